What follows belongs to an exercise in optimizing a design on an open flow for small area; a production flow would make more cautious choices. RTL that was checked went through simulation tests only; none was proved equivalent to the original. Runs are listed by start time; runs that overlapped did not see each other's results, and the first one shown may already differ from the original design. Some runs may be left out. An edit can pass the tests and still lose a function that they never use. Function not checked in run 4: the RTL went through the layout flow alone. The flow treats the clock pin as an ideal source, which a real chip does not have. Power and IR drop assume default switching activity.

==> design/flow/design.v <==
module piacom_rch (
    input  wire        clk,
    input  wire        rst_n,
    input  wire        op_valid,
    input  wire [31:0] op_word,
    output wire        op_ready,
    output reg  [2:0]  fault,
    output reg         started,
    input  wire        sw_n,
    output reg         sw_pullup,
    output reg         rst_out,
    output reg         rst_oe,
    output reg         tclk,
    output reg         tclk_oe,
    output reg         stb,
    output reg         stb_oe,
    input  wire        rdy,
    output reg         rtr,
    output reg         rtr_oe,
    input  wire        da,
    output reg         exp_init,
    output reg         exp_req,
    output reg         exp_we,
    output reg         exp_dev,
    output reg  [1:0]  exp_reg,
    output reg  [7:0]  exp_wdata,
    input  wire        exp_ack,
    input  wire [7:0]  exp_rdata,
    output reg         ser_init,
    input  wire        rx_avail,
    input  wire [7:0]  rx_data,
    output reg         rx_pop,
    output reg         tx_valid,
    output reg  [7:0]  tx_data,
    input  wire        tx_ready,
    output reg         have,
    output reg  [7:0]  rxb
);
    localparam [7:0]  CLK_COMPARE   = 8'd5;
    localparam [11:0] HOLD_CYCLES   = 12'd1000;
    localparam [3:0]  SETTLE_CYCLES = 4'd4;
    localparam [4:0]  POLL_LIMIT    = 5'd23;
    localparam        ACK_HANDSHAKE = 1'b1;
    localparam        DEV_KBD    = 1'b0;
    localparam        DEV_VID    = 1'b1;
    localparam [1:0]  REG_DIR    = 2'd0;
    localparam [1:0]  REG_PULLUP = 2'd1;
    localparam [1:0]  REG_DATA   = 2'd2;
    localparam [7:0]  DIR_ALL_OUT = 8'h00;
    localparam [7:0]  DIR_ALL_IN  = 8'hFF;
    localparam [2:0]  BANNER_LEN = 3'd6;
    localparam [2:0]  F_NONE       = 3'd0;
    localparam [2:0]  F_ILLEGAL    = 3'd1;
    localparam [2:0]  F_RESERVED   = 3'd2;
    localparam [2:0]  F_NOTSTARTED = 3'd3;
    localparam [2:0]  F_RESTARTED  = 3'd4;
    localparam [2:0]  F_CLKRECONF  = 3'd5;
    localparam [7:0]  OP_STARTUP = 8'h01;
    localparam [7:0]  OP_CLKINIT = 8'h02;
    localparam [7:0]  OP_KEYXFER = 8'h10;
    localparam [7:0]  OP_VIDPOLL = 8'h11;
    localparam [7:0]  OP_EMIT    = 8'h12;
    localparam [7:0]  OP_VIDSVC  = 8'h13;
    localparam [7:0]  OP_SERVICE = 8'h20;
    localparam [5:0]
        M_IDLE      = 6'd0,
        M_FAULTED   = 6'd1,
        M_SERINIT   = 6'd2,
        M_BANNER    = 6'd3,
        M_BANNER_W  = 6'd4,
        M_EXPINIT   = 6'd5,
        M_DIR_KBD   = 6'd6,
        M_DIR_VID   = 6'd7,
        M_DIR_MISC  = 6'd8,
        M_CLKSTART  = 6'd9,
        M_PULSE_ON  = 6'd10,
        M_PULSE_HLD = 6'd11,
        M_PULSE_OFF = 6'd12,
        M_IRQEN     = 6'd13,
        M_CFG0      = 6'd14,
        M_CFG0_W    = 6'd15,
        M_CFG1      = 6'd16,
        M_CFG1_W    = 6'd17,
        M_CFG2      = 6'd18,
        M_CFG2_W    = 6'd19,
        M_STARTED   = 6'd20,
        M_CLKINIT   = 6'd21,
        M_SVC_AVAIL = 6'd22,
        M_SVC_POP   = 6'd23,
        M_KEY_STB0  = 6'd24,
        M_KEY_MAP   = 6'd25,
        M_KEY_WR    = 6'd26,
        M_KEY_WR_W  = 6'd27,
        M_KEY_STB1  = 6'd28,
        M_KEY_WAIT1 = 6'd29,
        M_KEY_STB2  = 6'd30,
        M_KEY_WAIT0 = 6'd31,
        M_VID_RTR   = 6'd32,
        M_VID_SETL  = 6'd33,
        M_VID_DA    = 6'd34,
        M_VID_RD    = 6'd35,
        M_VID_RD_W  = 6'd36,
        M_VID_RTR0  = 6'd37,
        M_EMIT      = 6'd38,
        M_EMIT_LF   = 6'd39,
        M_EMIT_LF_W = 6'd40,
        M_EMIT_B    = 6'd41,
        M_EMIT_B_W  = 6'd42,
        M_OPDONE    = 6'd43;
    localparam [2:0]
        K_STARTUP = 3'd0,
        K_CLKINIT = 3'd1,
        K_KEYXFER = 3'd2,
        K_VIDPOLL = 3'd3,
        K_EMIT    = 3'd4,
        K_VIDSVC  = 3'd5,
        K_SERVICE = 3'd6;
    localparam [1:0]
        I_IDLE   = 2'd0,
        I_SAMPLE = 2'd1,
        I_HOLD   = 2'd2,
        I_EXIT   = 2'd3;
    function [15:0] map_key;
        input [15:0] v;
        begin
            if (v == 16'd203)
                map_key = 16'd27;
            else if (v >= 16'd577 && v <= 16'd602)
                map_key = v - 16'd576;
            else if (v >= 16'd97 && v <= 16'd122)
                map_key = v - 16'd32;
            else
                map_key = v;
        end
    endfunction
    function [7:0] banner_byte;
        input [2:0] idx;
        begin
            case (idx)
                3'd0:    banner_byte = "P";
                3'd1:    banner_byte = "I";
                3'd2:    banner_byte = "A";
                3'd3:    banner_byte = ">";
                3'd4:    banner_byte = 8'h0D;
                default: banner_byte = 8'h0A;
            endcase
        end
    endfunction
    reg [5:0]  mstate;
    reg [2:0]  kind;
    reg [15:0] val;
    reg [15:0] mv;
    reg [7:0]  ebyte;
    reg [4:0]  cnt;
    reg [3:0]  settle_cnt;
    reg [2:0]  bidx;
    reg        clk_run;
    reg [7:0]  tcnt;
    reg        irq_en;
    reg        irq_pend;
    reg        in_isr;
    reg [1:0]  istate;
    reg [11:0] hold_cnt;
    reg        sw_meta, sw_sync, sw_prev;
    wire [7:0]  d_op  = op_word[31:24];
    wire [7:0]  d_rsv = op_word[23:16];
    wire [15:0] d_imm = op_word[15:0];
    reg        d_legal;
    reg        d_resv_bad;
    reg [2:0]  d_kind;
    always @(*) begin
        d_legal = 1'b1;
        d_kind  = K_STARTUP;
        case (d_op)
            OP_STARTUP: d_kind = K_STARTUP;
            OP_CLKINIT: d_kind = K_CLKINIT;
            OP_KEYXFER: d_kind = K_KEYXFER;
            OP_VIDPOLL: d_kind = K_VIDPOLL;
            OP_EMIT:    d_kind = K_EMIT;
            OP_VIDSVC:  d_kind = K_VIDSVC;
            OP_SERVICE: d_kind = K_SERVICE;
            default:    d_legal = 1'b0;
        endcase
        if (d_rsv != 8'd0)
            d_resv_bad = 1'b1;
        else if (d_kind == K_KEYXFER)
            d_resv_bad = 1'b0;
        else if (d_kind == K_EMIT)
            d_resv_bad = (d_imm[15:8] != 8'd0);
        else
            d_resv_bad = (d_imm != 16'd0);
    end
    wire bus_busy = exp_req | tx_valid;
    wire isr_take = irq_en & irq_pend & ~in_isr & ~bus_busy;
    wire main_run = ~in_isr & ~isr_take;
    assign op_ready = (mstate == M_IDLE) & main_run;
    wire op_fire = op_valid & op_ready & ~isr_take;
    wire holding = (mstate == M_PULSE_HLD) | (istate == I_HOLD);
    always @(posedge clk) begin
        if (!rst_n) begin
            sw_meta <= 1'b1;
            sw_sync <= 1'b1;
            sw_prev <= 1'b1;
        end else begin
            sw_meta <= sw_n;
            sw_sync <= sw_meta;
            sw_prev <= sw_sync;
        end
    end
    wire sw_change = (sw_sync != sw_prev);
    always @(posedge clk) begin
        if (!rst_n) begin
            irq_pend <= 1'b0;
        end else if (irq_en && sw_change) begin
            irq_pend <= 1'b1;
        end else if (isr_take) begin
            irq_pend <= 1'b0;
        end
    end
    always @(posedge clk) begin
        if (!rst_n) begin
            tcnt <= 8'd0;
            tclk <= 1'b0;
        end else if (clk_run) begin
            if (tcnt == CLK_COMPARE) begin
                tcnt <= 8'd0;
                tclk <= ~tclk;
            end else begin
                tcnt <= tcnt + 8'd1;
            end
        end
    end
    wire hold_start_main = main_run && (mstate == M_PULSE_ON);
    wire hold_start_isr  = (istate == I_SAMPLE) && !sw_sync;
    wire hold_done       = (hold_cnt == 12'd0);
    always @(posedge clk) begin
        if (!rst_n) begin
            hold_cnt <= 12'd0;
        end else if (hold_start_main || hold_start_isr) begin
            hold_cnt <= HOLD_CYCLES - 12'd1;
        end else if (holding && !hold_done) begin
            hold_cnt <= hold_cnt - 12'd1;
        end
    end
    always @(posedge clk) begin
        if (!rst_n) begin
            istate <= I_IDLE;
            in_isr <= 1'b0;
        end else begin
            case (istate)
                I_IDLE: begin
                    if (isr_take) begin
                        in_isr <= 1'b1;
                        istate <= I_SAMPLE;
                    end
                end
                I_SAMPLE: begin
                    if (!sw_sync)
                        istate <= I_HOLD;
                    else
                        istate <= I_EXIT;
                end
                I_HOLD: begin
                    if (hold_done)
                        istate <= I_EXIT;
                end
                default: begin
                    in_isr <= 1'b0;
                    istate <= I_IDLE;
                end
            endcase
        end
    end
    always @(posedge clk) begin
        if (!rst_n) begin
            mstate     <= M_IDLE;
            kind       <= K_STARTUP;
            val        <= 16'd0;
            mv         <= 16'd0;
            ebyte      <= 8'd0;
            cnt        <= 5'd0;
            settle_cnt <= 4'd0;
            bidx       <= 3'd0;
            fault      <= F_NONE;
            started    <= 1'b0;
            clk_run    <= 1'b0;
            irq_en     <= 1'b0;
            sw_pullup  <= 1'b0;
            rst_out    <= 1'b0;
            rst_oe     <= 1'b0;
            tclk_oe    <= 1'b0;
            stb        <= 1'b0;
            stb_oe     <= 1'b0;
            rtr        <= 1'b0;
            rtr_oe     <= 1'b0;
            exp_init   <= 1'b0;
            exp_req    <= 1'b0;
            exp_we     <= 1'b0;
            exp_dev    <= 1'b0;
            exp_reg    <= 2'd0;
            exp_wdata  <= 8'd0;
            ser_init   <= 1'b0;
            rx_pop     <= 1'b0;
            tx_valid   <= 1'b0;
            tx_data    <= 8'd0;
            have       <= 1'b0;
            rxb        <= 8'd0;
        end else begin
            rx_pop <= 1'b0;
            if (istate == I_SAMPLE)
                rst_out <= !sw_sync;
            else if (istate == I_HOLD && hold_done)
                rst_out <= 1'b0;
            if (main_run) begin
                case (mstate)
                    M_IDLE: begin
                        if (op_fire) begin
                            kind <= d_kind;
                            if (!d_legal) begin
                                fault  <= F_ILLEGAL;
                                mstate <= M_FAULTED;
                            end else if (d_resv_bad) begin
                                fault  <= F_RESERVED;
                                mstate <= M_FAULTED;
                            end else begin
                                case (d_kind)
                                    K_STARTUP: begin
                                        if (started) begin
                                            fault  <= F_RESTARTED;
                                            mstate <= M_FAULTED;
                                        end else begin
                                            mstate <= M_SERINIT;
                                        end
                                    end
                                    K_CLKINIT: begin
                                        mstate <= M_CLKINIT;
                                    end
                                    default: begin
                                        if (!started) begin
                                            fault  <= F_NOTSTARTED;
                                            mstate <= M_FAULTED;
                                        end else begin
                                            val   <= d_imm;
                                            ebyte <= d_imm[7:0];
                                            case (d_kind)
                                                K_KEYXFER: mstate <= M_KEY_STB0;
                                                K_EMIT:    mstate <= M_EMIT;
                                                K_SERVICE: mstate <= M_SVC_AVAIL;
                                                default:   mstate <= M_VID_RTR;
                                            endcase
                                        end
                                    end
                                endcase
                            end
                        end
                    end
                    M_FAULTED: begin
                        mstate <= M_FAULTED;
                    end
                    M_SERINIT: begin
                        ser_init <= 1'b1;
                        bidx     <= 3'd0;
                        mstate   <= M_BANNER;
                    end
                    M_BANNER: begin
                        tx_valid <= 1'b1;
                        tx_data  <= banner_byte(bidx);
                        mstate   <= M_BANNER_W;
                    end
                    M_BANNER_W: begin
                        if (tx_ready) begin
                            tx_valid <= 1'b0;
                            if (bidx == BANNER_LEN - 3'd1) begin
                                mstate <= M_EXPINIT;
                            end else begin
                                bidx   <= bidx + 3'd1;
                                mstate <= M_BANNER;
                            end
                        end
                    end
                    M_EXPINIT: begin
                        exp_init <= 1'b1;
                        mstate   <= M_DIR_KBD;
                    end
                    M_DIR_KBD: begin
                        stb_oe <= 1'b1;
                        mstate <= M_DIR_VID;
                    end
                    M_DIR_VID: begin
                        rtr_oe <= 1'b1;
                        mstate <= M_DIR_MISC;
                    end
                    M_DIR_MISC: begin
                        tclk_oe   <= 1'b1;
                        sw_pullup <= 1'b1;
                        mstate    <= M_CLKSTART;
                    end
                    M_CLKSTART: begin
                        if (clk_run) begin
                            fault  <= F_CLKRECONF;
                            mstate <= M_FAULTED;
                        end else begin
                            clk_run <= 1'b1;
                            mstate  <= M_PULSE_ON;
                        end
                    end
                    M_PULSE_ON: begin
                        rst_oe  <= 1'b1;
                        rst_out <= 1'b1;
                        mstate  <= M_PULSE_HLD;
                    end
                    M_PULSE_HLD: begin
                        if (hold_done)
                            mstate <= M_PULSE_OFF;
                    end
                    M_PULSE_OFF: begin
                        rst_out <= 1'b0;
                        mstate  <= M_IRQEN;
                    end
                    M_IRQEN: begin
                        irq_en <= 1'b1;
                        mstate <= M_CFG0;
                    end
                    M_CFG0: begin
                        exp_req   <= 1'b1;
                        exp_we    <= 1'b1;
                        exp_dev   <= DEV_VID;
                        exp_reg   <= REG_DIR;
                        exp_wdata <= DIR_ALL_IN;
                        mstate    <= M_CFG0_W;
                    end
                    M_CFG0_W: begin
                        if (exp_ack) begin
                            exp_req <= 1'b0;
                            mstate  <= M_CFG1;
                        end
                    end
                    M_CFG1: begin
                        exp_req   <= 1'b1;
                        exp_we    <= 1'b1;
                        exp_dev   <= DEV_VID;
                        exp_reg   <= REG_PULLUP;
                        exp_wdata <= 8'h80;
                        mstate    <= M_CFG1_W;
                    end
                    M_CFG1_W: begin
                        if (exp_ack) begin
                            exp_req <= 1'b0;
                            mstate  <= M_CFG2;
                        end
                    end
                    M_CFG2: begin
                        exp_req   <= 1'b1;
                        exp_we    <= 1'b1;
                        exp_dev   <= DEV_KBD;
                        exp_reg   <= REG_DIR;
                        exp_wdata <= DIR_ALL_OUT;
                        mstate    <= M_CFG2_W;
                    end
                    M_CFG2_W: begin
                        if (exp_ack) begin
                            exp_req <= 1'b0;
                            mstate  <= M_STARTED;
                        end
                    end
                    M_STARTED: begin
                        started <= 1'b1;
                        mstate  <= M_IDLE;
                    end
                    M_CLKINIT: begin
                        if (clk_run) begin
                            fault  <= F_CLKRECONF;
                            mstate <= M_FAULTED;
                        end else begin
                            clk_run <= 1'b1;
                            mstate  <= M_IDLE;
                        end
                    end
                    M_SVC_AVAIL: begin
                        if (rx_avail) begin
                            rx_pop <= 1'b1;
                            val    <= {8'd0, rx_data};
                            mstate <= M_SVC_POP;
                        end else begin
                            mstate <= M_VID_RTR;
                        end
                    end
                    M_SVC_POP: begin
                        mstate <= M_KEY_STB0;
                    end
                    M_KEY_STB0: begin
                        stb    <= 1'b0;
                        mv     <= map_key(val);
                        mstate <= M_KEY_MAP;
                    end
                    M_KEY_MAP: begin
                        if (mv >= 16'd96)
                            mstate <= (kind == K_SERVICE) ? M_VID_RTR : M_OPDONE;
                        else
                            mstate <= M_KEY_WR;
                    end
                    M_KEY_WR: begin
                        exp_req   <= 1'b1;
                        exp_we    <= 1'b1;
                        exp_dev   <= DEV_KBD;
                        exp_reg   <= REG_DATA;
                        exp_wdata <= mv[7:0] | 8'h80;
                        mstate    <= M_KEY_WR_W;
                    end
                    M_KEY_WR_W: begin
                        if (exp_ack) begin
                            exp_req <= 1'b0;
                            mstate  <= M_KEY_STB1;
                        end
                    end
                    M_KEY_STB1: begin
                        stb    <= 1'b1;
                        cnt    <= 5'd0;
                        if (ACK_HANDSHAKE)
                            mstate <= M_KEY_WAIT1;
                        else
                            mstate <= M_KEY_STB2;
                    end
                    M_KEY_WAIT1: begin
                        if (rdy || cnt == POLL_LIMIT - 5'd1) begin
                            cnt    <= 5'd0;
                            mstate <= M_KEY_STB2;
                        end else begin
                            cnt <= cnt + 5'd1;
                        end
                    end
                    M_KEY_STB2: begin
                        stb <= 1'b0;
                        if (ACK_HANDSHAKE)
                            mstate <= M_KEY_WAIT0;
                        else
                            mstate <= (kind == K_SERVICE) ? M_VID_RTR : M_OPDONE;
                    end
                    M_KEY_WAIT0: begin
                        if (!rdy || cnt == POLL_LIMIT - 5'd1) begin
                            cnt    <= 5'd0;
                            mstate <= (kind == K_SERVICE) ? M_VID_RTR : M_OPDONE;
                        end else begin
                            cnt <= cnt + 5'd1;
                        end
                    end
                    M_VID_RTR: begin
                        rtr        <= 1'b1;
                        settle_cnt <= SETTLE_CYCLES - 4'd1;
                        mstate     <= M_VID_SETL;
                    end
                    M_VID_SETL: begin
                        if (settle_cnt == 4'd0)
                            mstate <= M_VID_DA;
                        else
                            settle_cnt <= settle_cnt - 4'd1;
                    end
                    M_VID_DA: begin
                        if (da) begin
                            mstate <= M_VID_RD;
                        end else begin
                            have   <= 1'b0;
                            mstate <= M_OPDONE;
                        end
                    end
                    M_VID_RD: begin
                        exp_req <= 1'b1;
                        exp_we  <= 1'b0;
                        exp_dev <= DEV_VID;
                        exp_reg <= REG_DATA;
                        mstate  <= M_VID_RD_W;
                    end
                    M_VID_RD_W: begin
                        if (exp_ack) begin
                            exp_req <= 1'b0;
                            rxb     <= exp_rdata & 8'h7F;
                            mstate  <= M_VID_RTR0;
                        end
                    end
                    M_VID_RTR0: begin
                        rtr  <= 1'b0;
                        have <= 1'b1;
                        if (kind == K_VIDPOLL) begin
                            mstate <= M_OPDONE;
                        end else begin
                            ebyte  <= rxb;
                            mstate <= M_EMIT;
                        end
                    end
                    M_EMIT: begin
                        if (ebyte == 8'h0D)
                            mstate <= M_EMIT_LF;
                        else
                            mstate <= M_EMIT_B;
                    end
                    M_EMIT_LF: begin
                        tx_valid <= 1'b1;
                        tx_data  <= 8'h0A;
                        mstate   <= M_EMIT_LF_W;
                    end
                    M_EMIT_LF_W: begin
                        if (tx_ready) begin
                            tx_valid <= 1'b0;
                            mstate   <= M_EMIT_B;
                        end
                    end
                    M_EMIT_B: begin
                        tx_valid <= 1'b1;
                        tx_data  <= ebyte;
                        mstate   <= M_EMIT_B_W;
                    end
                    M_EMIT_B_W: begin
                        if (tx_ready) begin
                            tx_valid <= 1'b0;
                            mstate   <= M_OPDONE;
                        end
                    end
                    M_OPDONE: begin
                        mstate <= M_IDLE;
                    end
                    default: begin
                        mstate <= M_IDLE;
                    end
                endcase
            end
        end
    end
endmodule
==> design/flow/run.sh <==
#!/bin/bash
# synth_recipe.tcl (not shown) runs the flow's synth.tcl, then flattens the netlist and writes it again
# the make line also repeats each setting of config.mk as NAME=value (left out here)
make -C /OpenROAD-flow-scripts/flow DESIGN_CONFIG=/design/flow/config.mk WORK_HOME=/design/flow/orfs CLKGATE_MAP_FILE= SYNTH_SCRIPT=/design/flow/synth_recipe.tcl finish
==> design/flow/config.mk <==
export PLATFORM = sky130hd
export DESIGN_NAME = piacom_rch
export DESIGN_NICKNAME = piacom_rch
export VERILOG_FILES = /design/flow/design.v
export SDC_FILE = /design/flow/constraint.sdc
export NUM_CORES = 4
export LEC_CHECK = 0
export CAP_MARGIN = 20
export CORE_MARGIN = 2
export CORE_UTILIZATION = 40
export SLEW_MARGIN = 20
==> design/flow/constraint.sdc <==
create_clock -name core_clock -period 10.0 [get_ports {clk}]
set_input_delay 2.0000 -clock core_clock [delete_from_list [all_inputs] [get_ports {clk}]]
set_output_delay 2.0000 -clock core_clock [all_outputs]
set_load 0.01 [all_outputs]
==> results of run 1 <==
cell usage after synthesis (all sizes together) (7+ instances only):
| cell type | count | area, sq um |
|---|---|---|
| dfxtp | 135 | 2700 |
| nor2 | 102 | 390 |
| nand2 | 77 | 289 |
| a21oi | 68 | 344 |
| nor3 | 53 | 287 |
| clkbuf | 41 | 154 |
| nand3 | 39 | 195 |
| o21ai | 35 | 175 |
| inv | 26 | 97.6 |
| a211oi | 24 | 180 |
| mux2i | 23 | 230 |
| nand2b | 23 | 144 |
| ha | 22 | 275 |
| buf | 21 | 104 |
| nor2b | 16 | 100 |
| nor4 | 14 | 87.6 |
| or4 | 14 | 109 |
| a22oi | 13 | 97.6 |
| xor2 | 13 | 114 |
| a311oi | 11 | 96.3 |
| or3 | 11 | 68.8 |
| xnor2 | 11 | 96.3 |
| a31oi | 9 | 56.3 |
| and3 | 9 | 56.3 |
| o2bb2ai | 8 | 70.1 |
| nand4 | 7 | 43.8 |
| or2 | 7 | 43.8 |
through the flow:
stage | worst slack (ns) | area (sq um)
3_3_place_gp | 5.20 | 8670
2_1_floorplan | 6.09 | 7530
5_1_grt | 5.20 | 9250
3_5_place_dp | 5.18 | 8670
6_report | 5.34 | 9250
4_1_cts | 5.40 | 9250
worst max path at each step:
stage          slack [ns]  cells after the start       end   startpoint
6_report             5.34                      4  op_ready    mstate[5]
2_1_floorplan        6.09                      8  ebyte[4]  op_word[21]
5_1_grt              5.20                      4  op_ready    mstate[5]
3_5_place_dp         5.18                      7    val[2]   op_word[0]
3_3_place_gp         5.20                      7    val[4]   op_word[0]
4_1_cts              5.40                      5  op_ready    mstate[4]
cells in the final DEF, fill, tap and decap left out, drive strengths merged, types with 16 or more instances in the layout:
| cell type | n |
|---|---|
| o21ai | 35 |
| dfxtp | 135 |
| nor2 | 102 |
| ha | 22 |
| nand3 | 39 |
| clkbuf | 17 |
| nor3 | 53 |
| a211oi | 24 |
| nand2b | 23 |
| a21oi | 68 |
| nor2b | 16 |
| inv | 33 |
| clkdlybuf4s50 | 102 |
| nand2 | 77 |
| mux2i | 23 |
final cells by class:
type,instances,area share [%]
Multi-Input combinational cell,716,48.3
Sequential cell,135,29.2
Timing Repair Buffer,113,11.9
Clock buffer,17,4.60
Tap cell,234,3.16
Clock inverter,15,1.72
Inverter,26,1.05
critical path, stage by stage (launching register included):
cell and delay (ns):
dfxtp_1 0.52, nor2_1 0.64, nand3_1 0.32, nor2_1 0.18, clkdlybuf4s50_1 0.55
cells by family after synthesis:
family / count (synthesis)
AOI/OAI and AO/OA: 238
muxes: 23
buffers and inverters: 88
adders and majority gates: 22
DFF: 135
xor gates and xnor gates: 24
other: 1
and+or+nand+nor: 408
power by group:
part	total (W)	switching [W]	internal (W)
clock	0.000617	0.000265	0.000351
sequential	0.000549	0.00000520	0.000544
combinational	0.000119	0.0000680	0.0000515
total	0.00129	0.000339	0.000947
layer usage:
metal / up-vias / part of all wire (%) / GRT usage, %
li1: 3602 / - / -
met1: 3396 / 47 / 31.2
met2: 285 / 43 / 34.4
met3: 47 / 7.3 / 6.05
met4: 0 / 2.6 / 8.58
met5: - / 0 / 0
==> flow_metrics.py, run 1 <==
metrics = {
    "outcome": {
        "status": "timing/DRC/antenna clean",
    },
    "synthesis": {
        "yosysSeqAreaShare_pct": 35.9,
        "async_reset_ff_share_pct": 0,
        "avgSynthCellArea_sq_um": 8.02,
        "synth_comb_area_leader": "simple AND/OR/NAND/NOR gates",
        "synth_mux_area_share_pct": 3.06,
        "synth_fa_ha_area_share_pct": 3.66,
        "ys_types": 75,
        "synth_flop_cell": "dfxtp_1",
        "synth-simple-area-share_pct": 28.1,
        "synth_xor_area_share_pct": 2.79,
        "synth-seq-cells": 135,
        "synthCells": 939,
        "synth_compound_area_share_pct": 21.7,
        "synth_area_sq_um": 7530,
        "synth_edf_count": 0,
        "synth_fp_nets": 1018,
        "ys_warn_count": 1,
    },
    "final_layout": {
        "layout.cells.non_filler": 1256,
        "register_area_sq_um": 2700,
        "reg.largest.list": "mv x16, val x16, hold_cnt x12",
        "utilization_pct": 49.8,
        "multi_input_area_sq_um": 4470,
        "fin_nets": 1088,
        "drive_gt1_share_pct": 6.36,
        "antennaDiodeCount": 0,
        "syn_to_final_growth_pct": 22.9,
        "fillers": 1826,
    },
    "detailed_routing": {
        "post_drt_wl_per_cell_microns": 17.8,
        "initialDrtViolationCount": 697,
        "detail-route-antenna-nets": 0,
        "via_per_inst": 5.84,
        "via_count": 7330,
        "routed_wl_mm": 22.4,
        "drt_pre_antenna_iters": 7,
        "route.detailed.drc": 0,
    },
    "timing": {
        "worst_hold_slack_ns": 0.413,
        "setup_viol": 0,
        "fin_crit_sh_pct": 46.6,
        "maxSlewHeadroom_pct": 37.4,
        "min_period_ns": 4.66,
        "tightest_slew_ns": 0.931,
        "fin_skew_ns": 0.00679,
        "tns_ns": 0,
        "slew_violations": 0,
        "maxClockFrequency_ghz": 0.215,
        "report.final.hold_viol_count": 0,
        "rsz0062_at_grt": "false",
    },
    "critical_path": {
        "worstReg2RegEnd": "ebyte[3]",
        "r2r-start": "mstate[5]",
        "reg2reg_slack_ns": 6.67,
        "required_ns": 8.00,
        "cp_max_fo": 19,
        "path_class": "flop to primary output",
        "worst_ep_arrival_time_ns": 2.66,
        "worstRegToRegCells": 6,
        "crit_path_start_kind": "flop",
        "end_kind": "primary output",
    },
    "min_path": {
        "hp-start": "sw_meta",
        "min_delay_worst_endpoint": "sw_sync",
        "hold_class": "flop to flop",
        "whs_path_depth": 1,
    },
    "placement": {
        "hpwl_mm": 16.2,
        "place.gp.congestion": 0.979,
        "portBuffers": 102,
        "place_inst": 1224,
    },
    "global_routing": {
        "grt_first_pass_wirelength_mm": 36.1,
        "track_usage_pct": 22.8,
        "grt_start_max_net_pins": 84,
        "antenna_found_initial": 0,
        "gr-total-overflow": 0,
        "grt_pass1_vias": 6822,
    },
    "pwr": {
        "leakage_nw": 3.34,
        "power.total_w": 0.00129,
        "power.density_nw_per_um2": 139,
        "ir_drop_mv": 0.102,
    },
    "clocking": {
        "clk_path_buf_depth": 2,
        "clk_pin_slew_worst_paths_ns": 0.06,
        "cts_tree": "built",
        "cts_setup_buffers": 0,
        "cts_buffers": 17,
        "clk_latency_ns": 0.43,
        "root_buffer": "clkbuf_16",
        "hold_buffers": 0,
        "cts-resized-gates": 0,
        "clock-sinks": 135,
        "cts.htree.levels": 4,
    },
    "die": {
        "start_util_pct": 40.5,
        "core_region_area_sq_um": 18600,
        "die-height_microns": 141,
        "die_area_sq_um": 19900,
        "die_w_microns": 141,
        "rows": 50,
        "ios": 105,
    },
    "flow_run": {
        "drv_cap": 0,
    },
}
==> inputs of run 2 (changes only) <==
==> design/flow/design.v (replaced) <==
module piacom_rch (
    input  wire        clk,
    input  wire        rst_n,
    input  wire        op_valid,
    input  wire [31:0] op_word,
    output wire        op_ready,
    output reg  [2:0]  fault,
    output reg         started,
    input  wire        sw_n,
    output wire        sw_pullup,
    output reg         rst_out,
    output reg         rst_oe,
    output reg         tclk,
    output reg         tclk_oe,
    output reg         stb,
    output reg         stb_oe,
    input  wire        rdy,
    output reg         rtr,
    output reg         rtr_oe,
    input  wire        da,
    output reg         exp_init,
    output reg         exp_req,
    output reg         exp_we,
    output reg         exp_dev,
    output reg  [1:0]  exp_reg,
    output reg  [7:0]  exp_wdata,
    input  wire        exp_ack,
    input  wire [7:0]  exp_rdata,
    output reg         ser_init,
    input  wire        rx_avail,
    input  wire [7:0]  rx_data,
    output reg         rx_pop,
    output reg         tx_valid,
    output reg  [7:0]  tx_data,
    input  wire        tx_ready,
    output reg         have,
    output reg  [7:0]  rxb
);
    localparam [2:0]  F_ILLEGAL    = 3'd1;
    localparam [2:0]  F_RESERVED   = 3'd2;
    localparam [2:0]  F_NOTSTARTED = 3'd3;
    localparam [2:0]  F_RESTARTED  = 3'd4;
    localparam [2:0]  F_CLKRECONF  = 3'd5;
    localparam [5:0]
        M_IDLE      = 6'd0,
        M_FAULTED   = 6'd1,
        M_SERINIT   = 6'd2,
        M_BANNER    = 6'd3,
        M_BANNER_W  = 6'd4,
        M_EXPINIT   = 6'd5,
        M_DIR_KBD   = 6'd6,
        M_DIR_VID   = 6'd7,
        M_DIR_MISC  = 6'd8,
        M_CLKSTART  = 6'd9,
        M_PULSE_ON  = 6'd10,
        M_PULSE_HLD = 6'd11,
        M_PULSE_OFF = 6'd12,
        M_IRQEN     = 6'd13,
        M_CFG0      = 6'd14,
        M_CFG0_W    = 6'd15,
        M_CFG1      = 6'd16,
        M_CFG1_W    = 6'd17,
        M_CFG2      = 6'd18,
        M_CFG2_W    = 6'd19,
        M_STARTED   = 6'd20,
        M_CLKINIT   = 6'd21,
        M_SVC_AVAIL = 6'd22,
        M_SVC_POP   = 6'd23,
        M_KEY_STB0  = 6'd24,
        M_KEY_MAP   = 6'd25,
        M_KEY_WR    = 6'd26,
        M_KEY_WR_W  = 6'd27,
        M_KEY_STB1  = 6'd28,
        M_KEY_WAIT1 = 6'd29,
        M_KEY_STB2  = 6'd30,
        M_KEY_WAIT0 = 6'd31,
        M_VID_RTR   = 6'd32,
        M_VID_SETL  = 6'd33,
        M_VID_DA    = 6'd34,
        M_VID_RD    = 6'd35,
        M_VID_RD_W  = 6'd36,
        M_VID_RTR0  = 6'd37,
        M_EMIT      = 6'd38,
        M_EMIT_LF   = 6'd39,
        M_EMIT_LF_W = 6'd40,
        M_EMIT_B    = 6'd41,
        M_EMIT_B_W  = 6'd42,
        M_OPDONE    = 6'd43;
    localparam [1:0]
        I_IDLE   = 2'd0,
        I_SAMPLE = 2'd1,
        I_HOLD   = 2'd2,
        I_EXIT   = 2'd3;
    localparam [9:0] HOLD_SEED = 10'h3FF;
    localparam [9:0] HOLD_LAST = 10'h14D;
    localparam [4:0] POLL_SEED = 5'h1F;
    localparam [4:0] SETL_SEED = 5'h02;
    localparam [4:0] POLL_LAST = 5'h12;
    function [7:0] map_key;
        input [15:0] v;
        reg hz, is203, in577, in97, ge96;
        begin
            hz    = (v[15:7] == 9'd0);
            is203 = (v == 16'd203);
            in577 = (v[15:6] == 10'h009) && (v[5:0] >= 6'd1) && (v[5:0] <= 6'd26);
            in97  = hz && (v[6:0] >= 7'd97) && (v[6:0] <= 7'd122);
            ge96  = !hz || (v[6] && v[5]);
            map_key[7] = ge96 && !is203 && !in577 && !in97;
            map_key[6] = v[6] && !(in577 || is203);
            map_key[5] = v[5] && !in97;
            map_key[4] = v[4] || is203;
            map_key[3:0] = v[3:0];
        end
    endfunction
    reg [5:0]  mstate;
    reg        cont;        
    reg [7:0]  b;           
    reg [4:0]  cnt;
    reg        clk_run;
    reg [2:0]  tj;          
    reg        irq_en;
    reg        irq_pend;
    reg [1:0]  istate;
    reg [9:0]  hold;
    reg        sw_meta, sw_sync, sw_prev;
    assign sw_pullup = tclk_oe;
    wire [7:0]  d_op  = op_word[31:24];
    wire [7:0]  d_rsv = op_word[23:16];
    wire [15:0] d_imm = op_word[15:0];
    wire d_startup = (d_op == 8'h01);
    wire d_clkinit = (d_op == 8'h02);
    wire d_keyxfer = (d_op == 8'h10);
    wire d_vidpoll = (d_op == 8'h11);
    wire d_emit    = (d_op == 8'h12);
    wire d_vidsvc  = (d_op == 8'h13);
    wire d_service = (d_op == 8'h20);
    wire d_legal   = d_startup | d_clkinit | d_keyxfer | d_vidpoll | d_emit | d_vidsvc | d_service;
    wire d_resv_bad = (d_rsv != 8'd0) |
                      (!d_keyxfer & (d_imm[15:8] != 8'd0)) |
                      (!d_keyxfer & !d_emit & (d_imm[7:0] != 8'd0));
    wire in_isr   = (istate != I_IDLE);
    wire bus_busy = exp_req | tx_valid;
    wire isr_take = irq_en & irq_pend & ~in_isr & ~bus_busy;
    wire main_run = ~in_isr & ~isr_take;
    assign op_ready = (mstate == M_IDLE) & main_run;
    wire op_fire = op_valid & op_ready;
    always @(posedge clk) begin
        if (!rst_n) begin
            sw_meta <= 1'b1;
            sw_sync <= 1'b1;
            sw_prev <= 1'b1;
        end else begin
            sw_meta <= sw_n;
            sw_sync <= sw_meta;
            sw_prev <= sw_sync;
        end
    end
    wire sw_change = (sw_sync != sw_prev);
    always @(posedge clk) begin
        if (!rst_n)
            irq_pend <= 1'b0;
        else if (irq_en && sw_change)
            irq_pend <= 1'b1;
        else if (isr_take)
            irq_pend <= 1'b0;
    end
    always @(posedge clk) begin
        if (!rst_n || !clk_run) begin
            tj   <= 3'b000;
            tclk <= 1'b0;
        end else begin
            tj   <= {tj[1:0], ~tj[2]};
            tclk <= tclk ^ (tj[2] & ~tj[1]);
        end
    end
    wire hold_start = (main_run && (mstate == M_PULSE_ON)) ||
                      ((istate == I_SAMPLE) && !sw_sync);
    wire hold_done  = (hold == HOLD_LAST);
    always @(posedge clk) begin
        if (hold_start)
            hold <= HOLD_SEED;
        else
            hold <= {hold[8:0], hold[9] ^ hold[6]};
    end
    always @(posedge clk) begin
        if (!rst_n) begin
            istate <= I_IDLE;
        end else begin
            case (istate)
                I_IDLE:   if (isr_take) istate <= I_SAMPLE;
                I_SAMPLE: istate <= sw_sync ? I_EXIT : I_HOLD;
                I_HOLD:   if (hold_done) istate <= I_EXIT;
                default:  istate <= I_IDLE;
            endcase
        end
    end
    always @(posedge clk) begin
        if (main_run) begin
            if (mstate == M_KEY_STB1 || mstate == M_KEY_STB2)
                cnt <= POLL_SEED;
            else if (mstate == M_VID_RTR)
                cnt <= SETL_SEED;
            else
                cnt <= {cnt[3:0], cnt[4] ^ cnt[2]};
        end
    end
    wire cnt_last = (cnt == POLL_LAST);
    wire [7:0] tx_nb;
    assign tx_nb[7] = 1'b0;
    assign tx_nb[6] = ~tx_data[2] & ~(tx_data[0] & ~tx_data[3]);
    assign tx_nb[5] = tx_data[6] & tx_data[0] & ~tx_data[3];
    assign tx_nb[4] = ~(tx_data[4] | tx_data[3] | tx_data[2]);
    assign tx_nb[3] = (tx_data[6] | tx_data[2]) & ~(tx_data[6] & tx_data[3]);
    assign tx_nb[2] = (tx_data[6] & tx_data[0] & ~tx_data[3]) | tx_data[5];
    assign tx_nb[1] = tx_data[0] & ~(tx_data[3] & tx_data[6]);
    assign tx_nb[0] = tx_data[4] | (tx_data[3] & tx_data[6]);
    wire tx_banner_last = tx_data[1] & ~tx_data[2];
    always @(posedge clk) begin
        if (!rst_n) begin
            mstate     <= M_IDLE;
            fault      <= 3'd0;
            started    <= 1'b0;
            clk_run    <= 1'b0;
            irq_en     <= 1'b0;
            rst_out    <= 1'b0;
            rst_oe     <= 1'b0;
            tclk_oe    <= 1'b0;
            stb        <= 1'b0;
            stb_oe     <= 1'b0;
            rtr        <= 1'b0;
            rtr_oe     <= 1'b0;
            exp_init   <= 1'b0;
            exp_req    <= 1'b0;
            exp_we     <= 1'b0;
            exp_dev    <= 1'b0;
            exp_reg    <= 2'd0;
            exp_wdata  <= 8'd0;
            ser_init   <= 1'b0;
            rx_pop     <= 1'b0;
            tx_valid   <= 1'b0;
            tx_data    <= 8'd0;
            have       <= 1'b0;
            rxb        <= 8'd0;
        end else begin
            rx_pop <= 1'b0;
            if (istate == I_SAMPLE)
                rst_out <= !sw_sync;
            else if (istate == I_HOLD && hold_done)
                rst_out <= 1'b0;
            if (main_run) begin
                case (mstate)
                    M_IDLE: begin
                        if (op_fire) begin
                            cont <= d_vidsvc | d_service;
                            b    <= d_keyxfer ? map_key(d_imm) : d_imm[7:0];
                            if (!d_legal) begin
                                fault  <= F_ILLEGAL;
                                mstate <= M_FAULTED;
                            end else if (d_resv_bad) begin
                                fault  <= F_RESERVED;
                                mstate <= M_FAULTED;
                            end else if (d_startup) begin
                                if (started) begin
                                    fault  <= F_RESTARTED;
                                    mstate <= M_FAULTED;
                                end else begin
                                    mstate <= M_SERINIT;
                                end
                            end else if (d_clkinit) begin
                                mstate <= M_CLKINIT;
                            end else if (!started) begin
                                fault  <= F_NOTSTARTED;
                                mstate <= M_FAULTED;
                            end else if (d_keyxfer) begin
                                mstate <= M_KEY_STB0;
                            end else if (d_emit) begin
                                mstate <= M_EMIT;
                            end else if (d_service) begin
                                mstate <= M_SVC_AVAIL;
                            end else begin
                                mstate <= M_VID_RTR;
                            end
                        end
                    end
                    M_FAULTED: ;
                    M_SERINIT: begin
                        ser_init <= 1'b1;
                        mstate   <= M_BANNER;
                    end
                    M_BANNER: begin
                        tx_valid <= 1'b1;
                        tx_data  <= tx_nb;
                        mstate   <= M_BANNER_W;
                    end
                    M_BANNER_W: begin
                        if (tx_ready) begin
                            tx_valid <= 1'b0;
                            mstate   <= tx_banner_last ? M_EXPINIT : M_BANNER;
                        end
                    end
                    M_EXPINIT: begin
                        exp_init <= 1'b1;
                        mstate   <= M_DIR_KBD;
                    end
                    M_DIR_KBD: begin
                        stb_oe <= 1'b1;
                        mstate <= M_DIR_VID;
                    end
                    M_DIR_VID: begin
                        rtr_oe <= 1'b1;
                        mstate <= M_DIR_MISC;
                    end
                    M_DIR_MISC: begin
                        tclk_oe <= 1'b1;
                        mstate  <= M_CLKSTART;
                    end
                    M_CLKSTART: begin
                        if (clk_run) begin
                            fault  <= F_CLKRECONF;
                            mstate <= M_FAULTED;
                        end else begin
                            clk_run <= 1'b1;
                            mstate  <= M_PULSE_ON;
                        end
                    end
                    M_PULSE_ON: begin
                        rst_oe  <= 1'b1;
                        rst_out <= 1'b1;
                        mstate  <= M_PULSE_HLD;
                    end
                    M_PULSE_HLD: begin
                        if (hold_done)
                            mstate <= M_PULSE_OFF;
                    end
                    M_PULSE_OFF: begin
                        rst_out <= 1'b0;
                        mstate  <= M_IRQEN;
                    end
                    M_IRQEN: begin
                        irq_en <= 1'b1;
                        mstate <= M_CFG0;
                    end
                    M_CFG0: begin
                        exp_req   <= 1'b1;
                        exp_we    <= 1'b1;
                        exp_dev   <= 1'b1;
                        exp_reg   <= 2'd0;
                        exp_wdata <= 8'hFF;
                        mstate    <= M_CFG0_W;
                    end
                    M_CFG0_W: begin
                        if (exp_ack) begin
                            exp_req <= 1'b0;
                            mstate  <= M_CFG1;
                        end
                    end
                    M_CFG1: begin
                        exp_req   <= 1'b1;
                        exp_we    <= 1'b1;
                        exp_dev   <= 1'b1;
                        exp_reg   <= 2'd1;
                        exp_wdata <= 8'h80;
                        mstate    <= M_CFG1_W;
                    end
                    M_CFG1_W: begin
                        if (exp_ack) begin
                            exp_req <= 1'b0;
                            mstate  <= M_CFG2;
                        end
                    end
                    M_CFG2: begin
                        exp_req   <= 1'b1;
                        exp_we    <= 1'b1;
                        exp_dev   <= 1'b0;
                        exp_reg   <= 2'd0;
                        exp_wdata <= 8'h00;
                        mstate    <= M_CFG2_W;
                    end
                    M_CFG2_W: begin
                        if (exp_ack) begin
                            exp_req <= 1'b0;
                            mstate  <= M_STARTED;
                        end
                    end
                    M_STARTED: begin
                        started <= 1'b1;
                        mstate  <= M_IDLE;
                    end
                    M_CLKINIT: begin
                        if (clk_run) begin
                            fault  <= F_CLKRECONF;
                            mstate <= M_FAULTED;
                        end else begin
                            clk_run <= 1'b1;
                            mstate  <= M_IDLE;
                        end
                    end
                    M_SVC_AVAIL: begin
                        if (rx_avail) begin
                            rx_pop <= 1'b1;
                            b      <= map_key({8'd0, rx_data});
                            mstate <= M_SVC_POP;
                        end else begin
                            mstate <= M_VID_RTR;
                        end
                    end
                    M_SVC_POP: mstate <= M_KEY_STB0;
                    M_KEY_STB0: mstate <= M_KEY_MAP;
                    M_KEY_MAP: begin
                        if (b[7])
                            mstate <= cont ? M_VID_RTR : M_OPDONE;
                        else
                            mstate <= M_KEY_WR;
                    end
                    M_KEY_WR: begin
                        exp_req   <= 1'b1;
                        exp_we    <= 1'b1;
                        exp_dev   <= 1'b0;
                        exp_reg   <= 2'd2;
                        exp_wdata <= {1'b1, b[6:0]};
                        mstate    <= M_KEY_WR_W;
                    end
                    M_KEY_WR_W: begin
                        if (exp_ack) begin
                            exp_req <= 1'b0;
                            mstate  <= M_KEY_STB1;
                        end
                    end
                    M_KEY_STB1: begin
                        stb    <= 1'b1;
                        mstate <= M_KEY_WAIT1;
                    end
                    M_KEY_WAIT1: begin
                        if (rdy || cnt_last)
                            mstate <= M_KEY_STB2;
                    end
                    M_KEY_STB2: begin
                        stb    <= 1'b0;
                        mstate <= M_KEY_WAIT0;
                    end
                    M_KEY_WAIT0: begin
                        if (!rdy || cnt_last)
                            mstate <= cont ? M_VID_RTR : M_OPDONE;
                    end
                    M_VID_RTR: begin
                        rtr    <= 1'b1;
                        mstate <= M_VID_SETL;
                    end
                    M_VID_SETL: begin
                        if (cnt_last)
                            mstate <= M_VID_DA;
                    end
                    M_VID_DA: begin
                        if (da) begin
                            mstate <= M_VID_RD;
                        end else begin
                            have   <= 1'b0;
                            mstate <= M_OPDONE;
                        end
                    end
                    M_VID_RD: begin
                        exp_req <= 1'b1;
                        exp_we  <= 1'b0;
                        exp_dev <= 1'b1;
                        exp_reg <= 2'd2;
                        mstate  <= M_VID_RD_W;
                    end
                    M_VID_RD_W: begin
                        if (exp_ack) begin
                            exp_req <= 1'b0;
                            rxb     <= {1'b0, exp_rdata[6:0]};
                            b       <= {1'b0, exp_rdata[6:0]};
                            mstate  <= M_VID_RTR0;
                        end
                    end
                    M_VID_RTR0: begin
                        rtr    <= 1'b0;
                        have   <= 1'b1;
                        mstate <= cont ? M_EMIT : M_OPDONE;
                    end
                    M_EMIT: begin
                        mstate <= (b == 8'h0D) ? M_EMIT_LF : M_EMIT_B;
                    end
                    M_EMIT_LF: begin
                        tx_valid <= 1'b1;
                        tx_data  <= 8'h0A;
                        mstate   <= M_EMIT_LF_W;
                    end
                    M_EMIT_LF_W: begin
                        if (tx_ready) begin
                            tx_valid <= 1'b0;
                            mstate   <= M_EMIT_B;
                        end
                    end
                    M_EMIT_B: begin
                        tx_valid <= 1'b1;
                        tx_data  <= b;
                        mstate   <= M_EMIT_B_W;
                    end
                    M_EMIT_B_W: begin
                        if (tx_ready) begin
                            tx_valid <= 1'b0;
                            mstate   <= M_OPDONE;
                        end
                    end
                    default: mstate <= M_IDLE;
                endcase
            end
        end
    end
endmodule
==> flow_metrics.py, run 2 <==
metrics = {
    "outcome": {
        "status": "timing/DRC/antenna clean",
    },
    "final_layout": {
        "layout_common_cells": "clkdlybuf4s50_1 (102), nor2_1 (85), dfxtp_1 (72)",
        "final_common_cell": "clkdlybuf4s50_1",
        "syn_to_final_growth_pct": 28.1,
        "drive_gt1_share_pct": 7.13,
        "top_register": "hold",
        "fin_nets": 771,
        "largest_register_ffs": 10,
        "layout.cells.non_filler": 887,
        "antennaDiodeCount": 0,
    },
    "synthesis": {
        "synth-seq-cells": 86,
        "yosysSeqAreaShare_pct": 36.4,
        "synth_flop_cell": "dfxtp_1",
        "synth_edf_count": 14,
        "synth_top_cells_by_count": "nor2_1 (85), dfxtp_1 (72), nand2_1 (52)",
        "ys_types": 88,
        "avgSynthCellArea_sq_um": 8.11,
        "synth_most_common_cell": "nor2_1",
        "synth_top_area_share_pct": 28.2,
        "synthCells": 631,
        "synth.top_cells.by_area": "dfxtp_1 (28%), edfxtp_1 (8.2%), nor2_1 (6.2%)",
        "synth_area_sq_um": 5120,
        "ys_warn_count": 1,
        "yosysTopAreaCell": "dfxtp_1",
        "async_reset_ff_share_pct": 0,
        "synth_fp_nets": 692,
    },
    "critical_path": {
        "crit_path_start_kind": "input pin",
        "worstRegToRegCells": 7,
        "slowest_stage": "clkdlybuf4s50_1",
        "crit_path_max_incr_delay_ns": 0.70,
        "required_ns": 10.22,
        "path_cells": "clkdlybuf4s50_1 > nor4b_1 > and2_4 > o2111ai_4 > o41ai_4 > and2b_1 > nor3_2",
        "worstReg2RegEnd": "tx_data[3]",
        "startpoint": "op_word[25]",
        "r2r-start": "mstate[2]",
        "cp_max_fo": 18,
        "path_class": "input pin to flop",
        "reg2reg_slack_ns": 7.33,
        "end_kind": "flop",
        "worst_ep_arrival_time_ns": 4.47,
        "crit_end": "fault[0]",
    },
    "die": {
        "die_w_microns": 117,
        "start_util_pct": 40.7,
        "core_region_area_sq_um": 12600,
        "die_area_sq_um": 13700,
        "die-height_microns": 117,
        "rows": 41,
        "ios": 105,
    },
    "timing": {
        "tightest_slew_ns": 1.05,
        "fin_skew_ns": 0.00848,
        "maxSlewHeadroom_pct": 29.5,
        "tns_ns": 0,
        "maxClockFrequency_ghz": 0.235,
        "report.final.hold_viol_count": 0,
        "slew_violations": 0,
        "fin_crit_sh_pct": 42.5,
        "setup_viol": 0,
        "worst_hold_slack_ns": 0.417,
        "rsz0062_at_grt": "false",
        "min_period_ns": 4.25,
    },
    "clocking": {
        "cts_buffers": 9,
        "clock-sinks": 86,
        "hold_buffers": 0,
        "cts.htree.levels": 3,
        "root_buffer": "clkbuf_16",
        "clk_pin_slew_worst_paths_ns": 0.07,
        "clk_path_buf_depth": 2,
        "clk_latency_ns": 0.35,
        "cts_setup_buffers": 0,
        "cts-resized-gates": 0,
        "cts_tree": "built",
    },
    "detailed_routing": {
        "routed_wl_mm": 15.8,
        "initialDrtViolationCount": 382,
        "post_drt_wl_per_cell_microns": 17.8,
        "via_per_inst": 5.69,
        "drt_pre_antenna_iters": 5,
        "via_count": 5045,
        "detail-route-antenna-nets": 0,
        "route.detailed.drc": 0,
    },
    "pwr": {
        "ir_drop_mv": 0.0819,
        "power.density_nw_per_um2": 159,
        "leakage_nw": 2.27,
    },
    "global_routing": {
        "antenna_found_initial": 0,
        "grt_first_pass_wirelength_mm": 24.8,
        "track_usage_pct": 23.7,
        "gr-total-overflow": 0,
        "grt_start_max_net_pins": 43,
        "grt_pass1_vias": 4757,
    },
    "min_path": {
        "whs_path_depth": 1,
        "hp-start": "tj[2]",
        "hold_class": "flop to flop",
    },
    "flow_run": {
        "drv_cap": 0,
    },
    "placement": {
        "place.gp.congestion": 0.935,
        "hpwl_mm": 11.4,
        "place_inst": 870,
        "portBuffers": 102,
    },
}
-- run 2: worst min-delay path by stage --
stage                     endpoint  slack, ns
after global placement       tj[0]       0.40
after floorplan              tj[0]       0.38
after CTS                    tj[0]       0.42
final                        tj[0]       0.42
after global routing         tj[0]       0.43
after detailed placement   sw_sync       0.41
-- run 2: cell families (layout without fill, tap and decap cells) --
logic type                 Yosys count  count (layout)  share of synthesized area (%)
xor gates and xnor gates            10              10                           1.71
and+or+nand+nor                    305             305                           32.5
buffers and inverters               61             145                           5.13
muxes                               11              11                           2.18
DFF                                 86              86                           36.4
AOI/OAI and AO/OA                  153             153                           21.1
adders and majority gates            4               4                          0.978
other                                1               1                         0.0733
-- run 2: layout make-up --
cell class	count	area, sq um
Inverter	17	63.8
Clock inverter	5	62.6
Fill cell	1251	6010
Clock buffer	11	264
Multi-Input combinational cell	484	2990
Tap cell	172	215
Sequential cell	86	1860
Timing Repair Buffer	112	1090
-- run 2: worst max-delay path, delay by kind of cell --
| family | cells | cell delay, ns |
|---|---|---|
| AND/OR/NAND/NOR | 4 | 1.03 |
| AO/OA/AOI/OAI | 2 | 0.73 |
| buffers and inverters | 1 | 0.70 |
-- run 2: per-stage QoR --
| step | util (%) | instance area, sq um | total power (W) | setup slack, ns |
|---|---|---|---|---|
| 2_1_floorplan | - | 5120 | 0.000592 | 6.31 |
| 3_5_place_dp | 49.5 | 6220 | 0.000683 | 5.40 |
| 3_3_place_gp | 49.5 | 6220 | 0.000676 | 5.48 |
| 5_1_grt | 52.1 | 6550 | 0.00109 | 5.59 |
| 4_1_cts | 52.1 | 6550 | 0.00105 | 5.77 |
| 6_report | 52.1 | 6550 | 0.00104 | 5.75 |
-- run 2: power by group --
part / internal [W] / switching (W)
Sequential: 0.000405 / 0.0000288
Clock: 0.000217 / 0.000144
Combinational: 0.0000984 / 0.000147
-- run 2: metal layers --
metal / GRT usage, % / share of wire [%] / up-vias
met1: 32.1 / 45 / 2350
met4: 7.06 / 1.7 / 0
li1: - / - / 2472
met3: 5.56 / 7.1 / 24
met5: 0 / 0 / -
met2: 37.6 / 47 / 199
==> inputs of run 3 (changes only) <==
==> design/flow/design.v (replaced) <==
module piacom_rch (
    input  wire        clk,
    input  wire        rst_n,
    input  wire        op_valid,
    input  wire [31:0] op_word,
    output wire        op_ready,
    output wire [2:0]  fault,
    output reg         started,
    input  wire        sw_n,
    output wire        sw_pullup,
    output reg         rst_out,
    output reg         rst_oe,
    output reg         tclk,
    output reg         tclk_oe,
    output reg         stb,
    output reg         stb_oe,
    input  wire        rdy,
    output reg         rtr,
    output reg         rtr_oe,
    input  wire        da,
    output reg         exp_init,
    output reg         exp_req,
    output reg         exp_we,
    output reg         exp_dev,
    output reg  [1:0]  exp_reg,
    output reg  [7:0]  exp_wdata,
    input  wire        exp_ack,
    input  wire [7:0]  exp_rdata,
    output reg         ser_init,
    input  wire        rx_avail,
    input  wire [7:0]  rx_data,
    output reg         rx_pop,
    output reg         tx_valid,
    output reg  [7:0]  tx_data,
    input  wire        tx_ready,
    output reg         have,
    output reg  [7:0]  rxb
);
    localparam [2:0]  F_ILLEGAL    = 3'd1;
    localparam [2:0]  F_RESERVED   = 3'd2;
    localparam [2:0]  F_NOTSTARTED = 3'd3;
    localparam [2:0]  F_RESTARTED  = 3'd4;
    localparam [2:0]  F_CLKRECONF  = 3'd5;
    localparam [4:0]
        M_IDLE      = 5'd0,
        M_SA        = 5'd1,    
        M_SB        = 5'd2,    
        M_CLKINIT   = 5'd3,
        M_SVC_AVAIL = 5'd4,
        M_SVC_POP   = 5'd5,
        M_KEY_STB0  = 5'd6,
        M_KEY_MAP   = 5'd7,
        M_KEY_WR    = 5'd8,
        M_KEY_1     = 5'd9,    
        M_KEY_2     = 5'd10,   
        M_VID_RTR   = 5'd11,
        M_VID_SETL  = 5'd12,
        M_VID_DA    = 5'd13,
        M_VID_RD    = 5'd14,
        M_VID_RTR0  = 5'd15,
        M_EMIT      = 5'd16,
        M_EMIT_LF   = 5'd17,
        M_EMIT_B    = 5'd18,
        M_OPDONE    = 5'd19;
    localparam [1:0]
        I_IDLE   = 2'd0,
        I_SAMPLE = 2'd1,
        I_HOLD   = 2'd2,
        I_EXIT   = 2'd3;
    localparam [9:0] HOLD_SEED = 10'h3FF;
    localparam [9:0] HOLD_LAST = 10'h14D;
    localparam [9:0] HOLD_NEXT = 10'h29B;
    localparam [4:0] POLL_SEED = 5'h1F;
    localparam [4:0] SETL_SEED = 5'h02;
    localparam [4:0] POLL_LAST = 5'h12;
    function [7:0] map_key;
        input [15:0] v;
        reg hz, is203, in577, in97, ge96;
        begin
            hz    = (v[15:7] == 9'd0);
            is203 = (v == 16'd203);
            in577 = (v[15:6] == 10'h009) && (v[5:0] >= 6'd1) && (v[5:0] <= 6'd26);
            in97  = hz && (v[6:0] >= 7'd97) && (v[6:0] <= 7'd122);
            ge96  = !hz || (v[6] && v[5]);
            map_key[7] = ge96 && !is203 && !in577 && !in97;
            map_key[6] = v[6] && !(in577 || is203);
            map_key[5] = v[5] && !in97;
            map_key[4] = v[4] || is203;
            map_key[3:0] = v[3:0];
        end
    endfunction
    reg [4:0]  mstate;
    reg        cont;        
    reg [7:0]  b;           
    reg [4:0]  cnt;
    reg        clk_run;
    reg [2:0]  tj;          
    reg        irq_en;
    reg        irq_pend;
    reg [1:0]  istate;
    reg [9:0]  hold;
    reg        sw_meta, sw_sync, sw_prev;
    assign sw_pullup = tclk_oe;
    wire faulted = (mstate[4:3] == 2'b11);
    assign fault = faulted ? mstate[2:0] : 3'd0;
    wire [7:0]  d_op  = op_word[31:24];
    wire [7:0]  d_rsv = op_word[23:16];
    wire [15:0] d_imm = op_word[15:0];
    wire d_startup = (d_op == 8'h01);
    wire d_clkinit = (d_op == 8'h02);
    wire d_keyxfer = (d_op == 8'h10);
    wire d_vidpoll = (d_op == 8'h11);
    wire d_emit    = (d_op == 8'h12);
    wire d_vidsvc  = (d_op == 8'h13);
    wire d_service = (d_op == 8'h20);
    wire d_legal   = d_startup | d_clkinit | d_keyxfer | d_vidpoll | d_emit | d_vidsvc | d_service;
    wire d_resv_bad = (d_rsv != 8'd0) |
                      (!d_keyxfer & (d_imm[15:8] != 8'd0)) |
                      (!d_keyxfer & !d_emit & (d_imm[7:0] != 8'd0));
    wire in_isr   = (istate != I_IDLE);
    wire bus_busy = exp_req | tx_valid;
    wire isr_take = irq_en & irq_pend & ~in_isr & ~bus_busy;
    wire main_run = ~in_isr & ~isr_take;
    assign op_ready = (mstate == M_IDLE) & main_run;
    wire op_fire = op_valid & op_ready;
    always @(posedge clk) begin
        if (!rst_n) begin
            sw_meta <= 1'b1;
            sw_sync <= 1'b1;
            sw_prev <= 1'b1;
        end else begin
            sw_meta <= sw_n;
            sw_sync <= sw_meta;
            sw_prev <= sw_sync;
        end
    end
    wire sw_change = (sw_sync != sw_prev);
    always @(posedge clk) begin
        if (!rst_n)
            irq_pend <= 1'b0;
        else if (irq_en && sw_change)
            irq_pend <= 1'b1;
        else if (isr_take)
            irq_pend <= 1'b0;
    end
    always @(posedge clk) begin
        if (!rst_n || !clk_run) begin
            tj   <= 3'b000;
            tclk <= 1'b0;
        end else begin
            tj   <= {tj[1:0], ~tj[2]};
            tclk <= tclk ^ (tj[2] & ~tj[1]);
        end
    end
    wire pulse_on   = main_run && (mstate == M_SB) && !rst_oe;
    wire hold_start = pulse_on || ((istate == I_SAMPLE) && !sw_sync);
    wire hold_done  = (hold == HOLD_LAST);
    wire hold_after = (hold == HOLD_NEXT);
    always @(posedge clk) begin
        if (hold_start)
            hold <= HOLD_SEED;
        else
            hold <= {hold[8:0], hold[9] ^ hold[6]};
    end
    always @(posedge clk) begin
        if (!rst_n) begin
            istate <= I_IDLE;
        end else begin
            case (istate)
                I_IDLE:   if (isr_take) istate <= I_SAMPLE;
                I_SAMPLE: istate <= sw_sync ? I_EXIT : I_HOLD;
                I_HOLD:   if (hold_done) istate <= I_EXIT;
                default:  istate <= I_IDLE;
            endcase
        end
    end
    always @(posedge clk) begin
        if (main_run) begin
            if ((mstate == M_KEY_1 && !stb) || (mstate == M_KEY_2 && stb))
                cnt <= POLL_SEED;
            else if (mstate == M_VID_RTR)
                cnt <= SETL_SEED;
            else
                cnt <= {cnt[3:0], cnt[4] ^ cnt[2]};
        end
    end
    wire cnt_last = (cnt == POLL_LAST);
    wire [7:0] tx_nb;
    assign tx_nb[7] = 1'b0;
    assign tx_nb[6] = ~tx_data[2] & ~(tx_data[0] & ~tx_data[3]);
    assign tx_nb[5] = tx_data[6] & tx_data[0] & ~tx_data[3];
    assign tx_nb[4] = ~(tx_data[4] | tx_data[3] | tx_data[2]);
    assign tx_nb[3] = (tx_data[6] | tx_data[2]) & ~(tx_data[6] & tx_data[3]);
    assign tx_nb[2] = (tx_data[6] & tx_data[0] & ~tx_data[3]) | tx_data[5];
    assign tx_nb[1] = tx_data[0] & ~(tx_data[3] & tx_data[6]);
    assign tx_nb[0] = tx_data[4] | (tx_data[3] & tx_data[6]);
    wire tx_banner_last = tx_data[1] & ~tx_data[2];
    always @(posedge clk) begin
        if (!rst_n) begin
            mstate     <= M_IDLE;
            started    <= 1'b0;
            clk_run    <= 1'b0;
            irq_en     <= 1'b0;
            rst_out    <= 1'b0;
            rst_oe     <= 1'b0;
            tclk_oe    <= 1'b0;
            stb        <= 1'b0;
            stb_oe     <= 1'b0;
            rtr        <= 1'b0;
            rtr_oe     <= 1'b0;
            exp_init   <= 1'b0;
            exp_req    <= 1'b0;
            exp_we     <= 1'b0;
            exp_dev    <= 1'b0;
            exp_reg    <= 2'd0;
            exp_wdata  <= 8'd0;
            ser_init   <= 1'b0;
            rx_pop     <= 1'b0;
            tx_valid   <= 1'b0;
            tx_data    <= 8'd0;
            have       <= 1'b0;
            rxb        <= 8'd0;
        end else begin
            rx_pop <= 1'b0;
            if (istate == I_SAMPLE)
                rst_out <= !sw_sync;
            else if (istate == I_HOLD && hold_done)
                rst_out <= 1'b0;
            if (main_run) begin
                case (mstate)
                    M_IDLE: begin
                        if (op_fire) begin
                            cont <= d_vidsvc | d_service;
                            b    <= d_keyxfer ? map_key(d_imm) : d_imm[7:0];
                            if (!d_legal)
                                mstate <= {2'b11, F_ILLEGAL};
                            else if (d_resv_bad)
                                mstate <= {2'b11, F_RESERVED};
                            else if (d_startup)
                                mstate <= started ? {2'b11, F_RESTARTED} : M_SA;
                            else if (d_clkinit)
                                mstate <= M_CLKINIT;
                            else if (!started)
                                mstate <= {2'b11, F_NOTSTARTED};
                            else if (d_keyxfer)
                                mstate <= M_KEY_STB0;
                            else if (d_emit)
                                mstate <= M_EMIT;
                            else if (d_service)
                                mstate <= M_SVC_AVAIL;
                            else
                                mstate <= M_VID_RTR;
                        end
                    end
                    M_SA: begin
                        if (!ser_init) begin
                            ser_init <= 1'b1;
                        end else if (!exp_init) begin
                            if (tx_valid) begin
                                if (tx_ready)
                                    tx_valid <= 1'b0;
                            end else if (tx_banner_last) begin
                                exp_init <= 1'b1;
                            end else begin
                                tx_valid <= 1'b1;
                                tx_data  <= tx_nb;
                            end
                        end else if (!stb_oe) begin
                            stb_oe <= 1'b1;
                        end else if (!rtr_oe) begin
                            rtr_oe <= 1'b1;
                        end else if (!tclk_oe) begin
                            tclk_oe <= 1'b1;
                        end else if (clk_run) begin
                            mstate <= {2'b11, F_CLKRECONF};
                        end else begin
                            clk_run <= 1'b1;
                            mstate  <= M_SB;
                        end
                    end
                    M_SB: begin
                        if (!rst_oe) begin
                            rst_oe  <= 1'b1;
                            rst_out <= 1'b1;
                        end else if (!irq_en) begin
                            if (!rst_out)
                                irq_en <= 1'b1;
                            else if (hold_after)
                                rst_out <= 1'b0;
                        end else if (exp_req) begin
                            if (exp_ack)
                                exp_req <= 1'b0;
                        end else if (!exp_we) begin
                            exp_req   <= 1'b1;
                            exp_we    <= 1'b1;
                            exp_dev   <= 1'b1;
                            exp_reg   <= 2'd0;
                            exp_wdata <= 8'hFF;
                        end else if (exp_dev && !exp_reg[0]) begin
                            exp_req   <= 1'b1;
                            exp_reg   <= 2'd1;
                            exp_wdata <= 8'h80;
                        end else if (exp_dev) begin
                            exp_req   <= 1'b1;
                            exp_dev   <= 1'b0;
                            exp_reg   <= 2'd0;
                            exp_wdata <= 8'h00;
                        end else begin
                            started <= 1'b1;
                            mstate  <= M_IDLE;
                        end
                    end
                    M_CLKINIT: begin
                        if (clk_run) begin
                            mstate <= {2'b11, F_CLKRECONF};
                        end else begin
                            clk_run <= 1'b1;
                            mstate  <= M_IDLE;
                        end
                    end
                    M_SVC_AVAIL: begin
                        if (rx_avail) begin
                            rx_pop <= 1'b1;
                            b      <= map_key({8'd0, rx_data});
                            mstate <= M_SVC_POP;
                        end else begin
                            mstate <= M_VID_RTR;
                        end
                    end
                    M_SVC_POP: mstate <= M_KEY_STB0;
                    M_KEY_STB0: mstate <= M_KEY_MAP;
                    M_KEY_MAP: begin
                        if (b[7])
                            mstate <= cont ? M_VID_RTR : M_OPDONE;
                        else
                            mstate <= M_KEY_WR;
                    end
                    M_KEY_WR: begin
                        if (!exp_req) begin
                            exp_req   <= 1'b1;
                            exp_we    <= 1'b1;
                            exp_dev   <= 1'b0;
                            exp_reg   <= 2'd2;
                            exp_wdata <= {1'b1, b[6:0]};
                        end else if (exp_ack) begin
                            exp_req <= 1'b0;
                            mstate  <= M_KEY_1;
                        end
                    end
                    M_KEY_1: begin
                        if (!stb)
                            stb <= 1'b1;
                        else if (rdy || cnt_last)
                            mstate <= M_KEY_2;
                    end
                    M_KEY_2: begin
                        if (stb)
                            stb <= 1'b0;
                        else if (!rdy || cnt_last)
                            mstate <= cont ? M_VID_RTR : M_OPDONE;
                    end
                    M_VID_RTR: begin
                        rtr    <= 1'b1;
                        mstate <= M_VID_SETL;
                    end
                    M_VID_SETL: begin
                        if (cnt_last)
                            mstate <= M_VID_DA;
                    end
                    M_VID_DA: begin
                        if (da) begin
                            mstate <= M_VID_RD;
                        end else begin
                            have   <= 1'b0;
                            mstate <= M_OPDONE;
                        end
                    end
                    M_VID_RD: begin
                        if (!exp_req) begin
                            exp_req <= 1'b1;
                            exp_we  <= 1'b0;
                            exp_dev <= 1'b1;
                            exp_reg <= 2'd2;
                        end else if (exp_ack) begin
                            exp_req <= 1'b0;
                            rxb     <= {1'b0, exp_rdata[6:0]};
                            b       <= {1'b0, exp_rdata[6:0]};
                            mstate  <= M_VID_RTR0;
                        end
                    end
                    M_VID_RTR0: begin
                        rtr    <= 1'b0;
                        have   <= 1'b1;
                        mstate <= cont ? M_EMIT : M_OPDONE;
                    end
                    M_EMIT: begin
                        mstate <= (b == 8'h0D) ? M_EMIT_LF : M_EMIT_B;
                    end
                    M_EMIT_LF: begin
                        if (!tx_valid) begin
                            tx_valid <= 1'b1;
                            tx_data  <= 8'h0A;
                        end else if (tx_ready) begin
                            tx_valid <= 1'b0;
                            mstate   <= M_EMIT_B;
                        end
                    end
                    M_EMIT_B: begin
                        if (!tx_valid) begin
                            tx_valid <= 1'b1;
                            tx_data  <= b;
                        end else if (tx_ready) begin
                            tx_valid <= 1'b0;
                            mstate   <= M_OPDONE;
                        end
                    end
                    M_OPDONE: mstate <= M_IDLE;
                    default: ;    
                endcase
            end
        end
    end
endmodule
==> flow_metrics.py, run 3 <==
metrics = {
    "critical_path": {
        "crit_path_start_kind": "flop",
        "required_ns": 8.00,
        "worst_ep_arrival_time_ns": 2.40,
        "path_class": "flop to primary output",
        "end_kind": "primary output",
        "worstReg2RegEnd": "mstate[0]",
        "r2r-start": "mstate[0]",
        "worstRegToRegCells": 7,
        "reg2reg_slack_ns": 7.14,
        "cp_max_fo": 24,
    },
    "clocking": {
        "cts_buffers": 9,
        "cts_setup_buffers": 0,
        "clock-sinks": 82,
        "clk_pin_slew_worst_paths_ns": 0.06,
        "hold_buffers": 0,
        "root_buffer": "clkbuf_16",
        "cts-resized-gates": 0,
        "cts.htree.levels": 3,
        "clk_latency_ns": 0.34,
        "cts_tree": "built",
        "clk_path_buf_depth": 2,
    },
    "flow_run": {
        "drv_cap": 0,
    },
    "timing": {
        "setup_ws_ns": 5.60,
        "fin_skew_ns": 0.00811,
        "fin_crit_sh_pct": 44.0,
        "tns_ns": 0,
        "tightest_slew_ns": 0.888,
        "maxClockFrequency_ghz": 0.227,
        "rsz0062_at_grt": "false",
        "report.final.hold_viol_count": 0,
        "min_period_ns": 4.40,
        "maxSlewHeadroom_pct": 40.8,
        "setup_viol": 0,
        "slew_violations": 0,
    },
    "detailed_routing": {
        "detail-route-antenna-nets": 0,
        "routed_wl_mm": 13.2,
        "wl_met3_microns": 782,
        "route.detailed.drc": 0,
        "via_count": 4566,
        "wl_met2_mm": 6.33,
        "post_drt_wl_per_cell_microns": 16.5,
        "met1Wirelength_mm": 5.95,
        "via_per_inst": 5.72,
        "topRoutingLayerUsed": "met4",
        "initialDrtViolationCount": 331,
        "drt_pre_antenna_iters": 5,
    },
    "pwr": {
        "leakage_nw": 2.26,
        "pwr-share-comb_pct": 40.6,
        "clkPwrFrac_pct": 24.5,
        "p_seq_share_pct": 34.9,
        "swShare_pct": 37.4,
        "ir_drop_mv": 0.120,
        "power.density_nw_per_um2": 225,
        "p_sw_w": 0.000518,
        "power.internal_w": 0.000866,
    },
    "synthesis": {
        "synthCells": 565,
        "synth_flop_cell": "dfxtp_1",
        "async_reset_ff_share_pct": 0,
        "synth_fp_nets": 626,
        "avgSynthCellArea_sq_um": 8.38,
        "ys_types": 85,
        "yosysSeqAreaShare_pct": 37.6,
        "synth_most_common_cell": "nor2_1",
        "synth_top_area_share_pct": 28.8,
        "synth_edf_count": 14,
        "synth-seq-cells": 82,
        "synth_top_cells_by_count": "nor2_1 (76), dfxtp_1 (68), a21oi_1 (45)",
        "yosysTopAreaCell": "dfxtp_1",
        "synth.top_cells.by_area": "dfxtp_1 (29%), edfxtp_1 (8.9%), nor2_1 (6.0%)",
        "synth_area_sq_um": 4730,
        "ys_warn_count": 1,
    },
    "final_layout": {
        "drive_gt1_share_pct": 8.85,
        "final_common_cell": "clkdlybuf4s50_1",
        "fin_nets": 711,
        "syn_to_final_growth_pct": 29.7,
        "layout_common_cells": "clkdlybuf4s50_1 (102), nor2_1 (76), dfxtp_1 (68)",
        "antennaDiodeCount": 0,
        "top_register": "hold",
        "largest_register_ffs": 10,
        "fin_area_sq_um": 6140,
    },
    "outcome": {
        "status": "timing/DRC/antenna clean",
    },
    "die": {
        "ios": 105,
        "rows": 39,
        "die_w_microns": 113,
        "die_area_sq_um": 12700,
        "start_util_pct": 41.3,
        "die-height_microns": 113,
        "core_region_area_sq_um": 11500,
    },
    "global_routing": {
        "antenna_found_initial": 0,
        "grt_first_pass_wirelength_mm": 21.9,
        "grt_start_max_net_pins": 35,
        "track_usage_pct": 20.9,
        "gr-total-overflow": 0,
        "grt_pass1_vias": 4430,
    },
    "placement": {
        "hpwl_mm": 9.84,
        "place_ws_ns": 5.55,
        "portBuffers": 102,
        "dpl_cell_area_sq_um": 5830,
        "place.gp.congestion": 0.891,
    },
    "min_path": {
        "min_delay_worst_endpoint": "tj[0]",
        "whs_path_depth": 1,
        "hold_class": "flop to flop",
        "hp-start": "tj[2]",
    },
}
[run 3: changes by cell type in the layout (fill, tap and decap cells not counted), sizes merged, moves of 11 or more]
cell and change:
o21ai -11, nor4 -12, or2 +11, or3 -11
nand3 -12, nand2 -11
[run 3: stage by stage]
step                total power, W  std cells  hold WS (ns)  utilization (%)
floorplan                 0.000872        565         0.384                -
global placement           0.00104        782         0.397             50.8
detailed placement         0.00105        782         0.398             50.8
CTS                        0.00139        798         0.407             53.5
global route               0.00148        798         0.432             53.5
finish                     0.00138        798         0.404             53.5
[run 3: cells by family (layout without fill, tap and decap cells)]
| kind of cell | count (synthesis) | after routing | synth area share [%] |
|---|---|---|---|
| fa+ha+maj | 4 | 4 | 1.06 |
| buf+inv | 60 | 150 | 5.58 |
| simple gates | 242 | 242 | 27.4 |
| mux | 12 | 12 | 2.56 |
| compound gates | 158 | 158 | 24.6 |
| flops | 82 | 82 | 37.6 |
| other cells | 1 | 1 | 0.0792 |
| xor+xnor | 6 | 6 | 1.11 |
[run 3: metal layers]
layer / GRT usage [%] / up-vias
li1: - / 2255
met1: 26.8 / 2141
met2: 35.0 / 156
met3: 5.30 / 14
met4: 5.85 / 0
met5: 0 / -
[run 3: layout make-up]
cell class | instances | area, sq um
clock buffer | 11 | 275
fill | 1060 | 5330
inverter | 23 | 86.3
timing repair buffer | 111 | 1090
multi-input combinational | 423 | 2690
sequential | 82 | 1780
tap | 143 | 179
clock inverter | 5 | 38.8
[run 3: critical path, cell delays in order (launching register included)]
cell,delay [ns]
dfxtp_1,0.29
buf_4,0.20
or3_1,0.63
nor3_1,0.33
clkdlybuf4s50_1,0.60
[run 3: how the worst max path moves through the flow]
stage,startpoint,endpoint,slack [ns],cells after the start
after floorplan,rst_n,b[0],6.05,2
after global placement,op_word[2],mstate[4],5.58,7
after detailed placement,op_word[2],mstate[4],5.55,7
after CTS,mstate[2],op_ready,5.60,4
after global routing,mstate[2],op_ready,5.48,4
final,mstate[2],op_ready,5.60,4
[run 3: power by group through the flow]
stage          sequential (W)  combinational [W]  clock, W
2_1_floorplan        0.000479           0.000393         0
3_3_place_gp         0.000488           0.000551         0
3_5_place_dp         0.000490           0.000561         0
4_1_cts              0.000483           0.000564  0.000348
5_1_grt              0.000495           0.000618  0.000363
6_report             0.000483           0.000562  0.000339
==> inputs of run 4 (changes only) <==
--- a/design/flow/design.v
+++ b/design/flow/design.v
@@ -76,10 +76,12 @@
     function [7:0] map_key;
-        input [15:0] v;
-        reg hz, is203, in577, in97, ge96;
+        input [7:0] v;
+        input [1:0] c;
+        reg hz, h2, is203, in577, in97, ge96;
         begin
-            hz    = (v[15:7] == 9'd0);
-            is203 = (v == 16'd203);
-            in577 = (v[15:6] == 10'h009) && (v[5:0] >= 6'd1) && (v[5:0] <= 6'd26);
-            in97  = hz && (v[6:0] >= 7'd97) && (v[6:0] <= 7'd122);
-            ge96  = !hz || (v[6] && v[5]);
+            hz    = c[0];
+            h2    = c[1] & ~c[0];
+            is203 = hz && (v == 8'd203);
+            in577 = h2 && (v[7:6] == 2'b01) && (v[5:0] >= 6'd1) && (v[5:0] <= 6'd26);
+            in97  = hz && !v[7] && (v[6:0] >= 7'd97) && (v[6:0] <= 7'd122);
+            ge96  = !hz || v[7] || (v[6] && v[5]);
             map_key[7] = ge96 && !is203 && !in577 && !in97;
@@ -92,3 +94,3 @@
     reg [4:0]  mstate;
-    reg        cont;        
+    reg [1:0]  c;           
     reg [7:0]  b;           
@@ -103,2 +105,4 @@
     assign sw_pullup = tclk_oe;
+    wire       cont  = c[1] & c[0];
+    wire [7:0] key_m = map_key(b, c);
     wire faulted = (mstate[4:3] == 2'b11);
@@ -232,4 +236,5 @@
                         if (op_fire) begin
-                            cont <= d_vidsvc | d_service;
-                            b    <= d_keyxfer ? map_key(d_imm) : d_imm[7:0];
+                            c[0] <= d_vidsvc | d_service | (d_keyxfer & (d_imm[15:8] == 8'd0));
+                            c[1] <= d_vidsvc | d_service | (d_keyxfer & (d_imm[15:8] == 8'd2));
+                            b    <= d_imm[7:0];
                             if (!d_legal)
@@ -323,3 +328,3 @@
                             rx_pop <= 1'b1;
-                            b      <= map_key({8'd0, rx_data});
+                            b      <= rx_data;
                             mstate <= M_SVC_POP;
@@ -332,3 +337,3 @@
                     M_KEY_MAP: begin
-                        if (b[7])
+                        if (key_m[7])
                             mstate <= cont ? M_VID_RTR : M_OPDONE;
@@ -343,3 +348,3 @@
                             exp_reg   <= 2'd2;
-                            exp_wdata <= {1'b1, b[6:0]};
+                            exp_wdata <= {1'b1, key_m[6:0]};
                         end else if (exp_ack) begin
--- a/design/flow/config.mk
+++ b/design/flow/config.mk
@@ -10,2 +10,3 @@
 export CORE_UTILIZATION = 40
+export CTS_BUF_LIST = sky130_fd_sc_hd__clkbuf_8
 export SLEW_MARGIN = 20
==> flow_metrics.py, run 4 <==
metrics = {
    "outcome": {
        "status": "timing/DRC/antenna clean",
    },
    "pwr": {
        "clkPwrFrac_pct": 18.7,
        "ir_drop_mv": 0.126,
        "p_seq_share_pct": 40.2,
        "pwr-share-comb_pct": 41.1,
        "power.internal_w": 0.000763,
        "leakage_nw": 2.03,
        "power.total_w": 0.00125,
        "p_sw_w": 0.000489,
        "swShare_pct": 39.0,
        "power.density_nw_per_um2": 213,
    },
    "final_layout": {
        "layout_common_cells": "clkdlybuf4s50_1 (102), dfxtp_1 (68), nor2_1 (59)",
        "largest_register_ffs": 10,
        "syn_to_final_growth_pct": 24.4,
        "drive_gt1_share_pct": 9.21,
        "top_register": "hold",
        "antennaDiodeCount": 0,
        "fin_nets": 686,
        "fillers": 1094,
        "final_common_cell": "clkdlybuf4s50_1",
    },
    "clocking": {
        "hold_buffers": 0,
        "cts-resized-gates": 0,
        "root_buffer": "clkbuf_8",
        "cts.htree.levels": 3,
        "clock-sinks": 83,
        "cts_setup_buffers": 0,
        "cts_tree": "built",
        "cts_buffers": 9,
        "clk_latency_ns": 0.37,
        "clk_pin_slew_worst_paths_ns": 0.08,
        "clk_path_buf_depth": 2,
    },
    "timing": {
        "maxSlewHeadroom_pct": 50.1,
        "setup_viol": 0,
        "report.final.hold_viol_count": 0,
        "maxClockFrequency_ghz": 0.216,
        "tns_ns": 0,
        "tightest_slew_ns": 0.743,
        "fin_crit_sh_pct": 46.4,
        "rsz0062_at_grt": "false",
        "min_period_ns": 4.64,
        "slew_violations": 0,
        "fin_skew_ns": 0.0128,
    },
    "synthesis": {
        "ys_warn_count": 1,
        "avgSynthCellArea_sq_um": 8.69,
        "yosysTopAreaCell": "dfxtp_1",
        "synth-seq-cells": 83,
        "async_reset_ff_share_pct": 0,
        "synth_most_common_cell": "dfxtp_1",
        "ys_types": 87,
        "synth_fa_ha_area_share_pct": 1.06,
        "synth_flop_cell": "dfxtp_1",
        "synth_fp_nets": 604,
        "synth_top_cells_by_count": "dfxtp_1 (68), nor2_1 (59), nand2_1 (43)",
        "synth-simple-area-share_pct": 25.6,
        "yosysSeqAreaShare_pct": 38.4,
        "synth_xor_area_share_pct": 1.11,
        "synth_comb_area_leader": "simple AND/OR/NAND/NOR gates",
        "synth_mux_area_share_pct": 3.66,
        "synth.top_cells.by_area": "dfxtp_1 (29%), edfxtp_1 (9.5%), nor2_1 (4.7%)",
        "synth_area_sq_um": 4720,
        "synth_edf_count": 15,
        "synthCells": 543,
        "synth_top_area_share_pct": 28.9,
        "synth_compound_area_share_pct": 22.9,
    },
    "detailed_routing": {
        "routed_wl_mm": 12.6,
        "via_per_inst": 5.66,
        "via_count": 4374,
        "detail-route-antenna-nets": 0,
        "post_drt_wl_per_cell_microns": 16.3,
        "initialDrtViolationCount": 305,
        "route.detailed.drc": 0,
        "drt_pre_antenna_iters": 5,
    },
    "die": {
        "core_region_area_sq_um": 11500,
        "die-height_microns": 113,
        "die_w_microns": 113,
        "die_area_sq_um": 12700,
        "ios": 105,
        "rows": 39,
        "start_util_pct": 41.1,
    },
    "critical_path": {
        "crit_top_cell": "inv_1",
        "worstRegToRegCells": 7,
        "cp_max_fo": 19,
        "path_class": "flop to primary output",
        "reg2reg_slack_ns": 7.06,
        "worst_ep_arrival_time_ns": 2.64,
        "crit_path_start_kind": "flop",
        "slowest_stage": "clkdlybuf4s50_1",
        "path_depth": 6,
        "cp_top_family": "buffers and inverters",
        "crit_path_max_incr_delay_ns": 0.54,
        "required_ns": 8.00,
        "path_cells": "inv_1 > ha_1 > a21bo_2 > inv_1 > and3_1 > clkdlybuf4s50_1",
        "end_kind": "primary output",
        "crit_buf_inv": 3,
    },
    "global_routing": {
        "antenna_found_initial": 0,
        "grt_first_pass_wirelength_mm": 21.0,
        "track_usage_pct": 20.4,
        "grt_start_max_net_pins": 39,
        "grt_pass1_vias": 4273,
        "gr-total-overflow": 0,
    },
    "flow_run": {
        "drv_cap": 0,
    },
    "placement": {
        "place.gp.congestion": 0.788,
        "portBuffers": 102,
        "hpwl_mm": 9.26,
    },
    "min_path": {
        "hold_class": "flop to flop",
        "whs_path_depth": 1,
    },
}
-- run 4: cell types whose count changed in the layout (fill, tap and decap cells not counted), moves of 7 or more --
cell / previous run / this run
clkbuf_16: 11 / 0
nor2_1: 76 / 59
nor3_1: 21 / 14
nand3_1: 9 / 16
a22oi_1: 2 / 9
o21ai_0: 14 / 27
a21oi_1: 45 / 35
clkbuf_8: 0 / 9
-- run 4: stage by stage --
step           hold WS (ns)  utilization [%]  area (sq um)  setup WS [ns]  std cells
5_1_grt               0.422             51.2          5870           5.19        773
4_1_cts               0.415             51.2          5870           5.34        773
2_1_floorplan         0.384                -          4720           6.39        543
3_3_place_gp          0.398             49.6          5690           5.76        757
6_report              0.408             51.2          5870           5.36        773
3_5_place_dp          0.399             49.6          5690           5.76        757
-- run 4: layer usage --
layer | up-vias | global-route usage (%) | wire length (microns)
li1 | 2161 | - | -
met1 | 2042 | 26.6 | 5760
met2 | 153 | 32.5 | 5730
met3 | 18 | 6.64 | 868
met4 | 0 | 5.85 | 258
met5 | - | 0 | 0
-- run 4: cell type report --
cell class / count / area, sq um / area share (%)
Sequential cell: 83 / 1810 / 30.9
Inverter: 18 / 67.6 / 1.15
Tap cell: 143 / 179 / 3.05
Clock inverter: 7 / 61.3 / 1.04
Timing Repair Buffer: 107 / 1060 / 18.0
Multi-Input combinational cell: 406 / 2570 / 43.8
Clock buffer: 9 / 124 / 2.11
-- run 4: power groups by stage --
| stage | clock [W] | sequential [W] | combinational (W) |
|---|---|---|---|
| final | 0.000235 | 0.000503 | 0.000514 |
| after global routing | 0.000260 | 0.000516 | 0.000571 |
| after CTS | 0.000243 | 0.000503 | 0.000513 |
| after detailed placement | 0 | 0.000510 | 0.000510 |
| after global placement | 0 | 0.000506 | 0.000505 |
| after floorplan | 0 | 0.000483 | 0.000394 |
-- run 4: logic make-up (layout without fill, tap and decap cells) --
group / count (synthesis) / count (layout)
simple gates: 224 / 224
compound gates: 154 / 154
flops: 83 / 83
buf+inv: 54 / 141
mux: 17 / 17
xor+xnor: 6 / 6
fa+ha+maj: 4 / 4
other cells: 1 / 1
-- run 4: path summary, 6_finish.rpt --
check | start | to
worst min register to register | tj[2] | tj[0]
worst min-delay path | tj[2] | tj[0]
worst max-delay path | istate[0] | op_ready
worst max register to register | istate[0] | b[5]
==> inputs of run 5 (changes only) <==
--- a/design/flow/design.v
+++ b/design/flow/design.v
@@ -56,4 +56,3 @@
         M_VID_RTR   = 5'd11,
-        M_VID_SETL  = 5'd12,
-        M_VID_DA    = 5'd13,
+        M_VID_W     = 5'd12,   
         M_VID_RD    = 5'd14,
@@ -72,5 +71,5 @@
     localparam [9:0] HOLD_NEXT = 10'h29B;
-    localparam [4:0] POLL_SEED = 5'h1F;
-    localparam [4:0] SETL_SEED = 5'h02;
-    localparam [4:0] POLL_LAST = 5'h12;
+    localparam [4:0] T_SEED = 5'h1F;
+    localparam [4:0] T_POLL = 5'h12;
+    localparam [4:0] T_VID  = 5'h11;
     function [7:0] map_key;
@@ -96,3 +95,2 @@
     reg [7:0]  b;           
-    reg [4:0]  cnt;
     reg        clk_run;
@@ -180,13 +178,5 @@
     end
-    always @(posedge clk) begin
-        if (main_run) begin
-            if ((mstate == M_KEY_1 && !stb) || (mstate == M_KEY_2 && stb))
-                cnt <= POLL_SEED;
-            else if (mstate == M_VID_RTR)
-                cnt <= SETL_SEED;
-            else
-                cnt <= {cnt[3:0], cnt[4] ^ cnt[2]};
-        end
-    end
-    wire cnt_last = (cnt == POLL_LAST);
+    wire [4:0] t_step   = {b[3:0], b[4] ^ b[2]};
+    wire       t_poll   = (b[4:0] == T_POLL);
+    wire       t_vid    = (b[4:0] == T_VID);
     wire [7:0] tx_nb;
@@ -355,12 +345,18 @@
                     M_KEY_1: begin
-                        if (!stb)
-                            stb <= 1'b1;
-                        else if (rdy || cnt_last)
+                        if (!stb) begin
+                            stb    <= 1'b1;
+                            b[4:0] <= T_SEED;
+                        end else if (rdy || t_poll)
                             mstate <= M_KEY_2;
+                        else
+                            b[4:0] <= t_step;
                     end
                     M_KEY_2: begin
-                        if (stb)
-                            stb <= 1'b0;
-                        else if (!rdy || cnt_last)
+                        if (stb) begin
+                            stb    <= 1'b0;
+                            b[4:0] <= T_SEED;
+                        end else if (!rdy || t_poll)
                             mstate <= cont ? M_VID_RTR : M_OPDONE;
+                        else
+                            b[4:0] <= t_step;
                     end
@@ -368,12 +364,11 @@
                         rtr    <= 1'b1;
-                        mstate <= M_VID_SETL;
-                    end
-                    M_VID_SETL: begin
-                        if (cnt_last)
-                            mstate <= M_VID_DA;
+                        b[4:0] <= T_SEED;
+                        mstate <= M_VID_W;
                     end
-                    M_VID_DA: begin
-                        if (da) begin
+                    M_VID_W: begin
+                        if (!t_vid)
+                            b[4:0] <= t_step;
+                        else if (da)
                             mstate <= M_VID_RD;
-                        end else begin
+                        else begin
                             have   <= 1'b0;
==> design/flow/flow/run.sh (new file) <==
#!/bin/bash
# Layout flow: the standard synthesis, then its logic (not its
# flip-flops) re-mapped for area with Yosys/ABC, then the standard ORFS
# layout with the smallest buffer on each port and a clock tree of small
# buffers.  Each tool's output goes to a log file in the work folder.
set -euo pipefail
WORK=$(pwd)
R=$WORK/orfs/results/$FLOW_PLATFORM/piacom_rch/base
LIB=$FLOW_HOME/platforms/$FLOW_PLATFORM/lib/sky130_fd_sc_hd__tt_025C_1v80.lib
YOSYS=$(command -v yosys || echo "$FLOW_HOME/../tools/install/yosys/bin/yosys")

export BUFFER_PORTS_ARGS="-buffer_cell sky130_fd_sc_hd__buf_1"
export CTS_ARGS="-sink_clustering_enable -repair_clock_nets -buf_list sky130_fd_sc_hd__clkbuf_8 -dont_use_dummy_load"

# 1. standard synthesis
bash standard.sh synth > "$WORK/synth.log" 2>&1

# 2. re-map the logic, keeping flip-flops and tie cells as they are
cp "$R/1_2_yosys.v" "$R/1_2_yosys_std.v"
KEEP=$(grep -o 'sky130_fd_sc_hd__[a-z0-9_]*' "$R/1_2_yosys_std.v" | sort -u | grep -E '__(e?df|sdf|dl|conb)' | tr '\n' ' ')
LIB="$LIB" NETLIST="$R/1_2_yosys_std.v" TOP="$FLOW_TOP" KEEP_CELLS="$KEEP" \
  ABC_SCRIPT="$WORK/flow/area.abc" OUT="$R/1_2_yosys.v" \
  "$YOSYS" -c "$WORK/flow/remap.tcl" > "$WORK/remap.log" 2>&1
python3 "$WORK/flow/qnames.py" "$R/1_2_yosys_std.v" "$R/1_2_yosys.v" > "$WORK/qnames.log" 2>&1
rm -f "$R/1_synth.odb" "$R/1_synth.sdc"

# 3. layout from the re-mapped netlist
bash standard.sh > "$WORK/layout.log" 2>&1
==> design/flow/flow/area.abc (new file) <==
strash
dch
map -a
mfs2
strash
dch
map -a
topo
==> design/flow/flow/qnames.py (new file) <==
#!/usr/bin/env python3
"""Give each kept flip-flop's output net in the re-mapped netlist the name it
had in the standard synthesis.  Usage: qnames.py original.v remapped.v"""
import re, sys

def flops(text):
    res = {}
    for m in re.finditer(r'^\s*(sky130_fd_sc_hd__\w+)\s+(\S+)\s*\((.*?)\);', text, re.M | re.S):
        cell, name, body = m.groups()
        if re.search(r'__(e?df|sdf|dl)', cell):
            q = re.search(r'\.Q\(\s*(.*?)\s*\)', body)
            if q:
                res[name] = q.group(1).strip()
    return res

orig = open(sys.argv[1]).read()
new = open(sys.argv[2]).read()
fo, fn = flops(orig), flops(new)
ren = {}
for inst, q in fn.items():
    if inst in fo and fo[inst] != q:
        ren[q] = fo[inst]
def tok(n):
    return n + ' ' if n.startswith('\\') else n
def sub(m):
    n = m.group(0).strip()
    return tok(ren[n]) if n in ren else m.group(0)
# identifiers: escaped (to whitespace) or plain
new2 = re.sub(r'\\\S+\s|\b[A-Za-z_][\w$]*\b', sub, new)
# a renamed net may now be declared twice
seen = set()
out = []
for line in new2.split('\n'):
    m = re.match(r'^\s*wire\s+(\\\S+|\w+)\s*;', line)
    if m:
        if m.group(1) in seen:
            continue
        seen.add(m.group(1))
    out.append(line)
open(sys.argv[2], 'w').write('\n'.join(out))
print(f'renamed {len(ren)} flip-flop outputs')
==> design/flow/flow/remap.tcl (new file) <==
# Re-map the standard synthesis's logic for area. Flip-flops and tie cells
# are kept as they are: same instances, names and cell types.
yosys -import
set lib $::env(LIB)
read_liberty -ignore_miss_func $lib
read_verilog $::env(NETLIST)
hierarchy -top $::env(TOP)
foreach c $::env(KEEP_CELLS) { blackbox $c }
flatten
opt -purge
abc -script $::env(ABC_SCRIPT) -liberty $lib
setundef -zero
splitnets
opt_clean -purge
hilomap -singleton -hicell sky130_fd_sc_hd__conb_1 HI -locell sky130_fd_sc_hd__conb_1 LO
insbuf -buf sky130_fd_sc_hd__buf_1 A X
opt_clean -purge
hierarchy -top $::env(TOP)
stat -liberty $lib
write_verilog -noattr -noexpr -nohex -nodec $::env(OUT)
==> design/flow/flow/remap.ys (new file) <==
# Re-map the standard synthesis's logic for area, keeping its flip-flops
# (same instances, names and cell types) untouched.
read_liberty -ignore_miss_func $::env(LIB)
read_verilog -overwrite $::env(NETLIST)
hierarchy -top $::env(TOP)
==> design/flow/standard.sh (new file) <==
#!/bin/bash
# synth_recipe.tcl (not shown) runs the flow's synth.tcl, then flattens the netlist and writes it again
# the make line also repeats each setting of config.mk as NAME=value (left out here)
make -C /OpenROAD-flow-scripts/flow DESIGN_CONFIG=/design/flow/config.mk WORK_HOME=/design/flow/orfs CLKGATE_MAP_FILE= SYNTH_SCRIPT=/design/flow/synth_recipe.tcl "${@:-finish}"
removed: design/flow/run.sh
==> flow_metrics.py, run 5 <==
metrics = {
    "outcome": {
        "status": "did not finish",
        "lastStage": "netlist read-in after synthesis (1_synth)",
        "error": "[ERROR STA-0171] /design/flow/orfs/results/sky130hd/piacom_rch/base/1_2_yosys.v line 594, syntax error",
    },
    "synthesis": {
        "ys_warn_count": 1,
    },
}
==> inputs of run 6 (changes only) <==
==> design/flow/run.sh (new file) <==
#!/bin/bash
# synth_recipe.tcl (not shown) runs the flow's synth.tcl, then flattens the netlist and writes it again
# the make line also repeats each setting of config.mk as NAME=value (left out here)
make -C /OpenROAD-flow-scripts/flow DESIGN_CONFIG=/design/flow/config.mk WORK_HOME=/design/flow/orfs CLKGATE_MAP_FILE= SYNTH_SCRIPT=/design/flow/synth_recipe.tcl finish
removed: design/flow/flow/run.sh
removed: design/flow/flow/area.abc
removed: design/flow/flow/qnames.py
removed: design/flow/flow/remap.tcl
removed: design/flow/flow/remap.ys
removed: design/flow/standard.sh
==> flow_metrics.py, run 6 <==
metrics = {
    "outcome": {
        "status": "timing/DRC/antenna clean",
    },
    "critical_path": {
        "required_ns": 8.00,
        "cp_top_family": "simple AND/OR/NAND/NOR gates",
        "path_class": "flop to primary output",
        "crit_path_max_incr_delay_ns": 0.65,
        "crit_path_start_kind": "flop",
        "worst_ep_arrival_time_ns": 2.57,
        "path_cells": "nor3_1 > nand2_1 > nor2_1 > clkdlybuf4s50_1",
        "slowest_stage": "dfxtp_1",
        "path_depth": 4,
        "cp_max_fo": 32,
        "crit_buf_inv": 1,
        "end_kind": "primary output",
        "worstRegToRegCells": 6,
    },
    "timing": {
        "setup_viol": 0,
        "tightest_slew_ns": 1.05,
        "fin_skew_ns": 0.00911,
        "tns_ns": 0,
        "report.final.hold_viol_count": 0,
        "rsz0062_at_grt": "false",
        "worst_hold_slack_ns": 0.416,
        "fin_crit_sh_pct": 45.7,
        "slew_violations": 0,
        "min_period_ns": 4.57,
        "maxClockFrequency_ghz": 0.219,
        "maxSlewHeadroom_pct": 30.2,
    },
    "final_layout": {
        "final_common_cell": "clkdlybuf4s50_1",
        "register_area_sq_um": 1660,
        "syn_to_final_growth_pct": 28.6,
        "antennaDiodeCount": 0,
        "drive_gt1_share_pct": 5.19,
        "largest_register_ffs": 10,
        "layout.cells.non_filler": 817,
        "top_register": "hold",
        "fin_nets": 730,
        "fillers": 1120,
        "layout_common_cells": "clkdlybuf4s50_1 (102), nor2_1 (68), dfxtp_1 (68)",
        "multi_input_area_sq_um": 2720,
    },
    "detailed_routing": {
        "via_per_inst": 5.88,
        "route.detailed.drc": 0,
        "initialDrtViolationCount": 338,
        "routed_wl_mm": 14.7,
        "post_drt_wl_per_cell_microns": 18.0,
        "via_count": 4800,
        "detail-route-antenna-nets": 0,
        "drt_pre_antenna_iters": 5,
    },
    "synthesis": {
        "synth_top_cells_by_count": "dfxtp_1 (68), nor2_1 (68), nand2_1 (51)",
        "synth_fp_nets": 644,
        "ys_types": 77,
        "synth.top_cells.by_area": "dfxtp_1 (29%), edfxtp_1 (6.5%), nor2_1 (5.5%)",
        "synthCells": 583,
        "synth-seq-cells": 78,
        "avgSynthCellArea_sq_um": 7.92,
        "yosysTopAreaCell": "dfxtp_1",
        "synth_top_area_share_pct": 29.5,
        "yosysSeqAreaShare_pct": 36.0,
        "synth_xor_area_share_pct": 1.14,
        "synth_comb_area_leader": "simple AND/OR/NAND/NOR gates",
        "synth_compound_area_share_pct": 27.2,
        "synth_flop_cell": "dfxtp_1",
        "synth_fa_ha_area_share_pct": 1.08,
        "synth-simple-area-share_pct": 27.3,
        "async_reset_ff_share_pct": 0,
        "synth_area_sq_um": 4620,
        "ys_warn_count": 1,
        "synth_mux_area_share_pct": 2.19,
        "synth_edf_count": 10,
    },
    "global_routing": {
        "antenna_found_initial": 0,
        "met3_usage_pct": 5.77,
        "gr-total-overflow": 0,
        "grt.busiest_layer": "met2",
        "met2_usage_pct": 38.5,
        "grt_pass1_vias": 4699,
        "grt_first_pass_wirelength_mm": 24.3,
        "grtUsageMet1_pct": 32.5,
        "grt_start_max_net_pins": 36,
        "track_usage_pct": 24.4,
    },
    "die": {
        "core_region_area_sq_um": 11300,
        "rows": 39,
        "die_area_sq_um": 12400,
        "start_util_pct": 40.8,
        "ios": 105,
        "die_w_microns": 111,
        "die-height_microns": 111,
    },
    "clocking": {
        "cts-resized-gates": 0,
        "clk_pin_slew_worst_paths_ns": 0.08,
        "cts.htree.levels": 3,
        "cts_tree": "built",
        "clk_path_buf_depth": 2,
        "clock-sinks": 78,
        "hold_buffers": 0,
        "root_buffer": "clkbuf_8",
        "cts_setup_buffers": 0,
        "cts_buffers": 9,
        "clk_latency_ns": 0.37,
    },
    "pwr": {
        "power.total_w": 0.00130,
        "ir_drop_mv": 0.211,
        "leakage_nw": 2.05,
        "power.density_nw_per_um2": 219,
    },
    "placement": {
        "portBuffers": 102,
        "hpwl_mm": 11.0,
        "place_inst": 801,
        "place.gp.congestion": 0.995,
    },
    "min_path": {
        "hold_class": "flop to flop",
        "whs_path_depth": 1,
    },
    "flow_run": {
        "drv_cap": 0,
    },
}
==> run 6: final cells by class <==
| type | count | area share, % |
|---|---|---|
| Multi-Input combinational cell | 447 | 45.9 |
| Sequential cell | 78 | 28.0 |
| Timing Repair Buffer | 109 | 18.1 |
| Tap cell | 143 | 3.01 |
| Clock buffer | 9 | 2.09 |
| Inverter | 24 | 1.52 |
| Clock inverter | 7 | 1.50 |
==> run 6: cells by family after synthesis <==
group	Yosys count
flops	78
buf+inv	58
mux	10
xor+xnor	6
simple gates	243
compound gates	183
other cells	1
fa+ha+maj	4
==> run 6: path summary, 6_finish.rpt <==
check / start / to / slack, ns
setup reg to reg: mstate[2] / b[2] / 6.98
hold / removal: tj[2] / tj[0] / 0.42
setup / recovery: mstate[2] / op_ready / 5.43
hold reg to reg: tj[2] / tj[0] / 0.42
==> run 6: power breakdown <==
part | leakage (nW) | switching (W) | total (W) | internal (W)
logic | 1.28 | 0.000326 | 0.000563 | 0.000237
registers | 0.648 | 0.0000876 | 0.000476 | 0.000388
clock network | 0.115 | 0.000122 | 0.000262 | 0.000140
==> run 6: through the flow <==
stage	cell area (sq um)	setup WS (ns)	util (%)
after floorplan	4620	6.39	-
after global placement	5730	5.51	50.6
after detailed placement	5730	5.51	50.6
after CTS	5940	5.45	52.5
after global routing	5940	5.24	52.5
final	5940	5.43	52.5
==> run 6: layer usage <==
metal | wire length (microns) | vias up
met4 | 352 | 0
li1 | - | 2341
met3 | 990 | 27
met1 | 6550 | 2277
met2 | 6780 | 155
met5 | 0 | -
==> inputs of run 7 (changes only) <==
==> design/flow/flow/run.sh (new file) <==
#!/bin/bash
# Layout flow: the standard synthesis, then its logic (not its
# flip-flops) re-mapped for area with Yosys/ABC, then the standard ORFS
# layout with the smallest buffer on each port and a clock tree of small
# buffers.  Each tool's output goes to a log file in the work folder.
set -euo pipefail
WORK=$(pwd)
R=$WORK/orfs/results/$FLOW_PLATFORM/piacom_rch/base
LIB=$FLOW_HOME/platforms/$FLOW_PLATFORM/lib/sky130_fd_sc_hd__tt_025C_1v80.lib
YOSYS=$(command -v yosys || echo "$FLOW_HOME/../tools/install/yosys/bin/yosys")

export BUFFER_PORTS_ARGS="-buffer_cell sky130_fd_sc_hd__buf_1"
export CTS_ARGS="-sink_clustering_enable -repair_clock_nets -buf_list sky130_fd_sc_hd__clkbuf_8 -dont_use_dummy_load"

# 1. standard synthesis
bash standard.sh synth > "$WORK/synth.log" 2>&1

# 2. re-map the logic, keeping flip-flops and tie cells as they are
cp "$R/1_2_yosys.v" "$R/1_2_yosys_std.v"
DONT_USE=$(grep -o 'cell ("sky130_fd_sc_hd__[a-z0-9_]*")' "$LIB" | grep -E 'lpflow|probe' | sed 's/cell ("//; s/")//' | tr '\n' ' ')
KEEP=$(grep -o 'sky130_fd_sc_hd__[a-z0-9_]*' "$R/1_2_yosys_std.v" | sort -u | grep -E '__(e?df|sdf|dl|conb)' | tr '\n' ' ')
LIB="$LIB" DONT_USE="$DONT_USE" NETLIST="$R/1_2_yosys_std.v" TOP="$FLOW_TOP" KEEP_CELLS="$KEEP" \
  ABC_SCRIPT="$WORK/flow/area.abc" OUT="$R/1_2_yosys.v" \
  "$YOSYS" -c "$WORK/flow/remap.tcl" > "$WORK/remap.log" 2>&1
python3 "$WORK/flow/qnames.py" "$R/1_2_yosys_std.v" "$R/1_2_yosys.v" > "$WORK/qnames.log" 2>&1
rm -f "$R/1_synth.odb" "$R/1_synth.sdc"

# 3. layout from the re-mapped netlist
bash standard.sh > "$WORK/layout.log" 2>&1
==> design/flow/flow/area.abc (new file) <==
&get -n
&st
&syn2
&dch -f
&nf -R 1000
&put
mfs2 -a
strash
&get -n
&st
&syn2
&dch -f
&nf -R 1000
&put
mfs2 -a
strash
&get -n
&st
&dch -f
&nf -R 1000
&put
topo
==> design/flow/flow/qnames.py (new file) <==
#!/usr/bin/env python3
"""Give each kept flip-flop's output net in the re-mapped netlist the name it
had in the standard synthesis.  Usage: qnames.py original.v remapped.v"""
import re, sys

def flops(text):
    res = {}
    for m in re.finditer(r'^\s*(sky130_fd_sc_hd__\w+)\s+(\S+)\s*\((.*?)\);', text, re.M | re.S):
        cell, name, body = m.groups()
        if re.search(r'__(e?df|sdf|dl)', cell):
            q = re.search(r'\.Q\(\s*(.*?)\s*\)', body)
            if q:
                res[name] = q.group(1).strip()
    return res

orig = open(sys.argv[1]).read()
new = open(sys.argv[2]).read()
fo, fn = flops(orig), flops(new)
ren = {}
for inst, q in fn.items():
    if inst in fo and fo[inst] != q and (fo[inst].startswith('\\') or '[' not in fo[inst]):
        ren[q] = fo[inst]
def tok(n):
    return n + ' ' if n.startswith('\\') else n
def sub(m):
    n = m.group(0).strip()
    return tok(ren[n]) if n in ren else m.group(0)
# identifiers: escaped (to whitespace) or plain
new2 = re.sub(r'\\\S+\s|\b[A-Za-z_][\w$]*\b', sub, new)
# a renamed net may now be declared twice
seen = set()
out = []
for line in new2.split('\n'):
    m = re.match(r'^\s*wire\s+(\\\S+|\w+)\s*;', line)
    if m:
        if m.group(1) in seen:
            continue
        seen.add(m.group(1))
    out.append(line)
open(sys.argv[2], 'w').write('\n'.join(out))
print(f'renamed {len(ren)} flip-flop outputs')
==> design/flow/flow/remap.tcl (new file) <==
# Re-map the standard synthesis's logic for area. Flip-flops and tie cells
# are kept as they are: same instances, names and cell types.
yosys -import
set lib $::env(LIB)
read_liberty -ignore_miss_func $lib
read_verilog $::env(NETLIST)
hierarchy -top $::env(TOP)
foreach c $::env(KEEP_CELLS) { blackbox $c }
flatten
yosys rename -hide {w:*.*}
opt -purge
set du {}
foreach c $::env(DONT_USE) { lappend du -dont_use $c }
abc -script $::env(ABC_SCRIPT) -liberty $lib {*}$du
setundef -zero
splitnets
opt_clean -purge
hilomap -singleton -hicell sky130_fd_sc_hd__conb_1 HI -locell sky130_fd_sc_hd__conb_1 LO
insbuf -buf sky130_fd_sc_hd__buf_1 A X
opt_clean -purge
hierarchy -top $::env(TOP)
stat -liberty $lib
write_verilog -noattr -noexpr -nohex -nodec $::env(OUT)
==> design/flow/standard.sh (new file) <==
#!/bin/bash
# synth_recipe.tcl (not shown) runs the flow's synth.tcl, then flattens the netlist and writes it again
# the make line also repeats each setting of config.mk as NAME=value (left out here)
make -C /OpenROAD-flow-scripts/flow DESIGN_CONFIG=/design/flow/config.mk WORK_HOME=/design/flow/orfs CLKGATE_MAP_FILE= SYNTH_SCRIPT=/design/flow/synth_recipe.tcl "${@:-finish}"
removed: design/flow/run.sh
==> flow_metrics.py, run 7 <==
metrics = {
    "synthesis": {
        "synth_fp_nets": 583,
        "synth_area_sq_um": 3970,
        "ys_warn_count": 1,
        "synthCells": 526,
        "avgSynthCellArea_sq_um": 7.54,
    },
    "timing": {
        "report.final.hold_viol_count": 0,
        "tightest_slew_ns": 0.929,
        "maxClockFrequency_ghz": 0.240,
        "slew_violations": 0,
        "rsz0062_at_grt": "false",
        "maxSlewHeadroom_pct": 37.9,
        "tns_ns": 0,
        "min_period_ns": 4.16,
        "setup_viol": 0,
        "fin_skew_ns": 0.0208,
        "fin_crit_sh_pct": 41.6,
    },
    "placement": {
        "hpwl_mm": 9.27,
        "portBuffers": 102,
        "place_inst": 765,
        "place.gp.congestion": 0.936,
    },
    "global_routing": {
        "antenna_found_initial": 0,
        "gr-total-overflow": 0,
        "grt_first_pass_wirelength_mm": 20.5,
        "grt_pass1_vias": 4048,
        "grt_start_max_net_pins": 41,
        "track_usage_pct": 23.6,
    },
    "critical_path": {
        "crit_top_cell": "nor2_1",
        "cp_max_fo": 14,
        "required_ns": 8.00,
        "end_kind": "primary output",
        "crit_path_max_incr_delay_ns": 0.57,
        "path_class": "flop to primary output",
        "crit_path_start_kind": "flop",
        "worst_ep_arrival_time_ns": 2.16,
        "slowest_stage": "nor2_1",
        "path_cells": "nor2_1 > nand2_1 > nor2_1 > buf_1",
    },
    "die": {
        "ios": 105,
        "core_region_area_sq_um": 9680,
        "rows": 36,
        "die-height_microns": 104,
        "die_w_microns": 104,
        "start_util_pct": 41.0,
        "die_area_sq_um": 10700,
    },
    "detailed_routing": {
        "post_drt_wl_per_cell_microns": 16.4,
        "drt_pre_antenna_iters": 5,
        "detail-route-antenna-nets": 0,
        "via_count": 4410,
        "routed_wl_mm": 12.7,
        "via_per_inst": 5.70,
        "route.detailed.drc": 0,
        "initialDrtViolationCount": 363,
    },
    "clocking": {
        "cts-resized-gates": 0,
        "cts_setup_buffers": 0,
        "clk_latency_ns": 0.35,
        "cts_buffers": 9,
        "hold_buffers": 0,
        "root_buffer": "clkbuf_8",
        "clk_pin_slew_worst_paths_ns": 0.08,
        "cts.htree.levels": 3,
        "cts_tree": "built",
        "clk_path_buf_depth": 2,
        "clock-sinks": 78,
    },
    "min_path": {
        "hold_class": "flop to flop",
    },
    "pwr": {
        "ir_drop_mv": 0.0929,
        "leakage_nw": 1.60,
        "power.total_w": 0.00112,
        "power.density_nw_per_um2": 239,
    },
    "flow_run": {
        "drv_cap": 0,
    },
    "final_layout": {
        "drive_gt1_share_pct": 2.50,
        "antennaDiodeCount": 0,
        "top_register": "hold",
        "largest_register_ffs": 10,
        "syn_to_final_growth_pct": 18.3,
        "layout.cells.non_filler": 774,
        "layout_common_cells": "buf_1 (102), nor2_1 (82), dfxtp_1 (68)",
        "final_common_cell": "buf_1",
        "fin_nets": 700,
    },
    "outcome": {
        "status": "timing/DRC/antenna clean",
    },
}
[run 7: per-stage QoR]
| stage | area [sq um] | setup slack (ns) | util, % | hold slack (ns) |
|---|---|---|---|---|
| after global placement | 4560 | 5.81 | 47.1 | 0.391 |
| final | 4690 | 5.84 | 48.5 | 0.410 |
| after detailed placement | 4560 | 5.76 | 47.1 | 0.397 |
| after floorplan | 3970 | 6.25 | - | 0.385 |
| after CTS | 4680 | 5.89 | 48.4 | 0.417 |
| after global routing | 4690 | 5.68 | 48.5 | 0.437 |
[run 7: path summary, 6_finish.rpt]
check,startpoint,slack [ns],to,depth (start not counted)
worst min-delay path,sw_meta,0.41,sw_sync,1
worst min register to register,sw_meta,0.41,sw_sync,1
worst max-delay path,mstate[1],5.84,op_ready,4
worst max register to register,mstate[0],6.50,mstate[2],11
[run 7: report_power, final]
| group | switching (W) | total (W) | internal, W |
|---|---|---|---|
| registers | 0.0000906 | 0.000485 | 0.000394 |
| clock network | 0.000101 | 0.000181 | 0.0000804 |
| logic | 0.000300 | 0.000457 | 0.000156 |
[run 7: layout make-up]
class,instances,area (sq um)
fillers,1017,4990
inverters,11,41.3
repair buffers,108,428
clock buffers,9,124
well taps,133,166
flip-flops and latches,78,1660
multi-input cells,435,2270
[run 7: worst max-delay path: cells and delay by family (launching register included)]
kind / cells / cell delay [ns]
DFF: 1 / 0.52
and+or+nand+nor: 3 / 1.14
buffers and inverters: 1 / 0.17
[run 7: metal layers]
| metal | track usage (%) | part of all wire, % | vias to the layer above |
|---|---|---|---|
| met5 | 0 | 0 | - |
| met4 | 8.01 | 1.3 | 0 |
| met3 | 5.35 | 7.6 | 18 |
| met2 | 36.1 | 45 | 189 |
| met1 | 32.9 | 46 | 2021 |
| li1 | - | - | 2182 |
==> inputs of run 8 (changes only) <==
--- a/design/flow/design.v
+++ b/design/flow/design.v
@@ -192,2 +192,18 @@
     always @(posedge clk) begin
+        case (mstate)
+            M_IDLE: begin
+                c[0] <= d_vidsvc | d_service | (d_keyxfer & (d_imm[15:8] == 8'd0));
+                c[1] <= d_vidsvc | d_service | (d_keyxfer & (d_imm[15:8] == 8'd2));
+                b    <= d_imm[7:0];
+            end
+            M_SVC_AVAIL: b <= rx_data;
+            M_KEY_1:     if (!stb) b[4:0] <= T_SEED; else if (main_run) b[4:0] <= t_step;
+            M_KEY_2:     if (stb)  b[4:0] <= T_SEED; else if (main_run) b[4:0] <= t_step;
+            M_VID_RTR:   b[4:0] <= T_SEED;
+            M_VID_W:     if (main_run) b[4:0] <= t_step;
+            M_VID_RD:    if (exp_req && exp_ack) b <= {1'b0, exp_rdata[6:0]};
+            default: ;
+        endcase
+    end
+    always @(posedge clk) begin
         if (!rst_n) begin
@@ -218,2 +234,4 @@
             rx_pop <= 1'b0;
+            if (tx_ready) tx_valid <= 1'b0;
+            if (exp_ack)  exp_req  <= 1'b0;
             if (istate == I_SAMPLE)
@@ -226,5 +244,2 @@
                         if (op_fire) begin
-                            c[0] <= d_vidsvc | d_service | (d_keyxfer & (d_imm[15:8] == 8'd0));
-                            c[1] <= d_vidsvc | d_service | (d_keyxfer & (d_imm[15:8] == 8'd2));
-                            b    <= d_imm[7:0];
                             if (!d_legal)
@@ -250,9 +265,8 @@
                     M_SA: begin
-                        if (!ser_init) begin
-                            ser_init <= 1'b1;
-                        end else if (!exp_init) begin
-                            if (tx_valid) begin
-                                if (tx_ready)
-                                    tx_valid <= 1'b0;
-                            end else if (tx_banner_last) begin
+                        ser_init <= 1'b1;
+                        if (exp_init) stb_oe  <= 1'b1;
+                        if (stb_oe)   rtr_oe  <= 1'b1;
+                        if (rtr_oe)   tclk_oe <= 1'b1;
+                        if (ser_init && !exp_init && !tx_valid) begin
+                            if (tx_banner_last) begin
                                 exp_init <= 1'b1;
@@ -262,13 +276,10 @@
                             end
-                        end else if (!stb_oe) begin
-                            stb_oe <= 1'b1;
-                        end else if (!rtr_oe) begin
-                            rtr_oe <= 1'b1;
-                        end else if (!tclk_oe) begin
-                            tclk_oe <= 1'b1;
-                        end else if (clk_run) begin
-                            mstate <= {2'b11, F_CLKRECONF};
-                        end else begin
-                            clk_run <= 1'b1;
-                            mstate  <= M_SB;
+                        end
+                        if (tclk_oe) begin
+                            if (clk_run) begin
+                                mstate <= {2'b11, F_CLKRECONF};
+                            end else begin
+                                clk_run <= 1'b1;
+                                mstate  <= M_SB;
+                            end
                         end
@@ -285,4 +296,2 @@
                         end else if (exp_req) begin
-                            if (exp_ack)
-                                exp_req <= 1'b0;
                         end else if (!exp_we) begin
@@ -318,3 +327,2 @@
                             rx_pop <= 1'b1;
-                            b      <= rx_data;
                             mstate <= M_SVC_POP;
@@ -340,3 +348,2 @@
                         end else if (exp_ack) begin
-                            exp_req <= 1'b0;
                             mstate  <= M_KEY_1;
@@ -347,7 +354,4 @@
                             stb    <= 1'b1;
-                            b[4:0] <= T_SEED;
                         end else if (rdy || t_poll)
                             mstate <= M_KEY_2;
-                        else
-                            b[4:0] <= t_step;
                     end
@@ -356,7 +360,4 @@
                             stb    <= 1'b0;
-                            b[4:0] <= T_SEED;
                         end else if (!rdy || t_poll)
                             mstate <= cont ? M_VID_RTR : M_OPDONE;
-                        else
-                            b[4:0] <= t_step;
                     end
@@ -364,3 +365,2 @@
                         rtr    <= 1'b1;
-                        b[4:0] <= T_SEED;
                         mstate <= M_VID_W;
@@ -368,5 +368,4 @@
                     M_VID_W: begin
-                        if (!t_vid)
-                            b[4:0] <= t_step;
-                        else if (da)
+                        if (!t_vid) begin
+                        end else if (da)
                             mstate <= M_VID_RD;
@@ -384,5 +383,3 @@
                         end else if (exp_ack) begin
-                            exp_req <= 1'b0;
                             rxb     <= {1'b0, exp_rdata[6:0]};
-                            b       <= {1'b0, exp_rdata[6:0]};
                             mstate  <= M_VID_RTR0;
@@ -403,3 +400,2 @@
                         end else if (tx_ready) begin
-                            tx_valid <= 1'b0;
                             mstate   <= M_EMIT_B;
@@ -412,3 +408,2 @@
                         end else if (tx_ready) begin
-                            tx_valid <= 1'b0;
                             mstate   <= M_OPDONE;
--- a/design/flow/flow/run.sh
+++ b/design/flow/flow/run.sh
@@ -17,13 +17,36 @@
 
-# 2. re-map the logic, keeping flip-flops and tie cells as they are
-cp "$R/1_2_yosys.v" "$R/1_2_yosys_std.v"
+# 2. re-map the logic, keeping flip-flops and tie cells as they are; each
+#    candidate must be proven equal to the standard netlist, the smallest
+#    one is kept (the standard netlist if none is)
+STD=$R/1_2_yosys_std.v
+cp "$R/1_2_yosys.v" "$STD"
 DONT_USE=$(grep -o 'cell ("sky130_fd_sc_hd__[a-z0-9_]*")' "$LIB" | grep -E 'lpflow|probe' | sed 's/cell ("//; s/")//' | tr '\n' ' ')
-KEEP=$(grep -o 'sky130_fd_sc_hd__[a-z0-9_]*' "$R/1_2_yosys_std.v" | sort -u | grep -E '__(e?df|sdf|dl|conb)' | tr '\n' ' ')
-LIB="$LIB" DONT_USE="$DONT_USE" NETLIST="$R/1_2_yosys_std.v" TOP="$FLOW_TOP" KEEP_CELLS="$KEEP" \
-  ABC_SCRIPT="$WORK/flow/area.abc" OUT="$R/1_2_yosys.v" \
-  "$YOSYS" -c "$WORK/flow/remap.tcl" > "$WORK/remap.log" 2>&1
-python3 "$WORK/flow/qnames.py" "$R/1_2_yosys_std.v" "$R/1_2_yosys.v" > "$WORK/qnames.log" 2>&1
-rm -f "$R/1_synth.odb" "$R/1_synth.sdc"
+KEEP=$(grep -o 'sky130_fd_sc_hd__[a-z0-9_]*' "$STD" | sort -u | grep -E '__(e?df|sdf|dl|conb)' | tr '\n' ' ')
+best=""; best_area=""
+for s in area area2; do
+  cand=$R/1_2_yosys_$s.v
+  if LIB="$LIB" DONT_USE="$DONT_USE" NETLIST="$STD" TOP="$FLOW_TOP" KEEP_CELLS="$KEEP" \
+       ABC_SCRIPT="$WORK/flow/$s.abc" OUT="$cand" \
+       "$YOSYS" -c "$WORK/flow/remap.tcl" > "$WORK/remap_$s.log" 2>&1 &&
+     python3 "$WORK/flow/qnames.py" "$STD" "$cand" > "$WORK/qnames_$s.log" 2>&1 &&
+     LIB="$LIB" GOLD="$STD" GATE="$cand" TOP="$FLOW_TOP" \
+       "$YOSYS" -c "$WORK/flow/check.tcl" > "$WORK/check_$s.log" 2>&1; then
+    a=$(grep 'Chip area for module' "$WORK/remap_$s.log" | tail -1 | awk '{print $NF}')
+    echo "$s: proven equal, area $a" >> "$WORK/remap_choice.log"
+    if [[ -z "$best" ]] || awk -v a="$a" -v b="$best_area" 'BEGIN{exit !(a<b)}'; then
+      best=$cand; best_area=$a
+    fi
+  else
+    echo "$s: refused" >> "$WORK/remap_choice.log"
+  fi
+done
+if [[ -n "$best" ]]; then
+  cp "$best" "$R/1_2_yosys.v"
+  echo "using $best ($best_area)" >> "$WORK/remap_choice.log"
+  rm -f "$R/1_synth.odb" "$R/1_synth.sdc"
+else
+  echo "using the standard netlist" >> "$WORK/remap_choice.log"
+fi
 
-# 3. layout from the re-mapped netlist
+# 3. layout from the chosen netlist
 bash standard.sh > "$WORK/layout.log" 2>&1
==> design/flow/flow/area2.abc (new file) <==
&get -n
&st
&syn2
&dch -f
&nf -R 1000
&put
mfs2 -a
strash
&get -n
&st
&syn2
&dch -f
&nf -R 1000
&put
mfs2 -a
strash
&get -n
&st
&syn2
&dch -f
&nf -R 1000
&put
mfs2 -a
strash
&get -n
&st
&dch -f
&nf -R 1000
&put
topo
==> design/flow/flow/check.tcl (new file) <==
# Prove the re-mapped netlist equal to the standard synthesis's: same
# flip-flops by name, equal logic between them.  Exits non-zero otherwise.
yosys -import
read_liberty -ignore_miss_func $::env(LIB)
read_verilog $::env(GOLD)
yosys rename $::env(TOP) gold
read_verilog $::env(GATE)
yosys rename $::env(TOP) gate
hierarchy -check
flatten gold gate
opt_clean
equiv_make gold gate equiv
hierarchy -top equiv
equiv_simple -seq 1
equiv_induct
equiv_status -assert
--- a/design/flow/config.mk
+++ b/design/flow/config.mk
@@ -10,3 +10,3 @@
 export CORE_UTILIZATION = 40
-export CTS_BUF_LIST = sky130_fd_sc_hd__clkbuf_8
+export GPL_TIMING_DRIVEN = 0
 export SLEW_MARGIN = 20
==> flow_metrics.py, run 8 <==
metrics = {
    "outcome": {
        "status": "timing/DRC/antenna clean",
    },
    "critical_path": {
        "cp_top_family": "simple AND/OR/NAND/NOR gates",
        "worstRegToRegCells": 9,
        "slowest_stage": "dfxtp_1",
        "crit_path_max_incr_delay_ns": 0.58,
        "cp_max_fo": 25,
        "reg2reg_slack_ns": 6.68,
        "crit_path_start_kind": "flop",
        "end_kind": "primary output",
        "required_ns": 8.00,
        "worst_ep_arrival_time_ns": 1.91,
        "worstReg2RegEnd": "exp_wdata[1]",
        "path_cells": "nor3_1 > nand2_1 > nor2_1 > buf_1",
        "crit_buf_inv": 1,
        "r2r-start": "mstate[1]",
        "path_class": "flop to primary output",
    },
    "die": {
        "die_w_microns": 103,
        "die_area_sq_um": 10500,
        "start_util_pct": 40.6,
        "core_region_area_sq_um": 9590,
        "ios": 105,
        "die-height_microns": 103,
        "rows": 36,
    },
    "detailed_routing": {
        "drt_pre_antenna_iters": 5,
        "wl_met2_mm": 5.36,
        "post_drt_wl_per_cell_microns": 15.8,
        "topRoutingLayerUsed": "met4",
        "routed_wl_mm": 11.7,
        "via_per_inst": 5.62,
        "met1Wirelength_mm": 5.45,
        "initialDrtViolationCount": 343,
        "wl_met3_microns": 627,
        "detail-route-antenna-nets": 0,
        "via_count": 4183,
        "route.detailed.drc": 0,
    },
    "placement": {
        "portBuffers": 102,
        "hpwl_mm": 8.74,
        "place_ws_ns": 5.83,
        "dpl_cell_area_sq_um": 4480,
        "place.gp.congestion": 0.946,
    },
    "final_layout": {
        "drive_gt1_share_pct": 2.45,
        "fillers": 1002,
        "utilization_pct": 48.0,
        "top_register": "hold",
        "layout_common_cells": "buf_1 (103), nor2_1 (82), dfxtp_1 (68)",
        "syn_to_final_growth_pct": 18.2,
        "final_common_cell": "buf_1",
        "fin_area_sq_um": 4600,
        "fin_nets": 670,
        "antennaDiodeCount": 0,
        "largest_register_ffs": 10,
    },
    "min_path": {
        "whs_path_depth": 1,
        "hp-start": "tj[2]",
        "min_delay_worst_endpoint": "tj[0]",
        "hold_class": "flop to flop",
    },
    "timing": {
        "maxClockFrequency_ghz": 0.256,
        "tightest_slew_ns": 0.995,
        "setup_ws_ns": 6.09,
        "min_period_ns": 3.91,
        "rsz0062_at_grt": "false",
        "setup_viol": 0,
        "maxSlewHeadroom_pct": 33.4,
        "slew_violations": 0,
        "fin_skew_ns": 0.0316,
        "tns_ns": 0,
        "fin_crit_sh_pct": 39.1,
        "report.final.hold_viol_count": 0,
    },
    "global_routing": {
        "grt_first_pass_wirelength_mm": 18.7,
        "antenna_found_initial": 0,
        "gr-total-overflow": 0,
        "track_usage_pct": 22.9,
        "grt_start_max_net_pins": 33,
        "grt_pass1_vias": 3849,
    },
    "clocking": {
        "clk_pin_slew_worst_paths_ns": 0.07,
        "clk_path_buf_depth": 2,
        "hold_buffers": 0,
        "cts_buffers": 9,
        "cts_setup_buffers": 0,
        "clk_latency_ns": 0.36,
        "cts-resized-gates": 0,
        "cts_tree": "built",
        "cts.htree.levels": 3,
        "clock-sinks": 78,
        "root_buffer": "clkbuf_8",
    },
    "pwr": {
        "power.density_nw_per_um2": 240,
        "ir_drop_mv": 0.140,
        "leakage_nw": 1.57,
    },
    "synthesis": {
        "avgSynthCellArea_sq_um": 7.82,
        "synth_fp_nets": 555,
        "ys_warn_count": 1,
        "synth_area_sq_um": 3890,
        "synthCells": 498,
    },
    "flow_run": {
        "drv_cap": 0,
    },
}
-- run 8: worst max-delay path by stage --
stage	slack, ns	to	from	cells after the start
floorplan	6.42	mstate[2]	op_word[26]	6
global placement	5.05	exp_wdata[7]	rst_n	5
detailed placement	5.83	exp_wdata[1]	rst_n	5
CTS	6.07	op_ready	tx_valid	4
global route	5.91	exp_wdata[7]	rst_n	5
finish	6.09	op_ready	mstate[4]	4
-- run 8: power by group --
group / switching [W] / total, W / internal [W]
registers: 0.000123 / 0.000523 / 0.000400
logic: 0.000242 / 0.000398 / 0.000156
clock network: 0.000102 / 0.000183 / 0.0000805
-- run 8: per-layer routing --
| layer | vias to the layer above | GRT usage (%) |
|---|---|---|
| li1 | 2081 | - |
| met1 | 1922 | 30.5 |
| met2 | 158 | 35.8 |
| met3 | 22 | 5.22 |
| met4 | 0 | 9.85 |
| met5 | - | 0 |
-- run 8: cell type report --
cell class                      count  area [sq um]  area share (%)
Buffer                              2          7.51           0.163
Sequential cell                    78          1660            36.1
Timing Repair Buffer              104           399            8.68
Multi-Input combinational cell    412          2220            48.2
Inverter                            6          22.5           0.490
Clock buffer                        9           124            2.69
Tap cell                          133           166            3.62
-- run 8: metrics by stage --
stage	hold WS (ns)	cells	power (W)
after floorplan	0.385	498	0.000767
final	0.409	744	0.00110
after global placement	0.394	733	0.000907
after detailed placement	0.395	735	0.000922
after CTS	0.408	744	0.00110
after global routing	0.419	744	0.00119
-- run 8: worst reg2reg max path: stages (launching register included) --
cell and delay (ns):
dfxtp_1 0.76, clkinv_1 0.42, nor2_1 0.28, and3_1 0.52, nand2b_1 0.26, a21oi_1 0.07
nor2b_1 0.36, nand3_1 0.15, a21o_1 0.26, o21ai_0 0.18
==> inputs of run 9 (changes only) <==
--- a/design/flow/design.v
+++ b/design/flow/design.v
@@ -53,3 +53,3 @@
         M_KEY_WR    = 5'd8,
-        M_KEY_1     = 5'd9,    
+        M_KEY_1     = 5'd14,    
         M_KEY_2     = 5'd10,   
@@ -57,3 +57,3 @@
         M_VID_W     = 5'd12,   
-        M_VID_RD    = 5'd14,
+        M_VID_RD    = 5'd9,
         M_VID_RTR0  = 5'd15,
--- a/design/flow/flow/run.sh
+++ b/design/flow/flow/run.sh
@@ -12,3 +12,3 @@
 export BUFFER_PORTS_ARGS="-buffer_cell sky130_fd_sc_hd__buf_1"
-export CTS_ARGS="-sink_clustering_enable -repair_clock_nets -buf_list sky130_fd_sc_hd__clkbuf_8 -dont_use_dummy_load"
+export CTS_ARGS="-sink_clustering_enable -repair_clock_nets -buf_list {sky130_fd_sc_hd__clkbuf_4 sky130_fd_sc_hd__clkbuf_8} -dont_use_dummy_load"
 
==> flow_metrics.py, run 9 <==
metrics = {
    "timing": {
        "fin_crit_sh_pct": 40.8,
        "maxSlewHeadroom_pct": 37.7,
        "slew_violations": 0,
        "min_period_ns": 4.08,
        "maxClockFrequency_ghz": 0.245,
        "tns_ns": 0,
        "report.final.hold_viol_count": 0,
        "fin_skew_ns": 0.0277,
        "rsz0062_at_grt": "false",
        "worst_hold_slack_ns": 0.402,
        "tightest_slew_ns": 0.935,
        "setup_viol": 0,
    },
    "synthesis": {
        "synthCells": 491,
        "ys_warn_count": 1,
        "avgSynthCellArea_sq_um": 7.81,
        "synth_fp_nets": 548,
        "synth_area_sq_um": 3830,
    },
    "die": {
        "rows": 35,
        "ios": 105,
        "start_util_pct": 41.3,
        "die_w_microns": 102,
        "die_area_sq_um": 10400,
        "die-height_microns": 102,
        "core_region_area_sq_um": 9280,
    },
    "final_layout": {
        "fin_nets": 662,
        "layout_common_cells": "buf_1 (103), nor2_1 (84), dfxtp_1 (68)",
        "top_register": "hold",
        "fillers": 1024,
        "final_common_cell": "buf_1",
        "drive_gt1_share_pct": 2.32,
        "syn_to_final_growth_pct": 18.1,
        "antennaDiodeCount": 0,
        "largest_register_ffs": 10,
    },
    "global_routing": {
        "grt_first_pass_wirelength_mm": 19.4,
        "grt_pass1_vias": 3795,
        "antenna_found_initial": 0,
        "track_usage_pct": 23.8,
        "gr-total-overflow": 0,
        "grt_start_max_net_pins": 38,
    },
    "clocking": {
        "clk_latency_ns": 0.35,
        "clk_pin_slew_worst_paths_ns": 0.09,
        "cts_tree": "built",
        "cts_buffers": 9,
        "cts.htree.levels": 3,
        "root_buffer": "clkbuf_8",
        "clk_path_buf_depth": 2,
        "cts-resized-gates": 0,
        "hold_buffers": 0,
        "cts_setup_buffers": 0,
        "clock-sinks": 78,
    },
    "pwr": {
        "leakage_nw": 1.55,
        "power.total_w": 0.00107,
        "power.density_nw_per_um2": 236,
        "ir_drop_mv": 0.111,
    },
    "detailed_routing": {
        "initialDrtViolationCount": 330,
        "routed_wl_mm": 12.0,
        "route.detailed.drc": 0,
        "detail-route-antenna-nets": 0,
        "via_count": 4127,
        "drt_pre_antenna_iters": 5,
        "post_drt_wl_per_cell_microns": 16.4,
        "via_per_inst": 5.64,
    },
    "critical_path": {
        "path_class": "flop to primary output",
        "required_ns": 8.00,
        "cp_max_fo": 20,
        "end_kind": "primary output",
        "worst_ep_arrival_time_ns": 2.08,
        "crit_path_start_kind": "flop",
    },
    "min_path": {
        "hold_class": "flop to flop",
    },
    "placement": {
        "hpwl_mm": 8.78,
        "place.gp.congestion": 0.895,
        "portBuffers": 102,
    },
    "outcome": {
        "status": "timing/DRC/antenna clean",
    },
    "flow_run": {
        "drv_cap": 0,
    },
}
## run 9: per-layer routing
layer  up-vias  global-route usage (%)  routed length, microns
met5         -                       0                       0
met4         0                    6.67                     114
met3        10                    4.72                     865
met2       165                    37.3                    5400
met1      1914                    33.5                    5620
li1       2038                       -                       -
## run 9: final timing paths
path | from | to | slack [ns] | cells after the start
setup / recovery | mstate[2] | op_ready | 5.92 | 4
hold / removal | tj[2] | tj[0] | 0.40 | 1
setup reg to reg | mstate[4] | mstate[2] | 6.71 | 10
hold reg to reg | tj[2] | tj[0] | 0.40 | 1
## run 9: per-stage QoR
stage	util, %	instance area (sq um)	instances	worst slack [ns]
global placement	47.2	4380	722	5.19
floorplan	-	3830	491	6.58
global route	48.8	4530	732	5.80
detailed placement	47.4	4400	723	6.15
finish	48.8	4530	732	5.92
CTS	48.8	4530	732	5.94
## run 9: area by class of cell
type                       count  area [sq um]  area share [%]
multi-input combinational    402          2150            47.4
timing repair buffer         103           392            8.65
inverter                       9          33.8           0.746
buffer                         2          7.51           0.166
tap                          129           161            3.57
sequential                    78          1660            36.7
clock buffer                   9           124            2.74
## run 9: power by group
group	switching [W]	leakage (nW)	internal, W	total, W
clock network	0.000100	0.0647	0.0000806	0.000181
logic	0.000227	0.834	0.000139	0.000366
registers	0.000121	0.652	0.000400	0.000521
total	0.000448	1.55	0.000620	0.00107
## run 9: critical path, stage by stage, from the launching register on
cell and delay [ns]:
dfxtp_1 0.57, nor3_1 0.65, nand2_1 0.22, nor2_1 0.14, buf_1 0.17
==> inputs of run 10 (changes only) <==
--- a/design/flow/flow/run.sh
+++ b/design/flow/flow/run.sh
@@ -12,3 +12,4 @@
 export BUFFER_PORTS_ARGS="-buffer_cell sky130_fd_sc_hd__buf_1"
-export CTS_ARGS="-sink_clustering_enable -repair_clock_nets -buf_list {sky130_fd_sc_hd__clkbuf_4 sky130_fd_sc_hd__clkbuf_8} -dont_use_dummy_load"
+export CTS_ARGS="-sink_clustering_enable -repair_clock_nets -buf_list sky130_fd_sc_hd__clkbuf_4 -dont_use_dummy_load"
+export POST_CTS_TCL="$WORK/flow/post_cts.tcl"
 
@@ -25,3 +26,3 @@
 best=""; best_area=""
-for s in area area2; do
+for s in area area2 area3 area4 area5 area6; do
   cand=$R/1_2_yosys_$s.v
==> design/flow/flow/area3.abc (new file) <==
&get -n
&st
&synch2
&dch -f
&nf -R 1000
&put
mfs2 -a
strash
&get -n
&st
&synch2
&dch -f
&nf -R 1000
&put
mfs2 -a
strash
&get -n
&st
&synch2
&dch -f
&nf -R 1000
&put
strash
&get -n
&st
&dch -f
&nf -R 1000
&put
topo
==> design/flow/flow/area4.abc (new file) <==
&get -n
&st
&dc2
&dch -f
&nf -R 1000
&put
mfs2 -a
strash
&get -n
&st
&dc2
&dch -f
&nf -R 1000
&put
strash
&get -n
&st
&dch -f
&nf -R 1000
&put
topo
==> design/flow/flow/area5.abc (new file) <==
strash
dch -f
map -a
mfs2 -a
strash
&get -n
&st
&dch -f
&nf -R 1000
&put
mfs2 -a
strash
&get -n
&st
&dch -f
&nf -R 1000
&put
topo
==> design/flow/flow/area6.abc (new file) <==
&get -n
&st
&dch -f
&nf -R 1000
&put
mfs2 -a
strash
&get -n
&st
&syn2
&dch -f
&nf -R 1000
&put
strash
&get -n
&st
&dch -f
&nf -R 1000
&put
topo
==> design/flow/flow/post_cts.tcl (new file) <==
# After clock tree synthesis: upsize the clock tree's root buffer and each
# buffer whose flip-flop clock pins would see a slow edge (estimated from
# placement, with margin), then legalize the placement again.
estimate_parasitics -placement
set target 0.100
set upsized 0
foreach inst [get_cells *] {
  if {[get_property $inst ref_name] ne "sky130_fd_sc_hd__clkbuf_4"} { continue }
  set opin [get_pins -of_objects $inst -filter "direction == output"]
  set net [get_nets -of_objects $opin]
  set worst 0.0
  set ff 0
  foreach p [get_pins -of_objects $net -filter "direction == input"] {
    set s [get_property $p slew_max]
    if {$s > $worst} { set worst $s }
    if {[get_property $p is_register_clock]} { incr ff }
  }
  if {$ff == 0 || $worst > $target} {
    replace_cell $inst sky130_fd_sc_hd__clkbuf_8
    incr upsized
    puts "post-CTS: [get_full_name $inst] to clkbuf_8 (sinks $ff, slew [format %.3f $worst])"
  }
}
puts "post-CTS: upsized $upsized clock buffers"
if {$upsized > 0} {
  detailed_placement
  check_placement -verbose
  estimate_parasitics -placement
}
--- a/design/flow/config.mk
+++ b/design/flow/config.mk
@@ -9,4 +9,5 @@
 export CORE_MARGIN = 2
-export CORE_UTILIZATION = 40
+export CORE_UTILIZATION = 70
 export GPL_TIMING_DRIVEN = 0
+export PLACE_DENSITY = 0.8
 export SLEW_MARGIN = 20
==> flow_metrics.py, run 10 <==
metrics = {
    "detailed_routing": {
        "wl_met2_mm": 5.58,
        "route.detailed.drc": 0,
        "drt_pre_antenna_iters": 8,
        "met1Wirelength_mm": 4.49,
        "detail-route-antenna-nets": 0,
        "wl_met3_mm": 1.24,
        "post_drt_wl_per_cell_microns": 17.4,
        "routed_wl_mm": 11.7,
        "via_count": 4445,
        "via_per_inst": 6.60,
        "initialDrtViolationCount": 528,
        "topRoutingLayerUsed": "met4",
    },
    "pwr": {
        "leakage_nw": 1.54,
        "power.density_nw_per_um2": 238,
        "ir_drop_mv": 0.198,
    },
    "final_layout": {
        "final_common_cell": "buf_1",
        "fin_nets": 662,
        "antennaDiodeCount": 0,
        "largest_register_ffs": 10,
        "top_register": "hold",
        "drive_gt1_share_pct": 2.16,
        "syn_to_final_growth_pct": 15.3,
        "layout_common_cells": "buf_1 (103), nor2_1 (84), dfxtp_1 (68)",
        "fin_area_sq_um": 4420,
    },
    "die": {
        "ios": 105,
        "die_area_sq_um": 6080,
        "die-height_microns": 78.0,
        "start_util_pct": 73.7,
        "core_region_area_sq_um": 5200,
        "rows": 26,
        "die_w_microns": 78.0,
    },
    "critical_path": {
        "reg2reg_slack_ns": 6.87,
        "path_cells": "nor3_1 > nand2_1 > nor2_1 > buf_1",
        "crit_path_max_incr_delay_ns": 0.59,
        "required_ns": 8.00,
        "crit_end": "op_ready",
        "worstRegToRegCells": 10,
        "worstReg2RegEnd": "mstate[2]",
        "cp_max_fo": 20,
        "startpoint": "mstate[2]",
        "path_depth": 4,
        "path_class": "flop to primary output",
        "end_kind": "primary output",
        "r2r-start": "mstate[4]",
        "slowest_stage": "nor3_1",
        "crit_buf_inv": 1,
        "worst_ep_arrival_time_ns": 1.96,
        "cp_top_family": "simple AND/OR/NAND/NOR gates",
        "crit_path_start_kind": "flop",
    },
    "timing": {
        "maxClockFrequency_ghz": 0.253,
        "setup_viol": 0,
        "tightest_slew_ns": 1.15,
        "slew_violations": 0,
        "tns_ns": 0,
        "min_period_ns": 3.96,
        "fin_skew_ns": 0.0178,
        "rsz0062_at_grt": "false",
        "fin_crit_sh_pct": 39.6,
        "report.final.hold_viol_count": 0,
        "maxSlewHeadroom_pct": 22.3,
    },
    "placement": {
        "hpwl_mm": 8.34,
        "portBuffers": 102,
        "place.gp.congestion": 0.993,
        "dpl_cell_area_sq_um": 4320,
    },
    "min_path": {
        "hold_class": "flop to flop",
    },
    "synthesis": {
        "synth_fp_nets": 548,
        "synth_area_sq_um": 3830,
        "ys_warn_count": 1,
        "avgSynthCellArea_sq_um": 7.81,
        "synthCells": 491,
    },
    "global_routing": {
        "gr-total-overflow": 0,
        "antenna_found_initial": 0,
        "track_usage_pct": 38.0,
        "grt_first_pass_wirelength_mm": 18.4,
        "grt_start_max_net_pins": 38,
        "grt_pass1_vias": 4012,
    },
    "outcome": {
        "status": "timing/DRC/antenna clean",
    },
    "clocking": {
        "clock-sinks": 78,
        "clk_pin_slew_worst_paths_ns": 0.08,
        "cts_tree": "built",
        "clk_latency_ns": 0.36,
    },
    "flow_run": {
        "drv_cap": 0,
    },
}
## run 10: how the worst min path moves through the flow
stage / start / cells after the start / endpoint / slack [ns]
floorplan: tj[2] / 1 / tj[0] / 0.38
global placement: tj[2] / 1 / tj[0] / 0.40
detailed placement: tj[2] / 1 / tj[0] / 0.41
global route: tj[2] / 1 / tj[0] / 0.45
finish: tj[2] / 1 / tj[0] / 0.42
## run 10: worst reg2reg max path, cell delays in order, from the launching register on
cell and delay, ns:
dfxtp_1 0.72, clkinv_1 0.42, nand2_1 0.29, nor2_1 0.11, nand2_1 0.23, a211oi_1 0.09, a2111oi_0 0.37, and3_1 0.41
nand4_1 0.13, a31oi_1 0.16, nor2_1 0.07
## run 10: per-stage QoR
step	setup WS [ns]	utilization (%)	power [W]	cells	hold WS, ns
final	6.04	85.0	0.00105	673	0.420
after global routing	5.94	85.0	0.00111	673	0.448
after detailed placement	6.24	83.0	0.000877	664	0.407
after global placement	5.53	82.7	0.000855	663	0.397
after floorplan	6.58	-	0.000745	491	0.385
## run 10: cell type report
class,instances,area [sq um]
Sequential cell,78,1660
Inverter,9,33.8
Fill cell,338,783
Tap cell,70,87.6
Buffer,2,7.51
Multi-Input combinational cell,402,2140
Clock buffer,9,98.8
Timing Repair Buffer,103,392
## run 10: per-layer routing
metal  vias up  track usage, %
met5         -               0
li1       2032               -
met2       339            64.4
met3        49            7.33
met1      2025            47.2
met4         0            16.1
## run 10: report_power, final
group	internal [W]	total, W	switching [W]	leakage [nW]
clock	0.0000636	0.000159	0.0000949	0.0544
combinational	0.000139	0.000374	0.000235	0.833
sequential	0.000400	0.000522	0.000122	0.652
==> inputs of run 11 (changes only) <==
--- a/design/flow/design.v
+++ b/design/flow/design.v
@@ -45,5 +45,5 @@
         M_IDLE      = 5'd0,
-        M_SA        = 5'd1,    
+        M_SA        = 5'd17,    
         M_SB        = 5'd2,    
-        M_CLKINIT   = 5'd3,
+        M_CLKINIT   = 5'd18,
         M_SVC_AVAIL = 5'd4,
@@ -56,8 +56,8 @@
         M_VID_RTR   = 5'd11,
-        M_VID_W     = 5'd12,   
+        M_VID_W     = 5'd1,   
         M_VID_RD    = 5'd9,
         M_VID_RTR0  = 5'd15,
-        M_EMIT      = 5'd16,
-        M_EMIT_LF   = 5'd17,
-        M_EMIT_B    = 5'd18,
+        M_EMIT      = 5'd12,
+        M_EMIT_LF   = 5'd22,
+        M_EMIT_B    = 5'd3,
         M_OPDONE    = 5'd19;
@@ -191,17 +191,22 @@
     wire tx_banner_last = tx_data[1] & ~tx_data[2];
-    always @(posedge clk) begin
-        case (mstate)
-            M_IDLE: begin
-                c[0] <= d_vidsvc | d_service | (d_keyxfer & (d_imm[15:8] == 8'd0));
-                c[1] <= d_vidsvc | d_service | (d_keyxfer & (d_imm[15:8] == 8'd2));
-                b    <= d_imm[7:0];
-            end
-            M_SVC_AVAIL: b <= rx_data;
-            M_KEY_1:     if (!stb) b[4:0] <= T_SEED; else if (main_run) b[4:0] <= t_step;
-            M_KEY_2:     if (stb)  b[4:0] <= T_SEED; else if (main_run) b[4:0] <= t_step;
-            M_VID_RTR:   b[4:0] <= T_SEED;
-            M_VID_W:     if (main_run) b[4:0] <= t_step;
-            M_VID_RD:    if (exp_req && exp_ack) b <= {1'b0, exp_rdata[6:0]};
-            default: ;
-        endcase
+    wire       sel_imm = (mstate == M_IDLE);
+    wire       sel_rx  = (mstate == M_SVC_AVAIL);
+    wire       sel_rd  = (mstate == M_VID_RD) & exp_req & exp_ack;
+    wire       t_load  = ((mstate == M_KEY_1) & !stb) | ((mstate == M_KEY_2) & stb) |
+                         (mstate == M_VID_RTR);
+    wire       t_run   = main_run & (((mstate == M_KEY_1) & stb) | ((mstate == M_KEY_2) & !stb) |
+                                     (mstate == M_VID_W));
+    wire       keep_hi = !(sel_imm | sel_rx | sel_rd);
+    wire       keep_lo = keep_hi & !t_load & !t_run;
+    wire [7:0] b_in    = ({8{sel_imm}} & d_imm[7:0]) |
+                         ({8{sel_rx}}  & rx_data) |
+                         ({8{sel_rd}}  & {1'b0, exp_rdata[6:0]});
+    wire [1:0] c_op;
+    assign c_op[0] = d_vidsvc | d_service | (d_keyxfer & (d_imm[15:8] == 8'd0));
+    assign c_op[1] = d_vidsvc | d_service | (d_keyxfer & (d_imm[15:8] == 8'd2));
+    always @(posedge clk) begin
+        b[7:5] <= b_in[7:5] | ({3{keep_hi}} & b[7:5]);
+        b[4:0] <= b_in[4:0] | ({5{t_load}} & T_SEED) | ({5{t_run}} & t_step) |
+                  ({5{keep_lo}} & b[4:0]);
+        c      <= ({2{sel_imm}} & c_op) | ({2{mstate != M_IDLE}} & c);
     end
==> flow_metrics.py, run 11 <==
metrics = {
    "detailed_routing": {
        "initialDrtViolationCount": 652,
        "via_count": 4424,
        "route.detailed.drc": 0,
        "via_per_inst": 6.61,
        "routed_wl_mm": 11.6,
        "post_drt_wl_per_cell_microns": 17.3,
        "drt_pre_antenna_iters": 7,
        "detail-route-antenna-nets": 0,
    },
    "final_layout": {
        "antennaDiodeCount": 0,
        "utilization_pct": 84.3,
        "layout.cells.non_filler": 669,
        "largest_register_ffs": 10,
        "top_register": "hold",
        "final_common_cell": "buf_1",
        "drive_gt1_share_pct": 2.00,
        "fillers": 323,
        "syn_to_final_growth_pct": 15.9,
        "fin_nets": 658,
        "fin_area_sq_um": 4310,
        "layout_common_cells": "buf_1 (103), dfxtp_1 (76), nor2_1 (75)",
    },
    "clocking": {
        "clock-sinks": 78,
        "clk_pin_slew_worst_paths_ns": 0.08,
        "clk_latency_ns": 0.37,
        "cts_tree": "built",
    },
    "critical_path": {
        "path_class": "flop to primary output",
        "path_cells": "nor3_1 > nand2_1 > nor2_1 > buf_1",
        "crit_buf_inv": 1,
        "cp_max_fo": 17,
        "crit_path_start_kind": "flop",
        "end_kind": "primary output",
        "worst_ep_arrival_time_ns": 2.28,
        "cp_top_family": "simple AND/OR/NAND/NOR gates",
        "slowest_stage": "nor3_1",
        "crit_path_max_incr_delay_ns": 0.76,
        "required_ns": 8.00,
    },
    "outcome": {
        "status": "timing/DRC/antenna clean",
    },
    "global_routing": {
        "antenna_found_initial": 0,
        "gr-total-overflow": 0,
        "grt_start_max_net_pins": 38,
        "grt_pass1_vias": 4127,
        "grt_first_pass_wirelength_mm": 18.9,
        "track_usage_pct": 40.2,
    },
    "placement": {
        "portBuffers": 102,
        "place.gp.congestion": 1.05,
        "hpwl_mm": 8.31,
        "place_inst": 660,
        "dpl_cell_area_sq_um": 4200,
    },
    "die": {
        "core_region_area_sq_um": 5110,
        "die-height_microns": 76.9,
        "die_w_microns": 76.9,
        "start_util_pct": 72.8,
        "die_area_sq_um": 5910,
        "ios": 105,
        "rows": 26,
    },
    "synthesis": {
        "synth_fp_nets": 545,
        "synth_area_sq_um": 3720,
        "avgSynthCellArea_sq_um": 7.61,
        "ys_warn_count": 1,
        "synthCells": 488,
    },
    "pwr": {
        "power.total_w": 0.00104,
        "ir_drop_mv": 0.161,
        "power.density_nw_per_um2": 242,
        "leakage_nw": 1.57,
    },
    "timing": {
        "tns_ns": 0,
        "tightest_slew_ns": 1.01,
        "rsz0062_at_grt": "false",
        "setup_viol": 0,
        "maxClockFrequency_ghz": 0.234,
        "slew_violations": 0,
        "report.final.hold_viol_count": 0,
        "min_period_ns": 4.28,
        "fin_skew_ns": 0.0248,
        "maxSlewHeadroom_pct": 32.2,
        "fin_crit_sh_pct": 42.8,
    },
    "min_path": {
        "hold_class": "flop to flop",
    },
    "flow_run": {
        "drv_cap": 0,
    },
}
==> run 11: path summary, 6_finish.rpt <==
check | start | endpoint | slack, ns | cells past startpoint
worst max-delay path | mstate[2] | op_ready | 5.72 | 4
worst max register to register | exp_req | exp_wdata[4] | 6.09 | 11
worst min-delay path | sw_meta | sw_sync | 0.43 | 1
worst min register to register | sw_meta | sw_sync | 0.43 | 1
==> run 11: area by class of cell <==
type	count	area, sq um	area share (%)
Inverter	13	48.8	1.13
Tap cell	70	87.6	2.03
Timing Repair Buffer	102	384	8.92
Clock buffer	9	105	2.44
Sequential cell	78	1580	36.7
Multi-Input combinational cell	395	2090	48.6
Buffer	2	7.51	0.174
==> run 11: power breakdown <==
group / switching, W / internal, W
sequential: 0.000122 / 0.000388
clock: 0.0000990 / 0.0000678
combinational: 0.000231 / 0.000133
==> run 11: layer usage <==
metal	track usage [%]	share of wire (%)	wire length, microns	vias up
met2	68.1	47	5440	326
met3	12.4	11	1320	68
met5	0	0	0	-
met1	46.0	38	4350	2016
li1	-	-	-	2014
met4	19.3	4.1	474	0
==> run 11: per-stage QoR <==
| stage | hold slack (ns) | worst slack, ns |
|---|---|---|
| 3_5_place_dp | 0.397 | 6.11 |
| 3_3_place_gp | 0.390 | 5.43 |
| 6_report | 0.426 | 5.72 |
| 5_1_grt | 0.429 | 5.63 |
| 2_1_floorplan | 0.386 | 6.44 |
==> run 11: worst reg2reg max path, delay by kind of cell (launching register included) <==
| family | cells | cell delay [ns] |
|---|---|---|
| and+or+nand+nor | 7 | 1.61 |
| DFF | 1 | 0.49 |
| AOI/OAI and AO/OA | 4 | 1.68 |
==> inputs of run 12 (changes only) <==
--- a/design/flow/flow/post_cts.tcl
+++ b/design/flow/flow/post_cts.tcl
@@ -4,3 +4,3 @@
 estimate_parasitics -placement
-set target 0.100
+set target 0.118
 set upsized 0
==> flow_metrics.py, run 12 <==
metrics = {
    "synthesis": {
        "synth_area_sq_um": 3720,
        "ys_warn_count": 1,
        "synthCells": 488,
        "synth_fp_nets": 545,
        "avgSynthCellArea_sq_um": 7.61,
    },
    "final_layout": {
        "syn_to_final_growth_pct": 14.9,
        "layout_common_cells": "buf_1 (103), dfxtp_1 (76), nor2_1 (75)",
        "largest_register_ffs": 10,
        "fin_nets": 658,
        "drive_gt1_share_pct": 1.84,
        "layout.cells.non_filler": 669,
        "top_register": "hold",
        "antennaDiodeCount": 0,
        "fin_area_sq_um": 4270,
        "final_common_cell": "buf_1",
    },
    "pwr": {
        "ir_drop_mv": 0.158,
        "power.density_nw_per_um2": 237,
        "leakage_nw": 1.55,
    },
    "timing": {
        "tightest_slew_ns": 1.05,
        "setup_viol": 0,
        "slew_violations": 0,
        "maxSlewHeadroom_pct": 29.7,
        "fin_crit_sh_pct": 43.0,
        "min_period_ns": 4.30,
        "fin_skew_ns": 0.0238,
        "maxClockFrequency_ghz": 0.233,
        "tns_ns": 0,
        "rsz0062_at_grt": "false",
        "report.final.hold_viol_count": 0,
    },
    "critical_path": {
        "crit_path_start_kind": "flop",
        "required_ns": 8.00,
        "worst_ep_arrival_time_ns": 2.30,
        "path_class": "flop to primary output",
        "end_kind": "primary output",
        "cp_max_fo": 19,
    },
    "placement": {
        "place.gp.congestion": 1.05,
        "place_inst": 660,
        "dpl_cell_area_sq_um": 4200,
        "portBuffers": 102,
        "hpwl_mm": 8.31,
    },
    "die": {
        "die_area_sq_um": 5910,
        "ios": 105,
        "start_util_pct": 72.8,
        "die_w_microns": 76.9,
        "die-height_microns": 76.9,
        "core_region_area_sq_um": 5110,
        "rows": 26,
    },
    "global_routing": {
        "grt_start_max_net_pins": 38,
        "grt_pass1_vias": 4098,
        "grt_first_pass_wirelength_mm": 18.5,
        "track_usage_pct": 39.0,
        "gr-total-overflow": 0,
        "antenna_found_initial": 0,
    },
    "min_path": {
        "hold_class": "flop to flop",
    },
    "detailed_routing": {
        "routed_wl_mm": 11.3,
        "drt_pre_antenna_iters": 10,
        "route.detailed.drc": 0,
        "via_count": 4359,
        "via_per_inst": 6.52,
        "post_drt_wl_per_cell_microns": 16.8,
        "initialDrtViolationCount": 504,
        "detail-route-antenna-nets": 0,
    },
    "clocking": {
        "clk_latency_ns": 0.37,
        "clk_pin_slew_worst_paths_ns": 0.11,
        "cts_tree": "built",
        "clock-sinks": 78,
    },
    "flow_run": {
        "drv_cap": 0,
    },
    "outcome": {
        "status": "timing/DRC/antenna clean",
    },
}
==> run 12: changes by cell type in the layout (fill, tap and decap cells not counted) <==
cell and delta:
clkbuf_8 -5, o32ai_2 -1, o32ai_1 +1, clkbuf_4 +5
==> run 12: area by class of cell <==
class                   instances  area (sq um)
plain buffers                   2          7.51
clock buffers                   9          73.8
fillers                       336           838
inverters                      13          48.8
multi-input cells             395          2090
flip-flops and latches         78          1580
well taps                      70          87.6
repair buffers                102           384
==> run 12: report_power, final <==
part,internal [W],switching [W]
clock network,0.0000467,0.0000962
registers,0.000387,0.000121
logic,0.000132,0.000230
==> run 12: stage by stage <==
step | setup WS, ns | utilization, % | hold WS, ns | total power, W
2_1_floorplan | 6.44 | - | 0.386 | 0.000718
3_3_place_gp | 5.43 | 82.0 | 0.390 | 0.000831
3_5_place_dp | 6.11 | 82.1 | 0.397 | 0.000855
5_1_grt | 5.66 | 83.6 | 0.440 | 0.00106
6_report | 5.70 | 83.6 | 0.422 | 0.00101
==> run 12: final timing paths <==
check	startpoint	end	cells after the start	slack (ns)
setup reg to reg	exp_req	exp_wdata[4]	11	6.32
hold reg to reg	sw_meta	sw_sync	1	0.42
hold / removal	sw_meta	sw_sync	1	0.42
setup / recovery	mstate[1]	op_ready	4	5.70
==> run 12: per-layer routing <==
metal	vias to the layer above	share of wire (%)	track usage, %
li1	2020	-	-
met1	1987	38	45.8
met2	290	47	66.0
met3	62	10	9.65
met4	0	4.1	20.0
met5	-	0	0
==> run 12: worst max-delay path, stage by stage (launching register included) <==
cell and delay [ns]:
dfxtp_1 0.51, nor3_1 0.77, nand2_1 0.29, nor2_1 0.20, buf_1 0.17
==> inputs of run 13 (changes only) <==
--- a/design/flow/design.v
+++ b/design/flow/design.v
@@ -46,8 +46,8 @@
         M_SA        = 5'd17,    
-        M_SB        = 5'd2,    
+        M_SB        = 5'd4,    
         M_CLKINIT   = 5'd18,
-        M_SVC_AVAIL = 5'd4,
+        M_SVC_AVAIL = 5'd22,
         M_SVC_POP   = 5'd5,
         M_KEY_STB0  = 5'd6,
-        M_KEY_MAP   = 5'd7,
+        M_KEY_MAP   = 5'd12,
         M_KEY_WR    = 5'd8,
@@ -59,6 +59,6 @@
         M_VID_RTR0  = 5'd15,
-        M_EMIT      = 5'd12,
-        M_EMIT_LF   = 5'd22,
-        M_EMIT_B    = 5'd3,
-        M_OPDONE    = 5'd19;
+        M_EMIT      = 5'd7,
+        M_EMIT_LF   = 5'd3,
+        M_EMIT_B    = 5'd2,
+        M_OPDONE    = 5'd13;
     localparam [1:0]
@@ -76,13 +76,9 @@
         input [7:0] v;
-        input [1:0] c;
-        reg hz, h2, is203, in577, in97, ge96;
+        reg is203, in97, ge96;
         begin
-            hz    = c[0];
-            h2    = c[1] & ~c[0];
-            is203 = hz && (v == 8'd203);
-            in577 = h2 && (v[7:6] == 2'b01) && (v[5:0] >= 6'd1) && (v[5:0] <= 6'd26);
-            in97  = hz && !v[7] && (v[6:0] >= 7'd97) && (v[6:0] <= 7'd122);
-            ge96  = !hz || v[7] || (v[6] && v[5]);
-            map_key[7] = ge96 && !is203 && !in577 && !in97;
-            map_key[6] = v[6] && !(in577 || is203);
+            is203 = (v == 8'd203);
+            in97  = (v[7:5] == 3'b011) && (v[4:0] >= 5'd1) && (v[4:0] <= 5'd26);
+            ge96  = v[7] || (v[6] && v[5]);
+            map_key[7] = ge96 && !is203 && !in97;
+            map_key[6] = v[6] && !is203;
             map_key[5] = v[5] && !in97;
@@ -92,4 +88,14 @@
     endfunction
+    function [7:0] key_fold;
+        input [15:0] v;
+        reg hz, in577;
+        begin
+            hz    = (v[15:8] == 8'd0);
+            in577 = (v[15:8] == 8'd2) && (v[7:6] == 2'b01) &&
+                    (v[5:0] >= 6'd1) && (v[5:0] <= 6'd26);
+            key_fold = hz ? v[7:0] : in577 ? {2'b00, v[5:0]} : 8'hFF;
+        end
+    endfunction
     reg [4:0]  mstate;
-    reg [1:0]  c;           
+    reg        cont;        
     reg [7:0]  b;           
@@ -103,4 +109,3 @@
     assign sw_pullup = tclk_oe;
-    wire       cont  = c[1] & c[0];
-    wire [7:0] key_m = map_key(b, c);
+    wire [7:0] key_m = map_key(b);
     wire faulted = (mstate[4:3] == 2'b11);
@@ -200,8 +205,5 @@
     wire       keep_lo = keep_hi & !t_load & !t_run;
-    wire [7:0] b_in    = ({8{sel_imm}} & d_imm[7:0]) |
+    wire [7:0] b_in    = ({8{sel_imm}} & key_fold(d_imm)) |
                          ({8{sel_rx}}  & rx_data) |
                          ({8{sel_rd}}  & {1'b0, exp_rdata[6:0]});
-    wire [1:0] c_op;
-    assign c_op[0] = d_vidsvc | d_service | (d_keyxfer & (d_imm[15:8] == 8'd0));
-    assign c_op[1] = d_vidsvc | d_service | (d_keyxfer & (d_imm[15:8] == 8'd2));
     always @(posedge clk) begin
@@ -210,3 +212,3 @@
                   ({5{keep_lo}} & b[4:0]);
-        c      <= ({2{sel_imm}} & c_op) | ({2{mstate != M_IDLE}} & c);
+        cont   <= (sel_imm & (d_vidsvc | d_service)) | ((mstate != M_IDLE) & cont);
     end
==> flow_metrics.py, run 13 <==
metrics = {
    "global_routing": {
        "grt_first_pass_wirelength_mm": 18.8,
        "track_usage_pct": 39.6,
        "grt_start_max_net_pins": 40,
        "grt_pass1_vias": 4007,
        "antenna_found_initial": 0,
        "gr-total-overflow": 0,
    },
    "placement": {
        "portBuffers": 102,
        "place.gp.congestion": 1.00,
        "hpwl_mm": 8.13,
        "dpl_cell_area_sq_um": 4130,
        "place_ws_ns": 4.77,
    },
    "detailed_routing": {
        "route.detailed.drc": 0,
        "via_per_inst": 6.64,
        "detail-route-antenna-nets": 0,
        "drt_pre_antenna_iters": 8,
        "initialDrtViolationCount": 682,
        "via_count": 4345,
        "routed_wl_mm": 11.3,
        "post_drt_wl_per_cell_microns": 17.3,
    },
    "pwr": {
        "ir_drop_mv": 0.174,
        "power.total_w": 0.00107,
        "leakage_nw": 1.47,
        "power.density_nw_per_um2": 253,
    },
    "die": {
        "die_w_microns": 76.3,
        "die_area_sq_um": 5820,
        "die-height_microns": 76.3,
        "rows": 26,
        "core_region_area_sq_um": 5070,
        "ios": 105,
        "start_util_pct": 72.0,
    },
    "timing": {
        "fin_crit_sh_pct": 53.2,
        "setup_viol": 0,
        "maxSlewHeadroom_pct": 28.6,
        "rsz0062_at_grt": "false",
        "maxClockFrequency_ghz": 0.188,
        "tns_ns": 0,
        "report.final.hold_viol_count": 0,
        "fin_skew_ns": 0.0291,
        "min_period_ns": 5.32,
        "tightest_slew_ns": 1.06,
        "slew_violations": 0,
        "setup_ws_ns": 4.68,
    },
    "synthesis": {
        "ys_warn_count": 1,
        "synthCells": 473,
        "synth_fp_nets": 530,
        "synth_area_sq_um": 3660,
        "avgSynthCellArea_sq_um": 7.73,
    },
    "outcome": {
        "status": "timing/DRC/antenna clean",
    },
    "clocking": {
        "cts_tree": "built",
        "clk_pin_slew_worst_paths_ns": 0.09,
        "clk_latency_ns": 0.36,
        "clock-sinks": 77,
    },
    "min_path": {
        "hold_class": "flop to flop",
        "hp-start": "sw_meta",
    },
    "critical_path": {
        "crit_path_start_kind": "input pin",
        "cp_max_fo": 4,
        "crit_path_max_incr_delay_ns": 0.47,
        "slowest_stage": "nor4b_1",
        "path_class": "input pin to primary output",
        "end_kind": "primary output",
        "r2r-start": "mstate[0]",
        "worst_ep_arrival_time_ns": 3.32,
        "crit_top_cell": "buf_1",
        "startpoint": "rx_avail",
        "required_ns": 8.00,
        "path_cells": "buf_1 > nor4b_1 > o221a_1 > nor2_1 > nor3_1 > buf_1",
    },
    "final_layout": {
        "drive_gt1_share_pct": 1.88,
        "fin_nets": 643,
        "antennaDiodeCount": 0,
        "fin_area_sq_um": 4210,
        "layout_common_cells": "buf_1 (103), dfxtp_1 (76), nor2_1 (71)",
        "largest_register_ffs": 10,
        "syn_to_final_growth_pct": 15.2,
        "top_register": "hold",
        "utilization_pct": 83.0,
        "final_common_cell": "buf_1",
    },
    "flow_run": {
        "drv_cap": 0,
    },
}
## run 13: critical path: cells and delay by family
kind                   cells  cell delay, ns
AND/OR/NAND/NOR            3            0.74
AO/OA/AOI/OAI              1            0.29
buffers and inverters      2            0.29
## run 13: stage by stage
step,hold WS (ns),cells
after floorplan,0.386,473
after global placement,0.389,645
after detailed placement,0.398,645
after global routing,0.446,654
final,0.422,654
## run 13: per-layer routing
metal,GRT usage (%),part of all wire [%]
met1,49.1,38
met2,68.3,48
met3,8.41,10
met4,14.0,3.5
met5,0,0
## run 13: area by class of cell
type	count	area, sq um
flip-flops and latches	77	1550
clock buffers	9	80.1
well taps	70	87.6
plain buffers	2	7.51
fillers	346	862
multi-input cells	387	2080
inverters	7	26.3
repair buffers	102	384
## run 13: worst paths after layout
path	depth (start not counted)	slack (ns)	end
worst max-delay path	6	4.68	op_ready
worst min-delay path	1	0.42	sw_sync
worst max register to register	8	6.49	exp_wdata[6]
worst min register to register	1	0.42	sw_sync
## run 13: where the power goes
part	total (W)	leakage, nW	switching (W)	internal (W)
Combinational	0.000410	0.794	0.000252	0.000157
Sequential	0.000513	0.633	0.000125	0.000387
Clock	0.000143	0.0466	0.0000923	0.0000509
==> inputs of run 14 (changes only) <==
--- a/design/flow/design.v
+++ b/design/flow/design.v
@@ -45,3 +45,3 @@
         M_IDLE      = 5'd0,
-        M_SA        = 5'd17,    
+        M_SA        = 5'd20,    
         M_SB        = 5'd4,    
@@ -51,3 +51,3 @@
         M_KEY_STB0  = 5'd6,
-        M_KEY_MAP   = 5'd12,
+        M_KEY_MAP   = 5'd7,
         M_KEY_WR    = 5'd8,
@@ -55,9 +55,9 @@
         M_KEY_2     = 5'd10,   
-        M_VID_RTR   = 5'd11,
-        M_VID_W     = 5'd1,   
+        M_VID_RTR   = 5'd1,
+        M_VID_W     = 5'd11,   
         M_VID_RD    = 5'd9,
         M_VID_RTR0  = 5'd15,
-        M_EMIT      = 5'd7,
+        M_EMIT      = 5'd2,
         M_EMIT_LF   = 5'd3,
-        M_EMIT_B    = 5'd2,
+        M_EMIT_B    = 5'd12,
         M_OPDONE    = 5'd13;
@@ -68,5 +68,5 @@
         I_EXIT   = 2'd3;
-    localparam [9:0] HOLD_SEED = 10'h3FF;
-    localparam [9:0] HOLD_LAST = 10'h14D;
-    localparam [9:0] HOLD_NEXT = 10'h29B;
+    localparam [9:0] HOLD_SEED  = 10'h3FF;
+    localparam [9:0] PULSE_SEED = 10'h1FF;    
+    localparam [9:0] HOLD_LAST  = 10'h14D;
     localparam [4:0] T_SEED = 5'h1F;
@@ -162,7 +162,8 @@
     wire pulse_on   = main_run && (mstate == M_SB) && !rst_oe;
-    wire hold_start = pulse_on || ((istate == I_SAMPLE) && !sw_sync);
+    wire hold_isr   = (istate == I_SAMPLE) && !sw_sync;
     wire hold_done  = (hold == HOLD_LAST);
-    wire hold_after = (hold == HOLD_NEXT);
     always @(posedge clk) begin
-        if (hold_start)
+        if (pulse_on)
+            hold <= PULSE_SEED;
+        else if (hold_isr)
             hold <= HOLD_SEED;
@@ -300,3 +301,3 @@
                                 irq_en <= 1'b1;
-                            else if (hold_after)
+                            else if (hold_done)
                                 rst_out <= 1'b0;
==> flow_metrics.py, run 14 <==
metrics = {
    "critical_path": {
        "cp_max_fo": 17,
        "required_ns": 8.00,
        "worstRegToRegCells": 9,
        "cp_top_family": "compound AO/OA/AOI/OAI gates",
        "crit_path_max_incr_delay_ns": 0.59,
        "end_kind": "primary output",
        "crit_buf_inv": 1,
        "crit_path_start_kind": "flop",
        "path_class": "flop to primary output",
        "worst_ep_arrival_time_ns": 1.92,
        "worstReg2RegEnd": "exp_wdata[6]",
        "reg2reg_slack_ns": 6.69,
        "path_cells": "nor3b_1 > a211o_1 > nor2_1 > buf_1",
        "r2r-start": "mstate[1]",
        "slowest_stage": "a211o_1",
    },
    "detailed_routing": {
        "routed_wl_mm": 10.7,
        "initialDrtViolationCount": 565,
        "via_count": 4114,
        "drt_pre_antenna_iters": 5,
        "post_drt_wl_per_cell_microns": 16.7,
        "via_per_inst": 6.40,
        "detail-route-antenna-nets": 0,
        "route.detailed.drc": 0,
    },
    "timing": {
        "fin_crit_sh_pct": 39.2,
        "slew_violations": 0,
        "rsz0062_at_grt": "false",
        "setup_viol": 0,
        "tightest_slew_ns": 1.01,
        "worst_hold_slack_ns": 0.431,
        "min_period_ns": 3.92,
        "tns_ns": 0,
        "report.final.hold_viol_count": 0,
        "maxClockFrequency_ghz": 0.255,
        "maxSlewHeadroom_pct": 32.2,
        "fin_skew_ns": 0.0250,
        "setup_ws_ns": 6.08,
    },
    "final_layout": {
        "multi_input_area_sq_um": 2020,
        "register_area_sq_um": 1550,
        "fillers": 340,
        "utilization_pct": 82.7,
        "top_register": "hold",
        "drive_gt1_share_pct": 2.27,
        "layout_common_cells": "buf_1 (103), dfxtp_1 (76), nor2_1 (71)",
        "final_common_cell": "buf_1",
        "fin_area_sq_um": 4170,
        "antennaDiodeCount": 0,
        "largest_register_ffs": 10,
        "syn_to_final_growth_pct": 15.9,
        "fin_nets": 632,
    },
    "pwr": {
        "leakage_nw": 1.46,
        "p_sw_w": 0.000434,
        "swShare_pct": 42.6,
        "ir_drop_mv": 0.196,
        "p_seq_share_pct": 47.5,
        "power.internal_w": 0.000584,
        "clkPwrFrac_pct": 14.8,
        "power.density_nw_per_um2": 244,
        "pwr-share-comb_pct": 37.7,
    },
    "min_path": {
        "min_delay_worst_endpoint": "sw_sync",
        "whs_path_depth": 1,
        "hp-start": "sw_meta",
        "hold_class": "flop to flop",
    },
    "global_routing": {
        "track_usage_pct": 37.4,
        "grt_pass1_vias": 3546,
        "antenna_found_initial": 0,
        "grt_start_max_net_pins": 38,
        "grt_first_pass_wirelength_mm": 16.2,
        "gr-total-overflow": 0,
    },
    "clocking": {
        "clock-sinks": 77,
        "clk_latency_ns": 0.35,
        "clk_pin_slew_worst_paths_ns": 0.11,
        "cts_tree": "built",
    },
    "synthesis": {
        "avgSynthCellArea_sq_um": 7.79,
        "ys_warn_count": 1,
        "synthCells": 462,
        "synth_area_sq_um": 3600,
        "synth_fp_nets": 519,
    },
    "die": {
        "die_area_sq_um": 5730,
        "start_util_pct": 71.4,
        "ios": 105,
        "core_region_area_sq_um": 5040,
        "die_w_microns": 75.7,
        "die-height_microns": 75.7,
        "rows": 26,
    },
    "placement": {
        "place.gp.congestion": 1.05,
        "hpwl_mm": 7.74,
        "dpl_cell_area_sq_um": 4080,
        "place_ws_ns": 5.87,
        "portBuffers": 102,
    },
    "flow_run": {
        "drv_cap": 0,
    },
    "outcome": {
        "status": "timing/DRC/antenna clean",
    },
}
## run 14: worst max path at each step
stage / slack, ns / endpoint / cells after the start / startpoint
6_report: 6.08 / op_ready / 4 / irq_en
5_1_grt: 5.98 / op_ready / 4 / irq_en
3_5_place_dp: 5.87 / mstate[3] / 10 / op_word[26]
3_3_place_gp: 5.36 / clk_run / 3 / rst_n
2_1_floorplan: 6.18 / mstate[3] / 9 / op_word[26]
## run 14: power by group through the flow
stage	combinational [W]	clock [W]	sequential, W
2_1_floorplan	0.000261	0	0.000465
3_3_place_gp	0.000357	0	0.000479
3_5_place_dp	0.000370	0	0.000484
5_1_grt	0.000427	0.000159	0.000494
6_report	0.000383	0.000151	0.000484
## run 14: cell type report
cell class / instances / area share [%]
flip-flops and latches: 77 / 37.2
clock buffers: 9 / 2.07
plain buffers: 2 / 0.180
repair buffers: 102 / 9.21
inverters: 10 / 0.900
well taps: 70 / 2.10
multi-input cells: 373 / 48.4
## run 14: stage by stage
stage / cells / total power, W
after global routing: 643 / 0.00108
after floorplan: 462 / 0.000726
after detailed placement: 634 / 0.000854
after global placement: 634 / 0.000836
final: 643 / 0.00102
## run 14: routing by layer
layer	GRT usage, %	share of wire, %	vias up
li1	-	-	1931
met4	17.0	3.1	0
met1	46.8	40	1848
met3	8.20	9.9	42
met5	0	0	-
met2	61.6	47	293
## run 14: worst register-to-register path, delay by kind of cell (launching register included)
family | cells | cell delay, ns
flops | 1 | 0.49
simple gates | 5 | 1.70
compound gates | 4 | 1.00

-- re-timing with driven ports --
Ports are ideal in the flow. The routed layouts listed here were re-timed in OpenROAD.
Step 1, drivers: a clkbuf_16 drives clk and a buf_2 each remaining input, both assumed.
Step 2, shift: input delay + t, output delay - t, t = (earliest + latest rising clock arrival at the registers) / 2. This alone moves slack from input paths to output paths.
Three values: ideal ports, drivers, drivers and shift; two values: the first two.
run | shift t [ns] | setup slack, ns | worst hold slack (ns) | slew at the worst register clock pin (ns) | worst data-port slew with drivers (ns)
run 1 | 0.471 | 5.343 / 5.301 / 5.170 | 0.413 / 0.413 / 0.413 | 0.06 / 0.06 | 0.05
run 2 | 0.390 | 5.751 / 5.769 / 5.379 | 0.417 / 0.417 / 0.417 | 0.07 / 0.07 | 0.05
run 3 | 0.376 | 5.603 / 5.564 / 5.536 | 0.404 / 0.404 / 0.404 | 0.06 / 0.06 | 0.05
run 4 | 0.394 | 5.360 / 5.330 / 5.724 | 0.408 / 0.408 / 0.408 | 0.09 / 0.09 | 0.04
run 6 | 0.402 | 5.430 / 5.395 / 5.486 | 0.416 / 0.416 / 0.416 | 0.08 / 0.08 | 0.04
run 7 | 0.373 | 5.836 / 5.802 / 5.716 | 0.410 / 0.410 / 0.410 | 0.08 / 0.08 | 0.05
run 8 | 0.378 | 6.090 / 6.055 / 5.866 | 0.409 / 0.409 / 0.409 | 0.09 / 0.09 | 0.04
run 9 | 0.369 | 5.925 / 5.891 / 6.148 | 0.402 / 0.402 / 0.402 | 0.09 / 0.09 | 0.04
run 10 | 0.374 | 6.042 / 6.014 / 6.127 | 0.420 / 0.420 / 0.420 | 0.09 / 0.09 | 0.04
run 11 | 0.386 | 5.724 / 5.693 / 6.068 | 0.426 / 0.426 / 0.426 | 0.09 / 0.09 | 0.04
run 12 | 0.384 | 5.701 / 5.671 / 6.055 | 0.422 / 0.422 / 0.422 | 0.11 / 0.11 | 0.04
run 13 | 0.373 | 4.677 / 4.645 / 4.645 | 0.422 / 0.422 / 0.422 | 0.11 / 0.11 | 0.04
run 14 | 0.368 | 6.080 / 6.050 / 5.800 | 0.431 / 0.431 / 0.431 | 0.11 / 0.11 | 0.05
After both steps setup and hold are still met in every run listed. For run 2, which loses most, drivers alone change the setup slack by +0.018 ns; drivers and shift together by -0.372 ns.
